What follows belongs to an exercise in optimizing a design on an open flow for small area; a production flow would make more cautious choices.
At most, simulation tests tie the RTL to the original design; equivalence was not proved.
Runs are listed by start time; runs that overlapped did not see each other's results, and the first one shown may already differ from the original design.
The series may have gaps, and a smaller design here may also do less where the tests do not look.
No functional check of the RTL was part of runs 4 and 5.
Power and IR drop assume default switching activity.

$ cat design.v
module ads126x_crc8_step (
    input  wire [7:0] crc_in,
    input  wire [7:0] data,
    output reg  [7:0] crc_out
);
    integer k;
    reg [7:0] c;
    reg [7:0] d;
    always @* begin
        c = crc_in;
        d = data;
        for (k = 0; k < 8; k = k + 1) begin
            if (c[7] ^ d[0])
                c = {c[6:0], 1'b0} ^ 8'h07;
            else
                c = {c[6:0], 1'b0};
            d = {1'b0, d[7:1]};
        end
        crc_out = c;
    end
endmodule
module ads126x_integrity (
    input  wire [1:0]  mode,      
    input  wire [31:0] code,
    input  wire [7:0]  ib,
    output wire [7:0]  expected,
    output wire        match
);
    wire [7:0] c0, c1, c2, c3;
    ads126x_crc8_step u_s0 (.crc_in(8'h00), .data(code[31:24]), .crc_out(c0));
    ads126x_crc8_step u_s1 (.crc_in(c0),    .data(code[23:16]), .crc_out(c1));
    ads126x_crc8_step u_s2 (.crc_in(c1),    .data(code[15:8]),  .crc_out(c2));
    ads126x_crc8_step u_s3 (.crc_in(c2),    .data(code[7:0]),   .crc_out(c3));
    wire [7:0] sum = 8'h9B + code[31:24] + code[23:16] + code[15:8] + code[7:0];
    assign expected = (mode == 2'b10) ? c3 : sum;
    assign match    = (expected == ib);
endmodule
module ads126x_frame_engine (
    input  wire         clk,
    input  wire         rst,
    input  wire         req_valid,
    output wire         req_ready,
    input  wire [4:0]   req_kind,
    input  wire [7:0]   req_addr,
    input  wire [7:0]   req_count,
    input  wire [7:0]   req_wdata,
    input  wire [1:0]   req_mode,
    input  wire [31:0]  req_code,
    input  wire         din_valid,
    output wire         din_ready,
    input  wire [7:0]   din_data,
    output reg          rsp_valid,
    output reg  [1:0]   rsp_outcome,
    output reg  [2:0]   rsp_err,
    output reg  [2:0]   rsp_reason,
    output reg  [215:0] rsp_payload,
    output reg  [7:0]   rsp_status,
    output reg          rsp_alarm,
    output wire [1:0]   cs_state,
    output wire         refused,
    output wire         bus_valid,
    output reg  [1:0]   bus_op,
    output wire [7:0]   bus_tx,
    output wire         bus_last,
    input  wire         bus_ready,
    input  wire         bus_fail,
    input  wire [7:0]   bus_rx,
    input  wire         bus_len_bad
);
    localparam [4:0] K_CKSUM = 5'd0,  K_CRC8 = 5'd1,  K_CHECK = 5'd2,
                     K_NOP = 5'd3,    K_RESET = 5'd4, K_START1 = 5'd5,
                     K_STOP1 = 5'd6,  K_START2 = 5'd7, K_STOP2 = 5'd8,
                     K_SELFOCAL1 = 5'd9,  K_SELFGCAL1 = 5'd10, K_SYSOCAL1 = 5'd11,
                     K_SELFOCAL2 = 5'd12, K_SELFGCAL2 = 5'd13, K_SYSOCAL2 = 5'd14,
                     K_RREG = 5'd15,  K_RREGN = 5'd16, K_WREG = 5'd17,
                     K_RDOFCAL1 = 5'd18, K_RDFSCAL1 = 5'd19,
                     K_RDOFCAL2 = 5'd20, K_RDFSCAL2 = 5'd21,
                     K_RDATA1 = 5'd22, K_RDATA2 = 5'd23, K_RDDIRECT = 5'd24;
    localparam [1:0] O_OK = 2'd0, O_ERR = 2'd1, O_REFUSED = 2'd2;
    localparam [2:0] E_NONE = 3'd0, E_TRANSPORT = 3'd1, E_IO = 3'd2,
                     E_INTEGRITY = 3'd3, E_DECODE = 3'd4;
    localparam [2:0] W_NONE = 3'd0, W_ADDR = 3'd2, W_COUNT = 3'd3,
                     W_IFACE = 3'd4, W_ARG = 3'd5, W_CFG = 3'd6, W_KIND = 3'd7;
    localparam [1:0] OP_ASSERT = 2'd0, OP_XFER = 2'd1, OP_DEASSERT = 2'd2;
    localparam [1:0] CS_DEASSERTED = 2'd0, CS_ASSERTED = 2'd1, CS_UNKNOWN = 2'd2;
    localparam [1:0] I_NONE = 2'b00, I_CHECKSUM = 2'b01, I_CRC = 2'b10;
    localparam [2:0] S_IDLE = 3'd0, S_ENG = 3'd1, S_ASSERT = 3'd2,
                     S_XFER = 3'd3, S_DEASSERT = 3'd4, S_DECODE = 3'd5;
    reg [2:0]  state;
    reg        cfg_valid;
    reg        cfg_status_en;
    reg [1:0]  cfg_integ;
    reg [1:0]  cs_q;
    reg        refused_q;
    reg [4:0]  kind_q;
    reg [7:0]  addr_q;
    reg [7:0]  count_q;
    reg [7:0]  wdata_q;
    reg        p_q;              
    reg        s_q;              
    reg [1:0]  integ_q;          
    reg [7:0]  b0_q, b1_q, b2_q;  
    reg [4:0]  len_q;            
    reg [4:0]  idx_q;            
    reg        len_bad_q;
    reg [7:0]  rxbuf [0:28];     
    reg [7:0]  eng_acc;
    reg [7:0]  eng_left;
    assign req_ready = (state == S_IDLE);
    assign din_ready = (state == S_ENG);
    assign cs_state  = cs_q;
    assign refused   = refused_q;
    assign bus_valid = (state == S_ASSERT) || (state == S_XFER) || (state == S_DEASSERT);
    always @* begin
        case (state)
            S_XFER:     bus_op = OP_XFER;
            S_DEASSERT: bus_op = OP_DEASSERT;
            default:    bus_op = OP_ASSERT;
        endcase
    end
    assign bus_tx   = (state != S_XFER) ? 8'h00 :
                      (idx_q == 5'd0) ? b0_q :
                      (idx_q == 5'd1) ? b1_q :
                      (idx_q == 5'd2) ? b2_q : 8'h00;
    assign bus_last = (state == S_XFER) && (idx_q == len_q - 5'd1);
    wire [8:0] rregn_end = {1'b0, req_addr} + {1'b0, req_count} - 9'd1;
    wire       is_conv   = (req_kind == K_RDATA1) || (req_kind == K_RDATA2) ||
                           (req_kind == K_RDDIRECT);
    reg  [2:0] refuse_why;
    always @* begin
        refuse_why = W_NONE;
        if (req_kind > K_RDDIRECT)
            refuse_why = W_KIND;
        else if (((req_kind == K_RREG) || (req_kind == K_RREGN) || (req_kind == K_WREG)) &&
                 (req_addr > 8'h1A))
            refuse_why = W_ADDR;
        else if ((req_kind == K_RREGN) && ((req_count == 8'd0) || (rregn_end > 9'h01A)))
            refuse_why = W_COUNT;
        else if ((req_kind == K_WREG) && (req_addr == 8'h02) && (req_wdata[1:0] == 2'b11))
            refuse_why = W_IFACE;
        else if ((req_kind == K_CHECK) && (req_mode != I_CHECKSUM) && (req_mode != I_CRC))
            refuse_why = W_ARG;
        else if (is_conv && !cfg_valid)
            refuse_why = W_CFG;
    end
    reg [7:0] cmd_op;
    always @* begin
        case (req_kind)
            K_RESET:     cmd_op = 8'h06;
            K_START1:    cmd_op = 8'h08;
            K_STOP1:     cmd_op = 8'h0A;
            K_START2:    cmd_op = 8'h0C;
            K_STOP2:     cmd_op = 8'h0E;
            K_SELFOCAL1: cmd_op = 8'h16;
            K_SELFGCAL1: cmd_op = 8'h17;
            K_SYSOCAL1:  cmd_op = 8'h19;
            K_SELFOCAL2: cmd_op = 8'h1B;
            K_SELFGCAL2: cmd_op = 8'h1C;
            K_SYSOCAL2:  cmd_op = 8'h1E;
            K_RDATA1:    cmd_op = 8'h12;
            K_RDATA2:    cmd_op = 8'h14;
            default:     cmd_op = 8'h00;
        endcase
    end
    wire       check_match;
    wire [7:0] check_expected;
    ads126x_integrity u_check (
        .mode(req_mode), .code(req_code), .ib(req_wdata),
        .expected(check_expected), .match(check_match)
    );
    wire [7:0] eng_crc_next;
    ads126x_crc8_step u_eng_crc (.crc_in(eng_acc), .data(din_data), .crc_out(eng_crc_next));
    wire [7:0] eng_next = (kind_q == K_CKSUM) ? (eng_acc + din_data) : eng_crc_next;
    wire [4:0]  base = {4'd0, p_q} + {4'd0, s_q};     
    wire [31:0] conv_code = {rxbuf[base], rxbuf[base + 5'd1], rxbuf[base + 5'd2], rxbuf[base + 5'd3]};
    wire [7:0]  conv_ib   = rxbuf[base + 5'd4];
    wire [7:0]  conv_status = s_q ? rxbuf[{4'd0, p_q}] : 8'h00;
    wire        conv_match;
    wire [7:0]  conv_expected;
    ads126x_integrity u_conv (
        .mode(integ_q), .code(conv_code), .ib(conv_ib),
        .expected(conv_expected), .match(conv_match)
    );
    reg [215:0] rregn_payload;
    integer j;
    always @* begin
        rregn_payload = 216'd0;
        for (j = 0; j < 27; j = j + 1)
            if (j < count_q)
                rregn_payload[8*j +: 8] = rxbuf[j + 2];
    end
    wire [23:0] cal3 = {rxbuf[4], rxbuf[3], rxbuf[2]};
    wire [15:0] cal2 = {rxbuf[3], rxbuf[2]};
    always @(posedge clk) begin
        if (rst) begin
            state         <= S_IDLE;
            cfg_valid     <= 1'b0;
            cfg_status_en <= 1'b0;
            cfg_integ     <= I_NONE;
            cs_q          <= CS_UNKNOWN;
            refused_q     <= 1'b0;
            rsp_valid     <= 1'b0;
            rsp_outcome   <= O_OK;
            rsp_err       <= E_NONE;
            rsp_reason    <= W_NONE;
            rsp_payload   <= 216'd0;
            rsp_status    <= 8'h00;
            rsp_alarm     <= 1'b0;
            kind_q        <= 5'd0;
            addr_q        <= 8'h00;
            count_q       <= 8'h00;
            wdata_q       <= 8'h00;
            p_q           <= 1'b0;
            s_q           <= 1'b0;
            integ_q       <= I_NONE;
            b0_q          <= 8'h00;
            b1_q          <= 8'h00;
            b2_q          <= 8'h00;
            len_q         <= 5'd0;
            idx_q         <= 5'd0;
            len_bad_q     <= 1'b0;
            eng_acc       <= 8'h00;
            eng_left      <= 8'h00;
        end else begin
            rsp_valid <= 1'b0;
            case (state)
            S_IDLE: if (req_valid) begin
                kind_q  <= req_kind;
                addr_q  <= req_addr;
                count_q <= req_count;
                wdata_q <= req_wdata;
                rsp_outcome <= O_OK;
                rsp_err     <= E_NONE;
                rsp_reason  <= W_NONE;
                rsp_payload <= 216'd0;
                rsp_status  <= 8'h00;
                rsp_alarm   <= 1'b0;
                if (refuse_why != W_NONE) begin
                    refused_q   <= 1'b1;
                    rsp_outcome <= O_REFUSED;
                    rsp_reason  <= refuse_why;
                    rsp_valid   <= 1'b1;
                end else begin
                    case (req_kind)
                    K_CKSUM, K_CRC8: begin
                        eng_acc  <= (req_kind == K_CKSUM) ? 8'h9B : 8'h00;
                        eng_left <= req_count;
                        if (req_count == 8'd0) begin
                            rsp_payload[7:0] <= (req_kind == K_CKSUM) ? 8'h9B : 8'h00;
                            rsp_valid        <= 1'b1;
                        end else begin
                            state <= S_ENG;
                        end
                    end
                    K_CHECK: begin
                        rsp_payload[0] <= check_match;
                        rsp_valid      <= 1'b1;
                    end
                    default: begin
                        p_q     <= 1'b0;
                        s_q     <= 1'b0;
                        integ_q <= I_NONE;
                        b0_q    <= cmd_op;
                        b1_q    <= 8'h00;
                        b2_q    <= 8'h00;
                        len_q   <= 5'd1;
                        case (req_kind)
                        K_RREG: begin
                            b0_q  <= 8'h20 + req_addr;
                            len_q <= 5'd3;
                        end
                        K_RREGN: begin
                            b0_q  <= 8'h20 + req_addr;
                            b1_q  <= req_count - 8'd1;
                            len_q <= req_count[4:0] + 5'd2;
                        end
                        K_WREG: begin
                            b0_q  <= 8'h40 + req_addr;
                            b2_q  <= req_wdata;
                            len_q <= 5'd3;
                        end
                        K_RDOFCAL1: begin
                            b0_q <= 8'h27; b1_q <= 8'h02; len_q <= 5'd5;
                            addr_q <= 8'h07; count_q <= 8'd3;
                        end
                        K_RDFSCAL1: begin
                            b0_q <= 8'h2A; b1_q <= 8'h02; len_q <= 5'd5;
                            addr_q <= 8'h0A; count_q <= 8'd3;
                        end
                        K_RDOFCAL2: begin
                            b0_q <= 8'h37; b1_q <= 8'h01; len_q <= 5'd4;
                            addr_q <= 8'h17; count_q <= 8'd2;
                        end
                        K_RDFSCAL2: begin
                            b0_q <= 8'h39; b1_q <= 8'h01; len_q <= 5'd4;
                            addr_q <= 8'h19; count_q <= 8'd2;
                        end
                        K_RDATA1, K_RDATA2, K_RDDIRECT: begin
                            p_q     <= (req_kind != K_RDDIRECT);
                            s_q     <= cfg_status_en;
                            integ_q <= cfg_integ;
                            len_q   <= 5'd4 + {4'd0, (req_kind != K_RDDIRECT)} +
                                       {4'd0, cfg_status_en} + {4'd0, (cfg_integ != I_NONE)};
                        end
                        default: ;
                        endcase
                        state <= S_ASSERT;
                    end
                    endcase
                end
            end
            S_ENG: if (din_valid) begin
                eng_acc  <= eng_next;
                eng_left <= eng_left - 8'd1;
                if (eng_left == 8'd1) begin
                    rsp_payload[7:0] <= eng_next;
                    rsp_valid        <= 1'b1;
                    state            <= S_IDLE;
                end
            end
            S_ASSERT: if (bus_ready) begin
                if (bus_fail) begin
                    cs_q        <= CS_UNKNOWN;
                    rsp_outcome <= O_ERR;
                    rsp_err     <= E_IO;
                    rsp_valid   <= 1'b1;
                    state       <= S_IDLE;
                end else begin
                    cs_q  <= CS_ASSERTED;
                    idx_q <= 5'd0;
                    state <= S_XFER;
                end
            end
            S_XFER: if (bus_ready) begin
                if (bus_fail) begin
                    cs_q        <= CS_UNKNOWN;
                    rsp_outcome <= O_ERR;
                    rsp_err     <= E_TRANSPORT;
                    rsp_valid   <= 1'b1;
                    state       <= S_IDLE;
                    if ((kind_q == K_WREG) && (addr_q == 8'h02))
                        cfg_valid <= 1'b0;
                end else begin
                    rxbuf[idx_q] <= bus_rx;
                    if (bus_last) begin
                        len_bad_q <= bus_len_bad;
                        state     <= S_DEASSERT;
                    end else begin
                        idx_q <= idx_q + 5'd1;
                    end
                end
            end
            S_DEASSERT: if (bus_ready) begin
                if (bus_fail) begin
                    cs_q        <= CS_UNKNOWN;
                    rsp_outcome <= O_ERR;
                    rsp_err     <= E_IO;
                    rsp_valid   <= 1'b1;
                    state       <= S_IDLE;
                    if ((kind_q == K_WREG) && (addr_q == 8'h02))
                        cfg_valid <= 1'b0;
                end else begin
                    cs_q  <= CS_DEASSERTED;
                    state <= S_DECODE;
                end
            end
            S_DECODE: begin
                rsp_valid <= 1'b1;
                state     <= S_IDLE;
                case (kind_q)
                K_WREG: if (addr_q == 8'h02) begin
                    cfg_valid     <= 1'b1;
                    cfg_status_en <= wdata_q[2];
                    cfg_integ     <= wdata_q[1:0];
                end
                K_RREG, K_RREGN, K_RDOFCAL1, K_RDFSCAL1, K_RDOFCAL2, K_RDFSCAL2,
                K_RDATA1, K_RDATA2, K_RDDIRECT: begin
                    if (len_bad_q) begin
                        rsp_outcome <= O_ERR;
                        rsp_err     <= E_DECODE;
                    end else begin
                        case (kind_q)
                        K_RREG:     rsp_payload[7:0] <= rxbuf[2];
                        K_RREGN:    rsp_payload      <= rregn_payload;
                        K_RDOFCAL1: rsp_payload[31:0] <= {{8{cal3[23]}}, cal3};
                        K_RDFSCAL1: rsp_payload[31:0] <= {8'h00, cal3};
                        K_RDOFCAL2: rsp_payload[31:0] <= {{16{cal2[15]}}, cal2};
                        K_RDFSCAL2: rsp_payload[31:0] <= {16'h0000, cal2};
                        default: begin
                            if ((integ_q != I_NONE) && !conv_match) begin
                                rsp_outcome <= O_ERR;
                                rsp_err     <= E_INTEGRITY;
                            end else begin
                                rsp_payload[31:0] <= conv_code;
                                rsp_status        <= conv_status;
                                rsp_alarm         <= |(conv_status & 8'h1E);
                            end
                        end
                        endcase
                    end
                end
                default: ;
                endcase
            end
            default: state <= S_IDLE;
            endcase
        end
    end
endmodule
$ cat run.sh
#!/bin/bash
# synth_recipe.tcl (not shown) runs the flow's synth.tcl, then flattens the netlist and writes it again
# the make line also repeats each setting of config.mk as NAME=value (left out here)
make -C /OpenROAD-flow-scripts/flow DESIGN_CONFIG=/design/flow/config.mk WORK_HOME=/design/flow/orfs CLKGATE_MAP_FILE= SYNTH_SCRIPT=/design/flow/synth_recipe.tcl finish
$ cat config.mk
export PLATFORM = sky130hd
export DESIGN_NAME = ads126x_frame_engine
export DESIGN_NICKNAME = ads126x_frame_engine
export VERILOG_FILES = /design/flow/design.v
export SDC_FILE = /design/flow/constraint.sdc
export NUM_CORES = 4
export LEC_CHECK = 0
export CAP_MARGIN = 20
export CORE_MARGIN = 2
export CORE_UTILIZATION = 40
export SLEW_MARGIN = 20
$ cat constraint.sdc
create_clock -name core_clock -period 10.0 [get_ports {clk}]
set_input_delay 2.0000 -clock core_clock [delete_from_list [all_inputs] [get_ports {clk}]]
set_output_delay 2.0000 -clock core_clock [all_outputs]
set_load 0.01 [all_outputs]
==> impl_metrics.json, run 1 <==
{
  "status": "no timing/DRC/antenna violations",
  "ys_seq_area_share_pct": 48.5,
  "r2r_start": "s_q",
  "hold_end": "rsp_payload[186]",
  "initial_core_util_pct": 40.4,
  "clkPwrFrac_pct": 39.7,
  "reg2reg_to": "rsp_payload[25]",
  "vias_per_cell": 5.53,
  "whs_path_depth": 2,
  "insertion_delay_ns": 0.65,
  "synth_area_leaders": "edfxtp_1 (25%), dfxtp_1 (23%), a21oi_1 (6.1%)",
  "gr-total-overflow": 0,
  "max_clock_freq_mhz": 138,
  "drc_errors": 0,
  "crit_slowest_cell": "mux2i_1",
  "slew_violations": 0,
  "cts.clk_slew.worst_paths_ns": 0.06,
  "syn_inst": 2754,
  "power_density_mw_per_mm2": 168,
  "synth_area_sq_mm": 0.0277,
  "switching_power_w": 0.00158,
  "cp-end-kind": "flop",
  "synth_top_area_share_pct": 25.1,
  "holdWs_ns": 0.450,
  "gp_congestion": 0.960,
  "stdcell_count": 4004,
  "hold_viol": 0,
  "ioPinCount": 337,
  "synth_edf_count": 232,
  "yosys_warnings": 2,
  "drive_gt1_share_pct": 7.94,
  "use_met3_pct": 3.75,
  "htreeDepth": 2,
  "antenna_cells": 0,
  "cp-start-kind": "flop",
  "async_reset_ff_share_pct": 0,
  "largest_register_ffs": 232,
  "antenna_found_initial": 0,
  "synth_ff_type": "dfxtp_1",
  "drt_iter0_drc": 2235,
  "hold_buffers": 0,
  "regMostFlops": "rxbuf",
  "rsz0062_at_grt": "no",
  "reg2reg_depth": 23,
  "cts_buffer_depth": 3,
  "syn-num-nets": 2945,
  "grt_pass1_wl_mm": 137,
  "met1_usage_pct": 33.5,
  "cts_buffers": 59,
  "grt_max_degree": 98,
  "synthTopCellsByCount": "nand2_1 (346), a21oi_1 (340), dfxtp_1 (324), nand3_1 (247), edfxtp_1 (232)",
  "vias": 22133,
  "arrival_ns": 7.78,
  "slowest_delay_ns": 0.63,
  "cts.repair.resized": 0,
  "dieArea_sq_mm": 0.0714,
  "dpl.cell_count": 3891,
  "n_fill_cell": 6210,
  "wl_mm": 92.3,
  "wl_per_cell_um": 23.1,
  "die_width_um": 267,
  "worst-setup-path-type": "flop to flop",
  "grt_pass1_vias": 21644,
  "finClkSkew_ns": 0.0417,
  "syn_area_per_cell_sq_um": 10.1,
  "io_buffer_count": 336,
  "synth_seq_cells": 556,
  "areaGrowthSynthToFinish_pct": 22.6,
  "power_frac_comb_pct": 17.8,
  "tritoncts": "done",
  "use_met2_pct": 42.9,
  "biggestRegsByFlops": "rxbuf: 232 flops, rsp_payload: 216 flops",
  "cts-root-buf": "clkbuf_16",
  "tightest_slew_ns": 1.08,
  "final.min_clock_period_ns": 7.25,
  "worstHoldStart": "rsp_payload[186]",
  "ant_nets": 0,
  "swShare_pct": 27.7,
  "critPathRequiredTime_ns": 10.53,
  "nets": 3213,
  "ir_drop_v": 0.000123,
  "p_int_w": 0.00412,
  "p_seq_share_pct": 42.5,
  "rrSetupSlack_ns": 2.75,
  "yosys.area.top_type": "edfxtp_1",
  "post-cts-setup-buffer-count": 0,
  "fin_crit_sh_pct": 72.5,
  "synth_most_common_cell": "nand2_1",
  "top_usage_layer": "met2",
  "drv_cap": 0,
  "fp.dieH_um": 267,
  "finalSetupViolations": 0,
  "p_leak_nw": 11.8,
  "relSlewSlack_pct": 27.3,
  "ys_types": 78,
  "cp_common_cell": "fa_1",
  "dr.pass1.iters": 6,
  "cp_max_fo": 24,
  "tns_ns": 0,
  "cts.sinks": 556,
  "cp_cell_sequence": "inv_1 > ha_2 > mux4_2 > mux2i_1 > ha_1 > inv_1 > fa_1 > fa_1 > ha_1 > fa_1 > a21o_1 > a21oi_1 > o21bai_1 > a21oi_1 > xnor2_1 > xnor2_1 > nor4_1 > o32a_1 > a41o_1 > o21ai_1 > a21oi_2 > buf_4 > mux2_2",
  "dp_hpwl_mm": 66.5,
  "min-delay-path-class": "flop to flop",
  "grtUsageTotal_pct": 25.3,
  "core_area_sq_mm": 0.0686,
  "rows": 96
}
[critical path: cells and delay by family, from the launching register on]
family | cells | cell delay [ns]
adders and majority gates | 6 | 2.36
and+or+nand+nor | 1 | 0.53
DFF | 1 | 0.35
AOI/OAI and AO/OA | 8 | 1.54
xor gates and xnor gates | 2 | 0.23
muxes | 3 | 1.58
buffers and inverters | 3 | 0.50
[how the worst max path moves through the flow]
stage	slack (ns)	startpoint	endpoint	cells past startpoint
2_1_floorplan	3.51	s_q	rsp_payload[16]	27
3_3_place_gp	2.81	s_q	rsp_payload[24]	23
3_5_place_dp	2.67	s_q	rsp_payload[25]	23
4_1_cts	2.67	s_q	rsp_payload[25]	23
5_1_grt	2.36	s_q	rsp_payload[24]	23
6_report	2.75	s_q	rsp_payload[25]	23
[cell type report]
type | instances | area, sq um | share of cell area, %
clock buffers | 81 | 1720 | 5.07
clock inverters | 31 | 330 | 0.972
inverters | 110 | 413 | 1.21
multi-input cells | 1928 | 13300 | 39.1
flip-flops and latches | 556 | 13500 | 39.6
well taps | 931 | 1160 | 3.43
repair buffers | 367 | 3600 | 10.6
[cells in the final DEF, fill, tap and decap left out, types with 46 or more instances in the layout]
cell | synthesis | routed
ha_1 | 77 | 76
inv_1 | 108 | 108
nand3_1 | 247 | 247
xnor2_1 | 148 | 148
clkbuf_16 | 0 | 63
o21ai_0 | 85 | 85
xor2_1 | 46 | 46
nor2_1 | 151 | 151
clkdlybuf4s50_1 | 0 | 335
a21oi_1 | 340 | 339
nand2_1 | 346 | 346
dfxtp_1 | 324 | 324
edfxtp_1 | 232 | 232
mux2i_1 | 47 | 47
[per-stage QoR]
| stage | worst slack [ns] | power [W] | utilization [%] | area [sq um] |
|---|---|---|---|---|
| after global placement | 2.81 | 0.00345 | 46.5 | 31900 |
| after detailed placement | 2.67 | 0.00347 | 46.5 | 31900 |
| after CTS | 2.67 | 0.00572 | 49.5 | 34000 |
| after floorplan | 3.51 | 0.00318 | - | 27700 |
| final | 2.75 | 0.00569 | 49.5 | 34000 |
| after global routing | 2.36 | 0.00592 | 49.5 | 34000 |
[power groups by stage]
| stage | Combinational [W] | Sequential (W) | Clock, W |
|---|---|---|---|
| floorplan | 0.000724 | 0.00246 | 0 |
| global placement | 0.000985 | 0.00247 | 0 |
| detailed placement | 0.00100 | 0.00247 | 0 |
| CTS | 0.00101 | 0.00242 | 0.00230 |
| global route | 0.00110 | 0.00242 | 0.00240 |
| finish | 0.00101 | 0.00242 | 0.00226 |
[logic make-up after synthesis]
| logic type | Yosys count | synth area share, % |
|---|---|---|
| AND/OR/NAND/NOR | 897 | 14.6 |
| multiplexers | 129 | 6.78 |
| AO/OA/AOI/OAI | 568 | 11.9 |
| XOR/XNOR | 229 | 8.92 |
| flip-flops | 556 | 48.5 |
| buffers and inverters | 270 | 3.77 |
| adder cells (fa/ha/maj) | 105 | 5.50 |
[per-layer routing]
metal	vias to the layer above	routed length (um)
li1	10333	-
met1	10897	39300
met2	763	45000
met3	140	5220
met4	0	2810
met5	-	0
==> run 2: changes to the inputs <==
==> design.v (replaced) <==
module ads126x_crc8_step (
    input  wire [7:0] crc_in,
    input  wire [7:0] data,
    output reg  [7:0] crc_out
);
    integer k;
    reg [7:0] c;
    reg [7:0] d;
    always @* begin
        c = crc_in;
        d = data;
        for (k = 0; k < 8; k = k + 1) begin
            if (c[7] ^ d[0])
                c = {c[6:0], 1'b0} ^ 8'h07;
            else
                c = {c[6:0], 1'b0};
            d = {1'b0, d[7:1]};
        end
        crc_out = c;
    end
endmodule
module ads126x_integrity (
    input  wire       crc,
    input  wire [7:0] acc,
    input  wire [7:0] data,
    output wire [7:0] next
);
    wire [7:0] crc_next;
    ads126x_crc8_step u_step (.crc_in(acc), .data(data), .crc_out(crc_next));
    assign next = crc ? crc_next : (acc + data);
endmodule
module ads126x_frame_engine (
    input  wire         clk,
    input  wire         rst,
    input  wire         req_valid,
    output wire         req_ready,
    input  wire [4:0]   req_kind,
    input  wire [7:0]   req_addr,
    input  wire [7:0]   req_count,
    input  wire [7:0]   req_wdata,
    input  wire [1:0]   req_mode,
    input  wire [31:0]  req_code,
    input  wire         din_valid,
    output wire         din_ready,
    input  wire [7:0]   din_data,
    output wire         rsp_valid,
    output wire [1:0]   rsp_outcome,
    output wire [2:0]   rsp_err,
    output wire [2:0]   rsp_reason,
    output wire [215:0] rsp_payload,
    output wire [7:0]   rsp_status,
    output wire         rsp_alarm,
    output wire [1:0]   cs_state,
    output wire         refused,
    output wire         bus_valid,
    output reg  [1:0]   bus_op,
    output reg  [7:0]   bus_tx,
    output wire         bus_last,
    input  wire         bus_ready,
    input  wire         bus_fail,
    input  wire [7:0]   bus_rx,
    input  wire         bus_len_bad
);
    localparam [4:0] K_CKSUM = 5'd0,  K_CRC8 = 5'd1,  K_CHECK = 5'd2,
                     K_RESET = 5'd4, K_START1 = 5'd5,
                     K_STOP1 = 5'd6,  K_START2 = 5'd7, K_STOP2 = 5'd8,
                     K_SELFOCAL1 = 5'd9,  K_SELFGCAL1 = 5'd10, K_SYSOCAL1 = 5'd11,
                     K_SELFOCAL2 = 5'd12, K_SELFGCAL2 = 5'd13, K_SYSOCAL2 = 5'd14,
                     K_RREG = 5'd15,  K_RREGN = 5'd16, K_WREG = 5'd17,
                     K_RDOFCAL1 = 5'd18, K_RDFSCAL1 = 5'd19,
                     K_RDOFCAL2 = 5'd20, K_RDFSCAL2 = 5'd21,
                     K_RDATA1 = 5'd22, K_RDATA2 = 5'd23, K_RDDIRECT = 5'd24;
    localparam [2:0] E_TRANSPORT = 3'd1, E_IO = 3'd2,
                     E_INTEGRITY = 3'd3, E_DECODE = 3'd4;
    localparam [2:0] W_NONE = 3'd0, W_ADDR = 3'd2, W_COUNT = 3'd3,
                     W_IFACE = 3'd4, W_ARG = 3'd5, W_CFG = 3'd6, W_KIND = 3'd7;
    localparam [3:0] S_IDLE = 4'd0,  S_CLR = 4'd1,  S_CHK = 4'd2,  S_CHKWR = 4'd3,
                     S_ENG = 4'd4,   S_WR0 = 4'd5,  S_ASSERT = 4'd6, S_XFER = 4'd7,
                     S_WRB = 4'd8,   S_DEASSERT = 4'd9, S_FILL = 4'd10, S_RESP = 4'd11,
                     S_RNOW = 4'd12, S_ERR1 = 4'd13, S_ERR2 = 4'd14;
    reg [3:0]   st;
    reg [4:0]   ph;              
    reg [223:0] ring;            
    reg         cfg_valid, cfg_sen;
    reg [1:0]   cfg_integ;
    reg [1:0]   cs_q;
    reg         refused_q;
    reg [4:0]   kind_q;
    reg [4:0]   a_q;             
    reg [7:0]   b_q;             
    reg [4:0]   cnt;             
    reg [7:0]   rxh;             
    reg [7:0]   acc;             
    reg         em;              
    reg         lenbad_q;
    reg         rk;              
    reg [2:0]   rc;              
    wire k_rreg  = (kind_q == K_RREG);
    wire k_rregn = (kind_q == K_RREGN);
    wire k_wreg  = (kind_q == K_WREG);
    wire k_cal   = (kind_q >= K_RDOFCAL1) && (kind_q <= K_RDFSCAL2);
    wire k_cal1  = (kind_q == K_RDOFCAL1) || (kind_q == K_RDFSCAL1);
    wire k_ofcal = (kind_q == K_RDOFCAL1) || (kind_q == K_RDOFCAL2);
    wire k_conv  = (kind_q >= K_RDATA1);
    wire k_read  = k_rreg || k_rregn || k_cal;
    wire c_p     = (kind_q != K_RDDIRECT);
    wire c_i     = (cfg_integ != 2'b00);
    wire [8:0] rregn_end = {1'b0, req_addr} + {1'b0, req_count} - 9'd1;
    wire       is_conv   = (req_kind == K_RDATA1) || (req_kind == K_RDATA2) ||
                           (req_kind == K_RDDIRECT);
    reg  [2:0] why;
    always @* begin
        why = W_NONE;
        if (req_kind > K_RDDIRECT)
            why = W_KIND;
        else if (((req_kind == K_RREG) || (req_kind == K_RREGN) || (req_kind == K_WREG)) &&
                 (req_addr > 8'h1A))
            why = W_ADDR;
        else if ((req_kind == K_RREGN) && ((req_count == 8'd0) || (rregn_end > 9'h01A)))
            why = W_COUNT;
        else if ((req_kind == K_WREG) && (req_addr == 8'h02) && (req_wdata[1:0] == 2'b11))
            why = W_IFACE;
        else if ((req_kind == K_CHECK) && (req_mode != 2'b01) && (req_mode != 2'b10))
            why = W_ARG;
        else if (is_conv && !cfg_valid)
            why = W_CFG;
    end
    wire ok_check = (req_kind == K_CHECK) && (why == W_NONE);
    assign req_ready = ((st == S_IDLE) && !ok_check) ||
                       ((st == S_CHKWR) && (ph == 5'd0));
    assign bus_valid = (st == S_ASSERT) || (st == S_XFER) || (st == S_DEASSERT);
    always @* begin
        case (st)
            S_XFER:     bus_op = 2'd1;
            S_DEASSERT: bus_op = 2'd2;
            default:    bus_op = 2'd0;
        endcase
    end
    reg [7:0] b0;
    always @* begin
        case (kind_q)
            K_RESET:     b0 = 8'h06;
            K_START1:    b0 = 8'h08;
            K_STOP1:     b0 = 8'h0A;
            K_START2:    b0 = 8'h0C;
            K_STOP2:     b0 = 8'h0E;
            K_SELFOCAL1: b0 = 8'h16;
            K_SELFGCAL1: b0 = 8'h17;
            K_SYSOCAL1:  b0 = 8'h19;
            K_SELFOCAL2: b0 = 8'h1B;
            K_SELFGCAL2: b0 = 8'h1C;
            K_SYSOCAL2:  b0 = 8'h1E;
            K_RREG, K_RREGN: b0 = {3'b001, a_q};
            K_WREG:      b0 = {3'b010, a_q};
            K_RDOFCAL1:  b0 = 8'h27;
            K_RDFSCAL1:  b0 = 8'h2A;
            K_RDOFCAL2:  b0 = 8'h37;
            K_RDFSCAL2:  b0 = 8'h39;
            K_RDATA1:    b0 = 8'h12;
            K_RDATA2:    b0 = 8'h14;
            default:     b0 = 8'h00;
        endcase
    end
    always @* begin
        bus_tx = 8'h00;
        if (k_conv) begin
            if (c_p && (cnt == {4'b1111, ~cfg_sen}))
                bus_tx = b0;
        end else if (cnt == 5'd30)
            bus_tx = b0;
        else if (cnt == 5'd31)
            bus_tx = k_rregn ? b_q : k_cal1 ? 8'h02 : k_cal ? 8'h01 : 8'h00;
        else if (cnt == 5'd0)
            bus_tx = k_wreg ? b_q : 8'h00;
    end
    reg [4:0] last_pos;
    always @* begin
        if (k_conv)       last_pos = c_i ? 5'd4 : 5'd3;
        else if (k_rregn) last_pos = b_q[4:0];
        else if (k_cal1)  last_pos = 5'd2;
        else if (k_cal)   last_pos = 5'd1;
        else if (k_rreg || k_wreg) last_pos = 5'd0;
        else              last_pos = 5'd30;
    end
    wire is_last = (cnt == last_pos);
    assign bus_last = is_last;
    reg [4:0] tgt;
    reg       need;
    always @* begin
        if (k_conv) begin
            tgt  = (cnt == 5'd31) ? 5'd27 : {3'b000, ~cnt[1:0]};
            need = ((cnt == 5'd31) && cfg_sen) || (cnt[4:2] == 3'b000);
        end else begin
            tgt  = cnt;
            need = k_read && (cnt[4:1] != 4'b1111);
        end
    end
    reg [7:0] eng_d;
    always @* begin
        case (st)
            S_CHK: case (cnt[1:0])
                2'd0: eng_d = req_code[31:24];
                2'd1: eng_d = req_code[23:16];
                2'd2: eng_d = req_code[15:8];
                default: eng_d = req_code[7:0];
            endcase
            S_ENG:   eng_d = din_data;
            default: eng_d = rxh;
        endcase
    end
    wire [7:0] eng_next;
    ads126x_integrity u_eng (.crc(em), .acc(acc), .data(eng_d), .next(eng_next));
    wire check_match = (acc == req_wdata);
    wire conv_bad    = c_i && (acc != rxh);
    assign din_ready = (st == S_ENG) && (b_q != 8'd0);
    reg       wr;
    reg [7:0] ins;
    always @* begin
        wr  = 1'b0;
        ins = rxh;
        case (st)
            S_CHKWR: begin wr = (ph == 5'd0) && req_valid; ins = {7'd0, check_match}; end
            S_WR0:   begin wr = (ph == 5'd0); ins = acc; end
            S_WRB:   wr = need && (ph == tgt);
            S_FILL:  begin wr = (ph == cnt); ins = {8{rxh[7]}}; end
            default: ;
        endcase
    end
    wire keep = !((st == S_CLR) || (st == S_ERR1) || (st == S_ERR2) ||
                  ((st == S_RESP) && (ph == 5'd0)));
    always @(posedge clk)
        ring <= {wr ? ins : (keep ? ring[7:0] : 8'h00), ring[223:8]};
    assign rsp_payload = ring[215:0];
    assign rsp_status  = ring[223:216];
    assign rsp_alarm   = |(ring[220:217]);
    assign rsp_valid   = ((st == S_RESP) && (ph == 5'd0)) || (st == S_RNOW);
    assign rsp_outcome = rk ? 2'd2 : {1'b0, rc != 3'd0};
    assign rsp_err     = rk ? 3'd0 : rc;
    assign rsp_reason  = rk ? rc : 3'd0;
    assign cs_state    = cs_q;
    assign refused     = refused_q;
    always @(posedge clk) begin
        if (rst) begin
            st        <= S_CLR;
            ph        <= 5'd0;
            cfg_valid <= 1'b0;
            cs_q      <= 2'd2;
            refused_q <= 1'b0;
        end else begin
            ph <= (ph == 5'd27) ? 5'd0 : ph + 5'd1;
            case (st)
            S_IDLE: begin
                kind_q <= req_kind;
                a_q    <= req_addr[4:0];
                b_q    <= (req_kind == K_WREG) ? req_wdata : req_count;
                cnt    <= 5'd0;
                rk     <= 1'b0;
                rc     <= 3'd0;
                em     <= (req_kind == K_CKSUM) ? 1'b0 :
                          (req_kind == K_CRC8)  ? 1'b1 :
                          (req_kind == K_CHECK) ? req_mode[1] : cfg_integ[1];
                acc    <= ((req_kind == K_CRC8) ||
                           ((req_kind == K_CHECK) && req_mode[1]) ||
                           ((req_kind != K_CKSUM) && (req_kind != K_CHECK) && cfg_integ[1]))
                          ? 8'h00 : 8'h9B;
                if (req_valid) begin
                    if (why != W_NONE) begin
                        refused_q <= 1'b1;
                        rk        <= 1'b1;
                        rc        <= why;
                        st        <= S_RNOW;
                    end else if (req_kind == K_CHECK)
                        st <= S_CHK;
                    else if ((req_kind == K_CKSUM) || (req_kind == K_CRC8))
                        st <= S_ENG;
                    else
                        st <= S_ASSERT;
                end
            end
            S_CHK: begin
                if (!req_valid)
                    st <= S_IDLE;
                else begin
                    acc <= eng_next;
                    cnt <= cnt + 5'd1;
                    if (cnt[1:0] == 2'd3)
                        st <= S_CHKWR;
                end
            end
            S_CHKWR: begin
                if (!req_valid)
                    st <= S_IDLE;
                else if (ph == 5'd0)
                    st <= S_RESP;
            end
            S_ENG: begin
                if (b_q == 8'd0)
                    st <= S_WR0;
                else if (din_valid) begin
                    acc <= eng_next;
                    b_q <= b_q - 8'd1;
                end
            end
            S_WR0: if (ph == 5'd0) st <= S_RESP;
            S_ASSERT: if (bus_ready) begin
                if (bus_fail) begin
                    cs_q <= 2'd2;
                    rc   <= E_IO;
                    st   <= S_RNOW;
                end else begin
                    cs_q <= 2'd1;
                    cnt  <= !k_conv ? 5'd30 :
                            (c_p && cfg_sen) ? 5'd30 :
                            (c_p || cfg_sen) ? 5'd31 : 5'd0;
                    if (k_rregn)
                        b_q <= b_q - 8'd1;
                    st   <= S_XFER;
                end
            end
            S_XFER: if (bus_ready) begin
                if (bus_fail) begin
                    cs_q <= 2'd2;
                    rc   <= E_TRANSPORT;
                    if (k_wreg && (a_q == 5'd2))
                        cfg_valid <= 1'b0;
                    st   <= S_ERR1;
                end else begin
                    rxh      <= bus_rx;
                    lenbad_q <= bus_len_bad;
                    st       <= S_WRB;
                end
            end
            S_WRB: begin
                if (!need || (ph == tgt)) begin
                    if (need && k_conv && (cnt[4:2] == 3'b000))
                        acc <= eng_next;
                    cnt <= cnt + 5'd1;
                    st  <= is_last ? S_DEASSERT : S_XFER;
                end
            end
            S_DEASSERT: if (bus_ready) begin
                if (bus_fail) begin
                    cs_q <= 2'd2;
                    rc   <= E_IO;
                    if (k_wreg && (a_q == 5'd2))
                        cfg_valid <= 1'b0;
                    st   <= S_ERR1;
                end else begin
                    cs_q <= 2'd0;
                    if (k_wreg && (a_q == 5'd2)) begin
                        cfg_valid <= 1'b1;
                        cfg_sen   <= b_q[2];
                        cfg_integ <= b_q[1:0];
                    end
                    if (!k_read && !k_conv)
                        st <= S_RNOW;
                    else if (lenbad_q) begin
                        rc <= E_DECODE;
                        st <= S_ERR1;
                    end else if (k_conv && conv_bad) begin
                        rc <= E_INTEGRITY;
                        st <= S_ERR1;
                    end else if (k_ofcal)
                        st <= S_FILL;
                    else
                        st <= S_RESP;
                end
            end
            S_FILL: if (ph == cnt) begin
                cnt <= cnt + 5'd1;
                if (cnt == 5'd3)
                    st <= S_RESP;
            end
            S_RESP: if (ph == 5'd0) st <= S_CLR;
            S_CLR:  if (ph == 5'd27) st <= S_IDLE;
            S_ERR1: if (ph == 5'd27) st <= S_ERR2;
            S_ERR2: if (ph == 5'd27) st <= S_RNOW;
            S_RNOW: st <= S_IDLE;
            default: st <= S_CLR;
            endcase
        end
    end
endmodule
==> impl_metrics.json, run 2 <==
{
  "synth_ff_type": "dfxtp_1",
  "min-delay-path-class": "flop to flop",
  "synth_most_common_cell": "dfxtp_1",
  "path_delay_family": "simple AND/OR/NAND/NOR gates",
  "n_fill_cell": 2245,
  "gp_congestion": 0.882,
  "ant_nets": 0,
  "fin_crit_sh_pct": 67.9,
  "final.min_clock_period_ns": 6.79,
  "relSlewSlack_pct": 41.6,
  "synthMuxAreaShare_pct": 1.23,
  "fp.dieH_um": 168,
  "p_seq_share_pct": 44.9,
  "synthTopCellsByCount": "dfxtp_1 (237), nor2_1 (68), nand2_1 (66), a21oi_1 (64), inv_1 (54)",
  "antenna_cells": 0,
  "nets": 1453,
  "cts-root-buf": "clkbuf_16",
  "dp_hpwl_mm": 27.9,
  "syn-num-nets": 1125,
  "largest_register_ffs": 224,
  "slowest_delay_ns": 0.55,
  "ys_types": 78,
  "synth-simple-area-share_pct": 12.7,
  "die_width_um": 168,
  "cts.clk_slew.worst_paths_ns": 0.06,
  "initial_core_util_pct": 40.9,
  "p_int_w": 0.00220,
  "synth_xor_xnor_area_share_pct": 5.62,
  "hold_viol": 0,
  "synth-compound-area-share_pct": 15.0,
  "grt_pass1_wl_mm": 53.7,
  "gr-total-overflow": 0,
  "fin_util_pct": 58.5,
  "syn_area_per_cell_sq_um": 10.7,
  "yosys.area.top_type": "dfxtp_1",
  "switching_power_w": 0.000830,
  "finClkSkew_ns": 0.0143,
  "multi_input_area_sq_mm": 0.00415,
  "synth_comb_area_leader": "compound AO/OA/AOI/OAI gates",
  "grt_max_degree": 34,
  "critPathRequiredTime_ns": 8.00,
  "cts.sinks": 285,
  "rows": 59,
  "ioPinCount": 337,
  "areaGrowthSynthToFinish_pct": 43.1,
  "drt_iter0_drc": 788,
  "slew_violations": 0,
  "cts_buffer_depth": 3,
  "rsz0062_at_grt": "no",
  "power_density_mw_per_mm2": 197,
  "yosys_warnings": 2,
  "max_clock_freq_mhz": 147,
  "critical_path_buf_inv_count": 2,
  "arrival_ns": 4.79,
  "vias_per_cell": 5.25,
  "synth_seq_cells": 285,
  "grt_pass1_vias": 8700,
  "synthAdderAreaFrac_pct": 3.99,
  "regMostFlops": "ring",
  "dieArea_sq_mm": 0.0281,
  "synth_edf_count": 48,
  "ys_seq_area_share_pct": 57.7,
  "tns_ns": 0,
  "htreeDepth": 1,
  "cp_cell_sequence": "clkdlybuf4s50_1 > nor4b_1 > nand2_1 > nor2_1 > a41o_1 > nand2b_1 > o21a_1 > a41o_1 > clkdlybuf4s50_1",
  "drive_gt1_share_pct": 4.87,
  "io_buffer_count": 336,
  "antenna_found_initial": 0,
  "wl_per_cell_um": 21.1,
  "drc_errors": 0,
  "cp-end-kind": "output port",
  "swShare_pct": 27.4,
  "tritoncts": "done",
  "final_cell_mix": "clkdlybuf4s50_1 (336), dfxtp_1 (237), nor2_1 (67)",
  "async_reset_ff_share_pct": 0,
  "synth_area_leaders": "dfxtp_1 (44%), edfxtp_1 (13%), ha_1 (3.6%)",
  "crit_slowest_cell": "clkdlybuf4s50_1",
  "seq_area_sq_mm": 0.00619,
  "cts_buffers": 29,
  "worst-setup-path-type": "input port to output port",
  "syn_inst": 1006,
  "final_common_cell": "clkdlybuf4s50_1",
  "synth_top_area_share_pct": 44.3,
  "cts.repair.resized": 0,
  "dr.pass1.iters": 5,
  "hold_buffers": 0,
  "grtUsageTotal_pct": 24.9,
  "wl_mm": 35.7,
  "status": "no timing/DRC/antenna violations",
  "ir_drop_v": 0.000169,
  "power_frac_comb_pct": 19.5,
  "cp-start-kind": "input port",
  "synth_area_sq_mm": 0.0107,
  "cp_max_fo": 9,
  "clkPwrFrac_pct": 35.5,
  "drv_cap": 0,
  "core_area_sq_mm": 0.0262,
  "vias": 8872,
  "post-cts-setup-buffer-count": 0,
  "tightest_slew_ns": 0.875,
  "insertion_delay_ns": 0.55,
  "finalSetupViolations": 0,
  "p_leak_nw": 5.85
}
run 2: layout make-up:
| class | instances | area share (%) |
|---|---|---|
| sequential | 285 | 40.3 |
| multi-input combinational | 620 | 27.1 |
| clock inverter | 14 | 0.939 |
| inverter | 55 | 1.35 |
| timing repair buffer | 343 | 22.3 |
| clock buffer | 38 | 5.29 |
| tap | 335 | 2.73 |
run 2: metrics by stage:
step	instances	setup WS (ns)	hold slack, ns	area (sq um)	power [W]
floorplan	1006	4.45	0.382	10700	0.00165
finish	1690	3.21	0.347	15300	0.00303
global route	1690	2.93	0.349	15300	0.00316
detailed placement	1638	3.24	0.334	14400	0.00197
global placement	1638	3.28	0.333	14400	0.00197
CTS	1690	3.21	0.347	15300	0.00305
run 2: worst reg2reg max path: stages (launching register included):
cell and delay, ns:
dfxtp_1 0.90, clkinv_1 0.59, a22o_1 0.34, a221o_1 0.39, ha_1 0.23, fa_1 0.41, a21o_1 0.17, a21oi_1 0.21
o21bai_1 0.08, a21oi_1 0.19, xnor2_1 0.14, nor2_1 0.05, a211oi_1 0.23
run 2: logic make-up after synthesis:
logic type / after synthesis
adder cells (fa/ha/maj): 33
multiplexers: 13
AO/OA/AOI/OAI: 241
AND/OR/NAND/NOR: 266
XOR/XNOR: 67
flip-flops: 285
buffers and inverters: 101
run 2: final timing paths:
path                     to  cells past startpoint  slack (ns)   startpoint
hold reg to reg    ring[86]                      0        0.35     ring[94]
setup / recovery  req_ready                      9        3.21  req_kind[1]
hold / removal     ring[86]                      0        0.35     ring[94]
setup reg to reg     acc[6]                     12        5.88        st[2]
run 2: power groups by stage:
stage	sequential, W	combinational, W	clock [W]
after floorplan	0.00139	0.000265	0
after global placement	0.00138	0.000588	0
after detailed placement	0.00138	0.000586	0
after CTS	0.00136	0.000591	0.00110
after global routing	0.00137	0.000633	0.00115
final	0.00136	0.000591	0.00108
run 2: per-layer routing:
layer	track usage [%]	part of all wire [%]	routed length, um	vias up
met5	0	0	0	-
met1	32.7	42	15100	4249
met2	43.6	50	17700	334
met4	3.40	1.3	478	0
li1	-	-	-	4254
met3	4.77	6.6	2370	35
==> run 3: changes to the inputs <==
==> flow/run.sh (new file) <==
#!/bin/bash
export BUFFER_PORTS_ARGS="-buffer_cell sky130_fd_sc_hd__buf_1"
bash standard.sh > standard_flow.log 2>&1
==> standard.sh (new file) <==
#!/bin/bash
# synth_recipe.tcl (not shown) runs the flow's synth.tcl, then flattens the netlist and writes it again
# the make line also repeats each setting of config.mk as NAME=value (left out here)
make -C /OpenROAD-flow-scripts/flow DESIGN_CONFIG=/design/flow/config.mk WORK_HOME=/design/flow/orfs CLKGATE_MAP_FILE= SYNTH_SCRIPT=/design/flow/synth_recipe.tcl "${@:-finish}"
--- a/config.mk
+++ b/config.mk
@@ -10,2 +10,3 @@
 export CORE_UTILIZATION = 40
+export CTS_BUF_LIST = sky130_fd_sc_hd__clkbuf_2 sky130_fd_sc_hd__clkbuf_4 sky130_fd_sc_hd__clkbuf_8
 export SLEW_MARGIN = 20
removed: run.sh
==> impl_metrics.json, run 3 <==
{
  "status": "no timing/DRC/antenna violations",
  "final_cell_mix": "buf_1 (336), dfxtp_1 (237), nor2_1 (68)",
  "ioPinCount": 337,
  "syn-num-nets": 1125,
  "synth_most_common_cell": "dfxtp_1",
  "slew_violations": 0,
  "critPathRequiredTime_ns": 8.00,
  "grt_pass1_vias": 8709,
  "wl_per_cell_um": 19.4,
  "p_seq_share_pct": 47.0,
  "grt_max_degree": 34,
  "hold_viol": 0,
  "rsz0062_at_grt": "no",
  "fin_util_pct": 50.7,
  "swShare_pct": 28.6,
  "insertion_delay_ns": 0.56,
  "synth_top_area_share_pct": 44.3,
  "post-cts-setup-buffer-count": 0,
  "io_buffer_count": 336,
  "place_ws_ns": 4.00,
  "p_int_w": 0.00206,
  "fp.dieH_um": 168,
  "async_reset_ff_share_pct": 0,
  "cp-end-kind": "output port",
  "synth_seq_cells": 285,
  "grt_pass1_wl_mm": 49.7,
  "yosys_warnings": 2,
  "ys_seq_area_share_pct": 57.7,
  "tritoncts": "done",
  "dp_hpwl_mm": 25.6,
  "synth_ff_type": "dfxtp_1",
  "ir_drop_v": 0.000157,
  "cts_buffer_depth": 3,
  "power_density_mw_per_mm2": 218,
  "rows": 59,
  "ant_nets": 0,
  "switching_power_w": 0.000825,
  "drv_cap": 0,
  "gp_congestion": 0.900,
  "r2r_start": "cnt[0]",
  "dpl.cell_count": 1638,
  "regMostFlops": "ring",
  "worstHoldStart": "ring[22]",
  "finalSetupViolations": 0,
  "largest_register_ffs": 224,
  "syn_inst": 1006,
  "cts_buffers": 44,
  "final.min_clock_period_ns": 6.05,
  "worst-setup-path-type": "input port to output port",
  "whs_path_depth": 0,
  "reg2reg_depth": 9,
  "htreeDepth": 2,
  "syn_area_per_cell_sq_um": 10.7,
  "drt_iter0_drc": 781,
  "cts.clk_slew.worst_paths_ns": 0.07,
  "cts.repair.resized": 0,
  "grtUsageTotal_pct": 22.7,
  "relSlewSlack_pct": 30.7,
  "place_area_sq_mm": 0.0123,
  "gr-total-overflow": 0,
  "cp_max_fo": 9,
  "core_area_sq_mm": 0.0262,
  "tns_ns": 0,
  "clkPwrFrac_pct": 37.1,
  "yosys.area.top_type": "dfxtp_1",
  "cp-start-kind": "input port",
  "wl_mm": 33.3,
  "ys_types": 78,
  "vias": 9029,
  "synth_area_leaders": "dfxtp_1 (44%), edfxtp_1 (13%), ha_1 (3.6%)",
  "cp_cell_sequence": "buf_1 > nor4b_1 > nand2_1 > nor2_1 > a41o_1 > nand2b_1 > o21a_1 > a41o_1 > buf_1",
  "finalInstanceArea_sq_mm": 0.0133,
  "min-delay-path-class": "flop to flop",
  "arrival_ns": 4.05,
  "fin_crit_sh_pct": 60.5,
  "crit_slowest_cell": "nor4b_1",
  "power_frac_comb_pct": 15.9,
  "max_clock_freq_mhz": 165,
  "reg2reg_to": "acc[4]",
  "areaGrowthSynthToFinish_pct": 23.9,
  "finClkSkew_ns": 0.0164,
  "dr.pass1.iters": 5,
  "dieArea_sq_mm": 0.0281,
  "cts-root-buf": "clkbuf_8",
  "die_width_um": 168,
  "hold_buffers": 0,
  "rrSetupSlack_ns": 5.74,
  "synth_edf_count": 48,
  "drc_errors": 0,
  "vias_per_cell": 5.25,
  "synthTopCellsByCount": "dfxtp_1 (237), nor2_1 (68), nand2_1 (66), a21oi_1 (64), inv_1 (54)",
  "cts.sinks": 285,
  "slowest_delay_ns": 0.45,
  "antenna_found_initial": 1,
  "setup_ws_ns": 3.95,
  "p_leak_nw": 5.13,
  "worstSetupStartpoint": "req_kind[4]",
  "drive_gt1_share_pct": 7.38,
  "nets": 1469,
  "hold_end": "ring[14]",
  "initial_core_util_pct": 40.9,
  "synth_area_sq_mm": 0.0107,
  "tightest_slew_ns": 1.04,
  "stdcell_count": 1719,
  "final_common_cell": "buf_1"
}
==> run 3: changes by cell type in the layout (fill, tap and decap cells not counted), moves of 2 or more <==
cell / delta
buf_1: +336
clkbuf_1: -5
clkbuf_16: -30
clkbuf_4: +12
clkbuf_8: +55
clkdlybuf4s50_1: -336
clkinv_1: -4
inv_4: -2
==> run 3: worst max-delay path, delay by kind of cell <==
kind / cells / cell delay, ns
simple gates: 4 / 1.18
buf+inv: 2 / 0.38
compound gates: 3 / 0.48
==> run 3: power by group through the flow <==
stage               logic (W)  registers (W)  clock network [W]
floorplan            0.000265        0.00139                  0
global placement     0.000455        0.00138                  0
detailed placement   0.000456        0.00138                  0
CTS                  0.000458        0.00136            0.00110
global route         0.000502        0.00137            0.00115
finish               0.000460        0.00136            0.00107
==> run 3: cell type report <==
type / instances / area [sq um]
clock inverters: 9 / 118
fillers: 2444 / 12900
repair buffers: 344 / 1320
well taps: 335 / 419
diodes: 1 / 2.50
multi-input cells: 620 / 4130
flip-flops and latches: 285 / 6190
inverters: 55 / 206
clock buffers: 70 / 888
==> run 3: worst max-delay path by stage <==
stage          slack, ns  depth (start not counted)        end
2_1_floorplan       4.45                          8  req_ready
3_3_place_gp        4.06                          9  req_ready
3_5_place_dp        4.00                          9  req_ready
4_1_cts             3.98                          9  req_ready
5_1_grt             3.72                          9  req_ready
6_report            3.95                          9  req_ready
==> run 3: cell families after synthesis <==
kind of cell	count (synthesis)	share of synthesized area, %
compound gates	241	15.0
xor+xnor	67	5.62
fa+ha+maj	33	3.99
buf+inv	101	3.74
flops	285	57.7
mux	13	1.23
simple gates	266	12.7
==> run 3: per-layer routing <==
metal	global-route usage, %	vias up	wire length, um
met5	0	-	0
met4	7.45	0	979
met3	5.41	79	2590
met2	37.7	395	15800
met1	29.2	4259	13900
li1	-	4296	-
==> run 3: metrics by stage <==
step	power [W]	hold WS (ns)
after floorplan	0.00165	0.382
after global placement	0.00183	0.329
after detailed placement	0.00183	0.333
after CTS	0.00291	0.345
after global routing	0.00302	0.349
final	0.00289	0.341
==> run 4: changes to the inputs <==
--- a/design.v
+++ b/design.v
@@ -79,3 +79,3 @@
                      S_WRB = 4'd8,   S_DEASSERT = 4'd9, S_FILL = 4'd10, S_RESP = 4'd11,
-                     S_RNOW = 4'd12, S_ERR1 = 4'd13, S_ERR2 = 4'd14;
+                     S_RNOW = 4'd12, S_ERR1 = 4'd13, S_ERR2 = 4'd14, S_RREF = 4'd15;
     reg [3:0]   st;
@@ -93,5 +93,2 @@
     reg [7:0]   acc;             
-    reg         em;              
-    reg         lenbad_q;
-    reg         rk;              
     reg [2:0]   rc;              
@@ -107,3 +104,5 @@
     wire c_i     = (cfg_integ != 2'b00);
-    wire [8:0] rregn_end = {1'b0, req_addr} + {1'b0, req_count} - 9'd1;
+    wire [5:0] rn_sum   = {1'b0, req_addr[4:0]} + {1'b0, req_count[4:0]};
+    wire       addr_bad = (req_addr[7:5] != 3'd0) || (req_addr[4:0] > 5'd26);
+    wire       cnt_bad  = (req_count == 8'd0) || (req_count[7:5] != 3'd0) || (rn_sum > 6'd27);
     wire       is_conv   = (req_kind == K_RDATA1) || (req_kind == K_RDATA2) ||
@@ -116,5 +115,5 @@
         else if (((req_kind == K_RREG) || (req_kind == K_RREGN) || (req_kind == K_WREG)) &&
-                 (req_addr > 8'h1A))
+                 addr_bad)
             why = W_ADDR;
-        else if ((req_kind == K_RREGN) && ((req_count == 8'd0) || (rregn_end > 9'h01A)))
+        else if ((req_kind == K_RREGN) && cnt_bad)
             why = W_COUNT;
@@ -210,2 +209,3 @@
     end
+    wire em = (st == S_CHK) ? req_mode[1] : (st == S_ENG) ? kind_q[0] : cfg_integ[1];
     wire [7:0] eng_next;
@@ -235,3 +235,4 @@
     assign rsp_alarm   = |(ring[220:217]);
-    assign rsp_valid   = ((st == S_RESP) && (ph == 5'd0)) || (st == S_RNOW);
+    wire   rk          = (st == S_RREF);
+    assign rsp_valid   = ((st == S_RESP) && (ph == 5'd0)) || (st == S_RNOW) || rk;
     assign rsp_outcome = rk ? 2'd2 : {1'b0, rc != 3'd0};
@@ -256,7 +257,3 @@
                 cnt    <= 5'd0;
-                rk     <= 1'b0;
                 rc     <= 3'd0;
-                em     <= (req_kind == K_CKSUM) ? 1'b0 :
-                          (req_kind == K_CRC8)  ? 1'b1 :
-                          (req_kind == K_CHECK) ? req_mode[1] : cfg_integ[1];
                 acc    <= ((req_kind == K_CRC8) ||
@@ -268,5 +265,4 @@
                         refused_q <= 1'b1;
-                        rk        <= 1'b1;
                         rc        <= why;
-                        st        <= S_RNOW;
+                        st        <= S_RREF;
                     end else if (req_kind == K_CHECK)
@@ -327,5 +323,6 @@
                 end else begin
-                    rxh      <= bus_rx;
-                    lenbad_q <= bus_len_bad;
-                    st       <= S_WRB;
+                    rxh <= bus_rx;
+                    if (is_last && bus_len_bad && (k_read || k_conv))
+                        rc <= E_DECODE;
+                    st  <= S_WRB;
                 end
@@ -356,6 +353,5 @@
                         st <= S_RNOW;
-                    else if (lenbad_q) begin
-                        rc <= E_DECODE;
+                    else if (rc != 3'd0)
                         st <= S_ERR1;
-                    end else if (k_conv && conv_bad) begin
+                    else if (k_conv && conv_bad) begin
                         rc <= E_INTEGRITY;
@@ -377,3 +373,3 @@
             S_ERR2: if (ph == 5'd27) st <= S_RNOW;
-            S_RNOW: st <= S_IDLE;
+            S_RNOW, S_RREF: st <= S_IDLE;
             default: st <= S_CLR;
==> flow/run.sh (replaced) <==
#!/bin/bash
export BUFFER_PORTS_ARGS="-buffer_cell sky130_fd_sc_hd__buf_1"
export CTS_ARGS="-sink_clustering_enable -repair_clock_nets -dont_use_dummy_load -sink_clustering_size 30 -sink_clustering_max_diameter 100 -buf_list {sky130_fd_sc_hd__clkbuf_16}"
bash standard.sh > standard_flow.log 2>&1
--- a/config.mk
+++ b/config.mk
@@ -9,4 +9,3 @@
 export CORE_MARGIN = 2
-export CORE_UTILIZATION = 40
-export CTS_BUF_LIST = sky130_fd_sc_hd__clkbuf_2 sky130_fd_sc_hd__clkbuf_4 sky130_fd_sc_hd__clkbuf_8
+export CORE_UTILIZATION = 50
 export SLEW_MARGIN = 20
==> impl_metrics.json, run 4 <==
{
  "ir_drop_v": 0.000174,
  "io_buffer_count": 336,
  "grt_pass1_wl_mm": 46.3,
  "synth_most_common_cell": "dfxtp_1",
  "drc_errors": 0,
  "synth_ff_type": "dfxtp_1",
  "min-delay-path-class": "flop to flop",
  "final_cell_mix": "buf_1 (336), dfxtp_1 (237), nand2_1 (64)",
  "areaGrowthSynthToFinish_pct": 16.8,
  "largest_register_ffs": 224,
  "cp_common_cell": "buf_1",
  "cts.repair.resized": 0,
  "cts.clk_slew.worst_paths_ns": 0.10,
  "async_reset_ff_share_pct": 0,
  "finClkSkew_ns": 0.0245,
  "place_area_sq_mm": 0.0121,
  "tritoncts": "done",
  "worst-setup-path-type": "input port to output port",
  "rsz0062_at_grt": "no",
  "finalSetupViolations": 0,
  "ys_seq_area_share_pct": 57.2,
  "hold_buffers": 0,
  "rows": 53,
  "gr-total-overflow": 0,
  "cts-root-buf": "clkbuf_16",
  "yosys_warnings": 2,
  "grt_pass1_vias": 8213,
  "post-cts-setup-buffer-count": 0,
  "tightest_slew_ns": 1.04,
  "cts.sinks": 282,
  "drive_gt1_share_pct": 3.07,
  "synthTopCellsByCount": "dfxtp_1 (237), nand2_1 (64), nor2_1 (63), o21ai_0 (49), edfxtp_1 (45)",
  "whs_path_depth": 0,
  "vias": 8712,
  "insertion_delay_ns": 0.48,
  "core_area_sq_mm": 0.0210,
  "setup_ws_ns": 3.86,
  "path_delay_family": "compound AO/OA/AOI/OAI gates",
  "grt_max_degree": 45,
  "fp.dieH_um": 150,
  "status": "no timing/DRC/antenna violations",
  "synth_area_leaders": "dfxtp_1 (45%), edfxtp_1 (13%), xor2_1 (3.0%)",
  "slowest_delay_ns": 0.40,
  "regMostFlops": "ring",
  "cp_cell_sequence": "buf_1 > ha_1 > inv_1 > fa_1 > xnor2_1 > a311oi_1 > o31a_1 > o211a_1 > o21ai_0 > buf_1",
  "syn_area_per_cell_sq_um": 10.7,
  "rrSetupSlack_ns": 5.65,
  "gp_congestion": 0.890,
  "critPathRequiredTime_ns": 8.00,
  "syn_inst": 996,
  "dp_hpwl_mm": 24.0,
  "hold_end": "ring[192]",
  "syn-num-nets": 1105,
  "synth_seq_cells": 282,
  "ioPinCount": 337,
  "synth_top_area_share_pct": 44.5,
  "antenna_cells": 0,
  "cts_buffer_depth": 3,
  "antenna_found_initial": 0,
  "finalInstanceArea_sq_mm": 0.0124,
  "wl_per_cell_um": 19.6,
  "synth_edf_count": 45,
  "fin_crit_sh_pct": 61.4,
  "power_density_mw_per_mm2": 237,
  "dr.pass1.iters": 5,
  "cp-start-kind": "input port",
  "slew_violations": 0,
  "critical_path_buf_inv_count": 3,
  "drv_cap": 0,
  "cts_buffers": 13,
  "p_leak_nw": 4.67,
  "cp_max_fo": 4,
  "max_clock_freq_mhz": 163,
  "final_common_cell": "buf_1",
  "initial_core_util_pct": 50.8,
  "grtUsageTotal_pct": 26.7,
  "htreeDepth": 1,
  "place_ws_ns": 3.89,
  "holdWs_ns": 0.349,
  "reg2reg_to": "acc[7]",
  "drt_iter0_drc": 759,
  "crit_slowest_cell": "fa_1",
  "reg2reg_depth": 13,
  "relSlewSlack_pct": 30.6,
  "cp-end-kind": "output port",
  "nets": 1412,
  "wl_mm": 30.9,
  "ant_nets": 0,
  "synth_area_sq_mm": 0.0107,
  "dieArea_sq_mm": 0.0225,
  "ys_types": 76,
  "vias_per_cell": 5.53,
  "hold_viol": 0,
  "arrival_ns": 4.14,
  "tns_ns": 0,
  "r2r_start": "cnt[0]",
  "total_power_w": 0.00295,
  "die_width_um": 150,
  "yosys.area.top_type": "dfxtp_1",
  "worstHoldStart": "ring[200]",
  "final.min_clock_period_ns": 6.14
}
## run 4: cell count changes after synthesis, sizes merged, moves of 6 or more
cell,delta
xnor2,-14
o211ai,+9
a211oi,+10
o21ai,-7
clkbuf,+11
nor2b,+6
a21oi,-20
o21a,+8
inv,-23
and3,-7
ha,-10
nor3,+12
mux2i,+6
## run 4: kinds of logic after synthesis
| kind of cell | after synthesis | synth area share (%) |
|---|---|---|
| AND/OR/NAND/NOR | 285 | 14.1 |
| flip-flops | 282 | 57.2 |
| AO/OA/AOI/OAI | 241 | 15.8 |
| buffers and inverters | 87 | 3.25 |
| XOR/XNOR | 59 | 4.98 |
| adder cells (fa/ha/maj) | 23 | 2.84 |
| multiplexers | 19 | 1.80 |
## run 4: where the power goes
part	internal, W	total [W]	switching, W	leakage, nW
sequential	0.00138	0.00152	0.000136	2.34
combinational	0.000319	0.000882	0.000563	2.17
clock	0.000236	0.000554	0.000318	0.160
## run 4: worst register-to-register path: cells and delay by family (launching register included)
family	cells	cell delay [ns]
adder cells (fa/ha/maj)	2	0.75
buffers and inverters	2	0.26
flip-flops	1	0.58
AND/OR/NAND/NOR	2	0.23
AO/OA/AOI/OAI	7	2.41
## run 4: layout make-up
class,instances,area [sq um]
Sequential cell,282,6100
Multi-Input combinational cell,627,4210
Tap cell,275,344
Timing Repair Buffer,347,1340
Fill cell,1924,8520
Inverter,32,120
Clock buffer,13,325
## run 4: how the worst max path moves through the flow
| stage | from | to | slack (ns) | cells after the start |
|---|---|---|---|---|
| 2_1_floorplan | req_addr[0] | req_ready | 4.30 | 8 |
| 3_3_place_gp | req_addr[0] | req_ready | 3.96 | 10 |
| 3_5_place_dp | req_addr[0] | req_ready | 3.89 | 10 |
| 4_1_cts | req_addr[0] | req_ready | 3.88 | 10 |
| 5_1_grt | req_addr[0] | req_ready | 3.72 | 11 |
| 6_report | req_addr[0] | req_ready | 3.86 | 10 |
## run 4: per-stage QoR
stage	instances	utilization, %
2_1_floorplan	996	-
3_3_place_gp	1563	57.8
3_5_place_dp	1563	57.8
4_1_cts	1576	59.4
5_1_grt	1576	59.4
6_report	1576	59.4
## run 4: layer usage
layer  part of all wire, %  wire length, um  up-vias  GRT usage [%]
met3                   8.1             2500       39           4.82
li1                      -                -     4202              -
met2                    49            15200      385           45.4
met5                     0                0        -              0
met1                    40            12500     4086           35.3
met4                   2.4              733        0           6.75
==> run 5: changes to the inputs <==
==> flow/run.sh (replaced) <==
#!/bin/bash
export BUFFER_PORTS_ARGS="-buffer_cell sky130_fd_sc_hd__buf_1"
export CTS_ARGS="-sink_clustering_enable -repair_clock_nets -dont_use_dummy_load -sink_clustering_size 16 -sink_clustering_max_diameter 80 -buf_list {sky130_fd_sc_hd__clkbuf_8}"
bash standard.sh > standard_flow.log 2>&1
==> impl_metrics.json, run 5 <==
{
  "status": "no timing/DRC/antenna violations",
  "grt_pass1_vias": 8348,
  "place_ws_ns": 3.89,
  "grt_pass1_wl_mm": 46.7,
  "cts_buffers": 22,
  "reg2reg_to": "acc[7]",
  "dieArea_sq_mm": 0.0225,
  "rows": 53,
  "gp_congestion": 0.890,
  "min-delay-path-class": "flop to flop",
  "tns_ns": 0,
  "finClkSkew_ns": 0.0523,
  "relSlewSlack_pct": 28.1,
  "place_area_sq_mm": 0.0121,
  "synth_most_common_cell": "dfxtp_1",
  "antenna_cells": 0,
  "slew_violations": 0,
  "fin_util_pct": 59.2,
  "ant_nets": 0,
  "drive_gt1_share_pct": 3.74,
  "wl_mm": 31.1,
  "grtUsageTotal_pct": 26.9,
  "setup_ws_ns": 3.87,
  "dp_hpwl_mm": 24.0,
  "cts.clk_slew.worst_paths_ns": 0.11,
  "final_cell_mix": "buf_1 (336), dfxtp_1 (237), nand2_1 (64)",
  "power_density_mw_per_mm2": 236,
  "vias_per_cell": 5.56,
  "drc_errors": 0,
  "vias": 8809,
  "cp_max_fo": 4,
  "tightest_slew_ns": 1.07,
  "insertion_delay_ns": 0.54,
  "rsz0062_at_grt": "no",
  "gr-total-overflow": 0,
  "fp.dieH_um": 150,
  "tritoncts": "done",
  "htreeDepth": 1,
  "finalInstanceArea_sq_mm": 0.0124,
  "largest_register_ffs": 224,
  "hold_viol": 0,
  "rrSetupSlack_ns": 5.64,
  "areaGrowthSynthToFinish_pct": 16.6,
  "max_clock_freq_mhz": 163,
  "yosys.area.top_type": "dfxtp_1",
  "final_common_cell": "buf_1",
  "total_power_w": 0.00293,
  "hold_end": "ring[27]",
  "regMostFlops": "ring",
  "cts_buffer_depth": 3,
  "synth_seq_cells": 282,
  "wl_per_cell_um": 19.7,
  "initial_core_util_pct": 50.8,
  "ioPinCount": 337,
  "worstHoldStart": "ring[35]",
  "cts.sinks": 282,
  "fin_crit_sh_pct": 61.3,
  "reg2reg_depth": 13,
  "synthTopCellsByCount": "dfxtp_1 (237), nand2_1 (64), nor2_1 (63), o21ai_0 (49), edfxtp_1 (45)",
  "cts-root-buf": "clkbuf_8",
  "ys_types": 76,
  "syn-num-nets": 1105,
  "core_area_sq_mm": 0.0210,
  "post-cts-setup-buffer-count": 0,
  "ys_seq_area_share_pct": 57.2,
  "drt_iter0_drc": 711,
  "cts.repair.resized": 0,
  "antenna_found_initial": 0,
  "yosys_warnings": 2,
  "async_reset_ff_share_pct": 0,
  "syn_area_per_cell_sq_um": 10.7,
  "hold_buffers": 0,
  "synth_area_leaders": "dfxtp_1 (45%), edfxtp_1 (13%), xor2_1 (3.0%)",
  "synth_edf_count": 45,
  "dr.pass1.iters": 5,
  "worst-setup-path-type": "input port to output port",
  "p_leak_nw": 4.66,
  "critPathRequiredTime_ns": 8.00,
  "final.min_clock_period_ns": 6.13,
  "grt_max_degree": 45,
  "synth_area_sq_mm": 0.0107,
  "die_width_um": 150,
  "syn_inst": 996,
  "synth_ff_type": "dfxtp_1",
  "synth_top_area_share_pct": 44.5,
  "nets": 1421,
  "whs_path_depth": 0,
  "finalSetupViolations": 0,
  "drv_cap": 0,
  "arrival_ns": 4.13,
  "cp-end-kind": "output port",
  "ir_drop_v": 0.000153,
  "io_buffer_count": 336,
  "cp-start-kind": "input port",
  "r2r_start": "cnt[0]"
}
[run 5: cell types whose count changed in the layout (fill, tap and decap cells not counted), sizes merged]
| cell | before | now |
|---|---|---|
| clkbuf | 13 | 22 |
[run 5: cell type report]
type,count,area (sq um)
fillers,1931,8540
flip-flops and latches,282,6100
multi-input cells,627,4210
repair buffers,347,1340
well taps,275,344
clock buffers,22,303
inverters,32,120
[run 5: kinds of logic after synthesis]
| family | count (synthesis) | share of synthesized area, % |
|---|---|---|
| and+or+nand+nor | 285 | 14.1 |
| DFF | 282 | 57.2 |
| AOI/OAI and AO/OA | 241 | 15.8 |
| buffers and inverters | 87 | 3.25 |
| xor gates and xnor gates | 59 | 4.98 |
| adders and majority gates | 23 | 2.84 |
| muxes | 19 | 1.80 |
[run 5: worst max-delay path by stage]
stage	start	to	slack [ns]	cells past startpoint
floorplan	req_addr[0]	req_ready	4.30	8
global placement	req_addr[0]	req_ready	3.96	10
detailed placement	req_addr[0]	req_ready	3.89	10
CTS	req_addr[0]	req_ready	3.88	10
global route	req_addr[0]	req_ready	3.72	11
finish	req_addr[0]	req_ready	3.87	10
[run 5: stage by stage]
step / hold WS [ns] / cells
after global placement: 0.331 / 1563
final: 0.297 / 1585
after detailed placement: 0.333 / 1563
after global routing: 0.303 / 1585
after CTS: 0.304 / 1585
after floorplan: 0.382 / 996
[run 5: worst max-delay path, cell delays in order]
cell and delay [ns]:
buf_1 0.15, ha_1 0.22, inv_1 0.07, fa_1 0.40, xnor2_1 0.22, a311oi_1 0.14
o31a_1 0.33, o211a_1 0.22, o21ai_0 0.15, buf_1 0.21
[run 5: power breakdown]
part	switching, W	total, W	internal (W)
Clock	0.000330	0.000528	0.000198
Sequential	0.000136	0.00152	0.00138
Combinational	0.000564	0.000883	0.000319
[run 5: per-layer routing]
layer | up-vias | track usage, % | wire (um)
li1 | 4219 | - | -
met2 | 398 | 45.7 | 15300
met5 | - | 0 | 0
met3 | 56 | 4.91 | 2370
met1 | 4136 | 35.2 | 12600
met4 | 0 | 7.97 | 864
==> run 6: changes to the inputs <==
--- a/design.v
+++ b/design.v
@@ -85,3 +85,3 @@
     reg [1:0]   cfg_integ;
-    reg [1:0]   cs_q;
+    reg         cs_x;            
     reg         refused_q;
@@ -224,3 +224,3 @@
             S_WRB:   wr = need && (ph == tgt);
-            S_FILL:  begin wr = (ph == cnt); ins = {8{rxh[7]}}; end
+            S_FILL:  begin wr = (ph == tgt); ins = {8{rxh[7]}}; end
             default: ;
@@ -240,3 +240,3 @@
     assign rsp_reason  = rk ? rc : 3'd0;
-    assign cs_state    = cs_q;
+    assign cs_state    = {cs_x, 1'b0};
     assign refused     = refused_q;
@@ -247,3 +247,3 @@
             cfg_valid <= 1'b0;
-            cs_q      <= 2'd2;
+            cs_x      <= 1'b1;
             refused_q <= 1'b0;
@@ -302,3 +302,3 @@
                 if (bus_fail) begin
-                    cs_q <= 2'd2;
+                    cs_x <= 1'b1;
                     rc   <= E_IO;
@@ -306,3 +306,2 @@
                 end else begin
-                    cs_q <= 2'd1;
                     cnt  <= !k_conv ? 5'd30 :
@@ -317,3 +316,3 @@
                 if (bus_fail) begin
-                    cs_q <= 2'd2;
+                    cs_x <= 1'b1;
                     rc   <= E_TRANSPORT;
@@ -339,3 +338,3 @@
                 if (bus_fail) begin
-                    cs_q <= 2'd2;
+                    cs_x <= 1'b1;
                     rc   <= E_IO;
@@ -345,3 +344,3 @@
                 end else begin
-                    cs_q <= 2'd0;
+                    cs_x <= 1'b0;
                     if (k_wreg && (a_q == 5'd2)) begin
@@ -364,3 +363,3 @@
             end
-            S_FILL: if (ph == cnt) begin
+            S_FILL: if (ph == tgt) begin
                 cnt <= cnt + 5'd1;
==> impl_metrics.json, run 6 <==
{
  "largest_register_ffs": 224,
  "hold_viol": 0,
  "dp_hpwl_mm": 24.2,
  "power_density_mw_per_mm2": 245,
  "met1_usage_pct": 36.7,
  "cp_max_fo": 4,
  "synth_ff_type": "dfxtp_1",
  "vias_per_cell": 5.49,
  "fin_crit_sh_pct": 63.5,
  "synth-compound-area-share_pct": 15.3,
  "syn_area_per_cell_sq_um": 10.9,
  "critPathRequiredTime_ns": 8.00,
  "htreeDepth": 1,
  "n_fill_cell": 1889,
  "status": "no timing/DRC/antenna violations",
  "use_met2_pct": 42.4,
  "fp.dieH_um": 150,
  "final_cell_mix": "buf_1 (335), dfxtp_1 (236), nand2_1 (66)",
  "gp_congestion": 0.904,
  "drc_errors": 0,
  "ioPinCount": 337,
  "drive_gt1_share_pct": 4.82,
  "relSlewSlack_pct": 35.3,
  "min-delay-path-class": "flop to flop",
  "ys_seq_area_share_pct": 57.3,
  "final.min_clock_period_ns": 6.35,
  "cp-start-kind": "input port",
  "multi_input_area_sq_mm": 0.00417,
  "dpl.cell_count": 1540,
  "arrival_ns": 4.35,
  "top_usage_layer": "met2",
  "post-cts-setup-buffer-count": 0,
  "cts_buffer_depth": 3,
  "wl_per_cell_um": 19.9,
  "cts.clk_slew.worst_paths_ns": 0.10,
  "synthAdderAreaFrac_pct": 2.86,
  "drt_iter0_drc": 685,
  "tritoncts": "done",
  "synth_edf_count": 45,
  "finClkSkew_ns": 0.0715,
  "grt_pass1_vias": 7835,
  "rrSetupSlack_ns": 5.85,
  "worst-setup-path-type": "input port to output port",
  "wl_mm": 31.1,
  "io_buffer_count": 335,
  "ir_drop_v": 0.000199,
  "synth_most_common_cell": "dfxtp_1",
  "async_reset_ff_share_pct": 0,
  "cp-end-kind": "output port",
  "insertion_delay_ns": 0.54,
  "cts-root-buf": "clkbuf_8",
  "syn_inst": 976,
  "synth_area_sq_mm": 0.0106,
  "synthMuxAreaShare_pct": 1.16,
  "synth_comb_area_leader": "compound AO/OA/AOI/OAI gates",
  "grt_pass1_wl_mm": 45.7,
  "core_area_sq_mm": 0.0209,
  "finalSetupViolations": 0,
  "antenna_found_initial": 0,
  "cts.sinks": 281,
  "stdcell_count": 1562,
  "synth_seq_cells": 281,
  "nets": 1398,
  "synth_xor_xnor_area_share_pct": 6.41,
  "vias": 8577,
  "syn-num-nets": 1085,
  "dr.pass1.iters": 5,
  "p_leak_nw": 4.51,
  "drv_cap": 0,
  "grtUsageTotal_pct": 26.6,
  "synth_top_area_share_pct": 44.6,
  "ys_types": 91,
  "cts_buffers": 22,
  "seq_area_sq_mm": 0.00608,
  "yosys_warnings": 2,
  "rows": 53,
  "synthTopCellsByCount": "dfxtp_1 (236), nand2_1 (66), nor2_1 (62), a21oi_1 (51), o21ai_0 (48)",
  "antenna_cells": 0,
  "initial_core_util_pct": 50.8,
  "holdWs_ns": 0.345,
  "slew_violations": 0,
  "use_met3_pct": 5.82,
  "hold_buffers": 0,
  "place_area_sq_mm": 0.0120,
  "gr-total-overflow": 0,
  "rsz0062_at_grt": "no",
  "tns_ns": 0,
  "yosys.area.top_type": "dfxtp_1",
  "max_clock_freq_mhz": 157,
  "synth-simple-area-share_pct": 13.4,
  "areaGrowthSynthToFinish_pct": 16.4,
  "die_width_um": 150,
  "grt_max_degree": 43,
  "final_common_cell": "buf_1",
  "cts.repair.resized": 0,
  "dieArea_sq_mm": 0.0224,
  "tightest_slew_ns": 0.968,
  "setup_ws_ns": 3.65,
  "finalInstanceArea_sq_mm": 0.0123,
  "synth_area_leaders": "dfxtp_1 (45%), edfxtp_1 (13%), xnor2_1 (3.4%)",
  "regMostFlops": "ring",
  "place_ws_ns": 3.69,
  "ant_nets": 0
}
-- run 6: cell count changes after synthesis, sizes merged, moves of 10 or more --
cell,delta
xor2,-10
nor3,-12
nand3,+13
clkbuf,-14
buf,+12
xnor2,+21
-- run 6: cell type report --
type | count | area share, %
clock buffer | 22 | 2.45
inverter | 36 | 1.10
multi-input combinational | 606 | 33.8
sequential | 281 | 49.2
tap | 275 | 2.79
timing repair buffer | 342 | 10.6
-- run 6: cells by family (layout without fill, tap and decap cells) --
logic type,count (synthesis),in the layout
other,1,1
AO/OA/AOI/OAI,232,232
AND/OR/NAND/NOR,269,269
flip-flops,281,281
buffers and inverters,89,400
multiplexers,12,12
adder cells (fa/ha/maj),23,23
XOR/XNOR,69,69
-- run 6: through the flow --
step / total power [W] / util [%]
finish: 0.00302 / 59.1
global route: 0.00318 / 59.1
detailed placement: 0.00251 / 57.6
floorplan: 0.00215 / -
global placement: 0.00251 / 57.6
CTS: 0.00303 / 59.0
-- run 6: where the power goes --
group | leakage (nW) | switching (W) | internal [W]
clock network | 0.158 | 0.000334 | 0.000198
registers | 2.33 | 0.000148 | 0.00138
logic | 2.03 | 0.000617 | 0.000342
-- run 6: worst paths after layout --
| check | start | endpoint | cells after the start |
|---|---|---|---|
| hold reg to reg | ring[187] | ring[179] | 0 |
| hold / removal | ring[187] | ring[179] | 0 |
| setup reg to reg | cnt[0] | ring[220] | 10 |
| setup / recovery | req_addr[0] | req_ready | 12 |
-- run 6: worst max-delay path, stage by stage --
cell	delay, ns
buf_1	0.16
ha_1	0.20
inv_1	0.06
fa_1	0.37
xnor2_1	0.14
nand3_1	0.09
a211oi_1	0.06
o311ai_0	0.63
nand2_1	0.12
o31ai_1	0.23
a21boi_0	0.15
buf_1	0.16
-- run 6: metal layers --
| metal | share of wire (%) | wire length, um | vias up |
|---|---|---|---|
| met5 | 0 | 0 | - |
| met4 | 2.5 | 779 | 0 |
| met3 | 8.0 | 2480 | 48 |
| met2 | 47 | 14600 | 372 |
| met1 | 43 | 13300 | 4052 |
| li1 | - | - | 4105 |
==> run 7: changes to the inputs <==
==> flow/run.sh (replaced) <==
#!/bin/bash
# The standard layout (standard.sh) with three changes:
#  - synthesis maps the logic with an area-oriented ABC script (flow/area.abc)
#    instead of ORFS's speed script; everything else in synthesis, and every
#    register, is as in the standard synthesis;
#  - the port buffers use the smallest buffer cell;
#  - the clock tree uses larger sink clusters and no dummy loads.
set -euo pipefail
HERE=$(pwd)
F=$HERE/flow
# ORFS's synth.tcl with only its ABC mapping script replaced
sed 's#log_cmd abc {\*}\$abc_args#log_cmd abc {*}[lreplace $abc_args 1 1 '"$F"'/area.abc]#' \
    "$FLOW_HOME/scripts/synth.tcl" > "$HERE/synth_area.tcl"
grep -q "$F/area.abc" "$HERE/synth_area.tcl"
# The standard flow's synthesis script, sourcing that copy
sed 's#source \$::env(SCRIPTS_DIR)/synth.tcl#source '"$HERE"'/synth_area.tcl#' \
    synth_recipe.tcl > "$HERE/synth_recipe_area.tcl"
grep -q "synth_area.tcl" "$HERE/synth_recipe_area.tcl"
sed 's#SYNTH_SCRIPT=[^ ]*#SYNTH_SCRIPT='"$HERE"'/synth_recipe_area.tcl#' standard.sh > "$HERE/standard_area.sh"
grep -q "synth_recipe_area.tcl" "$HERE/standard_area.sh"
export BUFFER_PORTS_ARGS="-buffer_cell sky130_fd_sc_hd__buf_1"
export CTS_ARGS="-sink_clustering_enable -repair_clock_nets -dont_use_dummy_load -sink_clustering_size 16 -sink_clustering_max_diameter 80 -buf_list {sky130_fd_sc_hd__clkbuf_8}"
bash "$HERE/standard_area.sh" > standard_flow.log 2>&1
==> flow/area.abc (new file) <==
strash
&get -n
&fraig -x
&put
dc2
strash
dch -f
amap
==> impl_metrics.json, run 7 <==
{
  "status": "no timing/DRC/antenna violations",
  "post-cts-setup-buffer-count": 0,
  "nets": 1418,
  "gp_congestion": 1.04,
  "vias": 8468,
  "ant_nets": 0,
  "synth_top_area_share_pct": 49.0,
  "use_met2_pct": 44.4,
  "wl_per_cell_um": 18.3,
  "regMostFlops": "ring",
  "cts.clk_slew.worst_paths_ns": 0.09,
  "final.min_clock_period_ns": 7.16,
  "insertion_delay_ns": 0.54,
  "cts-root-buf": "clkbuf_8",
  "synth_comb_area_leader": "compound AO/OA/AOI/OAI gates",
  "rsz0062_at_grt": "no",
  "synthTopCellsByCount": "dfxtp_1 (236), nor2_1 (125), clkinv_1 (117), nand2_1 (72), o21ai_0 (72)",
  "final_common_cell": "buf_1",
  "finClkSkew_ns": 0.0494,
  "grtUsageTotal_pct": 27.0,
  "cts.repair.resized": 0,
  "grt_pass1_vias": 7864,
  "drive_gt1_share_pct": 2.22,
  "grt_max_degree": 17,
  "core_area_sq_mm": 0.0188,
  "worstHoldStart": "ring[28]",
  "critPathRequiredTime_ns": 8.00,
  "cp-start-kind": "input port",
  "p_leak_nw": 4.12,
  "r2r_start": "kind_q[4]",
  "synthMuxAreaShare_pct": 0,
  "die_width_um": 143,
  "relSlewSlack_pct": 29.8,
  "synth_xor_xnor_area_share_pct": 0,
  "io_buffer_count": 335,
  "cts_buffer_depth": 3,
  "initial_core_util_pct": 51.2,
  "cp_max_fo": 9,
  "synthAdderAreaFrac_pct": 3.14,
  "worstSetupStartpoint": "req_kind[4]",
  "ir_drop_v": 0.000175,
  "n_fill_cell": 1694,
  "final_cell_mix": "buf_1 (335), dfxtp_1 (236), nor2_1 (125)",
  "cp-end-kind": "output port",
  "htreeDepth": 1,
  "antenna_found_initial": 0,
  "synth_ff_type": "dfxtp_1",
  "arrival_ns": 5.16,
  "power_density_mw_per_mm2": 239,
  "ioPinCount": 337,
  "tightest_slew_ns": 1.03,
  "use_met3_pct": 6.14,
  "gr-total-overflow": 0,
  "yosys.area.top_type": "dfxtp_1",
  "power_frac_comb_pct": 26.0,
  "synth_seq_cells": 281,
  "synth-compound-area-share_pct": 16.9,
  "drv_cap": 0,
  "grt_pass1_wl_mm": 42.4,
  "antenna_cells": 0,
  "syn-num-nets": 1057,
  "worst-setup-path-type": "input port to output port",
  "clkPwrFrac_pct": 19.0,
  "fp.dieH_um": 143,
  "syn_inst": 948,
  "hold_viol": 0,
  "dpl.cell_count": 1545,
  "drc_errors": 0,
  "dieArea_sq_mm": 0.0204,
  "wl_mm": 28.7,
  "hold_buffers": 0,
  "drt_iter0_drc": 641,
  "swShare_pct": 34.4,
  "p_seq_share_pct": 54.9,
  "synth-simple-area-share_pct": 12.1,
  "ys_seq_area_share_pct": 63.0,
  "async_reset_ff_share_pct": 0,
  "dp_hpwl_mm": 22.8,
  "top_usage_layer": "met2",
  "areaGrowthSynthToFinish_pct": 19.8,
  "tritoncts": "done",
  "rows": 50,
  "yosys_warnings": 2,
  "dr.pass1.iters": 5,
  "syn_area_per_cell_sq_um": 10.2,
  "switching_power_w": 0.000951,
  "min-delay-path-class": "flop to flop",
  "max_clock_freq_mhz": 140,
  "fin_crit_sh_pct": 71.6,
  "stdcell_count": 1567,
  "tns_ns": 0,
  "cts.sinks": 281,
  "p_int_w": 0.00181,
  "synth_most_common_cell": "dfxtp_1",
  "finalSetupViolations": 0,
  "ys_types": 47,
  "slew_violations": 0,
  "synth_edf_count": 45,
  "met1_usage_pct": 34.7,
  "largest_register_ffs": 224,
  "synth_area_sq_mm": 0.00964,
  "synth_area_leaders": "dfxtp_1 (49%), edfxtp_1 (14%), nor2_1 (4.9%)",
  "cts_buffers": 22,
  "vias_per_cell": 5.40
}
run 7: layer usage:
metal  vias up  routed length (um)
met2       431               13200
met4         0                1160
met5         -                   0
met1      3870               11900
met3        80                2460
li1       4087                   -
run 7: cell type report:
type                    count  area [sq um]  share of cell area, %
multi-input cells         547          3110                   26.9
repair buffers            340          1290                   11.2
well taps                 260           325                   2.82
flip-flops and latches    281          6080                   52.6
inverters                 117           439                   3.80
clock buffers              22           303                   2.62
run 7: cells by family after synthesis:
| kind of cell | Yosys count |
|---|---|
| AO/OA/AOI/OAI | 252 |
| adder cells (fa/ha/maj) | 23 |
| buffers and inverters | 120 |
| flip-flops | 281 |
| other | 1 |
| AND/OR/NAND/NOR | 271 |
run 7: path summary, 6_finish.rpt:
kind | end | slack [ns] | cells after the start
hold / removal | ring[20] | 0.33 | 0
setup / recovery | req_ready | 2.84 | 12
setup reg to reg | ring[222] | 4.88 | 14
hold reg to reg | ring[20] | 0.33 | 0
run 7: metrics by stage:
step	utilization (%)	total power, W	worst slack (ns)	hold WS [ns]	instance area, sq um
3_5_place_dp	59.7	0.00225	2.98	0.333	11200
6_report	61.3	0.00276	2.84	0.334	11600
2_1_floorplan	-	0.00193	4.05	0.382	9640
3_3_place_gp	59.7	0.00225	3.11	0.331	11200
4_1_cts	61.3	0.00278	2.96	0.330	11600
5_1_grt	61.3	0.00291	2.47	0.342	11600
run 7: power groups by stage:
stage | Combinational [W] | Sequential, W | Clock, W
floorplan | 0.000314 | 0.00161 | 0
global placement | 0.000717 | 0.00154 | 0
detailed placement | 0.000711 | 0.00154 | 0
CTS | 0.000715 | 0.00152 | 0.000541
global route | 0.000791 | 0.00154 | 0.000577
finish | 0.000718 | 0.00152 | 0.000526
run 7: worst max-delay path, stage by stage:
cell	delay, ns
buf_1	0.16
clkinv_1	0.14
nor4_1	0.35
clkinv_1	0.15
nor2_1	0.52
clkinv_1	0.44
nor4_1	0.50
nor3_1	0.13
a31oi_1	0.30
a21oi_1	0.13
o21ai_0	0.16
buf_1	0.19
==> run 8: changes to the inputs <==
--- a/design.v
+++ b/design.v
@@ -76,6 +76,6 @@
                      W_IFACE = 3'd4, W_ARG = 3'd5, W_CFG = 3'd6, W_KIND = 3'd7;
-    localparam [3:0] S_IDLE = 4'd0,  S_CLR = 4'd1,  S_CHK = 4'd2,  S_CHKWR = 4'd3,
-                     S_ENG = 4'd4,   S_WR0 = 4'd5,  S_ASSERT = 4'd6, S_XFER = 4'd7,
-                     S_WRB = 4'd8,   S_DEASSERT = 4'd9, S_FILL = 4'd10, S_RESP = 4'd11,
-                     S_RNOW = 4'd12, S_ERR1 = 4'd13, S_ERR2 = 4'd14, S_RREF = 4'd15;
+    localparam [3:0] S_IDLE = 4'd0,  S_CLR = 4'd1,  S_INIT = 4'd2,  S_CHK = 4'd3,
+                     S_ENG = 4'd4,   S_ASSERT = 4'd5, S_XFER = 4'd6, S_WRB = 4'd7,
+                     S_STEP = 4'd8,  S_DEASSERT = 4'd9, S_FIN = 4'd10, S_RESP = 4'd11,
+                     S_RNOW = 4'd12, S_ERR = 4'd13, S_RREF = 4'd14;
     reg [3:0]   st;
@@ -92,4 +92,6 @@
     reg [7:0]   rxh;             
-    reg [7:0]   acc;             
     reg [2:0]   rc;              
+    wire [7:0]  r0 = ring[7:0];  
+    wire k_eng   = (kind_q[4:2] == 3'b000) && (kind_q[1:0] != 2'b11);  
+    wire k_check = (kind_q == K_CHECK);
     wire k_rreg  = (kind_q == K_RREG);
@@ -104,27 +106,18 @@
     wire c_i     = (cfg_integ != 2'b00);
+    wire       kd_reg   = (req_kind == K_RREG) || (req_kind == K_RREGN) || (req_kind == K_WREG);
+    wire       addr_bad = (req_addr[7:5] != 3'd0) || (req_addr[4:3] == 2'b11 &&
+                          (req_addr[2] || (req_addr[1:0] == 2'b11)));
     wire [5:0] rn_sum   = {1'b0, req_addr[4:0]} + {1'b0, req_count[4:0]};
-    wire       addr_bad = (req_addr[7:5] != 3'd0) || (req_addr[4:0] > 5'd26);
-    wire       cnt_bad  = (req_count == 8'd0) || (req_count[7:5] != 3'd0) || (rn_sum > 6'd27);
-    wire       is_conv   = (req_kind == K_RDATA1) || (req_kind == K_RDATA2) ||
-                           (req_kind == K_RDDIRECT);
-    reg  [2:0] why;
-    always @* begin
-        why = W_NONE;
-        if (req_kind > K_RDDIRECT)
-            why = W_KIND;
-        else if (((req_kind == K_RREG) || (req_kind == K_RREGN) || (req_kind == K_WREG)) &&
-                 addr_bad)
-            why = W_ADDR;
-        else if ((req_kind == K_RREGN) && cnt_bad)
-            why = W_COUNT;
-        else if ((req_kind == K_WREG) && (req_addr == 8'h02) && (req_wdata[1:0] == 2'b11))
-            why = W_IFACE;
-        else if ((req_kind == K_CHECK) && (req_mode != 2'b01) && (req_mode != 2'b10))
-            why = W_ARG;
-        else if (is_conv && !cfg_valid)
-            why = W_CFG;
-    end
+    wire       cnt_bad  = (req_count == 8'd0) || (req_count[7:5] != 3'd0) ||
+                          rn_sum[5] || (rn_sum[4:2] == 3'b111);
+    wire       is_conv  = (req_kind == K_RDATA1) || (req_kind == K_RDATA2) ||
+                          (req_kind == K_RDDIRECT);
+    wire c7 = req_kind[4] && req_kind[3] && (req_kind[2:0] != 3'd0);
+    wire c2 = kd_reg && addr_bad;
+    wire c3 = (req_kind == K_RREGN) && !addr_bad && cnt_bad;
+    wire c4 = (req_kind == K_WREG) && (req_addr == 8'h02) && (req_wdata[1:0] == 2'b11);
+    wire c5 = (req_kind == K_CHECK) && (req_mode[1] == req_mode[0]);
+    wire c6 = is_conv && !cfg_valid;
+    wire [2:0] why = {c7 | c4 | c5 | c6, c7 | c2 | c3 | c6, c7 | c3 | c5};
     wire ok_check = (req_kind == K_CHECK) && (why == W_NONE);
-    assign req_ready = ((st == S_IDLE) && !ok_check) ||
-                       ((st == S_CHKWR) && (ph == 5'd0));
     assign bus_valid = (st == S_ASSERT) || (st == S_XFER) || (st == S_DEASSERT);
@@ -196,2 +189,6 @@
     end
+    wire code_byte = k_conv && c_i && (cnt[4:2] == 3'b000);
+    wire em = k_eng ? (kind_q[1] ? req_mode[1] : kind_q[0]) : cfg_integ[1];
+    wire [7:0] eng_init = em ? 8'h00 : 8'h9B;
+    wire [4:0] acc_slot = k_conv ? 5'd5 : 5'd0;
     reg [7:0] eng_d;
@@ -209,8 +206,9 @@
     end
-    wire em = (st == S_CHK) ? req_mode[1] : (st == S_ENG) ? kind_q[0] : cfg_integ[1];
     wire [7:0] eng_next;
-    ads126x_integrity u_eng (.crc(em), .acc(acc), .data(eng_d), .next(eng_next));
-    wire check_match = (acc == req_wdata);
-    wire conv_bad    = c_i && (acc != rxh);
-    assign din_ready = (st == S_ENG) && (b_q != 8'd0);
+    ads126x_integrity u_eng (.crc(em), .acc(r0), .data(eng_d), .next(eng_next));
+    wire match = (r0 == (k_check ? req_wdata : rxh));
+    wire ph0 = (ph == 5'd0);
+    assign din_ready = (st == S_ENG) && (b_q != 8'd0) && ph0;
+    assign req_ready = ((st == S_IDLE) && !ok_check) ||
+                       ((st == S_CHK) && ph0 && cnt[2]);
     reg       wr;
@@ -219,8 +217,13 @@
         wr  = 1'b0;
-        ins = rxh;
+        ins = eng_next;
         case (st)
-            S_CHKWR: begin wr = (ph == 5'd0) && req_valid; ins = {7'd0, check_match}; end
-            S_WR0:   begin wr = (ph == 5'd0); ins = acc; end
-            S_WRB:   wr = need && (ph == tgt);
-            S_FILL:  begin wr = (ph == tgt); ins = {8{rxh[7]}}; end
+            S_INIT: begin wr = (ph == acc_slot); ins = eng_init; end
+            S_CHK:  begin
+                wr = ph0;
+                if (cnt[2]) ins = {7'd0, match};
+            end
+            S_ENG:  wr = din_ready && din_valid;
+            S_WRB:  begin wr = need && (ph == tgt); ins = rxh; end
+            S_STEP: wr = (ph == 5'd5);
+            S_FIN:  begin wr = (ph == cnt); ins = k_conv ? 8'h00 : {8{rxh[7]}}; end
             default: ;
@@ -228,6 +231,5 @@
     end
-    wire keep = !((st == S_CLR) || (st == S_ERR1) || (st == S_ERR2) ||
-                  ((st == S_RESP) && (ph == 5'd0)));
+    wire keep = !((st == S_CLR) || (st == S_ERR) || ((st == S_RESP) && ph0));
     always @(posedge clk)
-        ring <= {wr ? ins : (keep ? ring[7:0] : 8'h00), ring[223:8]};
+        ring <= {wr ? ins : (keep ? r0 : 8'h00), ring[223:8]};
     assign rsp_payload = ring[215:0];
@@ -236,3 +238,3 @@
     wire   rk          = (st == S_RREF);
-    assign rsp_valid   = ((st == S_RESP) && (ph == 5'd0)) || (st == S_RNOW) || rk;
+    assign rsp_valid   = ((st == S_RESP) && ph0) || (st == S_RNOW) || rk;
     assign rsp_outcome = rk ? 2'd2 : {1'b0, rc != 3'd0};
@@ -246,2 +248,3 @@
             ph        <= 5'd0;
+            rc        <= 3'd0;
             cfg_valid <= 1'b0;
@@ -258,6 +261,2 @@
                 rc     <= 3'd0;
-                acc    <= ((req_kind == K_CRC8) ||
-                           ((req_kind == K_CHECK) && req_mode[1]) ||
-                           ((req_kind != K_CKSUM) && (req_kind != K_CHECK) && cfg_integ[1]))
-                          ? 8'h00 : 8'h9B;
                 if (req_valid) begin
@@ -267,6 +266,4 @@
                         st        <= S_RREF;
-                    end else if (req_kind == K_CHECK)
-                        st <= S_CHK;
-                    else if ((req_kind == K_CKSUM) || (req_kind == K_CRC8))
-                        st <= S_ENG;
+                    end else if (((req_kind[4:2] == 3'b000) && (req_kind[1:0] != 2'b11)) || (is_conv && c_i))
+                        st <= S_INIT;
                     else
@@ -275,27 +272,23 @@
             end
+            S_INIT: begin
+                if (k_check && !req_valid)
+                    st <= S_CLR;
+                else if (ph == acc_slot)
+                    st <= k_check ? S_CHK : k_eng ? S_ENG : S_ASSERT;
+            end
             S_CHK: begin
                 if (!req_valid)
-                    st <= S_IDLE;
-                else begin
-                    acc <= eng_next;
+                    st <= S_CLR;
+                else if (ph0) begin
                     cnt <= cnt + 5'd1;
-                    if (cnt[1:0] == 2'd3)
-                        st <= S_CHKWR;
+                    if (cnt[2])
+                        st <= S_RESP;
                 end
             end
-            S_CHKWR: begin
-                if (!req_valid)
-                    st <= S_IDLE;
-                else if (ph == 5'd0)
-                    st <= S_RESP;
-            end
             S_ENG: begin
                 if (b_q == 8'd0)
-                    st <= S_WR0;
-                else if (din_valid) begin
-                    acc <= eng_next;
+                    st <= S_RESP;
+                else if (din_ready && din_valid)
                     b_q <= b_q - 8'd1;
-                end
             end
-            S_WR0: if (ph == 5'd0) st <= S_RESP;
             S_ASSERT: if (bus_ready) begin
@@ -304,3 +297,3 @@
                     rc   <= E_IO;
-                    st   <= S_RNOW;
+                    st   <= k_conv ? S_ERR : S_RNOW;
                 end else begin
@@ -320,3 +313,3 @@
                         cfg_valid <= 1'b0;
-                    st   <= S_ERR1;
+                    st   <= S_ERR;
                 end else begin
@@ -330,8 +323,14 @@
                 if (!need || (ph == tgt)) begin
-                    if (need && k_conv && (cnt[4:2] == 3'b000))
-                        acc <= eng_next;
-                    cnt <= cnt + 5'd1;
-                    st  <= is_last ? S_DEASSERT : S_XFER;
+                    if (code_byte)
+                        st <= S_STEP;
+                    else begin
+                        cnt <= cnt + 5'd1;
+                        st  <= is_last ? S_DEASSERT : S_XFER;
+                    end
                 end
             end
+            S_STEP: if (ph == 5'd5) begin
+                cnt <= cnt + 5'd1;
+                st  <= is_last ? S_DEASSERT : S_XFER;
+            end
             S_DEASSERT: if (bus_ready) begin
@@ -342,3 +341,3 @@
                         cfg_valid <= 1'b0;
-                    st   <= S_ERR1;
+                    st   <= S_ERR;
                 end else begin
@@ -353,8 +352,5 @@
                     else if (rc != 3'd0)
-                        st <= S_ERR1;
-                    else if (k_conv && conv_bad) begin
-                        rc <= E_INTEGRITY;
-                        st <= S_ERR1;
-                    end else if (k_ofcal)
-                        st <= S_FILL;
+                        st <= S_ERR;
+                    else if (k_conv || k_ofcal)
+                        st <= S_FIN;
                     else
@@ -363,11 +359,16 @@
             end
-            S_FILL: if (ph == tgt) begin
+            S_FIN: if (ph == cnt) begin
                 cnt <= cnt + 5'd1;
-                if (cnt == 5'd3)
+                if (k_conv) begin
+                    if (c_i && !match) begin
+                        rc <= E_INTEGRITY;
+                        st <= S_ERR;
+                    end else
+                        st <= S_RESP;
+                end else if (cnt == 5'd3)
                     st <= S_RESP;
             end
-            S_RESP: if (ph == 5'd0) st <= S_CLR;
-            S_CLR:  if (ph == 5'd27) st <= S_IDLE;
-            S_ERR1: if (ph == 5'd27) st <= S_ERR2;
-            S_ERR2: if (ph == 5'd27) st <= S_RNOW;
+            S_RESP: if (ph0) st <= S_CLR;
+            S_ERR:  if (ph == 5'd27) st <= S_CLR;
+            S_CLR:  if (ph == 5'd27) st <= (rc != 3'd0) ? S_RNOW : S_IDLE;
             S_RNOW, S_RREF: st <= S_IDLE;
==> impl_metrics.json, run 8 <==
{
  "dr.pass1.iters": 7,
  "final_cell_mix": "buf_1 (335), dfxtp_1 (239), nor2_1 (129)",
  "drt_iter0_drc": 723,
  "drv_cap": 0,
  "synth_most_common_cell": "dfxtp_1",
  "rows": 50,
  "p_int_w": 0.00226,
  "worst-setup-path-type": "input port to output port",
  "synth_top_area_share_pct": 50.5,
  "tightest_slew_ns": 0.942,
  "drc_errors": 0,
  "synth_edf_count": 34,
  "tns_ns": 0,
  "io_buffer_count": 335,
  "tritoncts": "done",
  "critical_path_buf_inv_count": 5,
  "core_area_sq_mm": 0.0186,
  "cp_max_fo": 10,
  "cts-root-buf": "clkbuf_8",
  "synth_ff_type": "dfxtp_1",
  "synth_seq_cells": 273,
  "post-cts-setup-buffer-count": 0,
  "finalSetupViolations": 0,
  "rsz0062_at_grt": "no",
  "total_power_w": 0.00382,
  "grt_pass1_wl_mm": 43.9,
  "grt_max_degree": 17,
  "switching_power_w": 0.00156,
  "areaGrowthSynthToFinish_pct": 19.9,
  "cp-start-kind": "input port",
  "hold_viol": 0,
  "use_met2_pct": 44.8,
  "cp_common_cell": "clkinv_1",
  "yosys_warnings": 2,
  "slowest_delay_ns": 0.66,
  "power_density_mw_per_mm2": 337,
  "ioPinCount": 337,
  "regMostFlops": "ring",
  "arrival_ns": 4.60,
  "synthTopCellsByCount": "dfxtp_1 (239), nor2_1 (129), clkinv_1 (114), nand2_1 (68)",
  "dp_hpwl_mm": 23.1,
  "insertion_delay_ns": 0.53,
  "yosys.area.top_type": "dfxtp_1",
  "cts.clk_slew.worst_paths_ns": 0.10,
  "htreeDepth": 1,
  "ys_seq_area_share_pct": 61.3,
  "power_frac_comb_pct": 37.2,
  "grtUsageTotal_pct": 28.0,
  "syn-num-nets": 1055,
  "status": "no timing/DRC/antenna violations",
  "gr-total-overflow": 0,
  "cts.repair.resized": 0,
  "antenna_found_initial": 1,
  "die_width_um": 142,
  "dieArea_sq_mm": 0.0200,
  "nets": 1417,
  "clkPwrFrac_pct": 13.4,
  "cp-end-kind": "output port",
  "crit_slowest_cell": "nor4b_1",
  "slew_violations": 0,
  "use_met3_pct": 6.48,
  "hold_buffers": 0,
  "final.min_clock_period_ns": 6.60,
  "ys_types": 47,
  "async_reset_ff_share_pct": 0,
  "ir_drop_v": 0.000250,
  "ant_nets": 0,
  "gp_congestion": 0.964,
  "vias_per_cell": 5.60,
  "p_leak_nw": 4.10,
  "cp_cell_sequence": "buf_1 > clkinv_1 > nand2_1 > nor3_1 > nand2_1 > clkinv_1 > nand4_1 > nor4b_1 > a21oi_1 > clkinv_1 > o221ai_1 > buf_1",
  "met1_usage_pct": 37.6,
  "fp.dieH_um": 142,
  "relSlewSlack_pct": 37.0,
  "top_usage_layer": "met2",
  "critPathRequiredTime_ns": 8.00,
  "min-delay-path-class": "flop to flop",
  "synth_area_sq_mm": 0.00947,
  "cts_buffers": 21,
  "swShare_pct": 40.9,
  "drive_gt1_share_pct": 2.22,
  "path_delay_family": "simple AND/OR/NAND/NOR gates",
  "synth_area_leaders": "dfxtp_1 (51%), edfxtp_1 (11%), nor2_1 (5.1%)",
  "cts.sinks": 273,
  "biggestRegsByFlops": "ring: 224 flops, b_q: 8 flops, rxh: 8 flops",
  "p_seq_share_pct": 49.4,
  "vias": 8628,
  "syn_inst": 946,
  "max_clock_freq_mhz": 151,
  "finClkSkew_ns": 0.0268,
  "syn_area_per_cell_sq_um": 10.0,
  "initial_core_util_pct": 50.8,
  "cts_buffer_depth": 3,
  "final_common_cell": "buf_1",
  "wl_mm": 29.4,
  "largest_register_ffs": 224,
  "fin_crit_sh_pct": 66.0,
  "wl_per_cell_um": 19.1,
  "grt_pass1_vias": 8067
}
-- run 8: stage by stage --
stage / worst slack (ns) / util (%) / cells / area (sq um) / hold WS (ns)
global route: 3.20 / 60.8 / 1540 / 11300 / 0.352
floorplan: 4.13 / - / 946 / 9470 / 0.382
detailed placement: 3.48 / 59.3 / 1519 / 11000 / 0.333
global placement: 3.55 / 59.3 / 1519 / 11000 / 0.332
finish: 3.40 / 60.9 / 1541 / 11300 / 0.350
CTS: 3.44 / 60.8 / 1540 / 11300 / 0.343
-- run 8: logic make-up after synthesis --
| kind of cell | Yosys count | share of synthesized area (%) |
|---|---|---|
| buf+inv | 117 | 4.76 |
| fa+ha+maj | 23 | 3.12 |
| other cells | 1 | 0.0396 |
| compound gates | 250 | 17.7 |
| flops | 273 | 61.3 |
| simple gates | 282 | 13.0 |
-- run 8: per-layer routing --
layer	up-vias	part of all wire, %
met1	3989	42
met5	-	0.044
met4	2	2.9
li1	4116	-
met2	455	46
met3	66	8.9
-- run 8: path summary, 6_finish.rpt --
check | startpoint | endpoint | slack (ns) | cells after the start
hold reg to reg | ring[207] | ring[199] | 0.35 | 0
setup reg to reg | st[3] | ring[223] | 4.60 | 24
setup / recovery | req_kind[3] | req_ready | 3.40 | 12
hold / removal | ring[207] | ring[199] | 0.35 | 0
-- run 8: final cells by class --
class | count | area, sq um
fillers | 1705 | 7300
flip-flops and latches | 273 | 5810
multi-input cells | 556 | 3220
repair buffers | 342 | 1310
inverters | 114 | 428
well taps | 234 | 293
clock buffers | 21 | 289
diodes | 1 | 2.50
-- run 8: power groups by stage --
stage | Clock (W) | Combinational, W | Sequential (W)
3_5_place_dp | 0 | 0.00140 | 0.00191
3_3_place_gp | 0 | 0.00142 | 0.00190
2_1_floorplan | 0 | 0.000591 | 0.00207
5_1_grt | 0.000560 | 0.00155 | 0.00195
4_1_cts | 0.000527 | 0.00141 | 0.00189
6_report | 0.000512 | 0.00142 | 0.00189
==> run 9: changes to the inputs <==
--- a/flow/run.sh
+++ b/flow/run.sh
@@ -21,3 +21,3 @@
 export BUFFER_PORTS_ARGS="-buffer_cell sky130_fd_sc_hd__buf_1"
-export CTS_ARGS="-sink_clustering_enable -repair_clock_nets -dont_use_dummy_load -sink_clustering_size 16 -sink_clustering_max_diameter 80 -buf_list {sky130_fd_sc_hd__clkbuf_8}"
+export CTS_ARGS="-sink_clustering_enable -repair_clock_nets -dont_use_dummy_load -sink_clustering_size 10 -sink_clustering_max_diameter 60 -buf_list {sky130_fd_sc_hd__clkbuf_4}"
 bash "$HERE/standard_area.sh" > standard_flow.log 2>&1
==> impl_metrics.json, run 9 <==
{
  "ioPinCount": 337,
  "htreeDepth": 2,
  "r2r_start": "st[3]",
  "cp-end-kind": "output port",
  "synth_seq_cells": 273,
  "p_leak_nw": 4.11,
  "areaGrowthSynthToFinish_pct": 19.5,
  "met1_usage_pct": 37.9,
  "biggestRegsByFlops": "ring: 224 flops, b_q: 8 flops, rxh: 8 flops",
  "final_common_cell": "buf_1",
  "synth_most_common_cell": "dfxtp_1",
  "cts-root-buf": "clkbuf_4",
  "grt_max_degree": 17,
  "drt_iter0_drc": 661,
  "yosys_warnings": 2,
  "fin_crit_sh_pct": 66.2,
  "cts.repair.resized": 0,
  "place_ws_ns": 3.48,
  "async_reset_ff_share_pct": 0,
  "post-cts-setup-buffer-count": 0,
  "rsz0062_at_grt": "no",
  "crit_slowest_cell": "nor3_1",
  "dieArea_sq_mm": 0.0200,
  "cp_cell_sequence": "buf_1 > ha_1 > a31oi_1 > nor2b_1 > a221oi_1 > a21oi_1 > nor3_1 > o21ai_0 > a41o_1 > nor3_1 > a21oi_1 > clkinv_1 > o221ai_1 > buf_1",
  "power_density_mw_per_mm2": 336,
  "synth_ff_type": "dfxtp_1",
  "hold_buffers": 0,
  "tritoncts": "done",
  "cts.clk_slew.worst_paths_ns": 0.09,
  "setup_ws_ns": 3.38,
  "use_met3_pct": 7.42,
  "status": "no timing/DRC/antenna violations",
  "cts_buffers": 34,
  "grt_pass1_vias": 8139,
  "hold_viol": 0,
  "synth_top_area_share_pct": 50.5,
  "critical_path_buf_inv_count": 3,
  "vias": 8706,
  "drv_cap": 0,
  "holdWs_ns": 0.323,
  "cp-start-kind": "input port",
  "reg2reg_depth": 24,
  "wl_per_cell_um": 19.0,
  "ant_nets": 0,
  "cts.sinks": 273,
  "tns_ns": 0,
  "top_usage_layer": "met2",
  "cts_buffer_depth": 3,
  "cp_max_fo": 5,
  "antenna_found_initial": 2,
  "syn-num-nets": 1055,
  "vias_per_cell": 5.60,
  "finClkSkew_ns": 0.0664,
  "dr.pass1.iters": 8,
  "tightest_slew_ns": 0.949,
  "gp_congestion": 0.964,
  "drive_gt1_share_pct": 3.18,
  "synth_edf_count": 34,
  "worstHoldStart": "ring[39]",
  "final.min_clock_period_ns": 6.62,
  "synthTopCellsByCount": "dfxtp_1 (239), nor2_1 (129), clkinv_1 (114), nand2_1 (68)",
  "relSlewSlack_pct": 36.5,
  "synth_area_sq_mm": 0.00947,
  "syn_area_per_cell_sq_um": 10.0,
  "min-delay-path-class": "flop to flop",
  "die_width_um": 142,
  "slew_violations": 0,
  "path_delay_family": "compound AO/OA/AOI/OAI gates",
  "wl_mm": 29.5,
  "core_area_sq_mm": 0.0186,
  "gr-total-overflow": 0,
  "syn_inst": 946,
  "slowest_delay_ns": 0.35,
  "grtUsageTotal_pct": 28.3,
  "max_clock_freq_mhz": 151,
  "regMostFlops": "ring",
  "io_buffer_count": 335,
  "ir_drop_v": 0.000217,
  "critPathCapture": "req_ready",
  "initial_core_util_pct": 50.8,
  "critPathRequiredTime_ns": 8.00,
  "largest_register_ffs": 224,
  "crit_cells": 14,
  "finalSetupViolations": 0,
  "insertion_delay_ns": 0.63,
  "fp.dieH_um": 142,
  "rrSetupSlack_ns": 4.60,
  "yosys.area.top_type": "dfxtp_1",
  "drc_errors": 0,
  "use_met2_pct": 45.0,
  "rows": 50,
  "dp_hpwl_mm": 23.1,
  "worst-setup-path-type": "input port to output port",
  "arrival_ns": 4.62,
  "synth_area_leaders": "dfxtp_1 (51%), edfxtp_1 (11%), nor2_1 (5.1%)",
  "ys_seq_area_share_pct": 61.3,
  "reg2reg_to": "ring[223]",
  "nets": 1430,
  "grt_pass1_wl_mm": 44.1,
  "worstSetupStartpoint": "req_addr[1]",
  "final_cell_mix": "buf_1 (335), dfxtp_1 (239), nor2_1 (129)",
  "ys_types": 47
}
[run 9: cell types whose count changed in the layout (fill, tap and decap cells not counted)]
cell      change
clkbuf_8     -21
diode_2       +1
clkbuf_4     +34
[run 9: metrics by stage]
| step | util [%] | instance area (sq um) | instances | total power (W) |
|---|---|---|---|---|
| finish | 60.7 | 11300 | 1555 | 0.00380 |
| global route | 60.7 | 11300 | 1554 | 0.00404 |
| CTS | 60.6 | 11300 | 1553 | 0.00380 |
| detailed placement | 59.3 | 11000 | 1519 | 0.00331 |
| global placement | 59.3 | 11000 | 1519 | 0.00332 |
| floorplan | - | 9470 | 946 | 0.00266 |
[run 9: layout make-up]
| type | count | area (sq um) |
|---|---|---|
| Timing Repair Buffer | 342 | 1310 |
| Clock buffer | 34 | 255 |
| Tap cell | 234 | 293 |
| Inverter | 114 | 428 |
| Sequential cell | 273 | 5810 |
| Multi-Input combinational cell | 556 | 3220 |
| Antenna cell | 2 | 5.00 |
| Fill cell | 1715 | 7330 |
[run 9: cells by family after synthesis]
family | Yosys count | share of synthesized area, %
adder cells (fa/ha/maj) | 23 | 3.12
flip-flops | 273 | 61.3
AND/OR/NAND/NOR | 282 | 13.0
other | 1 | 0.0396
buffers and inverters | 117 | 4.76
AO/OA/AOI/OAI | 250 | 17.7
[run 9: worst min-delay path by stage]
stage                endpoint  slack, ns  depth (start not counted)
floorplan             ring[0]       0.38                          0
global placement    ring[109]       0.33                          0
detailed placement   ring[72]       0.33                          0
CTS                 ring[167]       0.32                          0
global route        ring[167]       0.35                          0
finish               ring[31]       0.32                          0
[run 9: metal layers]
layer  share of wire [%]  wire, um  vias to the layer above
li1                    -         -                     4157
met1                  43     12500                     4002
met2                  46     13600                      482
met3                 9.2      2710                       63
met4                 2.3       674                        2
met5               0.044        13                        -
[run 9: where the power goes]
| part | total, W | leakage (nW) | internal (W) | switching, W |
|---|---|---|---|---|
| clock | 0.000487 | 0.156 | 0.000158 | 0.000329 |
| combinational | 0.00142 | 1.64 | 0.000462 | 0.000962 |
| sequential | 0.00189 | 2.32 | 0.00161 | 0.000281 |
| total | 0.00380 | 4.11 | 0.00223 | 0.00157 |
==> run 10: changes to the inputs <==
--- a/flow/run.sh
+++ b/flow/run.sh
@@ -21,3 +21,3 @@
 export BUFFER_PORTS_ARGS="-buffer_cell sky130_fd_sc_hd__buf_1"
-export CTS_ARGS="-sink_clustering_enable -repair_clock_nets -dont_use_dummy_load -sink_clustering_size 10 -sink_clustering_max_diameter 60 -buf_list {sky130_fd_sc_hd__clkbuf_4}"
+export CTS_ARGS="-sink_clustering_enable -repair_clock_nets -dont_use_dummy_load -sink_clustering_size 6 -sink_clustering_max_diameter 40 -buf_list {sky130_fd_sc_hd__clkbuf_2 sky130_fd_sc_hd__clkbuf_4}"
 bash "$HERE/standard_area.sh" > standard_flow.log 2>&1
==> impl_metrics.json, run 10 <==
{
  "gp_congestion": 0.964,
  "ys_seq_area_share_pct": 61.3,
  "n_fill_cell": 1698,
  "initial_core_util_pct": 50.8,
  "yosys.area.top_type": "dfxtp_1",
  "ir_drop_v": 0.000218,
  "nets": 1450,
  "ant_nets": 0,
  "fin_crit_sh_pct": 66.0,
  "synth_area_leaders": "dfxtp_1 (51%), edfxtp_1 (11%), nor2_1 (5.1%)",
  "synth_ff_type": "dfxtp_1",
  "drc_errors": 0,
  "synth_top_area_share_pct": 50.5,
  "grt_pass1_vias": 8317,
  "htreeDepth": 2,
  "cp-start-kind": "input port",
  "antenna_found_initial": 2,
  "synth_seq_cells": 273,
  "syn-num-nets": 1055,
  "gr-total-overflow": 0,
  "core_area_sq_mm": 0.0186,
  "relSlewSlack_pct": 37.2,
  "final.min_clock_period_ns": 6.60,
  "p_leak_nw": 4.20,
  "syn_inst": 946,
  "cp-end-kind": "output port",
  "synth_edf_count": 34,
  "largest_register_ffs": 224,
  "seq_area_sq_mm": 0.00581,
  "vias": 8719,
  "drt_iter0_drc": 660,
  "hold_buffers": 0,
  "finalSetupViolations": 0,
  "cp_max_fo": 5,
  "ioPinCount": 337,
  "synthTopCellsByCount": "dfxtp_1 (239), nor2_1 (129), clkinv_1 (114), nand2_1 (68)",
  "cts.clk_slew.worst_paths_ns": 0.07,
  "yosys_warnings": 2,
  "rows": 50,
  "power_density_mw_per_mm2": 341,
  "tns_ns": 0,
  "final_common_cell": "buf_1",
  "cts-root-buf": "clkbuf_4",
  "total_power_w": 0.00391,
  "cts_buffer_depth": 3,
  "post-cts-setup-buffer-count": 0,
  "tightest_slew_ns": 0.939,
  "synth_area_sq_mm": 0.00947,
  "wl_mm": 29.7,
  "dp_hpwl_mm": 23.1,
  "dr.pass1.iters": 7,
  "worst-setup-path-type": "input port to output port",
  "rrSetupSlack_ns": 4.58,
  "grt_pass1_wl_mm": 44.3,
  "syn_area_per_cell_sq_um": 10.0,
  "max_clock_freq_mhz": 152,
  "drive_gt1_share_pct": 4.63,
  "biggestRegsByFlops": "ring: 224 flops, b_q: 8 flops, rxh: 8 flops",
  "min-delay-path-class": "flop to flop",
  "fp.dieH_um": 142,
  "finClkSkew_ns": 0.0614,
  "tritoncts": "done",
  "final_cell_mix": "buf_1 (335), dfxtp_1 (239), nor2_1 (129)",
  "async_reset_ff_share_pct": 0,
  "slew_violations": 0,
  "synth_most_common_cell": "dfxtp_1",
  "cts.sinks": 273,
  "drv_cap": 0,
  "status": "no timing/DRC/antenna violations",
  "multi_input_area_sq_mm": 0.00322,
  "regMostFlops": "ring",
  "areaGrowthSynthToFinish_pct": 21.1,
  "hold_viol": 0,
  "ys_types": 47,
  "dieArea_sq_mm": 0.0200,
  "cts.repair.resized": 0,
  "critPathRequiredTime_ns": 8.00,
  "grtUsageTotal_pct": 28.5,
  "grt_max_degree": 17,
  "io_buffer_count": 335,
  "insertion_delay_ns": 0.67,
  "cts_buffers": 54,
  "arrival_ns": 4.60,
  "vias_per_cell": 5.54,
  "fin_util_pct": 61.5,
  "wl_per_cell_um": 18.8,
  "rsz0062_at_grt": "no",
  "die_width_um": 142
}
-- run 10: cell counts after synthesis --
No cell type changed its count.
-- run 10: worst max-delay path: stages --
cell and delay (ns):
buf_1 0.11, ha_1 0.30, a31oi_1 0.19, nor2b_1 0.09
a221oi_1 0.29, a21oi_1 0.07, nor3_1 0.13, o21ai_0 0.13
a41o_1 0.28, nor3_1 0.34, a21oi_1 0.26, clkinv_1 0.09
o221ai_1 0.14, buf_1 0.18
-- run 10: final cells by class --
class	count	area share, %
sequential	273	50.6
antenna	2	0.0437
clock buffer	54	3.54
inverter	114	3.73
multi-input combinational	556	28.1
tap	234	2.55
timing repair buffer	342	11.4
-- run 10: cell families (layout without fill, tap and decap cells) --
| family | after synthesis | after routing | share of synthesized area, % |
|---|---|---|---|
| DFF | 273 | 273 | 61.3 |
| other | 1 | 3 | 0.0396 |
| AOI/OAI and AO/OA | 250 | 250 | 17.7 |
| buffers and inverters | 117 | 510 | 4.76 |
| adders and majority gates | 23 | 23 | 3.12 |
| and+or+nand+nor | 282 | 282 | 13.0 |
-- run 10: report_power, final --
group          switching, W  total [W]  internal (W)
Sequential         0.000283    0.00189       0.00161
Combinational      0.000961    0.00142      0.000462
Clock              0.000349   0.000595      0.000246
-- run 10: worst paths after layout --
path	end	cells after the start	startpoint
max reg2reg	ring[223]	23	st[2]
max	req_ready	14	req_addr[1]
min	ring[86]	0	ring[94]
min reg2reg	ring[86]	0	ring[94]
-- run 10: metal layers --
| layer | wire length, um | track usage [%] | up-vias |
|---|---|---|---|
| li1 | - | - | 4205 |
| met1 | 12500 | 37.4 | 3974 |
| met2 | 13600 | 44.9 | 469 |
| met3 | 2730 | 7.96 | 69 |
| met4 | 826 | 11.2 | 2 |
| met5 | 13 | 0 | - |
-- run 10: per-stage QoR --
stage	setup slack (ns)	hold slack, ns	instances	area, sq um
floorplan	4.13	0.382	946	9470
global placement	3.55	0.332	1519	11000
detailed placement	3.48	0.333	1519	11000
CTS	3.44	0.318	1573	11500
global route	3.09	0.322	1574	11500
finish	3.40	0.317	1575	11500
==> run 11: changes to the inputs <==
--- a/design.v
+++ b/design.v
@@ -76,6 +76,6 @@
                      W_IFACE = 3'd4, W_ARG = 3'd5, W_CFG = 3'd6, W_KIND = 3'd7;
-    localparam [3:0] S_IDLE = 4'd0,  S_CLR = 4'd1,  S_INIT = 4'd2,  S_CHK = 4'd3,
-                     S_ENG = 4'd4,   S_ASSERT = 4'd5, S_XFER = 4'd6, S_WRB = 4'd7,
-                     S_STEP = 4'd8,  S_DEASSERT = 4'd9, S_FIN = 4'd10, S_RESP = 4'd11,
-                     S_RNOW = 4'd12, S_ERR = 4'd13, S_RREF = 4'd14;
+    localparam [3:0] S_IDLE = 4'd0,  S_CLR = 4'd1,  S_CHK = 4'd2,  S_CHKWR = 4'd3,
+                     S_ENG = 4'd4,   S_WR0 = 4'd5,  S_ASSERT = 4'd6, S_XFER = 4'd7,
+                     S_WRB = 4'd8,   S_DEASSERT = 4'd9, S_FILL = 4'd10, S_RESP = 4'd11,
+                     S_RNOW = 4'd12, S_ERR1 = 4'd13, S_ERR2 = 4'd14, S_RREF = 4'd15;
     reg [3:0]   st;
@@ -92,6 +92,4 @@
     reg [7:0]   rxh;             
+    reg [7:0]   acc;             
     reg [2:0]   rc;              
-    wire [7:0]  r0 = ring[7:0];  
-    wire k_eng   = (kind_q[4:2] == 3'b000) && (kind_q[1:0] != 2'b11);  
-    wire k_check = (kind_q == K_CHECK);
     wire k_rreg  = (kind_q == K_RREG);
@@ -122,2 +120,4 @@
     wire ok_check = (req_kind == K_CHECK) && (why == W_NONE);
+    assign req_ready = ((st == S_IDLE) && !ok_check) ||
+                       ((st == S_CHKWR) && (ph == 5'd0));
     assign bus_valid = (st == S_ASSERT) || (st == S_XFER) || (st == S_DEASSERT);
@@ -189,6 +189,2 @@
     end
-    wire code_byte = k_conv && c_i && (cnt[4:2] == 3'b000);
-    wire em = k_eng ? (kind_q[1] ? req_mode[1] : kind_q[0]) : cfg_integ[1];
-    wire [7:0] eng_init = em ? 8'h00 : 8'h9B;
-    wire [4:0] acc_slot = k_conv ? 5'd5 : 5'd0;
     reg [7:0] eng_d;
@@ -206,9 +202,8 @@
     end
+    wire em = (st == S_CHK) ? req_mode[1] : (st == S_ENG) ? kind_q[0] : cfg_integ[1];
     wire [7:0] eng_next;
-    ads126x_integrity u_eng (.crc(em), .acc(r0), .data(eng_d), .next(eng_next));
-    wire match = (r0 == (k_check ? req_wdata : rxh));
-    wire ph0 = (ph == 5'd0);
-    assign din_ready = (st == S_ENG) && (b_q != 8'd0) && ph0;
-    assign req_ready = ((st == S_IDLE) && !ok_check) ||
-                       ((st == S_CHK) && ph0 && cnt[2]);
+    ads126x_integrity u_eng (.crc(em), .acc(acc), .data(eng_d), .next(eng_next));
+    wire check_match = (acc == req_wdata);
+    wire conv_bad    = c_i && (acc != rxh);
+    assign din_ready = (st == S_ENG) && (b_q != 8'd0);
     reg       wr;
@@ -217,13 +212,8 @@
         wr  = 1'b0;
-        ins = eng_next;
+        ins = rxh;
         case (st)
-            S_INIT: begin wr = (ph == acc_slot); ins = eng_init; end
-            S_CHK:  begin
-                wr = ph0;
-                if (cnt[2]) ins = {7'd0, match};
-            end
-            S_ENG:  wr = din_ready && din_valid;
-            S_WRB:  begin wr = need && (ph == tgt); ins = rxh; end
-            S_STEP: wr = (ph == 5'd5);
-            S_FIN:  begin wr = (ph == cnt); ins = k_conv ? 8'h00 : {8{rxh[7]}}; end
+            S_CHKWR: begin wr = (ph == 5'd0) && req_valid; ins = {7'd0, check_match}; end
+            S_WR0:   begin wr = (ph == 5'd0); ins = acc; end
+            S_WRB:   wr = need && (ph == tgt);
+            S_FILL:  begin wr = (ph == tgt); ins = {8{rxh[7]}}; end
             default: ;
@@ -231,5 +221,6 @@
     end
-    wire keep = !((st == S_CLR) || (st == S_ERR) || ((st == S_RESP) && ph0));
+    wire keep = !((st == S_CLR) || (st == S_ERR1) || (st == S_ERR2) ||
+                  ((st == S_RESP) && (ph == 5'd0)));
     always @(posedge clk)
-        ring <= {wr ? ins : (keep ? r0 : 8'h00), ring[223:8]};
+        ring <= {wr ? ins : (keep ? ring[7:0] : 8'h00), ring[223:8]};
     assign rsp_payload = ring[215:0];
@@ -238,3 +229,3 @@
     wire   rk          = (st == S_RREF);
-    assign rsp_valid   = ((st == S_RESP) && ph0) || (st == S_RNOW) || rk;
+    assign rsp_valid   = ((st == S_RESP) && (ph == 5'd0)) || (st == S_RNOW) || rk;
     assign rsp_outcome = rk ? 2'd2 : {1'b0, rc != 3'd0};
@@ -248,3 +239,2 @@
             ph        <= 5'd0;
-            rc        <= 3'd0;
             cfg_valid <= 1'b0;
@@ -261,2 +251,6 @@
                 rc     <= 3'd0;
+                acc    <= ((req_kind == K_CRC8) ||
+                           ((req_kind == K_CHECK) && req_mode[1]) ||
+                           ((req_kind != K_CKSUM) && (req_kind != K_CHECK) && cfg_integ[1]))
+                          ? 8'h00 : 8'h9B;
                 if (req_valid) begin
@@ -266,4 +260,6 @@
                         st        <= S_RREF;
-                    end else if (((req_kind[4:2] == 3'b000) && (req_kind[1:0] != 2'b11)) || (is_conv && c_i))
-                        st <= S_INIT;
+                    end else if (req_kind == K_CHECK)
+                        st <= S_CHK;
+                    else if ((req_kind == K_CKSUM) || (req_kind == K_CRC8))
+                        st <= S_ENG;
                     else
@@ -272,23 +268,27 @@
             end
-            S_INIT: begin
-                if (k_check && !req_valid)
-                    st <= S_CLR;
-                else if (ph == acc_slot)
-                    st <= k_check ? S_CHK : k_eng ? S_ENG : S_ASSERT;
-            end
             S_CHK: begin
                 if (!req_valid)
-                    st <= S_CLR;
-                else if (ph0) begin
+                    st <= S_IDLE;
+                else begin
+                    acc <= eng_next;
                     cnt <= cnt + 5'd1;
-                    if (cnt[2])
-                        st <= S_RESP;
+                    if (cnt[1:0] == 2'd3)
+                        st <= S_CHKWR;
                 end
             end
+            S_CHKWR: begin
+                if (!req_valid)
+                    st <= S_IDLE;
+                else if (ph == 5'd0)
+                    st <= S_RESP;
+            end
             S_ENG: begin
                 if (b_q == 8'd0)
-                    st <= S_RESP;
-                else if (din_ready && din_valid)
+                    st <= S_WR0;
+                else if (din_valid) begin
+                    acc <= eng_next;
                     b_q <= b_q - 8'd1;
+                end
             end
+            S_WR0: if (ph == 5'd0) st <= S_RESP;
             S_ASSERT: if (bus_ready) begin
@@ -297,3 +297,3 @@
                     rc   <= E_IO;
-                    st   <= k_conv ? S_ERR : S_RNOW;
+                    st   <= S_RNOW;
                 end else begin
@@ -313,3 +313,3 @@
                         cfg_valid <= 1'b0;
-                    st   <= S_ERR;
+                    st   <= S_ERR1;
                 end else begin
@@ -323,14 +323,8 @@
                 if (!need || (ph == tgt)) begin
-                    if (code_byte)
-                        st <= S_STEP;
-                    else begin
-                        cnt <= cnt + 5'd1;
-                        st  <= is_last ? S_DEASSERT : S_XFER;
-                    end
+                    if (need && k_conv && (cnt[4:2] == 3'b000))
+                        acc <= eng_next;
+                    cnt <= cnt + 5'd1;
+                    st  <= is_last ? S_DEASSERT : S_XFER;
                 end
             end
-            S_STEP: if (ph == 5'd5) begin
-                cnt <= cnt + 5'd1;
-                st  <= is_last ? S_DEASSERT : S_XFER;
-            end
             S_DEASSERT: if (bus_ready) begin
@@ -341,3 +335,3 @@
                         cfg_valid <= 1'b0;
-                    st   <= S_ERR;
+                    st   <= S_ERR1;
                 end else begin
@@ -352,5 +346,8 @@
                     else if (rc != 3'd0)
-                        st <= S_ERR;
-                    else if (k_conv || k_ofcal)
-                        st <= S_FIN;
+                        st <= S_ERR1;
+                    else if (k_conv && conv_bad) begin
+                        rc <= E_INTEGRITY;
+                        st <= S_ERR1;
+                    end else if (k_ofcal)
+                        st <= S_FILL;
                     else
@@ -359,16 +356,11 @@
             end
-            S_FIN: if (ph == cnt) begin
+            S_FILL: if (ph == tgt) begin
                 cnt <= cnt + 5'd1;
-                if (k_conv) begin
-                    if (c_i && !match) begin
-                        rc <= E_INTEGRITY;
-                        st <= S_ERR;
-                    end else
-                        st <= S_RESP;
-                end else if (cnt == 5'd3)
+                if (cnt == 5'd3)
                     st <= S_RESP;
             end
-            S_RESP: if (ph0) st <= S_CLR;
-            S_ERR:  if (ph == 5'd27) st <= S_CLR;
-            S_CLR:  if (ph == 5'd27) st <= (rc != 3'd0) ? S_RNOW : S_IDLE;
+            S_RESP: if (ph == 5'd0) st <= S_CLR;
+            S_CLR:  if (ph == 5'd27) st <= S_IDLE;
+            S_ERR1: if (ph == 5'd27) st <= S_ERR2;
+            S_ERR2: if (ph == 5'd27) st <= S_RNOW;
             S_RNOW, S_RREF: st <= S_IDLE;
--- a/flow/run.sh
+++ b/flow/run.sh
@@ -21,3 +21,3 @@
 export BUFFER_PORTS_ARGS="-buffer_cell sky130_fd_sc_hd__buf_1"
-export CTS_ARGS="-sink_clustering_enable -repair_clock_nets -dont_use_dummy_load -sink_clustering_size 6 -sink_clustering_max_diameter 40 -buf_list {sky130_fd_sc_hd__clkbuf_2 sky130_fd_sc_hd__clkbuf_4}"
+export CTS_ARGS="-sink_clustering_enable -repair_clock_nets -dont_use_dummy_load -sink_clustering_size 16 -sink_clustering_max_diameter 80 -buf_list {sky130_fd_sc_hd__clkbuf_8}"
 bash "$HERE/standard_area.sh" > standard_flow.log 2>&1
==> impl_metrics.json, run 11 <==
{
  "status": "no timing/DRC/antenna violations",
  "drc_errors": 0,
  "finClkSkew_ns": 0.0416,
  "finalSetupViolations": 0,
  "power_density_mw_per_mm2": 238,
  "cts.sinks": 281,
  "syn_area_per_cell_sq_um": 10.2,
  "reg2reg_depth": 22,
  "areaGrowthSynthToFinish_pct": 19.5,
  "synth_ff_type": "dfxtp_1",
  "cp_cell_sequence": "buf_1 > ha_1 > a31oi_1 > nor2_1 > o21a_1 > o21a_1 > a2111oi_0 > nor3_1 > a2111o_1 > nor2_1 > nor2_1 > a21oi_1 > o21ai_0 > buf_1",
  "cp-end-kind": "output port",
  "synth_xor_xnor_area_share_pct": 0,
  "yosys_warnings": 2,
  "tritoncts": "done",
  "synth_most_common_cell": "dfxtp_1",
  "synth-compound-area-share_pct": 16.2,
  "synth_top_area_share_pct": 49.4,
  "gr-total-overflow": 0,
  "hold_viol": 0,
  "synth_edf_count": 45,
  "ant_nets": 0,
  "cts-root-buf": "clkbuf_8",
  "synth_comb_area_leader": "compound AO/OA/AOI/OAI gates",
  "p_leak_nw": 4.11,
  "final_cell_mix": "buf_1 (335), dfxtp_1 (236), nor2_1 (135)",
  "grtUsageTotal_pct": 27.5,
  "regMostFlops": "ring",
  "max_clock_freq_mhz": 146,
  "min-delay-path-class": "flop to flop",
  "slew_violations": 0,
  "vias_per_cell": 5.49,
  "syn_inst": 935,
  "grt_pass1_vias": 7826,
  "nets": 1403,
  "synth_area_leaders": "dfxtp_1 (49%), edfxtp_1 (14%), nor2_1 (5.3%)",
  "rrSetupSlack_ns": 4.93,
  "hold_buffers": 0,
  "largest_register_ffs": 224,
  "cts_buffer_depth": 3,
  "post-cts-setup-buffer-count": 0,
  "wl_per_cell_um": 18.8,
  "final_common_cell": "buf_1",
  "whs_path_depth": 0,
  "core_area_sq_mm": 0.0188,
  "antenna_cells": 0,
  "final.min_clock_period_ns": 6.87,
  "drt_iter0_drc": 555,
  "worst-setup-path-type": "input port to output port",
  "critPathRequiredTime_ns": 8.00,
  "fp.dieH_um": 142,
  "gp_congestion": 0.921,
  "tns_ns": 0,
  "die_width_um": 142,
  "antenna_found_initial": 0,
  "synthAdderAreaFrac_pct": 2.83,
  "critical_path_buf_inv_count": 2,
  "slowest_delay_ns": 0.51,
  "ir_drop_v": 0.000211,
  "ys_seq_area_share_pct": 63.5,
  "place_area_sq_mm": 0.0111,
  "vias": 8391,
  "reg2reg_to": "acc[7]",
  "cp-start-kind": "input port",
  "insertion_delay_ns": 0.55,
  "initial_core_util_pct": 51.0,
  "path_delay_family": "compound AO/OA/AOI/OAI gates",
  "relSlewSlack_pct": 36.3,
  "dieArea_sq_mm": 0.0203,
  "cts.repair.resized": 0,
  "synthMuxAreaShare_pct": 0,
  "cts_buffers": 21,
  "async_reset_ff_share_pct": 0,
  "cp_max_fo": 4,
  "synth_area_sq_mm": 0.00957,
  "drv_cap": 0,
  "htreeDepth": 1,
  "finalInstanceArea_sq_mm": 0.0114,
  "synthTopCellsByCount": "dfxtp_1 (236), nor2_1 (135), clkinv_1 (102), nand2_1 (70), o21ai_0 (57)",
  "ys_types": 49,
  "synth-simple-area-share_pct": 13.1,
  "dr.pass1.iters": 5,
  "hold_end": "ring[183]",
  "grt_max_degree": 19,
  "worstHoldStart": "ring[191]",
  "rows": 50,
  "crit_slowest_cell": "a2111oi_0",
  "cts.clk_slew.worst_paths_ns": 0.09,
  "tightest_slew_ns": 0.955,
  "dp_hpwl_mm": 22.8,
  "arrival_ns": 4.87,
  "cp_common_cell": "nor2_1",
  "rsz0062_at_grt": "no",
  "io_buffer_count": 335,
  "fin_crit_sh_pct": 68.7,
  "synth_seq_cells": 281,
  "ioPinCount": 337,
  "grt_pass1_wl_mm": 43.1,
  "wl_mm": 28.7,
  "syn-num-nets": 1042,
  "drive_gt1_share_pct": 2.09,
  "yosys.area.top_type": "dfxtp_1",
  "r2r_start": "st[3]"
}
[run 11: cell type report]
cell class	count	area, sq um
Sequential cell	281	6080
Inverter	102	383
Timing Repair Buffer	341	1300
Multi-Input combinational cell	549	3080
Fill cell	1725	7340
Tap cell	234	293
Clock buffer	21	289
[run 11: cells by family (layout without fill, tap and decap cells)]
logic type	Yosys count	count (layout)
and+or+nand+nor	291	291
buffers and inverters	105	464
adders and majority gates	21	21
other	1	1
DFF	281	281
AOI/OAI and AO/OA	236	236
[run 11: through the flow]
stage	std cells	total power, W	hold WS [ns]	util (%)	worst slack (ns)
floorplan	935	0.00191	0.382	-	4.04
global placement	1507	0.00222	0.331	59.3	3.29
detailed placement	1507	0.00222	0.333	59.3	3.15
CTS	1528	0.00273	0.332	60.9	3.14
global route	1528	0.00287	0.350	60.9	2.86
finish	1528	0.00272	0.337	60.9	3.13
[run 11: layer usage]
layer  routed length, um  vias to the layer above  global-route usage [%]
met5                   0                        -                       0
met4                 880                        0                    8.23
met3                2260                       54                    5.96
met2               13700                      389                    46.4
met1               11800                     3895                    35.8
li1                    -                     4053                       -
[run 11: how the worst max path moves through the flow]
stage | startpoint | to | slack (ns) | depth (start not counted)
finish | req_addr[1] | req_ready | 3.13 | 14
global route | req_kind[0] | req_ready | 2.86 | 12
floorplan | req_addr[1] | req_ready | 4.04 | 12
detailed placement | req_addr[1] | req_ready | 3.15 | 14
CTS | req_addr[1] | req_ready | 3.14 | 14
global placement | req_addr[1] | req_ready | 3.29 | 14
[run 11: worst reg2reg max path: stages, from the launching register on]
cell and delay (ns):
dfxtp_1 0.33, clkinv_1 0.08, nand2_1 0.11, nor2_1 0.68, clkinv_1 0.57, nor2_1 0.21
buf_4 0.24, clkinv_1 0.16, nand2_1 0.35, o21ai_0 0.27, ha_1 0.33, a21o_1 0.15
a21oi_1 0.20, nor2_1 0.08, o21a_1 0.19, o21a_1 0.19, nor2_1 0.09, nor2_1 0.05
nor2_1 0.14, nor2_1 0.07, a21oi_1 0.13, a22o_1 0.15, o21ai_0 0.07
[run 11: report_power, final]
group	internal (W)	switching (W)	total, W
logic	0.000221	0.000475	0.000696
registers	0.00138	0.000128	0.00151
clock network	0.000189	0.000329	0.000518
==> run 12: changes to the inputs <==
--- a/flow/run.sh
+++ b/flow/run.sh
@@ -21,3 +21,3 @@
 export BUFFER_PORTS_ARGS="-buffer_cell sky130_fd_sc_hd__buf_1"
-export CTS_ARGS="-sink_clustering_enable -repair_clock_nets -dont_use_dummy_load -sink_clustering_size 16 -sink_clustering_max_diameter 80 -buf_list {sky130_fd_sc_hd__clkbuf_8}"
+export CTS_ARGS="-sink_clustering_enable -repair_clock_nets -dont_use_dummy_load -sink_clustering_size 10 -sink_clustering_max_diameter 60 -buf_list {sky130_fd_sc_hd__clkbuf_4}"
 bash "$HERE/standard_area.sh" > standard_flow.log 2>&1
==> impl_metrics.json, run 12 <==
{
  "status": "no timing/DRC/antenna violations",
  "syn_area_per_cell_sq_um": 10.2,
  "fin_crit_sh_pct": 68.8,
  "ys_types": 49,
  "ir_drop_v": 0.000163,
  "post-cts-setup-buffer-count": 0,
  "power_density_mw_per_mm2": 237,
  "drive_gt1_share_pct": 3.13,
  "use_met2_pct": 46.6,
  "rows": 50,
  "cts_buffers": 35,
  "gp_congestion": 0.921,
  "worst-setup-path-type": "input port to output port",
  "ant_nets": 0,
  "top_usage_layer": "met2",
  "core_area_sq_mm": 0.0188,
  "tritoncts": "done",
  "critical_path_buf_inv_count": 2,
  "cts.repair.resized": 0,
  "dp_hpwl_mm": 22.8,
  "drv_cap": 0,
  "synthTopCellsByCount": "dfxtp_1 (236), nor2_1 (135), clkinv_1 (102), nand2_1 (70), o21ai_0 (57)",
  "gr-total-overflow": 0,
  "die_width_um": 142,
  "max_clock_freq_mhz": 145,
  "dr.pass1.iters": 5,
  "min-delay-path-class": "flop to flop",
  "syn_inst": 935,
  "ioPinCount": 337,
  "cp-end-kind": "output port",
  "finClkSkew_ns": 0.0630,
  "cts.sinks": 281,
  "areaGrowthSynthToFinish_pct": 19.2,
  "final.min_clock_period_ns": 6.88,
  "final_common_cell": "buf_1",
  "fp.dieH_um": 142,
  "arrival_ns": 4.88,
  "path_delay_family": "compound AO/OA/AOI/OAI gates",
  "largest_register_ffs": 224,
  "synth_ff_type": "dfxtp_1",
  "slew_violations": 0,
  "cp_cell_sequence": "buf_1 > ha_1 > a31oi_1 > nor2_1 > o21a_1 > o21a_1 > a2111oi_0 > nor3_1 > a2111o_1 > nor2_1 > nor2_1 > a21oi_1 > o21ai_0 > buf_1",
  "htreeDepth": 2,
  "synth_area_leaders": "dfxtp_1 (49%), edfxtp_1 (14%), nor2_1 (5.3%)",
  "grtUsageTotal_pct": 27.8,
  "p_leak_nw": 4.12,
  "syn-num-nets": 1042,
  "wl_per_cell_um": 18.7,
  "wl_mm": 28.9,
  "nets": 1417,
  "synth_area_sq_mm": 0.00957,
  "holdWs_ns": 0.334,
  "hold_buffers": 0,
  "io_buffer_count": 335,
  "synth_seq_cells": 281,
  "cts.clk_slew.worst_paths_ns": 0.12,
  "cp_max_fo": 4,
  "final_cell_mix": "buf_1 (335), dfxtp_1 (236), nor2_1 (135)",
  "tns_ns": 0,
  "vias": 8474,
  "grt_max_degree": 19,
  "yosys.area.top_type": "dfxtp_1",
  "cts-root-buf": "clkbuf_4",
  "drc_errors": 0,
  "vias_per_cell": 5.49,
  "synth_edf_count": 45,
  "synth_most_common_cell": "dfxtp_1",
  "slowest_delay_ns": 0.53,
  "ys_seq_area_share_pct": 63.5,
  "grt_pass1_vias": 7973,
  "critPathRequiredTime_ns": 8.00,
  "relSlewSlack_pct": 34.1,
  "met1_usage_pct": 35.7,
  "crit_slowest_cell": "a2111oi_0",
  "rsz0062_at_grt": "no",
  "cp_common_cell": "nor2_1",
  "dieArea_sq_mm": 0.0203,
  "async_reset_ff_share_pct": 0,
  "yosys_warnings": 2,
  "grt_pass1_wl_mm": 43.3,
  "n_fill_cell": 1737,
  "regMostFlops": "ring",
  "finalSetupViolations": 0,
  "antenna_found_initial": 1,
  "insertion_delay_ns": 0.64,
  "cp-start-kind": "input port",
  "synth_top_area_share_pct": 49.4,
  "hold_viol": 0,
  "cts_buffer_depth": 3,
  "tightest_slew_ns": 0.989,
  "use_met3_pct": 6.26,
  "drt_iter0_drc": 663,
  "initial_core_util_pct": 51.0
}
==> run 12: final cells by class <==
cell class / count / area, sq um / area share (%)
antenna: 2 / 5.00 / 0.0439
clock buffer: 35 / 263 / 2.30
inverter: 102 / 383 / 3.36
multi-input combinational: 549 / 3080 / 27.0
sequential: 281 / 6080 / 53.3
tap: 234 / 293 / 2.57
timing repair buffer: 341 / 1300 / 11.4
==> run 12: final timing paths <==
path	start	end	slack, ns	depth (start not counted)
hold / removal	ring[40]	ring[32]	0.33	0
setup reg to reg	st[3]	acc[7]	4.88	22
hold reg to reg	ring[40]	ring[32]	0.33	0
setup / recovery	req_addr[1]	req_ready	3.12	14
==> run 12: cell families after synthesis <==
family          after synthesis  synth area share, %
compound gates              236                 16.2
buf+inv                     105                 4.24
simple gates                291                 13.1
other cells                   1               0.0392
flops                       281                 63.5
fa+ha+maj                    21                 2.83
==> run 12: worst reg2reg max path: stages, from the launching register on <==
cell      delay, ns
dfxtp_1        0.33
clkinv_1       0.08
nand2_1        0.11
nor2_1         0.70
clkinv_1       0.57
nor2_1         0.20
buf_4          0.25
clkinv_1       0.18
nand2_1        0.34
o21ai_0        0.27
ha_1           0.33
a21o_1         0.15
a21oi_1        0.20
nor2_1         0.08
o21a_1         0.19
o21a_1         0.19
nor2_1         0.09
nor2_1         0.05
nor2_1         0.14
nor2_1         0.07
a21oi_1        0.13
a22o_1         0.14
o21ai_0        0.07
==> run 12: routing by layer <==
layer | up-vias | wire length, um
met5 | - | 0
met4 | 0 | 865
met3 | 64 | 2220
met2 | 380 | 13900
met1 | 3942 | 11800
li1 | 4088 | -
==> run 12: metrics by stage <==
stage	std cells	setup WS, ns	power, W	cell area, sq um	utilization, %
2_1_floorplan	935	4.04	0.00191	9570	-
3_3_place_gp	1507	3.29	0.00222	11100	59.3
3_5_place_dp	1507	3.15	0.00222	11100	59.3
4_1_cts	1542	3.12	0.00272	11400	60.7
5_1_grt	1544	2.85	0.00285	11400	60.8
6_report	1544	3.12	0.00270	11400	60.8
==> run 12: power by group <==
part	total, W	switching [W]	internal, W
logic	0.000696	0.000475	0.000221
clock network	0.000498	0.000336	0.000162
registers	0.00150	0.000128	0.00138
==> run 13: changes to the inputs <==
--- a/flow/run.sh
+++ b/flow/run.sh
@@ -21,3 +21,3 @@
 export BUFFER_PORTS_ARGS="-buffer_cell sky130_fd_sc_hd__buf_1"
-export CTS_ARGS="-sink_clustering_enable -repair_clock_nets -dont_use_dummy_load -sink_clustering_size 10 -sink_clustering_max_diameter 60 -buf_list {sky130_fd_sc_hd__clkbuf_4}"
+export CTS_ARGS="-sink_clustering_enable -repair_clock_nets -dont_use_dummy_load -sink_clustering_size 24 -sink_clustering_max_diameter 120 -buf_list {sky130_fd_sc_hd__clkbuf_8 sky130_fd_sc_hd__clkbuf_16}"
 bash "$HERE/standard_area.sh" > standard_flow.log 2>&1
==> impl_metrics.json, run 13 <==
{
  "status": "no timing/DRC/antenna violations",
  "min-delay-path-class": "flop to flop",
  "grt_max_degree": 25,
  "gr-total-overflow": 0,
  "dieArea_sq_mm": 0.0203,
  "tightest_slew_ns": 0.978,
  "htreeDepth": 1,
  "regMostFlops": "ring",
  "antenna_cells": 0,
  "holdWs_ns": 0.340,
  "initial_core_util_pct": 51.0,
  "synth_most_common_cell": "dfxtp_1",
  "ys_types": 49,
  "fin_util_pct": 61.3,
  "wl_mm": 28.6,
  "reg2reg_depth": 22,
  "arrival_ns": 4.90,
  "tritoncts": "done",
  "worstSetupStartpoint": "req_addr[1]",
  "post-cts-setup-buffer-count": 0,
  "core_area_sq_mm": 0.0188,
  "drive_gt1_share_pct": 1.63,
  "ys_seq_area_share_pct": 63.5,
  "drc_errors": 0,
  "cts_buffers": 15,
  "dpl.cell_count": 1507,
  "r2r_start": "st[3]",
  "relSlewSlack_pct": 34.8,
  "syn-num-nets": 1042,
  "ant_nets": 0,
  "async_reset_ff_share_pct": 0,
  "wl_per_cell_um": 18.8,
  "io_buffer_count": 335,
  "worst-setup-path-type": "input port to output port",
  "gp_congestion": 0.921,
  "rsz0062_at_grt": "no",
  "hold_buffers": 0,
  "largest_register_ffs": 224,
  "insertion_delay_ns": 0.49,
  "cp_max_fo": 4,
  "power_density_mw_per_mm2": 243,
  "synth_area_leaders": "dfxtp_1 (49%), edfxtp_1 (14%), nor2_1 (5.3%)",
  "stdcell_count": 1522,
  "vias": 8387,
  "synth_seq_cells": 281,
  "syn_inst": 935,
  "critPathRequiredTime_ns": 8.00,
  "rrSetupSlack_ns": 4.93,
  "grt_pass1_wl_mm": 43.2,
  "total_power_w": 0.00280,
  "yosys_warnings": 2,
  "dp_hpwl_mm": 22.8,
  "ir_drop_v": 0.000195,
  "cp-end-kind": "output port",
  "synth_top_area_share_pct": 49.4,
  "fin_crit_sh_pct": 69.0,
  "vias_per_cell": 5.51,
  "max_clock_freq_mhz": 145,
  "synth_area_sq_mm": 0.00957,
  "areaGrowthSynthToFinish_pct": 20.4,
  "nets": 1397,
  "rows": 50,
  "yosys.area.top_type": "dfxtp_1",
  "slew_violations": 0,
  "drt_iter0_drc": 608,
  "hold_viol": 0,
  "antenna_found_initial": 0,
  "cts.sinks": 281,
  "synth_edf_count": 45,
  "reg2reg_to": "acc[7]",
  "dr.pass1.iters": 6,
  "die_width_um": 142,
  "tns_ns": 0,
  "synthTopCellsByCount": "dfxtp_1 (236), nor2_1 (135), clkinv_1 (102), nand2_1 (70), o21ai_0 (57)",
  "final_cell_mix": "buf_1 (335), dfxtp_1 (236), nor2_1 (135)",
  "cts.repair.resized": 0,
  "finalSetupViolations": 0,
  "critPathCapture": "req_ready",
  "final_common_cell": "buf_1",
  "synth_ff_type": "dfxtp_1",
  "cts_buffer_depth": 3,
  "drv_cap": 0,
  "final.min_clock_period_ns": 6.90,
  "cts-root-buf": "clkbuf_16",
  "syn_area_per_cell_sq_um": 10.2,
  "cp-start-kind": "input port",
  "p_leak_nw": 4.15,
  "grtUsageTotal_pct": 27.6,
  "ioPinCount": 337,
  "finClkSkew_ns": 0.0325,
  "fp.dieH_um": 142,
  "cts.clk_slew.worst_paths_ns": 0.10,
  "grt_pass1_vias": 7820
}
==> run 13: cell types whose count changed in the layout (fill, tap and decap cells not counted) <==
| cell | previous run | this run |
|---|---|---|
| clkbuf_4 | 35 | 0 |
| clkbuf_16 | 0 | 15 |
| diode_2 | 2 | 0 |
==> run 13: power by group <==
group	total [W]	leakage (nW)	internal [W]	switching, W
Sequential	0.00151	2.33	0.00138	0.000129
Combinational	0.000694	1.63	0.000221	0.000473
Clock	0.000601	0.185	0.000270	0.000331
==> run 13: layout make-up <==
type	count	area, sq um
Timing Repair Buffer	341	1300
Tap cell	234	293
Clock buffer	15	375
Sequential cell	281	6080
Multi-Input combinational cell	549	3080
Inverter	102	383
Fill cell	1698	7250
==> run 13: worst max-delay path, stage by stage <==
cell and delay [ns]:
buf_1 0.11, ha_1 0.30, a31oi_1 0.24, nor2_1 0.10, o21a_1 0.19, o21a_1 0.17, a2111oi_0 0.51, nor3_1 0.13
a2111o_1 0.33, nor2_1 0.19, nor2_1 0.13, a21oi_1 0.19, o21ai_0 0.16, buf_1 0.16
==> run 13: worst min path at each step <==
stage,from,to,slack (ns),depth (start not counted)
2_1_floorplan,ring[8],ring[0],0.38,0
3_3_place_gp,ring[121],ring[113],0.33,0
3_5_place_dp,ring[181],ring[173],0.33,0
4_1_cts,ring[213],ring[205],0.33,0
5_1_grt,ring[213],ring[205],0.35,0
6_report,ring[52],ring[44],0.34,0
==> run 13: cell families after synthesis <==
| logic type | after synthesis | synth area share [%] |
|---|---|---|
| buffers and inverters | 105 | 4.24 |
| AOI/OAI and AO/OA | 236 | 16.2 |
| other | 1 | 0.0392 |
| DFF | 281 | 63.5 |
| and+or+nand+nor | 291 | 13.1 |
| adders and majority gates | 21 | 2.83 |
==> run 13: through the flow <==
| step | area, sq um | setup WS, ns |
|---|---|---|
| 6_report | 11500 | 3.10 |
| 2_1_floorplan | 9570 | 4.04 |
| 5_1_grt | 11500 | 2.86 |
| 3_3_place_gp | 11100 | 3.29 |
| 3_5_place_dp | 11100 | 3.15 |
| 4_1_cts | 11500 | 3.14 |
==> run 13: routing by layer <==
layer	global-route usage, %	vias to the layer above	part of all wire [%]
met5	0	-	0
met3	5.25	52	7.6
met4	7.35	0	2.9
met1	36.1	3903	41
met2	47.1	395	48
li1	-	4037	-

==> port drivers added, routing unchanged <==
The flow's constraints put no driver on any port. The routed layouts listed below were extracted and timed again, unchanged, in two steps. Step 1 sets driving cells, clkbuf_16 on the clock port and buf_2 on the other inputs (assumed; they add their load-dependent delay and slew). Step 2 adds t to the input delays and takes it off the output delays; t is the mean of the earliest and latest rising clock arrival at the registers after step 1. Input paths then give back, and output paths get back, about the clock's delay inside the block. Slacks: ideal / step 1 / step 2; pairs: ideal / step 1.
run	t (ns)	slack for setup (ns)	slew at the worst register clock pin (ns)
run 1	0.686	2.751 / 2.751 / 2.751	0.07 / 0.07
run 2	0.593	3.208 / 3.187 / 3.187	0.07 / 0.07
run 3	0.597	3.949 / 3.928 / 3.928	0.07 / 0.07
run 4	0.516	3.857 / 3.830 / 3.830	0.11 / 0.11
run 5	0.558	3.873 / 3.844 / 3.844	0.11 / 0.11
run 6	0.545	3.646 / 3.619 / 3.619	0.11 / 0.11
run 7	0.559	2.841 / 2.819 / 2.819	0.11 / 0.11
run 8	0.565	3.395 / 3.373 / 3.373	0.10 / 0.10
run 9	0.639	3.381 / 3.361 / 3.361	0.11 / 0.11
run 10	0.683	3.404 / 3.384 / 3.384	0.08 / 0.08
run 11	0.574	3.128 / 3.107 / 3.107	0.11 / 0.11
run 12	0.649	3.120 / 3.099 / 3.099	0.12 / 0.12
run 13	0.524	3.096 / 3.075 / 3.075	0.10 / 0.10
After both steps setup and hold are still met in every run listed. For run 5, which loses most, drivers alone change the setup slack by -0.029 ns; drivers and shift together by -0.029 ns.
